This is an optimization exercise on Yosys and OpenROAD, whose aim is small area and a short achievable clock period, not a production implementation.
At most, simulation tests tie the RTL to the original design; equivalence was not proved.
Runs are listed by start time; runs that overlapped did not see each other's results, and the first one shown may already differ from the original design.
Some runs may be left out. An edit can pass the tests and still lose a function that they never use.
No functional check of the RTL was part of runs 3 to 7, 9 to 19 and 25.
Power figures rest on the tool's default switching activity, not on a simulated workload.

--- design/flow/constraint.sdc ---
create_clock -name core_clock -period 8.0 [get_ports {clk}]
set_input_delay 1.6000 -clock core_clock [delete_from_list [all_inputs] [get_ports {clk}]]
set_output_delay 1.6000 -clock core_clock [all_outputs]
set_load 0.01 [all_outputs]
--- design/flow/run.sh ---
#!/bin/bash
# synth_recipe.tcl (not shown) runs the flow's synth.tcl, then flattens the netlist and writes it again
# the make line also repeats each setting of config.mk as NAME=value (left out here)
make -C /OpenROAD-flow-scripts/flow DESIGN_CONFIG=/design/flow/config.mk WORK_HOME=/design/flow/orfs CLKGATE_MAP_FILE= SYNTH_SCRIPT=/design/flow/synth_recipe.tcl finish
--- design/flow/config.mk ---
export PLATFORM = sky130hd
export DESIGN_NAME = cia402_fsm
export DESIGN_NICKNAME = cia402_fsm
export VERILOG_FILES = /design/flow/design.v
export SDC_FILE = /design/flow/constraint.sdc
export NUM_CORES = 4
export LEC_CHECK = 0
export CAP_MARGIN = 20
export CORE_MARGIN = 2
export CORE_UTILIZATION = 40
export SLEW_MARGIN = 20
--- design/flow/design.v ---
module cia402_decoder (
  input  wire [15:0] status,
  output reg  [2:0]  dstate
);
  always @(*) begin
    case (status)
      16'h1208: dstate = 3'd1;   
      16'h1250: dstate = 3'd2;   
      16'h1231: dstate = 3'd3;   
      16'h1233: dstate = 3'd4;   
      16'h1237: dstate = 3'd5;   
      16'h1637: dstate = 3'd5;   
      default:  dstate = 3'd0;   
    endcase
  end
endmodule
module cia402_fsm (
  input  wire         clk,
  input  wire         rst,
  input  wire         start,
  input  wire         operational,
  input  wire         stop_req,
  input  wire [31:0]  cfg_target_vel,
  input  wire [7:0]   cfg_mode,
  input  wire [15:0]  cfg_max_torque,
  output wire         ex_req,
  input  wire         ex_valid,
  input  wire         ex_resp_fresh,
  input  wire [127:0] ex_in,
  input  wire [15:0]  ex_wkc,
  output wire [127:0] ex_out,
  output wire [2:0]   phase,
  output wire         exit_code,
  output wire [2:0]   dstate,
  output wire [32:0]  delta,
  output wire         delta_valid,
  output wire         moving,
  output wire         enable_evt,
  output wire [31:0]  enable_pos,
  output wire         report_valid,
  output wire [63:0]  report_cycle,
  output wire [15:0]  report_status,
  output wire [15:0]  report_control,
  output wire [31:0]  report_position,
  output wire [32:0]  report_delta,
  output wire [35:0]  report_rpm,
  output wire [31:0]  report_velocity,
  output wire [7:0]   report_mode,
  output wire [15:0]  report_wkc
);
  localparam [2:0] PH_IDLE   = 3'd0;
  localparam [2:0] PH_RUN    = 3'd1;
  localparam [2:0] PH_DRAIN  = 3'd2;
  localparam [2:0] PH_HALTED = 3'd3;
  localparam [2:0] PH_FAILED = 3'd4;
  localparam [5:0] DRAIN_CYCLES   = 6'd50;
  localparam [8:0] REPORT_LAST    = 9'd499;    
  localparam [32:0] MOVE_THRESHOLD = 33'd1000;
  localparam [2:0] DS_FAULT   = 3'd1;
  localparam [2:0] DS_SOD     = 3'd2;
  localparam [2:0] DS_RTSO    = 3'd3;
  localparam [2:0] DS_SWON    = 3'd4;
  localparam [2:0] DS_OPEN    = 3'd5;
  reg [2:0]   phase_q;
  reg         run_flag;
  reg [5:0]   drain_count;
  reg [63:0]  cycle_count;
  reg [8:0]   report_count;    
  reg [31:0]  tv_set;
  reg [31:0]  start_pos;
  reg         motor_enabled;
  reg [15:0]  wkc;
  reg [127:0] out_rec;         
  reg [127:0] in_rec;          
  reg         enable_evt_q;
  reg         report_q;
  wire in_idle  = (phase_q == PH_IDLE);
  wire in_run   = (phase_q == PH_RUN);
  wire in_drain = (phase_q == PH_DRAIN);
  assign ex_req = (in_run && run_flag) || in_drain;
  wire do_start = in_idle && start && operational;
  wire do_sfail = in_idle && start && !operational;
  wire do_cycle = in_run && run_flag && ex_valid;
  wire do_stop  = in_run && !run_flag;
  wire do_drain = in_drain && ex_valid;
  wire do_exch  = do_cycle || do_drain;
  wire [127:0] in_new = (do_exch && ex_resp_fresh) ? ex_in : in_rec;
  wire [2:0] new_dstate;
  cia402_decoder u_dec_new (.status(in_new[15:0]), .dstate(new_dstate));
  reg [15:0] decide_cw;
  reg [31:0] decide_tv;
  always @(*) begin
    decide_tv    = 32'd0;
    case (new_dstate)
      DS_FAULT: decide_cw = 16'h0080;
      DS_SOD:   decide_cw = 16'h0006;
      DS_RTSO:  decide_cw = 16'h0007;
      DS_SWON:  decide_cw = 16'h000F;
      DS_OPEN: begin
        decide_cw = 16'h000F;
        decide_tv = tv_set;
      end
      default: begin
        decide_cw    = out_rec[15:0];
        decide_tv    = out_rec[79:48];
      end
    endcase
  end
  wire do_latch = do_cycle && (new_dstate == DS_OPEN) && !motor_enabled;
  always @(posedge clk) begin
    if (rst) begin
      phase_q       <= PH_IDLE;
      run_flag      <= 1'b1;
      drain_count   <= 6'd0;
      cycle_count   <= 64'd0;
      report_count  <= 9'd0;
      tv_set        <= 32'd0;
      start_pos     <= 32'd0;
      motor_enabled <= 1'b0;
      wkc           <= 16'd0;
      out_rec       <= 128'd0;
      in_rec        <= 128'd0;
      enable_evt_q  <= 1'b0;
      report_q      <= 1'b0;
    end else begin
      enable_evt_q <= 1'b0;
      report_q     <= 1'b0;
      if (stop_req)
        run_flag <= 1'b0;
      if (do_start) begin
        tv_set        <= cfg_target_vel;
        motor_enabled <= 1'b0;
        start_pos     <= 32'd0;
        cycle_count   <= 64'd0;
        report_count  <= 9'd0;
        phase_q       <= PH_RUN;
      end
      if (do_sfail)
        phase_q <= PH_FAILED;
      if (do_exch) begin
        in_rec <= in_new;
        wkc    <= ex_wkc;
      end
      if (do_cycle) begin
        out_rec[15:0]    <= decide_cw;
        out_rec[79:48]   <= decide_tv;
        out_rec[111:96]  <= cfg_max_torque;
        out_rec[119:112] <= cfg_mode;
        cycle_count      <= cycle_count + 64'd1;
        if (report_count == REPORT_LAST) begin
          report_count <= 9'd0;
          report_q     <= 1'b1;
        end else begin
          report_count <= report_count + 9'd1;
        end
        if (do_latch) begin
          motor_enabled <= 1'b1;
          start_pos     <= in_new[47:16];
          enable_evt_q  <= 1'b1;
        end
      end
      if (do_stop || do_drain) begin
        out_rec[15:0]    <= 16'h0000;
        out_rec[79:48]   <= 32'd0;
        out_rec[111:96]  <= cfg_max_torque;
        out_rec[119:112] <= cfg_mode;
      end
      if (do_stop) begin
        drain_count <= 6'd0;
        phase_q     <= PH_DRAIN;
      end
      if (do_drain) begin
        drain_count <= drain_count + 6'd1;
        if (drain_count + 6'd1 == DRAIN_CYCLES)
          phase_q <= PH_HALTED;
      end
    end
  end
  wire signed [31:0] act_pos = in_rec[47:16];
  wire signed [31:0] act_vel = in_rec[79:48];
  wire signed [32:0] delta_s = {act_pos[31], act_pos} - {start_pos[31], start_pos};
  wire        [32:0] delta_abs = delta_s[32] ? -delta_s : delta_s;
  cia402_decoder u_dec_cur (.status(in_rec[15:0]), .dstate(dstate));
  assign ex_out      = out_rec;
  assign phase       = phase_q;
  assign exit_code   = (phase_q == PH_FAILED);
  assign delta       = delta_s;
  assign delta_valid = motor_enabled;
  assign moving      = motor_enabled && (delta_abs > MOVE_THRESHOLD);
  assign enable_evt  = enable_evt_q;
  assign enable_pos  = start_pos;
  assign report_valid    = report_q;
  assign report_cycle    = cycle_count;
  assign report_status   = in_rec[15:0];
  assign report_control  = out_rec[15:0];
  assign report_position = act_pos;
  assign report_delta    = delta_s;
  assign report_rpm      = {{4{act_vel[31]}}, act_vel} * 36'sd15;
  assign report_velocity = act_vel;
  assign report_mode     = in_rec[119:112];
  assign report_wkc      = wkc;
endmodule
==> notes.md, run 1 <==
Tmin final: 7.33 ns
synth-to-layout area growth: 34.1%
Crit Path Class: register to output port
synth warn: 2
worst slew pin tran: 1.07 ns
r2r setup slk: 3.29 ns
top-level I/O count: 665
Max stage delay on crit path: 0.61 ns
Num CTS Buffers: 38
P_leak: 10.2 nW
crit path cell chain: fa_1 -> fa_1 -> fa_1 -> a21o_1 -> a21oi_1 -> o21ba_2 -> o31ai_1 -> a31o_2 -> o41ai_1 -> o21ba_2 -> nor2_1 -> nor2_1 -> o21ai_0 -> a211oi_1 -> xnor2_1 -> clkdlybuf4s50_1
status: timing/DRC/antenna clean
Final #Nets: 3261
setup TNS: 0 ns
Crit. End Element: output port
Die Y-Extent: 224 um
clock buffer depth: 3
M1 wire length: 26700 um
max-cap violation count: 0
CTS H-tree depth: 2
Worst EP required: 6.40 ns
distinct cell type count of the synthesized netlist: 96
number of synthesized register bits: 314
Commonest cells post-synth: nand2_1, dfxtp_1, a21oi_1, nand3_1, nor2_1
routed wire length: 66900 um
synthesized area per cell: 7.87 um2
# DRC: 0
Starting DRT DRC Count: 1287
hold slack: 0.450 ns
clock tree root driver cell: clkbuf_16
initial core utilization: 40.6%
share of the synthesized area in the top cell type: 32.3%
fmax: 0.137 GHz
DIE WIDTH: 224 um
Pwr Total: 0.00442 W
CTS tree: built
Yosys top cell by area: dfxtp_1
RSZ-0062 raised after global routing: false
top routing layer in use: met5
min-delay src: ex_out[76]
async set-reset flop share out of synthesis: 0%
vias per cell: 5.33
hold endpoint: ex_out[76]
Hold Crit Depth: 2
final core utilization: 54.5%
Total Die Area: 50400 um2
DR WL/cell: 18.8 um
detailed-router iteration count before antenna repair: 5
crit-path most repeated cell: fa_1
final setup fails: 0
grt ovf: 0
Placed Area: 24800 um2
Post-CTS Setup Bufs: 0
Worst Path Arrival: 5.73 ns
top cells by area, synth: dfxtp_1, nand2_1, a21oi_1
Final Slew Violations: 0
Hold Buf Count CTS: 0
met2 wire length: 32600 um
CTS Sinks: 314
Clock Skews: 0.0167 ns
final period utilization: 91.6%
Final ANT Viol Nets: 0
post-DP HPWL: 50300 um
Netlist Area Pre-Place: 19400 um2
Post-synth EDFFs: 0
Reg clk slew, reported paths: 0.06 ns
max_slew headroom: 28.4%
clock latency on the worst-skew pair: 0.56 ns
Routed met3 length: 4890 um
initial antenna violation count: 9
top_reg_cell synth: dfxtp_1
HP Class: register to register
Finished Cell Area: 26100 um2
sequential fraction of the synthesis area: 32.3%
Vias: 19000
first-pass GRT wire length: 102000 um
layout cell share with drive strength beyond 1: 5.61%
slowest CP cell: clkdlybuf4s50_1
GPL Wtd Cong: 0.880
Reg2Reg Launch Point: phase_q[1]
GR Util All Layers: 25.5%
core area: 47800 um2
cell with the most instances after synthesis: nand2_1
Port-buffer cells: 546
vias in the first global route: 17800
critical path launch point type: register
Synth Instances: 2469
cts repair resizes: 0
Fin. Hold Viols: 0
Worst Path Max Fanout: 6
largest net degree at the start of global routing: 106
Max IR drop VDD: 0.145 mV
FF-to-FF End: ex_out[56]
num rows: 80
FF-to-FF path depth: 12
pwr dens: 170 nW/um2
[how the worst max path moves through the flow]
stage                  startpoint             end  slack [ns]
5_1_grt        report_velocity[4]  report_rpm[35]        0.30
3_3_place_gp   report_velocity[2]  report_rpm[29]        1.38
6_report       report_velocity[2]  report_rpm[34]        0.67
3_5_place_dp   report_velocity[2]  report_rpm[34]        1.30
4_1_cts        report_velocity[2]  report_rpm[34]        0.68
2_1_floorplan  report_velocity[2]  report_rpm[35]        2.30
[layout by cell type (no fill, tap or decap), types with 25 or more instances in the layout]
cell type / n
a21o_1: 36
a21oi_1: 287
and3_1: 34
clkbuf_16: 39
clkdlybuf4s50_1: 545
conb_1: 78
dfxtp_1: 314
fa_1: 62
ha_1: 77
inv_1: 73
mux2i_1: 25
nand2_1: 446
nand3_1: 177
nor2_1: 168
nor3_1: 41
o21ai_0: 55
or3_1: 36
xnor2_1: 46
[report_power, final]
part,total (W),switching (W),internal (W)
combinational,0.00103,0.000554,0.000471
clock,0.00178,0.000700,0.00108
sequential,0.00162,0.0000256,0.00159
[metal layers]
metal / vias up / GRT usage [%]
met1: 9025 / 30.1
met3: 112 / 6.47
met4: 2 / 10.7
met5: - / 0
li1: 9265 / -
met2: 608 / 43.9
[layout make-up]
type	instances	area (um2)
clock inverters	15	210
diodes	9	22.5
fillers	4552	21800
repair buffers	566	5620
well taps	615	769
multi-input cells	1918	11800
flip-flops and latches	314	6290
inverters	77	289
clock buffers	50	1050
[flip-flops by register name, indices dropped and copies added, names as in the netlist]
| name | flops |
|---|---|
| cycle_count | 64 |
| ex_out | 56 |
| report_position | 32 |
| report_velocity | 32 |
| start_pos | 32 |
| tv_set | 32 |
| report_status | 16 |
| wkc | 16 |
| report_count | 9 |
| report_mode | 8 |
| drain_count | 6 |
| report_control | 4 |
| phase_q | 3 |
| enable_evt_q | 1 |
| motor_enabled | 1 |
| report_q | 1 |
| run_flag | 1 |
[cells by family (layout without fill, tap and decap cells)]
group	after synthesis	after routing	share of synthesized area (%)
AOI/OAI and AO/OA	535	535	17.3
xor gates and xnor gates	62	62	2.79
adders and majority gates	139	139	11.3
buffers and inverters	314	708	8.49
DFF	314	314	32.3
muxes	32	32	1.69
other	1	87	0.0193
and+or+nand+nor	1072	1072	26.1
[metrics by stage]
step | instances | setup slack (ns)
floorplan | 2546 | 2.30
global placement | 3490 | 1.38
detailed placement | 3490 | 1.30
CTS | 3555 | 0.684
global route | 3561 | 0.297
finish | 3564 | 0.674
[worst max-delay path: cells and delay by family (launching register included)]
kind | cells | cell delay, ns
and+or+nand+nor | 2 | 0.26
adders and majority gates | 3 | 1.44
DFF | 1 | 0.50
AOI/OAI and AO/OA | 9 | 2.20
buffers and inverters | 1 | 0.61
xor gates and xnor gates | 1 | 0.15
==> inputs of run 2 (changes only) <==
==> design/flow/design.v (replaced) <==
module cia402_fsm (
  input  wire         clk,
  input  wire         rst,
  input  wire         start,
  input  wire         operational,
  input  wire         stop_req,
  input  wire [31:0]  cfg_target_vel,
  input  wire [7:0]   cfg_mode,
  input  wire [15:0]  cfg_max_torque,
  output wire         ex_req,
  input  wire         ex_valid,
  input  wire         ex_resp_fresh,
  input  wire [127:0] ex_in,
  input  wire [15:0]  ex_wkc,
  output wire [127:0] ex_out,
  output wire [2:0]   phase,
  output wire         exit_code,
  output wire [2:0]   dstate,
  output wire [32:0]  delta,
  output wire         delta_valid,
  output wire         moving,
  output wire         enable_evt,
  output wire [31:0]  enable_pos,
  output wire         report_valid,
  output wire [63:0]  report_cycle,
  output wire [15:0]  report_status,
  output wire [15:0]  report_control,
  output wire [31:0]  report_position,
  output wire [32:0]  report_delta,
  output wire [35:0]  report_rpm,
  output wire [31:0]  report_velocity,
  output wire [7:0]   report_mode,
  output wire [15:0]  report_wkc
);
  localparam [2:0] PH_IDLE   = 3'd0;
  localparam [2:0] PH_RUN    = 3'd1;
  localparam [2:0] PH_DRAIN  = 3'd2;
  localparam [2:0] PH_HALTED = 3'd3;
  localparam [2:0] PH_FAILED = 3'd4;
  reg [2:0]   phase_q;
  reg         run_flag;
  reg [63:0]  cnt;             
  reg [6:0]   c125;            
  reg [31:0]  start_pos;
  reg         motor_enabled;
  reg [15:0]  wkc;
  reg         cw7, cw3, cw21, cw0;    
  reg         tv_on;           
  reg         cfg_on;          
  reg [15:0]  in_sw;           
  reg [31:0]  in_pos;          
  reg [31:0]  in_vel;          
  reg [7:0]   in_mode;         
  reg         enable_evt_q;
  reg         report_q;
  wire in_idle  = (phase_q == PH_IDLE);
  wire in_run   = (phase_q == PH_RUN);
  wire in_drain = (phase_q == PH_DRAIN);
  assign ex_req = (in_run && run_flag) || in_drain;
  wire do_start = in_idle && start && operational;
  wire do_sfail = in_idle && start && !operational;
  wire do_cycle = in_run && run_flag && ex_valid;
  wire do_stop  = in_run && !run_flag;
  wire do_drain = in_drain && ex_valid;
  wire do_exch  = do_cycle || do_drain;
  wire take_in  = do_exch && ex_resp_fresh;
  function [2:0] dec;
    input [15:0] s;
    begin
      case (s)
        16'h1208: dec = 3'd1;
        16'h1250: dec = 3'd2;
        16'h1231: dec = 3'd3;
        16'h1233: dec = 3'd4;
        16'h1237: dec = 3'd5;
        16'h1637: dec = 3'd5;
        default:  dec = 3'd0;
      endcase
    end
  endfunction
  wire [2:0] cur_dstate = dec(in_sw);
  wire [2:0] in_dstate  = dec(ex_in[15:0]);
  wire [2:0] new_dstate = ex_resp_fresh ? in_dstate : cur_dstate;
  wire ds_fault = (new_dstate == 3'd1);
  wire ds_sod   = (new_dstate == 3'd2);
  wire ds_rtso  = (new_dstate == 3'd3);
  wire ds_swon  = (new_dstate == 3'd4);
  wire ds_open  = (new_dstate == 3'd5);
  wire ds_known = (new_dstate != 3'd0);
  wire do_latch = do_cycle && ds_open && !motor_enabled;
  wire rep_hit  = (cnt[1:0] == 2'd3) && (c125 == 7'd124);
  always @(posedge clk) begin
    if (rst) begin
      phase_q       <= PH_IDLE;
      run_flag      <= 1'b1;
      start_pos     <= 32'd0;
      motor_enabled <= 1'b0;
      cw7           <= 1'b0;
      cw3           <= 1'b0;
      cw21          <= 1'b0;
      cw0           <= 1'b0;
      tv_on         <= 1'b0;
      cfg_on        <= 1'b0;
      in_sw         <= 16'd0;
      in_pos        <= 32'd0;
      in_vel        <= 32'd0;
      in_mode       <= 8'd0;
      enable_evt_q  <= 1'b0;
      report_q      <= 1'b0;
    end else begin
      enable_evt_q <= do_latch;
      report_q     <= do_cycle && rep_hit;
      if (stop_req)
        run_flag <= 1'b0;
      if (do_start)
        phase_q <= PH_RUN;
      if (do_sfail)
        phase_q <= PH_FAILED;
      if (take_in) begin
        in_sw   <= ex_in[15:0];
        in_pos  <= ex_in[47:16];
        in_vel  <= ex_in[79:48];
        in_mode <= ex_in[119:112];
      end
      if (do_cycle) begin
        cfg_on <= 1'b1;
        if (ds_known) begin
          cw7   <= ds_fault;
          cw3   <= ds_swon || ds_open;
          cw21  <= !ds_fault;
          cw0   <= !ds_fault && !ds_sod;
          tv_on <= ds_open;
        end
        if (do_latch) begin
          motor_enabled <= 1'b1;
          start_pos     <= take_in ? ex_in[47:16] : in_pos;
        end
      end
      if (do_stop || do_drain) begin
        cfg_on <= 1'b1;
        cw7    <= 1'b0;
        cw3    <= 1'b0;
        cw21   <= 1'b0;
        cw0    <= 1'b0;
        tv_on  <= 1'b0;
      end
      if (do_stop)
        phase_q <= PH_DRAIN;
      if (do_drain && cnt[5:0] == 6'd49)
        phase_q <= PH_HALTED;
    end
  end
  always @(posedge clk) begin
    if (in_idle || do_stop)
      cnt <= 64'd0;
    else if (do_exch)
      cnt <= cnt + 64'd1;
    if (in_idle)
      c125 <= 7'd0;
    else if (do_cycle && cnt[1:0] == 2'd3)
      c125 <= (c125 == 7'd124) ? 7'd0 : c125 + 7'd1;
    if (do_exch)
      wkc <= ex_wkc;
  end
  wire [32:0] delta_s = {in_pos[31], in_pos} - {start_pos[31], start_pos};
  wire pos_big = !delta_s[32] && ((|delta_s[31:10]) || (delta_s[9:0] > 10'd1000));
  wire neg_big =  delta_s[32] && (!(&delta_s[31:10]) || (delta_s[9:0] < 10'd24));
  wire [15:0] cw = {8'd0, cw7, 3'd0, cw3, cw21, cw21, cw0};
  assign ex_out      = {8'd0,
                        cfg_mode & {8{cfg_on}},
                        cfg_max_torque & {16{cfg_on}},
                        16'd0,
                        cfg_target_vel & {32{tv_on}},
                        32'd0,
                        cw};
  assign phase       = phase_q;
  assign exit_code   = phase_q[2];
  assign dstate      = cur_dstate;
  assign delta       = delta_s;
  assign delta_valid = motor_enabled;
  assign moving      = motor_enabled && (pos_big || neg_big);
  assign enable_evt  = enable_evt_q;
  assign enable_pos  = in_pos;
  assign report_valid    = report_q;
  assign report_cycle    = cnt;
  assign report_status   = in_sw;
  assign report_control  = cw;
  assign report_position = in_pos;
  assign report_delta    = delta_s;
  assign report_rpm      = {in_vel, 4'd0} - {{4{in_vel[31]}}, in_vel};
  assign report_velocity = in_vel;
  assign report_mode     = in_mode;
  assign report_wkc      = wkc;
endmodule
==> run 2 against run 1 <==
Routed wire length decreased by 25%. Sequential share of layout area decreased by 1.3 points. Largest cell class unchanged. Critical path type unchanged. Critical endpoint is now moving. Clock power decreased by 31%. Clock skew decreased by 0.0088 ns. Maximum frequency increased by 15%. Synthesized cell count decreased by 27%. Die area decreased by 26%. Cell count decreased by 24%. Largest power group unchanged. Count of clock-buffer cells in the layout decreased by 12.
==> notes.md, run 2 <==
P_leak: 7.63 nW
fmax: 0.157 GHz
clock tree root driver cell: clkbuf_16
share of the synthesized area in the top cell type: 28.7%
initial antenna violation count: 9
number of synthesized register bits: 220
vias per cell: 5.02
Total Die Area: 37100 um2
CTS H-tree depth: 1
Fill cells: 3371
Max IR drop VDD: 0.168 mV
cts repair resizes: 0
first-pass GRT wire length: 74200 um
detailed-router iteration count before antenna repair: 5
final core utilization: 56.7%
GPL Wtd Cong: 0.906
initial core utilization: 40.3%
Port-buffer cells: 546
top_reg_cell synth: dfxtp_1
cell with the most instances after synthesis: nor2_1
sequential fraction of the synthesis area: 32.1%
final setup fails: 0
post-DP HPWL: 39800 um
r2r setup slk: 4.39 ns
Tmin final: 6.37 ns
CTS tree: built
placed cells: 2655
Starting DRT DRC Count: 781
Vias: 13600
Final ANT Viol Nets: 0
core area: 35300 um2
clock latency on the worst-skew pair: 0.54 ns
vias in the first global route: 12700
routed wire length: 50400 um
CTS Sinks: 220
distinct cell type count of the synthesized netlist: 85
critical path launch point type: register
setup TNS: 0 ns
Crit. Startpoint: in_pos[0]
Commonest cells post-synth: nor2_1, dfxtp_1, nand2_1, buf_4, a21oi_1
Worst EP required: 6.40 ns
most common cell after layout, fill and taps aside: clkdlybuf4s50_1
largest net degree at the start of global routing: 75
Post-synth EDFFs: 16
Biggest register: cnt
Reg clk slew, reported paths: 0.06 ns
hold slack: 0.453 ns
final period utilization: 79.6%
DR WL/cell: 18.6 um
Fin. Hold Viols: 0
Hold Buf Count CTS: 0
synth warn: 1
Reg2Reg Launch Point: phase_q[0]
synthesized area per cell: 7.93 um2
GR Util All Layers: 25.7%
Synth Instances: 1792
Final Slew Violations: 0
Worst Path Max Fanout: 5
Finished Cell Area: 20000 um2
crit path capture: moving
Clock Skews: 0.00784 ns
synth-to-layout area growth: 40.9%
commonest non-fill, non-tap cells in the layout: clkdlybuf4s50_1, nor2_1, dfxtp_1, nand2_1, a21oi_1
Crit. End Element: output port
RSZ-0062 raised after global routing: false
Worst Path Arrival: 4.77 ns
layout cell share with drive strength beyond 1: 3.79%
max-cap violation count: 0
Crit Path Class: register to output port
FF-to-FF End: cnt[63]
Die Y-Extent: 193 um
clock buffer depth: 3
# DRC: 0
fin cells: 2705
Num CTS Buffers: 26
Post-CTS Setup Bufs: 0
worst slew pin tran: 0.929 ns
Hold Crit Depth: 2
Yosys top cell by area: dfxtp_1
async set-reset flop share out of synthesis: 0%
DIE WIDTH: 193 um
max reg flops: 64
max_slew headroom: 36.5%
pwr dens: 165 nW/um2
grt ovf: 0
status: timing/DRC/antenna clean
Netlist Area Pre-Place: 14200 um2
top-level I/O count: 665
top cells by area, synth: dfxtp_1, buf_4, ha_1
Final #Nets: 2498
num rows: 69
FF-to-FF path depth: 10
Placed Area: 19100 um2
HP Class: register to register
-- run 2: cell types whose count changed after synthesis, moves of 50 or more --
cell and delta:
xor2_1 +50, fa_1 -61, dfxtp_1 -110, nand3_1 -139
nand2_1 -247, a21oi_1 -153, and2_1 +58
-- run 2: critical path, stage by stage (launching register included) --
cell and delay, ns:
dfxtp_1 0.39, inv_1 0.08, ha_1 0.25, fa_1 0.41, nor2b_1 0.24, o31ai_2 0.12
o21a_2 0.27, a21oi_2 0.26, nor2_1 0.10, xnor2_1 0.47, nand4_1 0.18, or4_1 0.57
nor4_1 0.29, nor3_1 0.07, clkdlybuf4s50_1 0.52
-- run 2: layout make-up --
type                    count  area, um2  area share, %
diodes                      2       5.00         0.0250
inverters                 100        375           1.87
well taps                 461        577           2.88
repair buffers            550       5490           27.4
multi-input cells        1324       8120           40.5
clock buffers              38        786           3.92
clock inverters            10        118          0.587
flip-flops and latches    220       4560           22.8
-- run 2: per-layer routing --
metal / track usage (%) / share of wire [%]
met5: 0 / 0.16
met4: 6.46 / 2.3
met3: 6.87 / 7.5
met2: 42.8 / 47
met1: 33.0 / 43
-- run 2: worst min path at each step --
stage,start,endpoint
5_1_grt,in_mode[6],in_mode[6]
2_1_floorplan,c125[6],report_q
6_report,in_mode[6],in_mode[6]
4_1_cts,in_mode[6],in_mode[6]
3_3_place_gp,in_mode[1],in_mode[1]
3_5_place_dp,in_mode[6],in_mode[6]
-- run 2: cells by family after synthesis --
kind of cell             share of synthesized area (%)
AO/OA/AOI/OAI                                     16.4
multiplexers                                      2.47
XOR/XNOR                                          7.02
other                                           0.0264
AND/OR/NAND/NOR                                   22.8
buffers and inverters                             13.0
flip-flops                                        32.1
adder cells (fa/ha/maj)                           6.13
-- run 2: power by group --
group / leakage (nW) / switching, W / total (W) / internal, W
Clock: 0.448 / 0.000489 / 0.00123 / 0.000746
Combinational: 5.40 / 0.000463 / 0.000942 / 0.000479
Sequential: 1.79 / 0.0000181 / 0.00114 / 0.00112
Total: 7.63 / 0.000970 / 0.00331 / 0.00235
-- run 2: through the flow --
stage | power (W) | setup WS (ns)
6_report | 0.00332 | 1.63
2_1_floorplan | 0.00167 | 3.13
5_1_grt | 0.00346 | 1.32
3_3_place_gp | 0.00210 | 2.26
3_5_place_dp | 0.00210 | 2.20
4_1_cts | 0.00335 | 1.61
==> inputs of run 3 (changes only) <==
==> design/flow/design.v (replaced) <==
module cia402_fsm (
  input  wire         clk,
  input  wire         rst,
  input  wire         start,
  input  wire         operational,
  input  wire         stop_req,
  input  wire [31:0]  cfg_target_vel,
  input  wire [7:0]   cfg_mode,
  input  wire [15:0]  cfg_max_torque,
  output wire         ex_req,
  input  wire         ex_valid,
  input  wire         ex_resp_fresh,
  input  wire [127:0] ex_in,
  input  wire [15:0]  ex_wkc,
  output wire [127:0] ex_out,
  output wire [2:0]   phase,
  output wire         exit_code,
  output wire [2:0]   dstate,
  output wire [32:0]  delta,
  output wire         delta_valid,
  output wire         moving,
  output wire         enable_evt,
  output wire [31:0]  enable_pos,
  output wire         report_valid,
  output wire [63:0]  report_cycle,
  output wire [15:0]  report_status,
  output wire [15:0]  report_control,
  output wire [31:0]  report_position,
  output wire [32:0]  report_delta,
  output wire [35:0]  report_rpm,
  output wire [31:0]  report_velocity,
  output wire [7:0]   report_mode,
  output wire [15:0]  report_wkc
);
  localparam [2:0] PH_IDLE   = 3'd0;
  localparam [2:0] PH_RUN    = 3'd1;
  localparam [2:0] PH_DRAIN  = 3'd2;
  localparam [2:0] PH_HALTED = 3'd3;
  localparam [2:0] PH_FAILED = 3'd4;
  reg [2:0]   phase_q;
  reg         run_flag;
  reg         ex_req_q;
  reg [63:0]  cnt;             
  reg [6:0]   c125;            
  reg [31:0]  start_pos;
  reg         motor_enabled;
  reg [15:0]  wkc;
  reg         cw7, cw3, cw21, cw0;    
  reg         tv_on;           
  reg         cfg_on;          
  reg [31:0]  out_tv;
  reg [15:0]  out_mt;
  reg [7:0]   out_mode;
  reg [15:0]  in_sw;           
  reg [2:0]   in_ds;           
  reg [31:0]  in_pos;          
  reg [31:0]  in_vel;          
  reg [7:0]   in_mode;         
  reg [32:0]  delta_q;         
  reg         moving_q;
  reg [35:0]  rpm_q;           
  reg         enable_evt_q;
  reg         report_q;
  wire in_idle  = (phase_q == PH_IDLE);
  wire in_run   = (phase_q == PH_RUN);
  wire in_drain = (phase_q == PH_DRAIN);
  wire do_start = in_idle && start && operational;
  wire do_sfail = in_idle && start && !operational;
  wire do_cycle = in_run && run_flag && ex_valid;
  wire do_stop  = in_run && !run_flag;
  wire do_drain = in_drain && ex_valid;
  wire do_exch  = do_cycle || do_drain;
  wire take_in  = do_exch && ex_resp_fresh;
  wire do_halt  = do_drain && (cnt[5:0] == 6'd49);
  function [2:0] dec;
    input [15:0] s;
    begin
      case (s)
        16'h1208: dec = 3'd1;
        16'h1250: dec = 3'd2;
        16'h1231: dec = 3'd3;
        16'h1233: dec = 3'd4;
        16'h1237: dec = 3'd5;
        16'h1637: dec = 3'd5;
        default:  dec = 3'd0;
      endcase
    end
  endfunction
  wire [2:0] ex_ds      = dec(ex_in[15:0]);
  wire [2:0] new_dstate = ex_resp_fresh ? ex_ds : in_ds;
  wire ds_fault = (new_dstate == 3'd1);
  wire ds_sod   = (new_dstate == 3'd2);
  wire ds_swon  = (new_dstate == 3'd4);
  wire ds_open  = (new_dstate == 3'd5);
  wire ds_known = (new_dstate != 3'd0);
  wire do_latch = do_cycle && ds_open && !motor_enabled;
  wire rep_hit  = (cnt[1:0] == 2'd3) && (c125 == 7'd124);
  wire tv_on_next  = !rst && ((do_cycle && ds_known) ? ds_open :
                              (do_stop || do_drain) ? 1'b0 : tv_on);
  wire cfg_on_next = !rst && (cfg_on || do_cycle || do_stop || do_drain);
  wire [31:0] ex_pos  = ex_in[47:16];
  wire [31:0] ex_vel  = ex_in[79:48];
  wire [32:0] ex_delta = {ex_pos[31], ex_pos} - {start_pos[31], start_pos};
  wire ex_big = ex_delta[32] ? (!(&ex_delta[31:10]) || (ex_delta[9:0] < 10'd24))
                             : ((|ex_delta[31:10]) || (ex_delta[9:0] > 10'd1000));
  wire [2:0] phase_next = rst      ? PH_IDLE   :
                          do_start ? PH_RUN    :
                          do_sfail ? PH_FAILED :
                          do_stop  ? PH_DRAIN  :
                          do_halt  ? PH_HALTED : phase_q;
  wire run_next = rst || (run_flag && !stop_req);
  always @(posedge clk) begin
    phase_q  <= phase_next;
    run_flag <= run_next;
    ex_req_q <= ((phase_next == PH_RUN) && run_next) || (phase_next == PH_DRAIN);
    tv_on    <= tv_on_next;
    cfg_on   <= cfg_on_next;
    out_tv   <= cfg_target_vel & {32{tv_on_next}};
    out_mt   <= cfg_max_torque & {16{cfg_on_next}};
    out_mode <= cfg_mode & {8{cfg_on_next}};
    if (rst) begin
      start_pos     <= 32'd0;
      motor_enabled <= 1'b0;
      cw7           <= 1'b0;
      cw3           <= 1'b0;
      cw21          <= 1'b0;
      cw0           <= 1'b0;
      in_sw         <= 16'd0;
      in_ds         <= 3'd0;
      in_pos        <= 32'd0;
      in_vel        <= 32'd0;
      in_mode       <= 8'd0;
      rpm_q         <= 36'd0;
      delta_q       <= 33'd0;
      moving_q      <= 1'b0;
      enable_evt_q  <= 1'b0;
      report_q      <= 1'b0;
    end else begin
      enable_evt_q <= do_latch;
      report_q     <= do_cycle && rep_hit;
      if (take_in) begin
        in_sw   <= ex_in[15:0];
        in_ds   <= ex_ds;
        in_pos  <= ex_pos;
        in_vel  <= ex_vel;
        in_mode <= ex_in[119:112];
        rpm_q   <= {ex_vel, 4'd0} - {{4{ex_vel[31]}}, ex_vel};
      end
      if (do_latch) begin
        motor_enabled <= 1'b1;
        start_pos     <= take_in ? ex_pos : in_pos;
        delta_q       <= 33'd0;
        moving_q      <= 1'b0;
      end else if (take_in) begin
        delta_q       <= ex_delta;
        moving_q      <= motor_enabled && ex_big;
      end
      if (do_cycle && ds_known) begin
        cw7  <= ds_fault;
        cw3  <= ds_swon || ds_open;
        cw21 <= !ds_fault;
        cw0  <= !ds_fault && !ds_sod;
      end
      if (do_stop || do_drain) begin
        cw7  <= 1'b0;
        cw3  <= 1'b0;
        cw21 <= 1'b0;
        cw0  <= 1'b0;
      end
    end
  end
  always @(posedge clk) begin
    if (in_idle || do_stop)
      cnt <= 64'd0;
    else if (do_exch)
      cnt <= cnt + 64'd1;
    if (in_idle)
      c125 <= 7'd0;
    else if (do_cycle && cnt[1:0] == 2'd3)
      c125 <= (c125 == 7'd124) ? 7'd0 : c125 + 7'd1;
    if (do_exch)
      wkc <= ex_wkc;
  end
  wire [15:0] cw = {8'd0, cw7, 3'd0, cw3, cw21, cw21, cw0};
  assign ex_req      = ex_req_q;
  assign ex_out      = {8'd0, out_mode, out_mt, 16'd0, out_tv, 32'd0, cw};
  assign phase       = phase_q;
  assign exit_code   = phase_q[2];
  assign dstate      = in_ds;
  assign delta       = delta_q;
  assign delta_valid = motor_enabled;
  assign moving      = moving_q;
  assign enable_evt  = enable_evt_q;
  assign enable_pos  = in_pos;
  assign report_valid    = report_q;
  assign report_cycle    = cnt;
  assign report_status   = in_sw;
  assign report_control  = cw;
  assign report_position = in_pos;
  assign report_delta    = delta_q;
  assign report_rpm      = rpm_q;
  assign report_velocity = in_vel;
  assign report_mode     = in_mode;
  assign report_wkc      = wkc;
endmodule
==> run 3 against run 2 <==
Still clean. Via count increased by 10%. Cell count increased by 11%. Setup slack improved by 1.5 ns. Global-route usage decreased by 1.7 points. Largest power group unchanged.
==> notes.md, run 3 <==
status: timing/DRC/antenna clean
# DRC: 0
Placed Area: 22000 um2
Netlist Area Pre-Place: 16900 um2
fmax: 0.204 GHz
CTS H-tree depth: 2
grt ovf: 0
final period utilization: 61.2%
largest net degree at the start of global routing: 104
setup TNS: 0 ns
layout cell share with drive strength beyond 1: 4.05%
clock buffer depth: 3
synth-to-layout area growth: 38.7%
GR Util All Layers: 24.1%
Reg clk slew, reported paths: 0.06 ns
CTS Sinks: 349
distinct cell type count of the synthesized netlist: 75
RSZ-0062 raised after global routing: false
Post-CTS Setup Bufs: 0
Finished Cell Area: 23400 um2
top cells by area, synth: dfxtp_1, buf_4, nand2_1
GPL Wtd Cong: 0.876
number of synthesized register bits: 349
initial antenna violation count: 4
pwr dens: 186 nW/um2
placed cells: 2935
synth warn: 1
routed wire length: 54900 um
max_slew headroom: 43.6%
Post-synth EDFFs: 16
commonest non-fill, non-tap cells in the layout: clkdlybuf4s50_1, dfxtp_1, nand2_1, a21oi_1, nor2_1
Max stage delay on crit path: 0.50 ns
detailed-router iteration count before antenna repair: 5
Vias: 14900
critical path launch point type: input port
Total Die Area: 43900 um2
max-cap violation count: 0
Buf+Inv Stages, Crit Path: 2
Biggest register: cnt
Crit Path Class: input port to register
Port-buffer cells: 546
Final Slew Violations: 0
cell with the most instances after synthesis: dfxtp_1
sequential fraction of the synthesis area: 42.3%
Placement Setup Slack: 2.55 ns
Die Y-Extent: 210 um
Num CTS Buffers: 40
P_leak: 8.67 nW
worst slew pin tran: 0.845 ns
final core utilization: 56.0%
Final #Nets: 2714
Final ANT Viol Nets: 0
HP Class: register to register
Yosys top cell by area: dfxtp_1
vias per cell: 4.97
DR WL/cell: 18.2 um
Worst Path Arrival: 5.34 ns
top_reg_cell synth: dfxtp_1
initial core utilization: 40.4%
first-pass GRT wire length: 82600 um
top-level I/O count: 665
crit path cell chain: clkdlybuf4s50_1 -> inv_1 -> ha_1 -> fa_1 -> nor2b_1 -> o2111ai_1 -> and3_1 -> o21ai_4 -> a21oi_1 -> xnor2_1 -> and3_1 -> nand4_1 -> or4_1 -> nor4_1 -> nor3_1
share of the synthesized area in the top cell type: 39.4%
Crit. End Element: register
Worst Path Max Fanout: 4
Fin. Hold Viols: 0
post-DP HPWL: 41700 um
crit-path most repeated cell: and3_1
clock latency on the worst-skew pair: 0.56 ns
num rows: 75
CTS tree: built
clock tree root driver cell: clkbuf_16
Worst EP required: 8.45 ns
fin cells: 3008
most common cell after layout, fill and taps aside: clkdlybuf4s50_1
DIE WIDTH: 210 um
vias in the first global route: 14300
Hold Buf Count CTS: 0
async set-reset flop share out of synthesis: 0%
Synth Instances: 2000
Starting DRT DRC Count: 739
Clock Skews: 0.0125 ns
critical path's top delay family: simple AND/OR/NAND/NOR gates
Tmin final: 4.90 ns
final worst slack: 3.10 ns
cts repair resizes: 0
max reg flops: 64
Commonest cells post-synth: dfxtp_1, nand2_1, a21oi_1, nor2_1, buf_4
synthesized area per cell: 8.45 um2
core area: 41900 um2
Max IR drop VDD: 0.106 mV
final setup fails: 0
slowest CP cell: or4_1
[run 3: metrics by stage]
| step | power, W | hold slack (ns) |
|---|---|---|
| 2_1_floorplan | 0.00218 | 0.429 |
| 3_3_place_gp | 0.00238 | 0.440 |
| 3_5_place_dp | 0.00239 | 0.444 |
| 4_1_cts | 0.00442 | 0.452 |
| 5_1_grt | 0.00453 | 0.467 |
| 6_report | 0.00436 | 0.452 |
[run 3: layer usage]
layer | vias to the layer above | track usage (%) | wire (um)
li1 | 7441 | - | -
met1 | 6992 | 29.9 | 23600
met2 | 439 | 40.7 | 26100
met3 | 72 | 6.13 | 3730
met4 | 4 | 8.29 | 1470
met5 | - | 0 | 24
[run 3: area by class of cell]
| cell class | instances | area, um2 |
|---|---|---|
| inverters | 93 | 349 |
| repair buffers | 554 | 5540 |
| clock buffers | 58 | 1260 |
| clock inverters | 13 | 208 |
| fillers | 3859 | 18400 |
| multi-input cells | 1400 | 8260 |
| flip-flops and latches | 349 | 7150 |
| diodes | 2 | 5.00 |
| well taps | 539 | 674 |
[run 3: cell families (layout without fill, tap and decap cells)]
group                    count (synthesis)  in the layout  synth area share, %
multiplexers                            35             35                 2.07
buffers and inverters                  328            718                 10.8
AND/OR/NAND/NOR                        699            699                 19.3
flip-flops                             349            349                 42.3
XOR/XNOR                               108            108                 5.64
AO/OA/AOI/OAI                          411            411                 14.7
adder cells (fa/ha/maj)                 69             69                 5.15
other                                    1             80               0.0222
[run 3: worst register-to-register path, stage by stage, from the launching register on]
cell,delay (ns)
dfxtp_1,0.32
ha_1,0.24
fa_1,0.43
nor2b_1,0.18
o2111ai_1,0.20
and3_1,0.27
o21ai_4,0.23
a21oi_1,0.16
xnor2_1,0.32
and3_1,0.24
nand4_1,0.12
or4_1,0.50
nor4_1,0.24
nor3_1,0.08
[run 3: path summary, 6_finish.rpt]
| path | from | to | slack (ns) | cells after the start |
|---|---|---|---|---|
| max | ex_in[16] | moving_q | 3.10 | 15 |
| min | in_sw[1] | in_sw[1] | 0.45 | 2 |
| max reg2reg | start_pos[0] | moving_q | 4.37 | 13 |
| min reg2reg | in_sw[1] | in_sw[1] | 0.45 | 2 |
[run 3: where the power goes]
| part | internal [W] | leakage (nW) | switching (W) | total [W] |
|---|---|---|---|---|
| Combinational | 0.000252 | 5.12 | 0.000302 | 0.000554 |
| Clock | 0.00126 | 0.726 | 0.000754 | 0.00201 |
| Sequential | 0.00178 | 2.83 | 0.0000199 | 0.00180 |
| Total | 0.00329 | 8.67 | 0.00108 | 0.00436 |
==> inputs of run 4 (changes only) <==
--- a/design/flow/config.mk
+++ b/design/flow/config.mk
@@ -8,4 +8,5 @@
 export CAP_MARGIN = 20
 export CORE_MARGIN = 2
 export CORE_UTILIZATION = 40
+export SETUP_SLACK_MARGIN = 5
 export SLEW_MARGIN = 20
==> run 4 against run 3 <==
Critical path depth unchanged. Routed wire length up 23%. Non-clock buffer count up 182. Highest routed layer is now met4.
==> notes.md, run 4 <==
CTS Sinks: 349
Die Y-Extent: 210 um
routed wire length: 67400 um
max_slew headroom: 44.0%
Max IR drop VDD: 0.145 mV
Synth Instances: 2000
final core utilization: 64.8%
core area: 41900 um2
Crit. End Element: register
Yosys top cell by area: dfxtp_1
first-pass GRT wire length: 98200 um
grt ovf: 0
Final Slew Violations: 0
clock latency on the worst-skew pair: 0.56 ns
num rows: 75
Placement Setup Slack: 2.62 ns
Total Die Area: 43900 um2
busiest grt layer: met2
Worst EP required: 8.45 ns
Hold Buf Count CTS: 0
top-level I/O count: 665
synth-to-layout area growth: 60.4%
GPL Wtd Cong: 0.878
met2 usage: 49.8%
met1 global-route usage: 37.2%
commonest non-fill, non-tap cells in the layout: dlygate4sd2_1, dfxtp_1, nand2_1, nor2_1, a21oi_1
CTS H-tree depth: 2
async set-reset flop share out of synthesis: 0%
Worst Path Max Fanout: 4
Post-synth EDFFs: 16
Num CTS Buffers: 40
synth warn: 1
GR Util All Layers: 29.1%
Biggest register: cnt
sequential fraction of the synthesis area: 42.3%
top_reg_cell synth: dfxtp_1
initial antenna violation count: 0
clock tree root driver cell: clkbuf_16
fmax: 0.244 GHz
Reg clk slew, reported paths: 0.06 ns
Fin. Hold Viols: 0
status: timing/DRC/antenna clean
CTS tree: built
max reg flops: 64
max-cap violation count: 0
number of synthesized register bits: 349
distinct cell type count of the synthesized netlist: 75
critical path launch point type: input port
DIE WIDTH: 210 um
final worst slack: 3.89 ns
vias per cell: 5.21
cell with the most instances after synthesis: dfxtp_1
worst slew pin tran: 0.841 ns
P_leak: 12.0 nW
# DRC: 0
pwr dens: 167 nW/um2
Worst Path Arrival: 4.55 ns
Starting DRT DRC Count: 964
hold slack: 0.451 ns
RSZ-0062 raised after global routing: true
vias in the first global route: 16000
layout cell share with drive strength beyond 1: 25.4%
final setup fails: 0
Placed Area: 22700 um2
Netlist Area Pre-Place: 16900 um2
Clock Skews: 0.0110 ns
Vias: 16700
top cells by area, synth: dfxtp_1, buf_4, nand2_1
setup TNS: 0 ns
largest net degree at the start of global routing: 92
initial core utilization: 40.4%
post-DP HPWL: 43100 um
share of the synthesized area in the top cell type: 39.4%
Tmin final: 4.11 ns
clock buffer depth: 3
Finished Cell Area: 27100 um2
synthesized area per cell: 8.45 um2
Final ANT Viol Nets: 0
Port-buffer cells: 546
Final #Nets: 2901
Commonest cells post-synth: dfxtp_1, nand2_1, a21oi_1, nor2_1, buf_4
met3 Track Usage GR: 5.63%
Crit Path Class: input port to register
final period utilization: 51.3%
detailed-router iteration count before antenna repair: 5
HP Class: register to register
DR WL/cell: 21.1 um
most common cell after layout, fill and taps aside: dlygate4sd2_1
[run 4: cell count changes in the layout (fill, tap and decap cells not counted), sizes merged, moves of 8 or more]
| cell | previous run | this run |
|---|---|---|
| buf | 9 | 233 |
| clkdlybuf4s50 | 545 | 94 |
| clkbuf | 58 | 66 |
| clkdlybuf4s15 | 0 | 11 |
| dlygate4sd2 | 0 | 391 |
[run 4: worst max-delay path, stage by stage]
cell	delay, ns
buf_8	0.09
inv_8	0.03
ha_4	0.15
fa_2	0.42
nor2b_4	0.16
o2111ai_4	0.14
and3_4	0.23
o31a_1	0.37
o21bai_1	0.19
a21oi_1	0.10
xnor2_1	0.26
nand4_1	0.15
or4_4	0.45
nor4_4	0.14
nor3_1	0.07
[run 4: worst paths after layout]
kind                 from    endpoint  slack [ns]  depth (start not counted)
max             ex_in[16]    moving_q        3.89                         15
min reg2reg    in_mode[2]  in_mode[2]        0.45                          2
max reg2reg  start_pos[1]    moving_q        4.62                         14
min            in_mode[2]  in_mode[2]        0.45                          2
[run 4: where the power goes]
group / leakage (nW) / internal, W / switching, W
logic: 8.46 / 0.000376 / 0.000413
clock network: 0.689 / 0.00118 / 0.000767
registers: 2.85 / 0.00178 / 0.0000193
total: 12.0 / 0.00333 / 0.00120
[run 4: metal layers]
layer	up-vias	part of all wire, %
met1	8066	42
met3	124	6.8
met4	0	2.7
met2	618	48
li1	7845	-
met5	-	0
[run 4: cells by family after synthesis]
logic type	share of synthesized area, %
and+or+nand+nor	19.3
AOI/OAI and AO/OA	14.7
DFF	42.3
buffers and inverters	10.8
xor gates and xnor gates	5.64
adders and majority gates	5.15
muxes	2.07
other	0.0222
[run 4: what timing repair did]
action | in CTS | in global routing
endpoints found under the hold margin | 0 | 0
pin swaps | 119 | 110
gates cloned | 20 | 1
gates resized for setup | 903 | 161
setup buffers | 113 | 53
setup endpoints to repair | 671 | 155
[run 4: per-stage QoR]
stage / std cells / power (W)
2_1_floorplan: 2077 / 0.00222
3_3_place_gp: 2935 / 0.00243
3_5_place_dp: 2935 / 0.00244
4_1_cts: 3142 / 0.00448
5_1_grt: 3196 / 0.00468
6_report: 3197 / 0.00453
[run 4: area by class of cell]
class                      count  area, um2
inverter                      93        414
tap                          539        674
antenna                        1       2.50
sequential                   349       7200
fill                        3641      14700
multi-input combinational   1405      10400
clock buffer                  61       1210
clock inverter                13        176
timing repair buffer         736       7030
==> inputs of run 5 (changes only) <==
==> design/flow/flow/run.sh (new file) <==
#!/bin/bash
# The standard layout (standard.sh: the standard flow's synthesis, floorplan, place, CTS, route), with the
# port buffers that placement inserts on every input and output made from the small
# sky130_fd_sc_hd__buf_1 instead of the default pick; repair may still resize them.
set -euo pipefail
bash standard.sh 'BUFFER_PORTS_ARGS=-buffer_cell sky130_fd_sc_hd__buf_1' finish > standard_flow.log 2>&1
==> design/flow/standard.sh (new file) <==
#!/bin/bash
# synth_recipe.tcl (not shown) runs the flow's synth.tcl, then flattens the netlist and writes it again
# the make line also repeats each setting of config.mk as NAME=value (left out here)
make -C /OpenROAD-flow-scripts/flow DESIGN_CONFIG=/design/flow/config.mk WORK_HOME=/design/flow/orfs CLKGATE_MAP_FILE= SYNTH_SCRIPT=/design/flow/synth_recipe.tcl "${@:-finish}"
removed: design/flow/run.sh
==> run 5 against run 4 <==
Sequential cell count stayed put. Clock power down 11%. Clock skew is 0.0069 ns higher. Critical path type unchanged. Highest routed layer unchanged.
==> notes.md, run 5 <==
status: timing/DRC/antenna clean
Worst Path Arrival: 4.50 ns
Tmin final: 4.08 ns
P_leak: 8.58 nW
setup TNS: 0 ns
max_slew headroom: 36.1%
final worst slack: 3.92 ns
detailed-router iteration count before antenna repair: 5
Final Slew Violations: 0
Placement Setup Slack: 3.14 ns
Crit Path Class: input port to register
Worst EP required: 8.43 ns
top-level I/O count: 665
clock buffer depth: 3
most common cell after layout, fill and taps aside: buf_1
top cells by area, synth: dfxtp_1, buf_4, nand2_1
Biggest register: cnt
routed wire length: 59900 um
GR Util All Layers: 25.3%
initial core utilization: 40.4%
largest net degree at the start of global routing: 96
critical path's top delay family: simple AND/OR/NAND/NOR gates
Vias: 16100
Pwr Total: 0.00421 W
slowest CP cell: or4_4
initial antenna violation count: 1
HP Class: register to register
Netlist Area Pre-Place: 16900 um2
RSZ-0062 raised after global routing: true
Max stage delay on crit path: 0.58 ns
Max IR drop VDD: 0.146 mV
final period utilization: 50.9%
worst slew pin tran: 0.959 ns
sequential fraction of the synthesis area: 42.3%
DIE WIDTH: 210 um
pwr dens: 179 nW/um2
Crit. End Element: register
Total Die Area: 43900 um2
# DRC: 0
CTS H-tree depth: 2
commonest non-fill, non-tap cells in the layout: buf_1, dfxtp_1, nand2_1, nor2_1, a21oi_1
Synth Instances: 2000
clock tree root driver cell: clkbuf_16
GPL Wtd Cong: 0.897
Num CTS Buffers: 39
cell with the most instances after synthesis: dfxtp_1
core area: 41900 um2
async set-reset flop share out of synthesis: 0%
Final #Nets: 2846
clock latency on the worst-skew pair: 0.56 ns
grt ovf: 0
critical path launch point type: input port
post-DP HPWL: 39600 um
first-pass GRT wire length: 86800 um
Post-synth EDFFs: 16
final setup fails: 0
fmax: 0.245 GHz
Clock Skews: 0.0179 ns
vias per cell: 5.15
Hold Buf Count CTS: 0
share of the synthesized area in the top cell type: 39.4%
Starting DRT DRC Count: 1103
DR WL/cell: 19.1 um
num rows: 75
max reg flops: 64
Fill cells: 3761
distinct cell type count of the synthesized netlist: 75
synth-to-layout area growth: 39.2%
layout cell share with drive strength beyond 1: 21.4%
CTS Sinks: 349
Commonest cells post-synth: dfxtp_1, nand2_1, a21oi_1, nor2_1, buf_4
max-cap violation count: 0
Buf+Inv Stages, Crit Path: 3
Port-buffer cells: 546
Yosys top cell by area: dfxtp_1
Worst Path Max Fanout: 6
CTS tree: built
synth warn: 1
top_reg_cell synth: dfxtp_1
synthesized area per cell: 8.45 um2
Fin. Hold Viols: 0
number of synthesized register bits: 349
Die Y-Extent: 210 um
Reg clk slew, reported paths: 0.06 ns
vias in the first global route: 15100
Final ANT Viol Nets: 0
crit path cell chain: buf_1 -> ha_4 -> nand4_1 -> or4_4 -> o21ai_4 -> a31oi_4 -> a311oi_1 -> and4b_1 -> buf_4 -> buf_6 -> nor3_2 -> nand4_1 -> nor3_2 -> nor3_1
n_diodes: 0
run 5: cell count changes in the layout (fill, tap and decap cells not counted), sizes merged, moves of 4 or more:
| cell | delta |
|---|---|
| a21oi | +4 |
| clkdlybuf4s15 | -10 |
| dlygate4sd2 | -391 |
| buf | +431 |
| clkdlybuf4s50 | -94 |
run 5: report_power, final:
group	switching (W)	leakage [nW]	internal, W
clock	0.000742	0.595	0.000986
combinational	0.000395	5.15	0.000292
sequential	0.0000196	2.83	0.00178
total	0.00116	8.58	0.00306
run 5: final timing paths:
path | startpoint | end | slack [ns] | depth (start not counted)
setup / recovery | ex_in[30] | moving_q | 3.92 | 14
hold reg to reg | in_vel[15] | in_vel[15] | 0.45 | 2
setup reg to reg | start_pos[14] | moving_q | 4.67 | 14
hold / removal | in_vel[15] | in_vel[15] | 0.45 | 2
run 5: metrics by stage:
| stage | utilization (%) | hold slack, ns | cells | cell area [um2] |
|---|---|---|---|---|
| floorplan | - | 0.451 | 2077 | 18200 |
| global placement | 46.1 | 0.440 | 2936 | 19300 |
| detailed placement | 46.1 | 0.446 | 2936 | 19300 |
| CTS | 53.4 | 0.454 | 3099 | 22300 |
| global route | 56.2 | 0.468 | 3138 | 23500 |
| finish | 56.2 | 0.452 | 3138 | 23500 |
run 5: final cells by class:
| cell class | instances | area (um2) | area share [%] |
|---|---|---|---|
| Multi-Input combinational cell | 1408 | 10300 | 43.7 |
| Clock buffer | 56 | 1090 | 4.63 |
| Clock inverter | 14 | 116 | 0.495 |
| Inverter | 93 | 413 | 1.76 |
| Tap cell | 539 | 674 | 2.87 |
| Timing Repair Buffer | 679 | 3790 | 16.1 |
| Sequential cell | 349 | 7150 | 30.4 |
run 5: tightest hold or removal path, cell delays in order, from the launching register on:
cell and delay, ns:
dfxtp_1 0.31, nand2_1 0.05, a21oi_1 0.05
run 5: timing repair:
action,in CTS,in global routing
pin swaps,103,102
resized for setup,229,180
gates cloned,17,2
setup endpoints to repair,285,155
setup buffers,76,37
run 5: metal layers:
| layer | global-route usage [%] | up-vias | share of wire (%) |
|---|---|---|---|
| met4 | 6.31 | 0 | 2.8 |
| met1 | 32.8 | 7720 | 42 |
| met2 | 43.6 | 603 | 48 |
| met5 | 0 | - | 0 |
| met3 | 4.52 | 107 | 6.6 |
| li1 | - | 7716 | - |
run 5: cell families (layout without fill, tap and decap cells):
| family | after synthesis | count (layout) | synth area share (%) |
|---|---|---|---|
| AND/OR/NAND/NOR | 699 | 702 | 19.3 |
| AO/OA/AOI/OAI | 411 | 416 | 14.7 |
| flip-flops | 349 | 349 | 42.3 |
| buffers and inverters | 328 | 842 | 10.8 |
| XOR/XNOR | 108 | 108 | 5.64 |
| adder cells (fa/ha/maj) | 69 | 69 | 5.15 |
| multiplexers | 35 | 35 | 2.07 |
| other | 1 | 78 | 0.0222 |
==> inputs of run 6 (changes only) <==
--- a/design/flow/design.v
+++ b/design/flow/design.v
@@ -1,3 +1,101 @@
+module cia402_gpn (
+  input  wire gh,
+  input  wire ph,
+  input  wire gl,
+  input  wire pl,
+  output wire gn,
+  output wire pn
+);
+  assign gn = !(gh | (ph & gl));
+  assign pn = !(ph & pl);
+endmodule
+module cia402_gpp (
+  input  wire ghn,
+  input  wire phn,
+  input  wire gln,
+  input  wire pln,
+  output wire g,
+  output wire p
+);
+  assign g = !(ghn & (phn | gln));
+  assign p = !(phn | pln);
+endmodule
+module cia402_gp1 (
+  input  wire ah,
+  input  wire bh,
+  input  wire al,
+  input  wire bl,
+  output wire gn,
+  output wire pn
+);
+  assign gn = !((ah & bh) | ((ah | bh) & al & bl));
+  assign pn = !((ah | bh) & (al | bl));
+endmodule
+module cia402_gp1c (
+  input  wire ah,
+  input  wire bh,
+  input  wire c,
+  output wire gn
+);
+  assign gn = !((ah & bh) | ((ah | bh) & c));
+endmodule
+module cia402_add #(parameter W = 33, parameter CI = 1) (
+  input  wire [W-1:0] a,
+  input  wire [W-1:0] b,
+  output wire [W-1:0] s,
+  output wire [W-1:0] co
+);
+  localparam L = $clog2(W);
+  wire [(L+1)*W-1:0] g;
+  wire [(L+1)*W-1:0] p;
+  wire g0 = CI ? (a[0] | b[0]) : (a[0] & b[0]);
+  genvar l, i;
+  generate
+    for (l = 0; l <= L; l = l + 1) begin : z
+      assign g[l*W] = g0;
+      assign p[l*W] = 1'b0;
+    end
+    for (i = 1; i < W; i = i + 1) begin : l1
+      if (i == 1) begin : c
+        cia402_gp1c u (.ah(a[1]), .bh(b[1]), .c(g0), .gn(g[W+1]));
+        assign p[W+1] = 1'b0;
+      end else begin : n
+        cia402_gp1 u (.ah(a[i]), .bh(b[i]), .al(a[i-1]), .bl(b[i-1]),
+                      .gn(g[W+i]), .pn(p[W+i]));
+      end
+    end
+    for (l = 2; l <= L; l = l + 1) begin : lvl
+      for (i = 1; i < W; i = i + 1) begin : col
+        if (i >= (1 << (l - 1))) begin : node
+          localparam integer J  = i - (1 << (l - 1));
+          localparam integer NJ = (J == 0) ? 0 :
+                                  (($clog2(J + 1) < l - 1) ? $clog2(J + 1) : l - 1);
+          wire gl = ((NJ % 2) == ((l - 1) % 2)) ? g[(l-1)*W+J] : !g[(l-1)*W+J];
+          wire pl = ((NJ % 2) == ((l - 1) % 2)) ? p[(l-1)*W+J] : !p[(l-1)*W+J];
+          if (((l - 1) % 2) == 0) begin : n
+            cia402_gpn u (.gh(g[(l-1)*W+i]), .ph(p[(l-1)*W+i]), .gl(gl), .pl(pl),
+                          .gn(g[l*W+i]), .pn(p[l*W+i]));
+          end else begin : pp
+            cia402_gpp u (.ghn(g[(l-1)*W+i]), .phn(p[(l-1)*W+i]), .gln(gl), .pln(pl),
+                          .g(g[l*W+i]), .p(p[l*W+i]));
+          end
+        end else begin : pass
+          assign g[l*W+i] = g[(l-1)*W+i];
+          assign p[l*W+i] = p[(l-1)*W+i];
+        end
+      end
+    end
+    for (i = 0; i < W; i = i + 1) begin : cout
+      if (i == 0) begin : c0
+        assign co[0] = CI;
+      end else begin : ck
+        localparam integer NI = (i == 1) ? 0 : (($clog2(i) < L) ? $clog2(i) : L);
+        assign co[i] = ((NI % 2) == 0) ? g[L*W+i-1] : !g[L*W+i-1];
+      end
+    end
+  endgenerate
+  assign s = a ^ b ^ co;
+endmodule
 module cia402_fsm (
   input  wire         clk,
   input  wire         rst,
@@ -39,7 +137,9 @@
   localparam [2:0] PH_FAILED = 3'd4;
   reg [2:0]   phase_q;
   reg         run_flag;
-  reg         ex_req_q;
+  reg         ex_req_q;        
+  reg         run_act_q;       
+  reg         drain_q;         
   reg [63:0]  cnt;             
   reg [6:0]   c125;            
   reg [31:0]  start_pos;
@@ -63,14 +163,13 @@
   reg         report_q;
   wire in_idle  = (phase_q == PH_IDLE);
   wire in_run   = (phase_q == PH_RUN);
-  wire in_drain = (phase_q == PH_DRAIN);
   wire do_start = in_idle && start && operational;
   wire do_sfail = in_idle && start && !operational;
-  wire do_cycle = in_run && run_flag && ex_valid;
+  wire do_cycle = run_act_q && ex_valid;
   wire do_stop  = in_run && !run_flag;
-  wire do_drain = in_drain && ex_valid;
-  wire do_exch  = do_cycle || do_drain;
-  wire take_in  = do_exch && ex_resp_fresh;
+  wire do_drain = drain_q && ex_valid;
+  wire do_exch  = ex_req_q && ex_valid;
+  wire take_in  = ex_req_q && ex_valid && ex_resp_fresh;
   wire do_halt  = do_drain && (cnt[5:0] == 6'd49);
   function [2:0] dec;
     input [15:0] s;
@@ -100,9 +199,23 @@
   wire cfg_on_next = !rst && (cfg_on || do_cycle || do_stop || do_drain);
   wire [31:0] ex_pos  = ex_in[47:16];
   wire [31:0] ex_vel  = ex_in[79:48];
-  wire [32:0] ex_delta = {ex_pos[31], ex_pos} - {start_pos[31], start_pos};
-  wire ex_big = ex_delta[32] ? (!(&ex_delta[31:10]) || (ex_delta[9:0] < 10'd24))
-                             : ((|ex_delta[31:10]) || (ex_delta[9:0] > 10'd1000));
+  wire [31:0] sp_eff = start_pos & {32{motor_enabled}};
+  wire [32:0] dA = {ex_pos[31], ex_pos};
+  wire [32:0] dB = ~{sp_eff[31], sp_eff};
+  wire [32:0] ex_delta;
+  wire [32:0] dC;
+  cia402_add #(.W(33), .CI(1)) u_delta (.a(dA), .b(dB), .s(ex_delta), .co(dC));
+  wire [35:0] ex_rpm;
+  wire [35:0] rC;
+  cia402_add #(.W(36), .CI(1)) u_rpm (.a({ex_vel, 4'd0}), .b(~{{4{ex_vel[31]}}, ex_vel}),
+                                       .s(ex_rpm), .co(rC));
+  wire [32:0] dH = dA ^ dB;
+  wire [32:0] dO = dA | dB;
+  wire [32:0] dN = dA & dB;
+  wire hi_zero = (dC[10] == dH[10]) && (&(dH[32:11] ~^ dO[31:10]));
+  wire hi_ones = (dC[10] != dH[10]) && (&(dH[32:11] ^ dN[31:10]));
+  wire ex_big = !((hi_zero && (ex_delta[9:0] <= 10'd1000)) ||
+                  (hi_ones && (ex_delta[9:0] >= 10'd24)));
   wire [2:0] phase_next = rst      ? PH_IDLE   :
                           do_start ? PH_RUN    :
                           do_sfail ? PH_FAILED :
@@ -112,7 +225,9 @@
   always @(posedge clk) begin
     phase_q  <= phase_next;
     run_flag <= run_next;
-    ex_req_q <= ((phase_next == PH_RUN) && run_next) || (phase_next == PH_DRAIN);
+    ex_req_q  <= ((phase_next == PH_RUN) && run_next) || (phase_next == PH_DRAIN);
+    run_act_q <= (phase_next == PH_RUN) && run_next;
+    drain_q   <= (phase_next == PH_DRAIN);
     tv_on    <= tv_on_next;
     cfg_on   <= cfg_on_next;
     out_tv   <= cfg_target_vel & {32{tv_on_next}};
@@ -144,11 +259,12 @@
         in_pos  <= ex_pos;
         in_vel  <= ex_vel;
         in_mode <= ex_in[119:112];
-        rpm_q   <= {ex_vel, 4'd0} - {{4{ex_vel[31]}}, ex_vel};
-      end
+        rpm_q   <= ex_rpm;
+      end
+      if (!motor_enabled)
+        start_pos <= take_in ? ex_pos : in_pos;
       if (do_latch) begin
         motor_enabled <= 1'b1;
-        start_pos     <= take_in ? ex_pos : in_pos;
         delta_q       <= 33'd0;
         moving_q      <= 1'b0;
       end else if (take_in) begin
@@ -169,11 +285,22 @@
       end
     end
   end
+  wire [63:0] cnt_inc;
+  genvar k;
+  generate
+    for (k = 0; k < 64; k = k + 1) begin : incb
+      if (k == 0) begin : b0
+        assign cnt_inc[k] = !cnt[0];
+      end else begin : bk
+        assign cnt_inc[k] = cnt[k] ^ (&cnt[k-1:0]);
+      end
+    end
+  endgenerate
   always @(posedge clk) begin
     if (in_idle || do_stop)
       cnt <= 64'd0;
     else if (do_exch)
-      cnt <= cnt + 64'd1;
+      cnt <= cnt_inc;
     if (in_idle)
       c125 <= 7'd0;
     else if (do_cycle && cnt[1:0] == 2'd3)
--- a/design/flow/config.mk
+++ b/design/flow/config.mk
@@ -8,5 +8,7 @@
 export CAP_MARGIN = 20
 export CORE_MARGIN = 2
 export CORE_UTILIZATION = 40
-export SETUP_SLACK_MARGIN = 5
+export SETUP_SLACK_MARGIN = 4
 export SLEW_MARGIN = 20
+export SYNTH_HIERARCHICAL = 1
+export SYNTH_MINIMUM_KEEP_SIZE = 0
==> run 6 against run 5 <==
Sequential power barely moved. Largest power group is now the clock network. Register-to-register slack got worse by 0.22 ns. Power rose by 0.82%. Critical path depth did not move. First-iteration DRC count fell by 3.4%. Sequential cell count rose by 3. Highest routed layer unchanged. Still clean. Global-route usage fell by 1.6 points. Non-clock buffer count fell by 117. Via count rose by 16%.
==> notes.md, run 6 <==
Starting DRT DRC Count: 1066
vias in the first global route: 17500
initial core utilization: 40.5%
Die Y-Extent: 232 um
largest net degree at the start of global routing: 117
Crit Path Class: input port to register
sequential share of power: 42.2%
max_slew headroom: 50.0%
Final Slew Violations: 0
Final ANT Viol Nets: 0
DR WL/cell: 18.1 um
Biggest register: cnt
max-cap violation count: 0
clock buffer depth: 3
Reg clk slew, reported paths: 0.06 ns
CTS H-tree depth: 2
clock tree root driver cell: clkbuf_16
most common cell after layout, fill and taps aside: buf_1
GPL Wtd Cong: 0.908
setup TNS: 0 ns
DIE WIDTH: 232 um
post-DP HPWL: 51100 um
Fill cells: 5165
grt ovf: 0
Clock Skews: 0.0243 ns
fmax: 0.254 GHz
Total Die Area: 53800 um2
final setup fails: 0
top-level I/O count: 665
Worst Path Arrival: 4.45 ns
CTS tree: built
Pwr Total: 0.00425 W
max reg flops: 64
synth-to-layout area growth: 16.1%
clock power share: 44.7%
Register Area: 7210 um2
synthesized area per cell: 8.38 um2
Fin. Hold Viols: 0
core area: 51400 um2
Hold Buf Count CTS: 0
synth warn: 7
Cell Int Power: 0.00312 W
area of the multi-input gates: 12100 um2
Combinational Power Share: 13.1%
critical path launch point type: input port
routed wire length: 66200 um
worst slew pin tran: 0.745 ns
Worst Path Max Fanout: 4
Tmin final: 3.94 ns
final period utilization: 49.3%
clock latency on the worst-skew pair: 0.58 ns
status: timing/DRC/antenna clean
GR Util All Layers: 23.7%
layout cell share with drive strength beyond 1: 10.7%
pwr dens: 176 nW/um2
switching pwr: 0.00113 W
Max stage delay on crit path: 0.52 ns
crit-path most repeated cell: inv_1
num rows: 83
Synth Instances: 2482
Switching Fraction: 26.6%
Reg2Reg Launch Point: motor_enabled
commonest non-fill, non-tap cells in the layout: buf_1, nand2_1, dfxtp_1, a21oi_1, nor2_1
Final #Nets: 3206
RSZ-0062 raised after global routing: true
crit path cell chain: buf_1 -> inv_1 -> ha_1 -> inv_1 -> a21o_1 -> o21ai_2 -> inv_1 -> a21oi_2 -> xnor3_1 -> nor4_4 -> a2111oi_0 -> a41oi_1 -> o211ai_1 -> a21oi_1
min-delay src: rpm_q[34]
first-pass GRT wire length: 99800 um
Vias: 18800
n_diodes: 0
vias per cell: 5.14
detailed-router iteration count before antenna repair: 5
Netlist Area Pre-Place: 20800 um2
Crit. End Element: register
slowest CP cell: xnor3_1
# DRC: 0
Port-buffer cells: 546
CTS Sinks: 352
initial antenna violation count: 1
Worst EP required: 8.51 ns
HP Class: register to register
P_leak: 9.15 nW
Num CTS Buffers: 40
Max IR drop VDD: 0.158 mV
Crit. Startpoint: ex_in[16]
-- run 6: changes by cell type in the layout (fill, tap and decap cells not counted), sizes merged, moves of 42 or more --
cell,before,now
xnor3,0,44
buf,664,561
a31oi,13,63
and2,71,29
nand2,277,456
or2,1,63
a21oi,191,341
o21ai,63,132
-- run 6: worst paths after layout --
check	slack, ns	depth (start not counted)	to
setup reg to reg	4.45	11	moving_q
hold reg to reg	0.45	2	rpm_q[34]
hold / removal	0.45	2	rpm_q[34]
setup / recovery	4.06	14	moving_q
-- run 6: area by class of cell --
class,count,share of cell area (%)
Timing Repair inverter,1,0.0207
Multi-Input combinational cell,1866,50.0
Timing Repair Buffer,562,9.11
Clock buffer,56,4.85
Inverter,119,1.87
Sequential cell,352,29.9
Clock inverter,16,0.808
Tap cell,680,3.52
-- run 6: worst max-delay path, delay by kind of cell --
kind | cells | cell delay, ns
AOI/OAI and AO/OA | 7 | 1.36
xor gates and xnor gates | 1 | 0.52
adders and majority gates | 1 | 0.14
buffers and inverters | 4 | 0.39
and+or+nand+nor | 1 | 0.42
-- run 6: per-layer routing --
layer  global-route usage [%]  share of wire [%]  vias up
li1                         -                  -     9195
met5                        0                  0        -
met2                     38.2                 46      618
met1                     31.6                 45     8891
met3                     5.94                7.7       74
met4                     6.15                2.2        0
-- run 6: power groups by stage --
stage / clock network (W) / logic (W) / registers [W]
after floorplan: 0 / 0.000398 / 0.00184
after global placement: 0 / 0.000544 / 0.00183
after detailed placement: 0 / 0.000547 / 0.00183
after CTS: 0.00194 / 0.000552 / 0.00179
after global routing: 0.00202 / 0.000607 / 0.00179
final: 0.00190 / 0.000556 / 0.00179
-- run 6: timing repair --
item                       in CTS  in global routing
cloned                          1                  0
setup endpoints to repair     146                 34
setup buffers                   0                  2
resized for setup               5                  3
-- run 6: stage by stage --
step / setup slack (ns) / area, um2 / hold WS (ns) / std cells / util [%]
2_1_floorplan: 4.12 / 21200 / 0.436 / 2580 / -
5_1_grt: 3.87 / 24100 / 0.470 / 3652 / 47.0
3_3_place_gp: 2.86 / 22700 / 0.440 / 3576 / 44.2
3_5_place_dp: 2.85 / 22700 / 0.447 / 3576 / 44.2
6_report: 4.06 / 24100 / 0.453 / 3652 / 47.0
4_1_cts: 3.87 / 24100 / 0.455 / 3649 / 46.9
==> inputs of run 7 (changes only) <==
--- a/design/flow/config.mk
+++ b/design/flow/config.mk
@@ -8,7 +8,7 @@
 export CAP_MARGIN = 20
 export CORE_MARGIN = 2
 export CORE_UTILIZATION = 40
-export SETUP_SLACK_MARGIN = 4
+export SETUP_SLACK_MARGIN = 5
 export SLEW_MARGIN = 20
 export SYNTH_HIERARCHICAL = 1
 export SYNTH_MINIMUM_KEEP_SIZE = 0
==> run 7 against run 6 <==
Critical path type unchanged. Design area up 6.3%. Sequential cell count unchanged. Die area unchanged. Critical path depth up 2. Clock power up 4%. First-iteration DRC count up 3.1%. Setup slack better by 0.63 ns. Largest power group unchanged. Via count up 1.7%. Highest routed layer unchanged. Count of clock-buffer cells in the layout up 2. Register-to-register slack better by 0.38 ns. Routed wire length up 2.6%. Non-clock buffer count up 47.
==> notes.md, run 7 <==
Buf+Inv Stages, Crit Path: 6
fmax: 0.302 GHz
initial core utilization: 40.5%
largest net degree at the start of global routing: 108
slowest CP cell: xnor3_2
Crit. End Element: register
synthesized area per cell: 8.38 um2
Final Slew Violations: 0
clock power share: 45.0%
sequential share of power: 40.9%
most common cell after layout, fill and taps aside: buf_1
critical path launch point type: input port
commonest non-fill, non-tap cells in the layout: buf_1, nand2_1, dfxtp_1, a21oi_1, nor2_1
CTS Sinks: 352
Die Y-Extent: 232 um
HP Class: register to register
final period utilization: 41.4%
clock tree root driver cell: clkbuf_16
Clock Skews: 0.0245 ns
P_leak: 9.74 nW
Num CTS Buffers: 41
vias per cell: 5.15
Final #Nets: 3255
Switching Fraction: 26.4%
Placed Area: 23000 um2
max_slew headroom: 36.3%
Placement Setup Slack: 3.41 ns
crit-path most repeated cell: buf_4
Synth Instances: 2482
GR Util All Layers: 23.6%
detailed-router iteration count before antenna repair: 5
final setup fails: 0
first-pass GRT wire length: 100000 um
Crit Path Class: input port to register
Biggest register: cnt
worst slew pin tran: 0.955 ns
pwr dens: 171 nW/um2
Max IR drop VDD: 0.154 mV
DIE WIDTH: 232 um
Vias: 19100
clock latency on the worst-skew pair: 0.58 ns
Worst Path Max Fanout: 4
CTS H-tree depth: 2
GPL Wtd Cong: 0.980
Starting DRT DRC Count: 1099
core area: 51400 um2
synth warn: 7
Combinational Power Share: 14.1%
vias in the first global route: 17600
Hold Buf Count CTS: 0
top-level I/O count: 665
clock buffer depth: 3
Cell Int Power: 0.00322 W
Netlist Area Pre-Place: 20800 um2
max reg flops: 64
num rows: 83
layout cell share with drive strength beyond 1: 19.3%
# DRC: 0
Worst Path Arrival: 3.78 ns
routed wire length: 67900 um
Final ANT Viol Nets: 0
Worst EP required: 8.47 ns
RSZ-0062 raised after global routing: true
Fin. Hold Viols: 0
Total Die Area: 53800 um2
Tmin final: 3.31 ns
grt ovf: 0
Finished Cell Area: 25700 um2
synth-to-layout area growth: 23.4%
fin cells: 3706
critical path's top delay family: compound AO/OA/AOI/OAI gates
post-DP HPWL: 49900 um
setup TNS: 0 ns
Max stage delay on crit path: 0.30 ns
max-cap violation count: 0
switching pwr: 0.00116 W
DR WL/cell: 18.3 um
placed cells: 3574
crit path cell chain: buf_6 -> inv_12 -> ha_4 -> inv_6 -> a21o_1 -> o21ai_4 -> inv_2 -> a21oi_4 -> xnor3_2 -> buf_4 -> buf_4 -> and3_1 -> o2111ai_4 -> nand3_1 -> o211ai_1 -> a21oi_1
initial antenna violation count: 3
CTS tree: built
Reg clk slew, reported paths: 0.06 ns
status: timing/DRC/antenna clean
Port-buffer cells: 546
final worst slack: 4.69 ns
-- run 7: layout make-up --
cell class / instances / area [um2]
antenna: 3 / 7.51
clock buffer: 58 / 1180
clock inverter: 17 / 245
fill: 4971 / 25700
inverter: 119 / 512
multi-input combinational: 1867 / 12800
sequential: 352 / 7210
tap: 680 / 851
timing repair buffer: 609 / 2870
timing repair inverter: 1 / 7.51
-- run 7: path summary, 6_finish.rpt --
kind / slack [ns] / startpoint / endpoint / cells after the start
hold reg to reg: 0.45 / rpm_q[29] / rpm_q[29] / 2
setup / recovery: 4.69 / ex_in[16] / moving_q / 16
setup reg to reg: 4.83 / motor_enabled / moving_q / 13
hold / removal: 0.45 / rpm_q[29] / rpm_q[29] / 2
-- run 7: through the flow --
| step | utilization [%] | total power, W | hold slack [ns] |
|---|---|---|---|
| 2_1_floorplan | - | 0.00224 | 0.436 |
| 3_3_place_gp | 44.8 | 0.00238 | 0.441 |
| 3_5_place_dp | 44.8 | 0.00238 | 0.448 |
| 4_1_cts | 48.7 | 0.00440 | 0.455 |
| 5_1_grt | 49.9 | 0.00456 | 0.470 |
| 6_report | 49.9 | 0.00438 | 0.453 |
-- run 7: metal layers --
| metal | share of wire (%) | global-route usage [%] | vias to the layer above |
|---|---|---|---|
| met1 | 43 | 30.2 | 9132 |
| met5 | 0 | 0 | - |
| met3 | 6.7 | 5.64 | 71 |
| met2 | 48 | 40.2 | 576 |
| li1 | - | - | 9322 |
| met4 | 1.8 | 5.59 | 0 |
-- run 7: power by group through the flow --
stage / Clock (W) / Combinational, W / Sequential [W]
global route: 0.00210 / 0.000665 / 0.00179
global placement: 0 / 0.000547 / 0.00183
floorplan: 0 / 0.000403 / 0.00184
detailed placement: 0 / 0.000553 / 0.00183
finish: 0.00197 / 0.000616 / 0.00179
CTS: 0.00202 / 0.000578 / 0.00179
-- run 7: worst register-to-register path: stages, from the launching register on --
cell and delay (ns):
dfxtp_2 0.45, buf_8 0.27, nand2_1 0.27, o22ai_1 0.43, nor2_2 0.11, a21oi_4 0.18
xnor3_2 0.30, buf_4 0.15, buf_4 0.12, and3_1 0.16, o2111ai_4 0.12, nand3_1 0.11
o211ai_1 0.28, a21oi_1 0.10
-- run 7: timing repair --
item                       CTS  global route
pin swaps                   25            44
setup endpoints to repair  242           109
hold endpoints to repair     0             0
gates cloned                 3             4
resized for setup          119           126
setup buffers               21            26
==> inputs of run 8 (changes only) <==
--- a/design/flow/design.v
+++ b/design/flow/design.v
@@ -45,7 +45,19 @@
   output wire [W-1:0] s,
   output wire [W-1:0] co
 );
-  localparam L = $clog2(W);
+  function integer cl2;
+    input integer x;
+    integer v;
+    begin
+      cl2 = 0;
+      v = 1;
+      while (v < x) begin
+        v = v * 2;
+        cl2 = cl2 + 1;
+      end
+    end
+  endfunction
+  localparam L = cl2(W);
   wire [(L+1)*W-1:0] g;
   wire [(L+1)*W-1:0] p;
   wire g0 = CI ? (a[0] | b[0]) : (a[0] & b[0]);
@@ -69,7 +81,7 @@
         if (i >= (1 << (l - 1))) begin : node
           localparam integer J  = i - (1 << (l - 1));
           localparam integer NJ = (J == 0) ? 0 :
-                                  (($clog2(J + 1) < l - 1) ? $clog2(J + 1) : l - 1);
+                                  ((cl2(J + 1) < l - 1) ? cl2(J + 1) : l - 1);
           wire gl = ((NJ % 2) == ((l - 1) % 2)) ? g[(l-1)*W+J] : !g[(l-1)*W+J];
           wire pl = ((NJ % 2) == ((l - 1) % 2)) ? p[(l-1)*W+J] : !p[(l-1)*W+J];
           if (((l - 1) % 2) == 0) begin : n
@@ -89,7 +101,7 @@
       if (i == 0) begin : c0
         assign co[0] = CI;
       end else begin : ck
-        localparam integer NI = (i == 1) ? 0 : (($clog2(i) < L) ? $clog2(i) : L);
+        localparam integer NI = (i == 1) ? 0 : ((cl2(i) < L) ? cl2(i) : L);
         assign co[i] = ((NI % 2) == 0) ? g[L*W+i-1] : !g[L*W+i-1];
       end
     end
==> run 8 against run 7 <==
Sequential cell count stayed put. Routed wire length stayed put. First-iteration DRC count stayed put. Sequential power hardly changed. Combinational power hardly changed. Largest cell class unchanged. Power stayed put. Sequential share of layout area stayed put. Cell count stayed put. Non-clock buffer count stayed put. Die area stayed put. Hold slack stayed put.
==> notes.md, run 8 <==
P_leak: 9.74 nW
worst slew pin tran: 0.955 ns
pwr dens: 171 nW/um2
Switching Fraction: 26.4%
routed wire length: 67900 um
Port-buffer cells: 546
crit path cell chain: buf_6 -> inv_12 -> ha_4 -> inv_6 -> a21o_1 -> o21ai_4 -> inv_2 -> a21oi_4 -> xnor3_2 -> buf_4 -> buf_4 -> and3_1 -> o2111ai_4 -> nand3_1 -> o211ai_1 -> a21oi_1
final period utilization: 41.4%
CTS H-tree depth: 2
max_slew headroom: 36.3%
first-pass GRT wire length: 100000 um
FF-to-FF path depth: 13
Placed Area: 23000 um2
max reg flops: 64
Max stage delay on crit path: 0.30 ns
setup TNS: 0 ns
hold slack: 0.453 ns
crit-path most repeated cell: buf_4
DR WL/cell: 18.3 um
Starting DRT DRC Count: 1099
Hold Buf Count CTS: 0
Worst Path Max Fanout: 4
Combinational Power Share: 14.1%
Crit Path Class: input port to register
largest net degree at the start of global routing: 108
Buf+Inv Stages, Crit Path: 6
clock tree root driver cell: clkbuf_16
Biggest register: cnt
status: timing/DRC/antenna clean
Tmin final: 3.31 ns
detailed-router iteration count before antenna repair: 5
Netlist Area Pre-Place: 20800 um2
Final #Nets: 3255
max-cap violation count: 0
clock buffer depth: 3
synthesized area per cell: 8.38 um2
slowest CP cell: xnor3_2
core area: 51400 um2
CTS Sinks: 352
switching pwr: 0.00116 W
clock latency on the worst-skew pair: 0.58 ns
final setup fails: 0
FF-to-FF End: moving_q
clock power share: 45.0%
sequential share of power: 40.9%
Hold Crit Depth: 2
grt ovf: 0
vias in the first global route: 17600
Worst Path Arrival: 3.78 ns
fin cells: 3706
Clock Skews: 0.0245 ns
synth warn: 7
Fin. Hold Viols: 0
num rows: 83
Synth Instances: 2482
GPL Wtd Cong: 0.980
# DRC: 0
HP Class: register to register
critical path launch point type: input port
CTS tree: built
Cell Int Power: 0.00322 W
post-DP HPWL: 49900 um
Finished Cell Area: 25700 um2
hold endpoint: rpm_q[29]
DIE WIDTH: 232 um
fmax: 0.302 GHz
initial antenna violation count: 3
Vias: 19100
synth-to-layout area growth: 23.4%
GR Util All Layers: 23.6%
Reg2Reg Launch Point: motor_enabled
Total Die Area: 53800 um2
RSZ-0062 raised after global routing: true
placed cells: 3574
Final ANT Viol Nets: 0
r2r setup slk: 4.83 ns
commonest non-fill, non-tap cells in the layout: buf_1, nand2_1, dfxtp_1, a21oi_1, nor2_1
layout cell share with drive strength beyond 1: 19.3%
Max IR drop VDD: 0.154 mV
Reg clk slew, reported paths: 0.06 ns
Worst EP required: 8.47 ns
min-delay src: rpm_q[29]
Final Slew Violations: 0
Die Y-Extent: 232 um
critical path's top delay family: compound AO/OA/AOI/OAI gates
Num CTS Buffers: 41
initial core utilization: 40.5%
top-level I/O count: 665
vias per cell: 5.15
most common cell after layout, fill and taps aside: buf_1
Crit. End Element: register
[run 8: per-layer routing]
layer,GRT usage (%),wire [um],up-vias
met2,40.2,32600,576
met3,5.64,4580,71
met1,30.2,29500,9132
met5,0,0,-
li1,-,-,9322
met4,5.59,1230,0
[run 8: worst max path at each step]
| stage | from | to | slack, ns | depth (start not counted) |
|---|---|---|---|---|
| after CTS | ex_in[16] | moving_q | 4.75 | 14 |
| final | ex_in[16] | moving_q | 4.69 | 16 |
| after detailed placement | ex_in[16] | moving_q | 3.41 | 14 |
| after global routing | ex_in[16] | moving_q | 4.63 | 16 |
| after floorplan | ex_in[16] | moving_q | 4.57 | 10 |
| after global placement | ex_in[16] | moving_q | 3.42 | 14 |
[run 8: area by class of cell]
| class | count | area [um2] |
|---|---|---|
| sequential | 352 | 7210 |
| tap | 680 | 851 |
| timing repair inverter | 1 | 7.51 |
| multi-input combinational | 1867 | 12800 |
| antenna | 3 | 7.51 |
| clock inverter | 17 | 245 |
| fill | 4971 | 25700 |
| inverter | 119 | 512 |
| clock buffer | 58 | 1180 |
| timing repair buffer | 609 | 2870 |
[run 8: what timing repair did]
action | 4_1_cts | 5_1_grt
setup buffers | 21 | 26
gates resized for setup | 119 | 126
gates cloned | 3 | 4
endpoints found under the setup margin | 242 | 109
pin swaps | 25 | 44
[run 8: worst reg2reg max path, delay by kind of cell, from the launching register on]
kind,cells,cell delay (ns)
compound gates,5,1.11
simple gates,4,0.65
buf+inv,3,0.54
flops,1,0.45
xor+xnor,1,0.30
[run 8: metrics by stage]
stage | setup WS [ns] | util, % | power [W]
2_1_floorplan | 4.57 | - | 0.00224
3_3_place_gp | 3.42 | 44.8 | 0.00238
3_5_place_dp | 3.41 | 44.8 | 0.00238
4_1_cts | 4.75 | 48.7 | 0.00440
5_1_grt | 4.63 | 49.9 | 0.00456
6_report | 4.69 | 49.9 | 0.00438
[run 8: power by group through the flow]
stage	combinational (W)	clock (W)	sequential, W
after global routing	0.000665	0.00210	0.00179
after CTS	0.000578	0.00202	0.00179
final	0.000616	0.00197	0.00179
after floorplan	0.000403	0	0.00184
after global placement	0.000547	0	0.00183
after detailed placement	0.000553	0	0.00183
==> inputs of run 9 (changes only) <==
--- a/design/flow/design.v
+++ b/design/flow/design.v
@@ -106,7 +106,46 @@
       end
     end
   endgenerate
-  assign s = a ^ b ^ co;
+  wire [W-1:0] h = a ^ b;
+  generate
+    for (i = 0; i < W; i = i + 1) begin : sum
+      cia402_x2 u (.a(h[i]), .b(co[i]), .y(s[i]));
+    end
+  endgenerate
+endmodule
+module cia402_x2 (
+  input  wire a,
+  input  wire b,
+  output wire y
+);
+  assign y = a ^ b;
+endmodule
+module cia402_dec (
+  input  wire [15:0] s,
+  output wire [2:0]  code,
+  output wire        f_fault,
+  output wire        f_sod,
+  output wire        f_rtso,
+  output wire        f_swon,
+  output wire        f_open
+);
+  assign f_fault = (s == 16'h1208);
+  assign f_sod   = (s == 16'h1250);
+  assign f_rtso  = (s == 16'h1231);
+  assign f_swon  = (s == 16'h1233);
+  assign f_open  = (s == 16'h1237) || (s == 16'h1637);
+  assign code = f_fault ? 3'd1 : f_sod ? 3'd2 : f_rtso ? 3'd3 : f_swon ? 3'd4 :
+                f_open ? 3'd5 : 3'd0;
+endmodule
+module cia402_near (
+  input  wire [9:0] d,
+  input  wire       z,
+  input  wire       o,
+  output wire       near
+);
+  wire ge1001 = (&d[9:5]) && (d[4] || (d[3] && (d[2] || d[1] || d[0])));
+  wire ge24   = (|d[9:5]) || (d[4] && d[3]);
+  assign near = (z && !ge1001) || (o && ge24);
 endmodule
 module cia402_fsm (
   input  wire         clk,
@@ -182,28 +221,23 @@
   wire do_drain = drain_q && ex_valid;
   wire do_exch  = ex_req_q && ex_valid;
   wire take_in  = ex_req_q && ex_valid && ex_resp_fresh;
-  wire do_halt  = do_drain && (cnt[5:0] == 6'd49);
-  function [2:0] dec;
-    input [15:0] s;
-    begin
-      case (s)
-        16'h1208: dec = 3'd1;
-        16'h1250: dec = 3'd2;
-        16'h1231: dec = 3'd3;
-        16'h1233: dec = 3'd4;
-        16'h1237: dec = 3'd5;
-        16'h1637: dec = 3'd5;
-        default:  dec = 3'd0;
-      endcase
-    end
-  endfunction
-  wire [2:0] ex_ds      = dec(ex_in[15:0]);
-  wire [2:0] new_dstate = ex_resp_fresh ? ex_ds : in_ds;
-  wire ds_fault = (new_dstate == 3'd1);
-  wire ds_sod   = (new_dstate == 3'd2);
-  wire ds_swon  = (new_dstate == 3'd4);
-  wire ds_open  = (new_dstate == 3'd5);
-  wire ds_known = (new_dstate != 3'd0);
+  wire last_drain = (cnt[5:0] == 6'd49);
+  wire do_halt  = do_drain && last_drain;
+  wire [2:0] ex_ds;
+  wire ex_fault, ex_sod, ex_rtso, ex_swon, ex_open;
+  cia402_dec u_dec (.s(ex_in[15:0]), .code(ex_ds), .f_fault(ex_fault), .f_sod(ex_sod),
+                    .f_rtso(ex_rtso), .f_swon(ex_swon), .f_open(ex_open));
+  wire q_fault = (in_ds == 3'd1);
+  wire q_sod   = (in_ds == 3'd2);
+  wire q_swon  = (in_ds == 3'd4);
+  wire q_open  = (in_ds == 3'd5);
+  wire q_known = (in_ds != 3'd0);
+  wire ex_known = ex_fault || ex_sod || ex_rtso || ex_swon || ex_open;
+  wire ds_fault = ex_resp_fresh ? ex_fault : q_fault;
+  wire ds_sod   = ex_resp_fresh ? ex_sod   : q_sod;
+  wire ds_swon  = ex_resp_fresh ? ex_swon  : q_swon;
+  wire ds_open  = ex_resp_fresh ? ex_open  : q_open;
+  wire ds_known = ex_resp_fresh ? ex_known : q_known;
   wire do_latch = do_cycle && ds_open && !motor_enabled;
   wire rep_hit  = (cnt[1:0] == 2'd3) && (c125 == 7'd124);
   wire tv_on_next  = !rst && ((do_cycle && ds_known) ? ds_open :
@@ -226,25 +260,30 @@
   wire [32:0] dN = dA & dB;
   wire hi_zero = (dC[10] == dH[10]) && (&(dH[32:11] ~^ dO[31:10]));
   wire hi_ones = (dC[10] != dH[10]) && (&(dH[32:11] ^ dN[31:10]));
-  wire ex_big = !((hi_zero && (ex_delta[9:0] <= 10'd1000)) ||
-                  (hi_ones && (ex_delta[9:0] >= 10'd24)));
+  wire ex_near;
+  cia402_near u_near (.d(ex_delta[9:0]), .z(hi_zero), .o(hi_ones), .near(ex_near));
+  wire run_next   = rst || (run_flag && !stop_req);
+  wire run_act_nx = !rst && !stop_req && (run_act_q || (do_start && run_flag));
+  wire drain_nx   = !rst && (do_stop || (drain_q && !do_halt));
   wire [2:0] phase_next = rst      ? PH_IDLE   :
                           do_start ? PH_RUN    :
                           do_sfail ? PH_FAILED :
                           do_stop  ? PH_DRAIN  :
                           do_halt  ? PH_HALTED : phase_q;
-  wire run_next = rst || (run_flag && !stop_req);
+  wire keep_delta = !rst && !do_latch;
   always @(posedge clk) begin
-    phase_q  <= phase_next;
-    run_flag <= run_next;
-    ex_req_q  <= ((phase_next == PH_RUN) && run_next) || (phase_next == PH_DRAIN);
-    run_act_q <= (phase_next == PH_RUN) && run_next;
-    drain_q   <= (phase_next == PH_DRAIN);
-    tv_on    <= tv_on_next;
-    cfg_on   <= cfg_on_next;
-    out_tv   <= cfg_target_vel & {32{tv_on_next}};
-    out_mt   <= cfg_max_torque & {16{cfg_on_next}};
-    out_mode <= cfg_mode & {8{cfg_on_next}};
+    phase_q   <= phase_next;
+    run_flag  <= run_next;
+    ex_req_q  <= run_act_nx || drain_nx;
+    run_act_q <= run_act_nx;
+    drain_q   <= drain_nx;
+    tv_on     <= tv_on_next;
+    cfg_on    <= cfg_on_next;
+    out_tv    <= cfg_target_vel & {32{tv_on_next}};
+    out_mt    <= cfg_max_torque & {16{cfg_on_next}};
+    out_mode  <= cfg_mode & {8{cfg_on_next}};
+    delta_q   <= {33{keep_delta}} & (take_in ? ex_delta : delta_q);
+    moving_q  <= keep_delta && (take_in ? (motor_enabled && !ex_near) : moving_q);
     if (rst) begin
       start_pos     <= 32'd0;
       motor_enabled <= 1'b0;
@@ -258,8 +297,6 @@
       in_vel        <= 32'd0;
       in_mode       <= 8'd0;
       rpm_q         <= 36'd0;
-      delta_q       <= 33'd0;
-      moving_q      <= 1'b0;
       enable_evt_q  <= 1'b0;
       report_q      <= 1'b0;
     end else begin
@@ -275,14 +312,8 @@
       end
       if (!motor_enabled)
         start_pos <= take_in ? ex_pos : in_pos;
-      if (do_latch) begin
+      if (do_latch)
         motor_enabled <= 1'b1;
-        delta_q       <= 33'd0;
-        moving_q      <= 1'b0;
-      end else if (take_in) begin
-        delta_q       <= ex_delta;
-        moving_q      <= motor_enabled && ex_big;
-      end
       if (do_cycle && ds_known) begin
         cw7  <= ds_fault;
         cw3  <= ds_swon || ds_open;
==> run 9 against run 8 <==
Still clean on timing, DRC and antenna. Clock skew increased by 0.0015 ns. Combinational power shrank 2%. First-iteration DRC count grew 10%. Cell count up 2.9%. Count of clock-buffer cells in the layout stayed put. Via count grew 4.8%. Utilization is 0.34 points lower. Sequential share of layout area increased by 0.31 points. Sequential cell count did not move. Clock power decreased by 4%. Synthesized area fell by 0.56%. Register-to-register slack better by 0.22 ns. Critical path type unchanged. Critical endpoint is now moving_q.
==> notes.md, run 9 <==
P_leak: 9.16 nW
Port-buffer cells: 546
clock latency on the worst-skew pair: 0.58 ns
synthesized area per cell: 7.97 um2
# DRC: 0
top-level I/O count: 665
Die Y-Extent: 231 um
FF-to-FF path depth: 15
pwr dens: 170 nW/um2
first-pass GRT wire length: 105000 um
Crit Path Class: input port to register
CTS tree: built
fmax: 0.308 GHz
Clock Skews: 0.0260 ns
max reg flops: 64
Total Die Area: 53600 um2
Reg clk slew, reported paths: 0.06 ns
num rows: 83
initial core utilization: 40.4%
n_diodes: 0
Worst Path Arrival: 3.70 ns
Hold Crit Depth: 2
Register Area: 7210 um2
Fin. Hold Viols: 0
layout cell share with drive strength beyond 1: 18.1%
synth warn: 7
GPL Wtd Cong: 0.970
CTS Sinks: 352
clock buffer depth: 3
Starting DRT DRC Count: 1212
GR Util All Layers: 24.9%
synth-to-layout area growth: 22.8%
Biggest register: cnt
core area: 51200 um2
largest net degree at the start of global routing: 91
Synth Instances: 2596
max-cap violation count: 0
DR WL/cell: 18.6 um
Pwr Total: 0.00431 W
worst slew pin tran: 1.09 ns
Worst EP required: 8.45 ns
DIE WIDTH: 231 um
Final ANT Viol Nets: 0
Vias: 20000
Max IR drop VDD: 0.165 mV
area of the multi-input gates: 12600 um2
post-DP HPWL: 51700 um
Tmin final: 3.25 ns
Worst Path Max Fanout: 8
vias in the first global route: 18600
most common cell after layout, fill and taps aside: buf_1
detailed-router iteration count before antenna repair: 5
RSZ-0062 raised after global routing: true
Num CTS Buffers: 41
HP Class: register to register
Fill cells: 5031
Final #Nets: 3367
Netlist Area Pre-Place: 20700 um2
routed wire length: 71000 um
final setup fails: 0
grt ovf: 0
setup TNS: 0 ns
initial antenna violation count: 1
critical path launch point type: input port
status: timing/DRC/antenna clean
max_slew headroom: 27.5%
Crit. End Element: register
r2r setup slk: 5.05 ns
clock tree root driver cell: clkbuf_16
Final Slew Violations: 0
final period utilization: 40.6%
vias per cell: 5.25
CTS H-tree depth: 2
commonest non-fill, non-tap cells in the layout: buf_1, nand2_1, dfxtp_1, a21oi_1, xor2_1
run 9: through the flow:
step                setup WS, ns  hold slack, ns  area [um2]  utilization (%)  cells
global route                4.66           0.469       25400             49.6   3815
CTS                         4.75           0.457       24900             48.6   3804
global placement            3.55           0.441       22700             44.4   3691
finish                      4.75           0.452       25400             49.6   3815
floorplan                   4.58           0.436       21300                -   2694
detailed placement          3.47           0.447       22700             44.4   3691
run 9: worst max-delay path, stage by stage:
cell	delay [ns]
buf_8	0.11
a31oi_4	0.14
or2_1	0.17
o21ai_2	0.08
a21oi_2	0.23
o21ai_4	0.11
xnor2_2	0.22
nand4_1	0.20
nor4_4	0.38
o31ai_1	0.13
nand2_1	0.09
nor3_1	0.04
a21oi_1	0.13
nor2_1	0.06
run 9: final timing paths:
| kind | endpoint | from |
|---|---|---|
| worst max register to register | moving_q | motor_enabled |
| worst max-delay path | moving_q | ex_in[19] |
| worst min-delay path | rpm_q[20] | rpm_q[20] |
| worst min register to register | rpm_q[20] | rpm_q[20] |
run 9: layer usage:
metal | vias up | share of wire, % | track usage, %
met5 | - | 0 | 0
met1 | 9474 | 42 | 31.3
met3 | 152 | 6.2 | 4.21
met4 | 0 | 4.3 | 10.3
li1 | 9617 | - | -
met2 | 774 | 47 | 42.2
run 9: power breakdown:
part           internal (W)  leakage (nW)  total, W  switching (W)
logic              0.000201          5.62  0.000603       0.000402
clock network       0.00111         0.682   0.00190       0.000787
registers           0.00179          2.86   0.00180      0.0000157
run 9: cell type report:
class,instances,area share (%)
inverter,144,2.18
sequential,352,28.4
timing repair buffer,599,11.1
tap,680,3.35
clock buffer,58,4.69
timing repair inverter,1,0.0296
clock inverter,17,0.759
multi-input combinational,1964,49.5
run 9: what timing repair did:
item,in CTS,in global routing
pin swaps,32,25
setup buffers,32,10
hold buffers,0,0
gates resized for setup,131,121
endpoints found under the setup margin,230,128
cloned,6,1
==> inputs of run 10 (changes only) <==
--- a/design/flow/design.v
+++ b/design/flow/design.v
@@ -123,29 +123,49 @@
 module cia402_dec (
   input  wire [15:0] s,
   output wire [2:0]  code,
-  output wire        f_fault,
-  output wire        f_sod,
-  output wire        f_rtso,
-  output wire        f_swon,
-  output wire        f_open
+  output wire        f_known,
+  output wire        f_open,
+  output wire        f_cw7,
+  output wire        f_cw3,
+  output wire        f_cw21,
+  output wire        f_cw0
 );
-  assign f_fault = (s == 16'h1208);
-  assign f_sod   = (s == 16'h1250);
-  assign f_rtso  = (s == 16'h1231);
-  assign f_swon  = (s == 16'h1233);
-  assign f_open  = (s == 16'h1237) || (s == 16'h1637);
-  assign code = f_fault ? 3'd1 : f_sod ? 3'd2 : f_rtso ? 3'd3 : f_swon ? 3'd4 :
-                f_open ? 3'd5 : 3'd0;
+  wire fault = (s == 16'h1208);
+  wire sod   = (s == 16'h1250);
+  wire rtso  = (s == 16'h1231);
+  wire swon  = (s == 16'h1233);
+  wire open  = (s == 16'h1237) || (s == 16'h1637);
+  assign code    = fault ? 3'd1 : sod ? 3'd2 : rtso ? 3'd3 : swon ? 3'd4 :
+                   open ? 3'd5 : 3'd0;
+  assign f_known = fault || sod || rtso || swon || open;
+  assign f_open  = open;
+  assign f_cw7   = fault;
+  assign f_cw3   = swon || open;
+  assign f_cw21  = sod || rtso || swon || open;
+  assign f_cw0   = rtso || swon || open;
+endmodule
+module cia402_sel (
+  input  wire nrst,
+  input  wire a,
+  input  wire x,
+  input  wire k,
+  input  wire r,
+  output wire y
+);
+  assign y = nrst && ((a && x) || (!(a && k) && r));
 endmodule
 module cia402_near (
   input  wire [9:0] d,
   input  wire       z,
   input  wire       o,
-  output wire       near
+  input  wire       s,
+  input  wire       q,
+  output wire       y
 );
   wire ge1001 = (&d[9:5]) && (d[4] || (d[3] && (d[2] || d[1] || d[0])));
   wire ge24   = (|d[9:5]) || (d[4] && d[3]);
-  assign near = (z && !ge1001) || (o && ge24);
+  wire near   = (z && !ge1001) || (o && ge24);
+  assign y = (s && !near) || q;
 endmodule
 module cia402_fsm (
   input  wire         clk,
@@ -224,24 +244,32 @@
   wire last_drain = (cnt[5:0] == 6'd49);
   wire do_halt  = do_drain && last_drain;
   wire [2:0] ex_ds;
-  wire ex_fault, ex_sod, ex_rtso, ex_swon, ex_open;
-  cia402_dec u_dec (.s(ex_in[15:0]), .code(ex_ds), .f_fault(ex_fault), .f_sod(ex_sod),
-                    .f_rtso(ex_rtso), .f_swon(ex_swon), .f_open(ex_open));
-  wire q_fault = (in_ds == 3'd1);
-  wire q_sod   = (in_ds == 3'd2);
-  wire q_swon  = (in_ds == 3'd4);
-  wire q_open  = (in_ds == 3'd5);
+  wire ex_known, ex_open, ex_cw7, ex_cw3, ex_cw21, ex_cw0;
+  cia402_dec u_dec (.s(ex_in[15:0]), .code(ex_ds), .f_known(ex_known), .f_open(ex_open),
+                    .f_cw7(ex_cw7), .f_cw3(ex_cw3), .f_cw21(ex_cw21), .f_cw0(ex_cw0));
   wire q_known = (in_ds != 3'd0);
-  wire ex_known = ex_fault || ex_sod || ex_rtso || ex_swon || ex_open;
-  wire ds_fault = ex_resp_fresh ? ex_fault : q_fault;
-  wire ds_sod   = ex_resp_fresh ? ex_sod   : q_sod;
-  wire ds_swon  = ex_resp_fresh ? ex_swon  : q_swon;
-  wire ds_open  = ex_resp_fresh ? ex_open  : q_open;
-  wire ds_known = ex_resp_fresh ? ex_known : q_known;
+  wire q_open  = (in_ds == 3'd5);
+  wire q_cw7   = (in_ds == 3'd1);
+  wire q_cw3   = (in_ds == 3'd4) || (in_ds == 3'd5);
+  wire q_cw21  = q_known && !q_cw7;
+  wire q_cw0   = (in_ds == 3'd3) || q_cw3;
+  wire ds_open  = ex_resp_fresh ? ex_open : q_open;
   wire do_latch = do_cycle && ds_open && !motor_enabled;
   wire rep_hit  = (cnt[1:0] == 2'd3) && (c125 == 7'd124);
-  wire tv_on_next  = !rst && ((do_cycle && ds_known) ? ds_open :
-                              (do_stop || do_drain) ? 1'b0 : tv_on);
+  wire cyc_f  = do_cycle && ex_resp_fresh;
+  wire cyc_h  = do_cycle && !ex_resp_fresh && q_known;
+  wire clr_cw = do_stop || do_drain;
+  wire tv_on_next, cw7_nx, cw3_nx, cw21_nx, cw0_nx;
+  cia402_sel u_tv  (.nrst(!rst), .a(cyc_f), .x(ex_open), .k(ex_known),
+                    .r(cyc_h ? q_open : (!clr_cw && tv_on)), .y(tv_on_next));
+  cia402_sel u_cw7 (.nrst(!rst), .a(cyc_f), .x(ex_cw7), .k(ex_known),
+                    .r(cyc_h ? q_cw7 : (!clr_cw && cw7)), .y(cw7_nx));
+  cia402_sel u_cw3 (.nrst(!rst), .a(cyc_f), .x(ex_cw3), .k(ex_known),
+                    .r(cyc_h ? q_cw3 : (!clr_cw && cw3)), .y(cw3_nx));
+  cia402_sel u_cw21 (.nrst(!rst), .a(cyc_f), .x(ex_cw21), .k(ex_known),
+                     .r(cyc_h ? q_cw21 : (!clr_cw && cw21)), .y(cw21_nx));
+  cia402_sel u_cw0 (.nrst(!rst), .a(cyc_f), .x(ex_cw0), .k(ex_known),
+                    .r(cyc_h ? q_cw0 : (!clr_cw && cw0)), .y(cw0_nx));
   wire cfg_on_next = !rst && (cfg_on || do_cycle || do_stop || do_drain);
   wire [31:0] ex_pos  = ex_in[47:16];
   wire [31:0] ex_vel  = ex_in[79:48];
@@ -260,8 +288,11 @@
   wire [32:0] dN = dA & dB;
   wire hi_zero = (dC[10] == dH[10]) && (&(dH[32:11] ~^ dO[31:10]));
   wire hi_ones = (dC[10] != dH[10]) && (&(dH[32:11] ^ dN[31:10]));
-  wire ex_near;
-  cia402_near u_near (.d(ex_delta[9:0]), .z(hi_zero), .o(hi_ones), .near(ex_near));
+  wire keep_delta = !rst && !do_latch;
+  wire moving_nx;
+  cia402_near u_near (.d(ex_delta[9:0]), .z(hi_zero), .o(hi_ones),
+                      .s(keep_delta && take_in && motor_enabled),
+                      .q(keep_delta && !take_in && moving_q), .y(moving_nx));
   wire run_next   = rst || (run_flag && !stop_req);
   wire run_act_nx = !rst && !stop_req && (run_act_q || (do_start && run_flag));
   wire drain_nx   = !rst && (do_stop || (drain_q && !do_halt));
@@ -270,7 +301,6 @@
                           do_sfail ? PH_FAILED :
                           do_stop  ? PH_DRAIN  :
                           do_halt  ? PH_HALTED : phase_q;
-  wire keep_delta = !rst && !do_latch;
   always @(posedge clk) begin
     phase_q   <= phase_next;
     run_flag  <= run_next;
@@ -283,14 +313,14 @@
     out_mt    <= cfg_max_torque & {16{cfg_on_next}};
     out_mode  <= cfg_mode & {8{cfg_on_next}};
     delta_q   <= {33{keep_delta}} & (take_in ? ex_delta : delta_q);
-    moving_q  <= keep_delta && (take_in ? (motor_enabled && !ex_near) : moving_q);
+    moving_q  <= moving_nx;
+    cw7       <= cw7_nx;
+    cw3       <= cw3_nx;
+    cw21      <= cw21_nx;
+    cw0       <= cw0_nx;
     if (rst) begin
       start_pos     <= 32'd0;
       motor_enabled <= 1'b0;
-      cw7           <= 1'b0;
-      cw3           <= 1'b0;
-      cw21          <= 1'b0;
-      cw0           <= 1'b0;
       in_sw         <= 16'd0;
       in_ds         <= 3'd0;
       in_pos        <= 32'd0;
@@ -314,18 +344,6 @@
         start_pos <= take_in ? ex_pos : in_pos;
       if (do_latch)
         motor_enabled <= 1'b1;
-      if (do_cycle && ds_known) begin
-        cw7  <= ds_fault;
-        cw3  <= ds_swon || ds_open;
-        cw21 <= !ds_fault;
-        cw0  <= !ds_fault && !ds_sod;
-      end
-      if (do_stop || do_drain) begin
-        cw7  <= 1'b0;
-        cw3  <= 1'b0;
-        cw21 <= 1'b0;
-        cw0  <= 1'b0;
-      end
     end
   end
   wire [63:0] cnt_inc;
==> run 10 against run 9 <==
Still clean on timing, DRC and antenna. Utilization fell by 0.66 points. Register-to-register slack barely moved. Maximum frequency rose by 4.2%. Clock power barely moved. Count of clock-buffer cells in the layout fell by 8. Sequential cell count did not move. Sequential share of layout area rose by 0.40 points. First-iteration DRC count fell by 13%. Synthesized cell count fell by 0.27%. Power fell by 0.51%. Largest power group unchanged. Highest routed layer unchanged.
==> notes.md, run 10 <==
n_diodes: 0
fmax: 0.321 GHz
commonest non-fill, non-tap cells in the layout: buf_1, nand2_1, dfxtp_1, a21oi_1, nor2_1
synth-to-layout area growth: 21.0%
P_leak: 9.18 nW
post-DP HPWL: 49700 um
crit path cell chain: clkbuf_4 -> inv_1 -> ha_1 -> xnor2_1 -> or4_1 -> nor3_4 -> o41ai_2 -> a31o_1
vias in the first global route: 18300
Finished Cell Area: 25100 um2
num rows: 83
r2r setup slk: 5.04 ns
slowest CP cell: or4_1
Clock Skews: 0.0118 ns
clock tree root driver cell: clkbuf_16
setup TNS: 0 ns
clock latency on the worst-skew pair: 0.57 ns
Netlist Area Pre-Place: 20700 um2
area of the multi-input gates: 12400 um2
layout cell share with drive strength beyond 1: 16.1%
worst slew pin tran: 1.01 ns
Max stage delay on crit path: 0.53 ns
Register Area: 7210 um2
max-cap violation count: 0
Final ANT Viol Nets: 0
Biggest register: cnt
critical path launch point type: input port
max reg flops: 64
clock buffer depth: 3
critical path depth: 8
Fill cells: 5156
critical path's top delay family: simple AND/OR/NAND/NOR gates
# DRC: 0
Final #Nets: 3356
Hold Crit Depth: 2
DIE WIDTH: 231 um
synth warn: 7
CTS Sinks: 352
clock power share: 44.1%
routed wire length: 68400 um
HP Class: register to register
initial antenna violation count: 1
Synth Instances: 2589
detailed-router iteration count before antenna repair: 7
GPL Wtd Cong: 0.952
final setup fails: 0
Port-buffer cells: 546
Worst Path Arrival: 3.57 ns
Worst EP required: 8.45 ns
initial core utilization: 40.4%
Tmin final: 3.12 ns
Vias: 19700
max_slew headroom: 32.6%
core area: 51200 um2
switching pwr: 0.00120 W
CTS H-tree depth: 2
grt ovf: 0
Switching Fraction: 28.0%
first-pass GRT wire length: 102000 um
placed cells: 3684
Starting DRT DRC Count: 1055
vias per cell: 5.17
Pwr Total: 0.00429 W
Num CTS Buffers: 40
min-delay src: rpm_q[30]
status: timing/DRC/antenna clean
Placement Setup Slack: 3.21 ns
top-level I/O count: 665
DR WL/cell: 18.0 um
FF-to-FF End: moving_q
Cell Int Power: 0.00309 W
Max IR drop VDD: 0.166 mV
FF-to-FF path depth: 15
Fin. Hold Viols: 0
Placed Area: 22700 um2
CTS tree: built
Die Y-Extent: 231 um
pwr dens: 171 nW/um2
sequential share of power: 42.1%
Total Die Area: 53600 um2
fin cells: 3802
final period utilization: 39.0%
GR Util All Layers: 24.0%
Combinational Power Share: 13.8%
Crit. End Element: register
Reg clk slew, reported paths: 0.05 ns
RSZ-0062 raised after global routing: true
Reg2Reg Launch Point: motor_enabled
Final Slew Violations: 0
Buf+Inv Stages, Crit Path: 2
synthesized area per cell: 7.99 um2
Crit Path Class: input port to register
hold endpoint: rpm_q[30]
largest net degree at the start of global routing: 90
Worst Path Max Fanout: 10
most common cell after layout, fill and taps aside: buf_1
final worst slack: 4.88 ns
==> run 10: repair_timing <==
item	4_1_cts	5_1_grt
pin swaps	24	20
resized for setup	113	85
gates cloned	6	2
endpoints found under the setup margin	255	149
setup buffers	26	12
endpoints found under the hold margin	0	0
hold buffers	0	0
==> run 10: how the worst max path moves through the flow <==
stage,startpoint,to
2_1_floorplan,ex_in[15],moving_q
4_1_cts,ex_in[19],moving_q
3_5_place_dp,ex_valid,cnt[62]
3_3_place_gp,ex_valid,cnt[62]
5_1_grt,ex_in[21],moving_q
6_report,ex_in[28],moving_q
==> run 10: final cells by class <==
cell class,instances,share of cell area [%]
Multi-Input combinational cell,1960,49.4
Sequential cell,352,28.8
Timing Repair Buffer,596,10.8
Clock buffer,50,4.47
Tap cell,680,3.40
Inverter,141,2.15
Clock inverter,22,0.934
Timing Repair inverter,1,0.0300
==> run 10: worst register-to-register path, cell delays in order (launching register included) <==
cell and delay [ns]:
dfxtp_4 0.53, buf_8 0.28, nand2_1 0.11, inv_1 0.13, ha_4 0.16, inv_4 0.04, a21o_1 0.17, o21ai_4 0.11
buf_4 0.16, inv_2 0.06, a21oi_2 0.22, inv_2 0.11, xor2_2 0.20, a211o_1 0.25, o41ai_2 0.21, a31o_1 0.17
==> run 10: metrics by stage <==
stage / utilization (%) / hold slack, ns
floorplan: - / 0.444
global placement: 44.3 / 0.443
detailed placement: 44.3 / 0.448
CTS: 48.2 / 0.457
global route: 48.9 / 0.470
finish: 48.9 / 0.454
==> run 10: per-layer routing <==
metal / track usage (%) / share of wire [%] / vias up
met2: 43.1 / 50 / 673
met5: 0 / 0 / -
met4: 7.86 / 3.2 / 0
met3: 3.89 / 5.6 / 121
met1: 28.9 / 41 / 9325
li1: - / - / 9553
==> run 10: power groups by stage <==
| stage | clock (W) | combinational (W) | sequential [W] |
|---|---|---|---|
| detailed placement | 0 | 0.000541 | 0.00184 |
| global placement | 0 | 0.000537 | 0.00184 |
| CTS | 0.00193 | 0.000567 | 0.00180 |
| global route | 0.00200 | 0.000643 | 0.00180 |
| floorplan | 0 | 0.000386 | 0.00185 |
| finish | 0.00189 | 0.000592 | 0.00180 |
==> inputs of run 11 (changes only) <==
--- a/design/flow/config.mk
+++ b/design/flow/config.mk
@@ -7,7 +7,7 @@
 export LEC_CHECK = 0
 export CAP_MARGIN = 20
 export CORE_MARGIN = 2
-export CORE_UTILIZATION = 40
+export CORE_UTILIZATION = 65
 export SETUP_SLACK_MARGIN = 5
 export SLEW_MARGIN = 20
 export SYNTH_HIERARCHICAL = 1
==> run 11 against run 10 <==
The flow now stops in I/O pin placement (3_2_place_iop). Synthesized area did not move. Synthesized cell count unchanged.
==> notes.md, run 11 <==
DIE WIDTH: 182 um
initial core utilization: 65.8%
status: aborted with a tool error
Synth Instances: 2589
synth warn: 7
tool error: [ERROR PPL-0024] Number of IO pins (665) exceeds maximum number of available positions (652). Increase the die perimeter from 729.78um to 904.40um.
Netlist Area Pre-Place: 20700 um2
synthesized area per cell: 7.99 um2
num rows: 65
Last stage: I/O pin placement (3_2_place_iop)
Die Y-Extent: 182 um
==> inputs of run 12 (changes only) <==
--- a/design/flow/design.v
+++ b/design/flow/design.v
@@ -155,18 +155,33 @@
   assign y = nrst && ((a && x) || (!(a && k) && r));
 endmodule
 module cia402_near (
-  input  wire [9:0] d,
+  input  wire [9:0] h,
+  input  wire [5:0] c,
+  input  wire [8:5] a,
+  input  wire [8:5] b,
   input  wire       z,
   input  wire       o,
   input  wire       s,
   input  wire       q,
   output wire       y
 );
-  wire ge1001 = (&d[9:5]) && (d[4] || (d[3] && (d[2] || d[1] || d[0])));
-  wire ge24   = (|d[9:5]) || (d[4] && d[3]);
+  wire [4:0] d = h[4:0] ^ c[4:0];
+  wire lo_zero = (c[5] == h[5]) && (&(h[9:6] ~^ (a[8:5] | b[8:5])));
+  wire lo_ones = (c[5] != h[5]) && (&(h[9:6] ^ (a[8:5] & b[8:5])));
+  wire ge1001 = lo_ones && (d[4] || (d[3] && (d[2] || d[1] || d[0])));
+  wire ge24   = !lo_zero || (d[4] && d[3]);
   wire near   = (z && !ge1001) || (o && ge24);
   assign y = (s && !near) || q;
 endmodule
+module cia402_keep (
+  input  wire nrst,
+  input  wire x1,
+  input  wire x2,
+  input  wire e,
+  output wire y
+);
+  assign y = nrst && !x2 && !(x1 && e);
+endmodule
 module cia402_fsm (
   input  wire         clk,
   input  wire         rst,
@@ -229,7 +244,7 @@
   reg [7:0]   in_mode;         
   reg [32:0]  delta_q;         
   reg         moving_q;
-  reg [35:0]  rpm_q;           
+  reg [35:1]  rpm_q;           
   reg         enable_evt_q;
   reg         report_q;
   wire in_idle  = (phase_q == PH_IDLE);
@@ -288,9 +303,13 @@
   wire [32:0] dN = dA & dB;
   wire hi_zero = (dC[10] == dH[10]) && (&(dH[32:11] ~^ dO[31:10]));
   wire hi_ones = (dC[10] != dH[10]) && (&(dH[32:11] ^ dN[31:10]));
-  wire keep_delta = !rst && !do_latch;
+  wire keep_delta;
+  cia402_keep u_keep (.nrst(!rst), .x1(do_cycle && !motor_enabled && ex_resp_fresh),
+                      .x2(do_cycle && !motor_enabled && !ex_resp_fresh && q_open),
+                      .e(ex_open), .y(keep_delta));
   wire moving_nx;
-  cia402_near u_near (.d(ex_delta[9:0]), .z(hi_zero), .o(hi_ones),
+  cia402_near u_near (.h(dH[9:0]), .c(dC[5:0]), .a(dA[8:5]), .b(dB[8:5]),
+                      .z(hi_zero), .o(hi_ones),
                       .s(keep_delta && take_in && motor_enabled),
                       .q(keep_delta && !take_in && moving_q), .y(moving_nx));
   wire run_next   = rst || (run_flag && !stop_req);
@@ -326,7 +345,7 @@
       in_pos        <= 32'd0;
       in_vel        <= 32'd0;
       in_mode       <= 8'd0;
-      rpm_q         <= 36'd0;
+      rpm_q         <= 35'd0;
       enable_evt_q  <= 1'b0;
       report_q      <= 1'b0;
     end else begin
@@ -338,7 +357,7 @@
         in_pos  <= ex_pos;
         in_vel  <= ex_vel;
         in_mode <= ex_in[119:112];
-        rpm_q   <= ex_rpm;
+        rpm_q   <= ex_rpm[35:1];
       end
       if (!motor_enabled)
         start_pos <= take_in ? ex_pos : in_pos;
@@ -386,7 +405,7 @@
   assign report_control  = cw;
   assign report_position = in_pos;
   assign report_delta    = delta_q;
-  assign report_rpm      = rpm_q;
+  assign report_rpm      = {rpm_q, in_vel[0]};
   assign report_velocity = in_vel;
   assign report_mode     = in_mode;
   assign report_wkc      = wkc;
--- a/design/flow/config.mk
+++ b/design/flow/config.mk
@@ -7,7 +7,7 @@
 export LEC_CHECK = 0
 export CAP_MARGIN = 20
 export CORE_MARGIN = 2
-export CORE_UTILIZATION = 65
+export CORE_UTILIZATION = 40
 export SETUP_SLACK_MARGIN = 5
 export SLEW_MARGIN = 20
 export SYNTH_HIERARCHICAL = 1
==> run 12 against run 11 <==
The run now finishes clean. Synthesized cell count increased by 1.5%. Synthesized area increased by 1.3%.
==> notes.md, run 12 <==
status: timing/DRC/antenna clean
Port-buffer cells: 546
clock buffer depth: 3
Worst EP required: 8.46 ns
Max IR drop VDD: 0.131 mV
top-level I/O count: 665
first-pass GRT wire length: 101000 um
Crit Path Class: input port to register
Worst Path Arrival: 3.60 ns
detailed-router iteration count before antenna repair: 7
HP Class: register to register
vias per cell: 5.17
routed wire length: 68300 um
Reg clk slew, reported paths: 0.06 ns
layout cell share with drive strength beyond 1: 16.4%
final setup fails: 0
Synth Instances: 2629
Biggest register: cnt
FF-to-FF path depth: 12
clock latency on the worst-skew pair: 0.57 ns
DIE WIDTH: 233 um
clock tree root driver cell: clkbuf_16
Final Slew Violations: 0
Total Die Area: 54200 um2
setup TNS: 0 ns
area of the multi-input gates: 12600 um2
final core utilization: 49.3%
synth-to-layout area growth: 21.2%
grt ovf: 0
initial antenna violation count: 2
Netlist Area Pre-Place: 21000 um2
Fin. Hold Viols: 0
Die Y-Extent: 233 um
vias in the first global route: 18300
Final ANT Viol Nets: 0
crit path capture: moving_q
Crit. Startpoint: ex_in[21]
FF-to-FF End: moving_q
CTS H-tree depth: 2
max reg flops: 64
n_diodes: 0
CTS tree: built
GR Util All Layers: 23.7%
pwr dens: 171 nW/um2
DR WL/cell: 17.8 um
GPL Wtd Cong: 0.929
critical path launch point type: input port
Register Area: 7190 um2
post-DP HPWL: 51000 um
Num CTS Buffers: 41
Worst Path Max Fanout: 12
max_slew headroom: 40.5%
most common cell after layout, fill and taps aside: buf_1
Final #Nets: 3399
Clock Skews: 0.0145 ns
# DRC: 0
Starting DRT DRC Count: 1401
initial core utilization: 40.7%
num rows: 83
Fill cells: 5168
CTS Sinks: 351
synthesized area per cell: 7.97 um2
largest net degree at the start of global routing: 83
RSZ-0062 raised after global routing: true
max-cap violation count: 0
Tmin final: 3.14 ns
commonest non-fill, non-tap cells in the layout: buf_1, nand2_1, dfxtp_1, a21oi_1, xor2_1
r2r setup slk: 5.12 ns
core area: 51500 um2
worst slew pin tran: 0.892 ns
Crit. End Element: register
fmax: 0.318 GHz
Vias: 19900
Reg2Reg Launch Point: motor_enabled
P_leak: 9.35 nW
synth warn: 7
Hold Buf Count CTS: 0
final period utilization: 39.3%
-- run 12: metal layers --
layer | vias up | global-route usage, % | part of all wire (%)
met5 | - | 0 | 0.032
met4 | 4 | 7.32 | 2.8
met2 | 573 | 40.3 | 49
met1 | 9483 | 30.1 | 42
met3 | 113 | 4.40 | 5.8
li1 | 9693 | - | -
-- run 12: what timing repair did --
item	4_1_cts	5_1_grt
pin swaps	8	18
setup buffers	16	22
setup endpoints to repair	290	75
gates resized for setup	127	92
cloned	4	2
-- run 12: layout make-up --
| type | count | share of cell area [%] |
|---|---|---|
| Sequential cell | 351 | 28.3 |
| Tap cell | 680 | 3.35 |
| Clock buffer | 55 | 4.61 |
| Inverter | 148 | 2.32 |
| Timing Repair Buffer | 600 | 10.8 |
| Timing Repair inverter | 2 | 0.0591 |
| Clock inverter | 18 | 0.916 |
| Multi-Input combinational cell | 1991 | 49.6 |
-- run 12: through the flow --
step | total power (W) | worst slack [ns] | instances | hold slack, ns | instance area (um2)
5_1_grt | 0.00453 | 4.78 | 3845 | 0.476 | 25400
3_5_place_dp | 0.00239 | 3.47 | 3728 | 0.448 | 23000
3_3_place_gp | 0.00239 | 3.51 | 3728 | 0.443 | 23000
6_report | 0.00435 | 4.86 | 3845 | 0.454 | 25400
4_1_cts | 0.00437 | 4.88 | 3821 | 0.457 | 24900
2_1_floorplan | 0.00223 | 4.69 | 2728 | 0.450 | 21400
-- run 12: where the power goes --
| part | internal, W | switching, W |
|---|---|---|
| Sequential | 0.00178 | 0.0000144 |
| Clock | 0.00116 | 0.000777 |
| Combinational | 0.000210 | 0.000406 |
| Total | 0.00316 | 0.00120 |
-- run 12: worst min path at each step --
stage	slack, ns	startpoint	to	cells past startpoint
2_1_floorplan	0.45	c125[6]	report_q	2
3_3_place_gp	0.44	in_vel[10]	in_vel[10]	2
3_5_place_dp	0.45	in_sw[8]	in_sw[8]	2
4_1_cts	0.46	in_sw[8]	in_sw[8]	2
5_1_grt	0.48	rpm_q[9]	rpm_q[9]	2
6_report	0.45	rpm_q[14]	rpm_q[14]	2
-- run 12: critical path, stage by stage --
cell and delay [ns]:
buf_4 0.16, o22ai_2 0.11, nor2_1 0.25, nand2_1 0.16, o21ai_4 0.26, xnor2_4 0.11, nor4_1 0.18, nand4_1 0.17
nor3_4 0.22, nor2b_1 0.08, o32a_1 0.28
==> inputs of run 13 (changes only) <==
--- a/design/flow/config.mk
+++ b/design/flow/config.mk
@@ -5,6 +5,7 @@
 export SDC_FILE = /design/flow/constraint.sdc
 export NUM_CORES = 4
 export LEC_CHECK = 0
+export ABC_AREA = 1
 export CAP_MARGIN = 20
 export CORE_MARGIN = 2
 export CORE_UTILIZATION = 40
==> run 13 against run 12 <==
Clock skew increased by 0.011 ns. Non-clock buffer count decreased by 3. Hold slack better by 0.0078 ns. Count of clock-buffer cells in the layout is 6 higher. Maximum frequency rose by 4.3%. Via count grew 20%. Critical endpoint is now rpm_q[33]. Largest cell class unchanged.
==> notes.md, run 13 <==
DR WL/cell: 14.4 um
Final ANT Viol Nets: 0
fmax: 0.332 GHz
Hold Crit Depth: 2
setup TNS: 0 ns
Die Y-Extent: 250 um
CTS H-tree depth: 2
core area: 60000 um2
fin cells: 5286
Max stage delay on crit path: 0.32 ns
Buf+Inv Stages, Crit Path: 3
area of the multi-input gates: 12700 um2
critical path depth: 14
synth warn: 7
Reg2Reg Launch Point: motor_enabled
post-DP HPWL: 57600 um
Combinational Power Share: 15.2%
met1 global-route usage: 29.3%
Cell Int Power: 0.00327 W
max_slew headroom: 51.5%
clock power share: 45.6%
sequential share of power: 39.2%
clock tree root driver cell: clkbuf_16
Final #Nets: 4734
max reg flops: 64
Vias: 23800
worst slew pin tran: 0.728 ns
Register Area: 7190 um2
final setup fails: 0
Biggest register: cnt
Synth Instances: 3973
FF-to-FF End: moving_q
largest net degree at the start of global routing: 89
vias per cell: 4.50
CTS tree: built
switching pwr: 0.00134 W
critical path's top delay family: simple AND/OR/NAND/NOR gates
hold endpoint: cnt[23]
critical path launch point type: input port
layout cell share with drive strength beyond 1: 12.8%
P_leak: 16.0 nW
Worst EP required: 8.49 ns
num rows: 90
first-pass GRT wire length: 115000 um
min-delay src: cnt[23]
Worst Path Arrival: 3.50 ns
max-cap violation count: 0
slowest CP cell: buf_1
Total Die Area: 62300 um2
CTS Sinks: 351
Num CTS Buffers: 42
# DRC: 0
initial antenna violation count: 2
DIE WIDTH: 250 um
FF-to-FF path depth: 17
Starting DRT DRC Count: 1321
Switching Fraction: 29.0%
pwr dens: 161 nW/um2
Port-buffer cells: 546
crit path cell chain: buf_1 -> inv_1 -> nand2_2 -> nand2_1 -> nor2_4 -> nand2_1 -> nor2_1 -> nand2_1 -> o21ai_2 -> inv_1 -> nand2_1 -> nand2_1 -> nor2_1 -> nor2_1
HP Class: register to register
Crit. End Element: register
synthesized area per cell: 6.07 um2
Clock Skews: 0.0251 ns
Tmin final: 3.01 ns
status: timing/DRC/antenna clean
placed cells: 5167
vias in the first global route: 20900
busiest grt layer: met2
crit-path most repeated cell: nand2_1
met3 Track Usage GR: 3.95%
Final Slew Violations: 0
final period utilization: 37.7%
grt ovf: 0
GR Util All Layers: 23.2%
GPL Wtd Cong: 0.920
synth-to-layout area growth: 18.2%
clock latency on the worst-skew pair: 0.60 ns
r2r setup slk: 5.18 ns
Fin. Hold Viols: 0
top-level I/O count: 665
Crit Path Class: input port to register
Reg clk slew, reported paths: 0.06 ns
Worst Path Max Fanout: 7
most common cell after layout, fill and taps aside: nand2_1
Fill cells: 6490
final core utilization: 47.5%
initial core utilization: 40.2%
RSZ-0062 raised after global routing: true
routed wire length: 76000 um
detailed-router iteration count before antenna repair: 6
Netlist Area Pre-Place: 24100 um2
met2 usage: 40.1%
commonest non-fill, non-tap cells in the layout: nand2_1, inv_1, buf_1, nor2_1, dfxtp_1
Max IR drop VDD: 0.149 mV
clock buffer depth: 3
-- run 13: worst register-to-register path: cells and delay by family, from the launching register on --
family | cells | cell delay [ns]
xor+xnor | 1 | 0.25
compound gates | 4 | 0.50
buf+inv | 3 | 0.47
simple gates | 9 | 1.08
flops | 1 | 0.41
-- run 13: metrics by stage --
| stage | setup slack, ns | hold slack, ns | power [W] | area, um2 |
|---|---|---|---|---|
| after floorplan | 4.82 | 0.441 | 0.00233 | 24600 |
| after global placement | 3.46 | 0.448 | 0.00249 | 26100 |
| after detailed placement | 3.42 | 0.454 | 0.00250 | 26100 |
| after CTS | 4.92 | 0.463 | 0.00462 | 28000 |
| after global routing | 4.89 | 0.487 | 0.00482 | 28500 |
| final | 4.99 | 0.462 | 0.00460 | 28500 |
-- run 13: worst max path at each step --
stage	startpoint	to	slack (ns)
floorplan	ex_in[25]	moving_q	4.82
global placement	rst	moving_q	3.46
detailed placement	rst	moving_q	3.42
CTS	ex_in[16]	moving_q	4.92
global route	ex_in[68]	rpm_q[33]	4.89
finish	ex_in[68]	rpm_q[33]	4.99
-- run 13: power groups by stage --
stage               clock network (W)  logic [W]  registers (W)
floorplan                           0   0.000481        0.00185
global placement                    0   0.000651        0.00184
detailed placement                  0   0.000658        0.00184
CTS                           0.00215   0.000670        0.00180
global route                  0.00222   0.000790        0.00181
finish                        0.00210   0.000700        0.00180
-- run 13: metal layers --
layer	up-vias	part of all wire [%]	wire length, um
li1	12600	-	-
met5	-	0	0
met1	10500	45	33900
met4	0	3.1	2360
met2	591	47	35700
met3	110	5.4	4090
-- run 13: layout make-up --
class / count / share of cell area, %
multi-input cells: 2591 / 44.7
flip-flops and latches: 351 / 25.2
inverters: 885 / 11.7
repair buffers: 597 / 9.51
clock buffers: 61 / 4.50
well taps: 782 / 3.43
clock inverters: 15 / 0.895
repair inverters: 2 / 0.0526
diodes: 2 / 0.0175
-- run 13: repair_timing --
item	4_1_cts	5_1_grt
hold buffers	0	0
setup endpoints to repair	216	115
gates resized for setup	40	157
gates cloned	2	4
pin swaps	3	18
setup buffers	10	25
==> inputs of run 14 (changes only) <==
--- a/design/flow/design.v
+++ b/design/flow/design.v
@@ -20,30 +20,14 @@
   assign g = !(ghn & (phn | gln));
   assign p = !(phn | pln);
 endmodule
-module cia402_gp1 (
-  input  wire ah,
-  input  wire bh,
-  input  wire al,
-  input  wire bl,
-  output wire gn,
-  output wire pn
-);
-  assign gn = !((ah & bh) | ((ah | bh) & al & bl));
-  assign pn = !((ah | bh) & (al | bl));
-endmodule
-module cia402_gp1c (
-  input  wire ah,
-  input  wire bh,
-  input  wire c,
-  output wire gn
-);
-  assign gn = !((ah & bh) | ((ah | bh) & c));
-endmodule
 module cia402_add #(parameter W = 33, parameter CI = 1) (
   input  wire [W-1:0] a,
   input  wire [W-1:0] b,
   output wire [W-1:0] s,
-  output wire [W-1:0] co
+  output wire [W-1:0] co,
+  output wire [W-1:0] h,
+  output wire [W-1:0] g0,
+  output wire [W-1:0] t0
 );
   function integer cl2;
     input integer x;
@@ -58,25 +42,18 @@
     end
   endfunction
   localparam L = cl2(W);
+  assign h  = a ^ b;
+  assign g0 = a & b;
+  assign t0 = a | b;
   wire [(L+1)*W-1:0] g;
   wire [(L+1)*W-1:0] p;
-  wire g0 = CI ? (a[0] | b[0]) : (a[0] & b[0]);
+  assign g[W-1:0] = {g0[W-1:1], CI ? t0[0] : g0[0]};
+  assign p[W-1:0] = {t0[W-1:1], 1'b0};
   genvar l, i;
   generate
-    for (l = 0; l <= L; l = l + 1) begin : z
-      assign g[l*W] = g0;
+    for (l = 1; l <= L; l = l + 1) begin : lvl
+      assign g[l*W] = g[0];
       assign p[l*W] = 1'b0;
-    end
-    for (i = 1; i < W; i = i + 1) begin : l1
-      if (i == 1) begin : c
-        cia402_gp1c u (.ah(a[1]), .bh(b[1]), .c(g0), .gn(g[W+1]));
-        assign p[W+1] = 1'b0;
-      end else begin : n
-        cia402_gp1 u (.ah(a[i]), .bh(b[i]), .al(a[i-1]), .bl(b[i-1]),
-                      .gn(g[W+i]), .pn(p[W+i]));
-      end
-    end
-    for (l = 2; l <= L; l = l + 1) begin : lvl
       for (i = 1; i < W; i = i + 1) begin : col
         if (i >= (1 << (l - 1))) begin : node
           localparam integer J  = i - (1 << (l - 1));
@@ -101,13 +78,10 @@
       if (i == 0) begin : c0
         assign co[0] = CI;
       end else begin : ck
-        localparam integer NI = (i == 1) ? 0 : ((cl2(i) < L) ? cl2(i) : L);
+        localparam integer NI = (cl2(i) < L) ? cl2(i) : L;
         assign co[i] = ((NI % 2) == 0) ? g[L*W+i-1] : !g[L*W+i-1];
       end
     end
-  endgenerate
-  wire [W-1:0] h = a ^ b;
-  generate
     for (i = 0; i < W; i = i + 1) begin : sum
       cia402_x2 u (.a(h[i]), .b(co[i]), .y(s[i]));
     end
@@ -157,8 +131,8 @@
 module cia402_near (
   input  wire [9:0] h,
   input  wire [5:0] c,
-  input  wire [8:5] a,
-  input  wire [8:5] b,
+  input  wire [8:5] t,
+  input  wire [8:5] n,
   input  wire       z,
   input  wire       o,
   input  wire       s,
@@ -166,8 +140,8 @@
   output wire       y
 );
   wire [4:0] d = h[4:0] ^ c[4:0];
-  wire lo_zero = (c[5] == h[5]) && (&(h[9:6] ~^ (a[8:5] | b[8:5])));
-  wire lo_ones = (c[5] != h[5]) && (&(h[9:6] ^ (a[8:5] & b[8:5])));
+  wire lo_zero = (c[5] == h[5]) && (&(h[9:6] ~^ t[8:5]));
+  wire lo_ones = (c[5] != h[5]) && (&(h[9:6] ^ n[8:5]));
   wire ge1001 = lo_ones && (d[4] || (d[3] && (d[2] || d[1] || d[0])));
   wire ge24   = !lo_zero || (d[4] && d[3]);
   wire near   = (z && !ge1001) || (o && ge24);
@@ -291,16 +265,12 @@
   wire [31:0] sp_eff = start_pos & {32{motor_enabled}};
   wire [32:0] dA = {ex_pos[31], ex_pos};
   wire [32:0] dB = ~{sp_eff[31], sp_eff};
-  wire [32:0] ex_delta;
-  wire [32:0] dC;
-  cia402_add #(.W(33), .CI(1)) u_delta (.a(dA), .b(dB), .s(ex_delta), .co(dC));
-  wire [35:0] ex_rpm;
-  wire [35:0] rC;
+  wire [32:0] ex_delta, dC, dH, dO, dN;
+  cia402_add #(.W(33), .CI(1)) u_delta (.a(dA), .b(dB), .s(ex_delta), .co(dC),
+                                        .h(dH), .g0(dN), .t0(dO));
+  wire [35:0] ex_rpm, rC, rH, rG, rT;
   cia402_add #(.W(36), .CI(1)) u_rpm (.a({ex_vel, 4'd0}), .b(~{{4{ex_vel[31]}}, ex_vel}),
-                                       .s(ex_rpm), .co(rC));
-  wire [32:0] dH = dA ^ dB;
-  wire [32:0] dO = dA | dB;
-  wire [32:0] dN = dA & dB;
+                                       .s(ex_rpm), .co(rC), .h(rH), .g0(rG), .t0(rT));
   wire hi_zero = (dC[10] == dH[10]) && (&(dH[32:11] ~^ dO[31:10]));
   wire hi_ones = (dC[10] != dH[10]) && (&(dH[32:11] ^ dN[31:10]));
   wire keep_delta;
@@ -308,7 +278,7 @@
                       .x2(do_cycle && !motor_enabled && !ex_resp_fresh && q_open),
                       .e(ex_open), .y(keep_delta));
   wire moving_nx;
-  cia402_near u_near (.h(dH[9:0]), .c(dC[5:0]), .a(dA[8:5]), .b(dB[8:5]),
+  cia402_near u_near (.h(dH[9:0]), .c(dC[5:0]), .t(dO[8:5]), .n(dN[8:5]),
                       .z(hi_zero), .o(hi_ones),
                       .s(keep_delta && take_in && motor_enabled),
                       .q(keep_delta && !take_in && moving_q), .y(moving_nx));
--- a/design/flow/config.mk
+++ b/design/flow/config.mk
@@ -5,7 +5,6 @@
 export SDC_FILE = /design/flow/constraint.sdc
 export NUM_CORES = 4
 export LEC_CHECK = 0
-export ABC_AREA = 1
 export CAP_MARGIN = 20
 export CORE_MARGIN = 2
 export CORE_UTILIZATION = 40
==> run 14 against run 13 <==
Critical path type unchanged. Still clean on timing, DRC and antenna. Global-route usage is 0.84 points lower. Cell count is 27% lower. Count of clock-buffer cells in the layout fell by 2. Synthesized area shrank 9.8%. Sequential cell count is the same. Synthesized cell count is 32% lower.
==> notes.md, run 14 <==
top-level I/O count: 665
slowest CP cell: nor4_4
initial antenna violation count: 1
clock tree root driver cell: clkbuf_16
Final #Nets: 3489
vias in the first global route: 17300
routed wire length: 66300 um
core area: 53800 um2
synthesized area per cell: 8.02 um2
Fill cells: 5435
Synth Instances: 2713
final setup fails: 0
fmax: 0.310 GHz
Crit. End Element: register
Crit Path Class: input port to register
Worst Path Arrival: 3.67 ns
max_slew headroom: 33.9%
# DRC: 0
GR Util All Layers: 22.4%
placed cells: 3749
vias per cell: 4.89
Worst Path Max Fanout: 3
Placement Setup Slack: 3.74 ns
CTS Sinks: 351
clock power share: 44.1%
largest net degree at the start of global routing: 91
Netlist Area Pre-Place: 21800 um2
grt ovf: 0
clock buffer depth: 3
Max IR drop VDD: 0.166 mV
final period utilization: 40.3%
Cell Int Power: 0.00309 W
Final Slew Violations: 0
post-DP HPWL: 49800 um
switching pwr: 0.00118 W
initial core utilization: 40.5%
Reg clk slew, reported paths: 0.06 ns
Combinational Power Share: 13.9%
met2 usage: 36.7%
Switching Fraction: 27.7%
Port-buffer cells: 546
status: timing/DRC/antenna clean
clock latency on the worst-skew pair: 0.57 ns
Fin. Hold Viols: 0
crit path cell chain: buf_6 -> ha_2 -> a21oi_4 -> o21ai_2 -> a21oi_2 -> o21ai_4 -> xor2_2 -> nand4_1 -> nor4_4 -> o22ai_2 -> a2bb2oi_2
Num CTS Buffers: 41
GPL Wtd Cong: 0.937
final worst slack: 4.78 ns
met1 global-route usage: 29.5%
most common cell after layout, fill and taps aside: buf_1
DR WL/cell: 17.2 um
Worst EP required: 8.45 ns
sequential share of power: 42.0%
Final ANT Viol Nets: 0
setup TNS: 0 ns
pwr dens: 164 nW/um2
synth warn: 7
Max stage delay on crit path: 0.46 ns
CTS tree: built
Register Area: 7200 um2
P_leak: 10.2 nW
busiest grt layer: met2
Hold Buf Count CTS: 0
Biggest register: cnt
HP Class: register to register
area of the multi-input gates: 12800 um2
synth-to-layout area growth: 19.5%
Clock Skews: 0.0210 ns
Die Y-Extent: 237 um
fin cells: 3864
num rows: 85
layout cell share with drive strength beyond 1: 19.2%
RSZ-0062 raised after global routing: true
Vias: 18900
n_diodes: 0
Total Die Area: 56300 um2
Tmin final: 3.22 ns
DIE WIDTH: 237 um
max reg flops: 64
Starting DRT DRC Count: 885
detailed-router iteration count before antenna repair: 7
met3 Track Usage GR: 5.17%
critical path launch point type: input port
worst slew pin tran: 0.992 ns
max-cap violation count: 0
commonest non-fill, non-tap cells in the layout: buf_1, nand2_1, dfxtp_1, inv_1, a21oi_2
first-pass GRT wire length: 99400 um
CTS H-tree depth: 2
run 14: area by class of cell:
| class | count | area share (%) |
|---|---|---|
| repair inverters | 1 | 0.0289 |
| repair buffers | 595 | 10.3 |
| well taps | 696 | 3.35 |
| inverters | 298 | 4.46 |
| flip-flops and latches | 351 | 27.7 |
| clock inverters | 15 | 0.712 |
| clock buffers | 59 | 4.44 |
| multi-input cells | 1849 | 49.0 |
run 14: critical path, delay by kind of cell:
kind | cells | cell delay [ns]
and+or+nand+nor | 2 | 0.65
xor gates and xnor gates | 1 | 0.22
AOI/OAI and AO/OA | 6 | 0.86
adders and majority gates | 1 | 0.22
buffers and inverters | 1 | 0.11
run 14: final timing paths:
path	from	end	slack, ns	cells after the start
setup reg to reg	motor_enabled	moving_q	5.13	11
hold / removal	in_sw[10]	in_sw[10]	0.45	2
hold reg to reg	in_sw[10]	in_sw[10]	0.45	2
setup / recovery	ex_in[19]	moving_q	4.78	11
run 14: per-layer routing:
| metal | part of all wire, % | up-vias | routed length, um |
|---|---|---|---|
| li1 | - | 9347 | - |
| met1 | 45 | 8877 | 29900 |
| met2 | 46 | 569 | 30300 |
| met3 | 6.6 | 95 | 4400 |
| met4 | 2.6 | 0 | 1700 |
| met5 | 0 | - | 0 |
run 14: power by group through the flow:
stage	sequential (W)	clock [W]	combinational (W)
floorplan	0.00184	0	0.000421
finish	0.00180	0.00188	0.000594
global placement	0.00184	0	0.000554
global route	0.00180	0.00201	0.000649
detailed placement	0.00184	0	0.000553
CTS	0.00180	0.00194	0.000569
run 14: through the flow:
stage                     area (um2)  power, W  hold slack [ns]  utilization (%)
after floorplan                22400   0.00226            0.444                -
after global placement         23500   0.00239            0.442             43.6
after detailed placement       23500   0.00239            0.446             43.6
after CTS                      25300   0.00431            0.453             47.0
after global routing           26000   0.00446            0.469             48.3
final                          26000   0.00428            0.452             48.3
run 14: what timing repair did:
action / CTS / global route
cloned: 4 / 2
setup buffers: 15 / 20
endpoints found under the setup margin: 214 / 107
pin swaps: 21 / 42
resized for setup: 66 / 160
==> inputs of run 15 (changes only) <==
--- a/design/flow/design.v
+++ b/design/flow/design.v
@@ -128,6 +128,39 @@
 );
   assign y = nrst && ((a && x) || (!(a && k) && r));
 endmodule
+module cia402_run (
+  input  wire c,
+  input  wire h,
+  input  wire zb,
+  input  wire ob,
+  output wire zero,
+  output wire ones
+);
+  assign zero = (c == h) && zb;
+  assign ones = (c != h) && ob;
+endmodule
+module cia402_ge (
+  input  wire [4:0] d,
+  input  wire       lz,
+  input  wire       lo,
+  output wire       ge1001,
+  output wire       ge24
+);
+  assign ge1001 = lo && (d[4] || (d[3] && (d[2] || d[1] || d[0])));
+  assign ge24   = !lz || (d[4] && d[3]);
+endmodule
+module cia402_mv (
+  input  wire z,
+  input  wire o,
+  input  wire ge1001,
+  input  wire ge24,
+  input  wire s,
+  input  wire q,
+  output wire y
+);
+  wire near = (z && !ge1001) || (o && ge24);
+  assign y = (s && !near) || q;
+endmodule
 module cia402_near (
   input  wire [9:0] h,
   input  wire [5:0] c,
@@ -139,13 +172,18 @@
   input  wire       q,
   output wire       y
 );
-  wire [4:0] d = h[4:0] ^ c[4:0];
-  wire lo_zero = (c[5] == h[5]) && (&(h[9:6] ~^ t[8:5]));
-  wire lo_ones = (c[5] != h[5]) && (&(h[9:6] ^ n[8:5]));
-  wire ge1001 = lo_ones && (d[4] || (d[3] && (d[2] || d[1] || d[0])));
-  wire ge24   = !lo_zero || (d[4] && d[3]);
-  wire near   = (z && !ge1001) || (o && ge24);
-  assign y = (s && !near) || q;
+  wire [4:0] d;
+  genvar i;
+  generate
+    for (i = 0; i < 5; i = i + 1) begin : dl
+      cia402_x2 u (.a(h[i]), .b(c[i]), .y(d[i]));
+    end
+  endgenerate
+  wire lz, lo, ge1001, ge24;
+  cia402_run u_run (.c(c[5]), .h(h[5]), .zb(&(h[9:6] ~^ t[8:5])), .ob(&(h[9:6] ^ n[8:5])),
+                    .zero(lz), .ones(lo));
+  cia402_ge u_ge (.d(d), .lz(lz), .lo(lo), .ge1001(ge1001), .ge24(ge24));
+  cia402_mv u_mv (.z(z), .o(o), .ge1001(ge1001), .ge24(ge24), .s(s), .q(q), .y(y));
 endmodule
 module cia402_keep (
   input  wire nrst,
@@ -156,6 +194,12 @@
 );
   assign y = nrst && !x2 && !(x1 && e);
 endmodule
+module cia402_inc #(parameter W = 64) (
+  input  wire [W-1:0] a,
+  output wire [W-1:0] y
+);
+  assign y = a + 1'b1;
+endmodule
 module cia402_fsm (
   input  wire         clk,
   input  wire         rst,
@@ -271,8 +315,9 @@
   wire [35:0] ex_rpm, rC, rH, rG, rT;
   cia402_add #(.W(36), .CI(1)) u_rpm (.a({ex_vel, 4'd0}), .b(~{{4{ex_vel[31]}}, ex_vel}),
                                        .s(ex_rpm), .co(rC), .h(rH), .g0(rG), .t0(rT));
-  wire hi_zero = (dC[10] == dH[10]) && (&(dH[32:11] ~^ dO[31:10]));
-  wire hi_ones = (dC[10] != dH[10]) && (&(dH[32:11] ^ dN[31:10]));
+  wire hi_zero, hi_ones;
+  cia402_run u_hi (.c(dC[10]), .h(dH[10]), .zb(&(dH[32:11] ~^ dO[31:10])),
+                   .ob(&(dH[32:11] ^ dN[31:10])), .zero(hi_zero), .ones(hi_ones));
   wire keep_delta;
   cia402_keep u_keep (.nrst(!rst), .x1(do_cycle && !motor_enabled && ex_resp_fresh),
                       .x2(do_cycle && !motor_enabled && !ex_resp_fresh && q_open),
@@ -329,23 +374,14 @@
         in_mode <= ex_in[119:112];
         rpm_q   <= ex_rpm[35:1];
       end
-      if (!motor_enabled)
-        start_pos <= take_in ? ex_pos : in_pos;
+      if (take_in && !motor_enabled)
+        start_pos <= ex_pos;
       if (do_latch)
         motor_enabled <= 1'b1;
     end
   end
   wire [63:0] cnt_inc;
-  genvar k;
-  generate
-    for (k = 0; k < 64; k = k + 1) begin : incb
-      if (k == 0) begin : b0
-        assign cnt_inc[k] = !cnt[0];
-      end else begin : bk
-        assign cnt_inc[k] = cnt[k] ^ (&cnt[k-1:0]);
-      end
-    end
-  endgenerate
+  cia402_inc #(.W(64)) u_inc (.a(cnt), .y(cnt_inc));
   always @(posedge clk) begin
     if (in_idle || do_stop)
       cnt <= 64'd0;
==> run 15 against run 14 <==
Still clean. Design area is 2.2% higher. Non-clock buffer count decreased by 24. Largest cell class unchanged. Sequential cell count stayed put. Maximum frequency increased by 6.8%. Critical path depth is 2 lower. Sequential share of layout area is 0.63 points lower. Sequential power hardly changed. Global-route usage down 0.46 points. Power is 3.0% higher. Register-to-register slack better by 0.15 ns. Synthesized area rose by 3.6%. Count of clock-buffer cells in the layout shrank 1.
==> notes.md, run 15 <==
status: timing/DRC/antenna clean
Tmin final: 3.02 ns
HP Class: register to register
Final Slew Violations: 0
Crit. End Element: register
# DRC: 0
clock latency on the worst-skew pair: 0.58 ns
max_slew headroom: 48.9%
Vias: 19400
Worst Path Arrival: 3.48 ns
routed wire length: 66800 um
clock buffer depth: 3
Final ANT Viol Nets: 0
Fin. Hold Viols: 0
pwr dens: 166 nW/um2
CTS H-tree depth: 2
commonest non-fill, non-tap cells in the layout: nand2_1, buf_1, dfxtp_1, inv_1, a21oi_1
Worst Path Max Fanout: 4
Port-buffer cells: 546
initial core utilization: 40.2%
Combinational Power Share: 13.9%
Max stage delay on crit path: 0.38 ns
Cell Int Power: 0.00318 W
max-cap violation count: 0
final setup fails: 0
Hold Buf Count CTS: 0
Num CTS Buffers: 42
Crit Path Class: input port to register
Max IR drop VDD: 0.156 mV
most common cell after layout, fill and taps aside: nand2_1
P_leak: 10.4 nW
synthesized area per cell: 7.74 um2
slowest CP cell: nor4_4
core area: 56100 um2
synth warn: 7
CTS tree: built
crit path cell chain: buf_2 -> inv_1 -> ha_1 -> xor2_1 -> nand4_1 -> nor4_4 -> and2_1 -> nand2_1 -> a31o_1
fmax: 0.331 GHz
Final #Nets: 3649
worst slew pin tran: 0.767 ns
largest net degree at the start of global routing: 65
detailed-router iteration count before antenna repair: 5
Clock Skews: 0.0163 ns
initial antenna violation count: 3
GR Util All Layers: 21.9%
switching pwr: 0.00123 W
layout cell share with drive strength beyond 1: 19.2%
RSZ-0062 raised after global routing: true
GPL Wtd Cong: 0.933
DIE WIDTH: 241 um
Reg clk slew, reported paths: 0.06 ns
final core utilization: 47.4%
Fill cells: 5678
sequential share of power: 40.9%
Total Die Area: 58300 um2
post-DP HPWL: 50400 um
Starting DRT DRC Count: 1015
clock tree root driver cell: clkbuf_16
critical path launch point type: input port
max reg flops: 64
vias per cell: 4.74
top-level I/O count: 665
synth-to-layout area growth: 17.8%
DR WL/cell: 16.3 um
grt ovf: 0
vias in the first global route: 18100
first-pass GRT wire length: 100000 um
Switching Fraction: 27.8%
r2r setup slk: 5.28 ns
Die Y-Extent: 241 um
Synth Instances: 2914
setup TNS: 0 ns
Netlist Area Pre-Place: 22600 um2
CTS Sinks: 351
Biggest register: cnt
Worst EP required: 8.46 ns
num rows: 87
final period utilization: 37.7%
clock power share: 45.2%
[run 15: power by group through the flow]
stage | Clock, W | Sequential, W | Combinational, W
detailed placement | 0 | 0.00184 | 0.000570
CTS | 0.00204 | 0.00180 | 0.000591
global placement | 0 | 0.00184 | 0.000571
floorplan | 0 | 0.00185 | 0.000434
finish | 0.00199 | 0.00180 | 0.000612
global route | 0.00211 | 0.00180 | 0.000674
[run 15: final cells by class]
class | instances | area (um2) | area share, %
antenna | 2 | 5.00 | 0.0188
clock buffer | 58 | 1200 | 4.52
clock inverter | 19 | 248 | 0.932
inverter | 301 | 1160 | 4.36
multi-input combinational | 2036 | 13500 | 50.8
sequential | 351 | 7190 | 27.0
tap | 756 | 946 | 3.56
timing repair buffer | 571 | 2330 | 8.77
[run 15: metrics by stage]
step	instances	power, W	instance area, um2	hold WS (ns)	setup slack [ns]
after floorplan	2999	0.00228	23100	0.436	4.87
after global placement	4001	0.00241	24200	0.442	3.92
after detailed placement	4001	0.00241	24200	0.445	3.90
after CTS	4083	0.00443	26000	0.454	4.89
after global routing	4093	0.00458	26600	0.468	4.91
final	4094	0.00440	26600	0.452	4.98
[run 15: critical path: cells and delay by family]
family	cells	cell delay (ns)
AND/OR/NAND/NOR	4	0.84
adder cells (fa/ha/maj)	1	0.35
XOR/XNOR	1	0.33
AO/OA/AOI/OAI	1	0.19
buffers and inverters	2	0.17
[run 15: repair_timing]
action                     CTS  global route
pin swaps                   18            32
gates cloned                 2             0
gates resized for setup     83           142
setup endpoints to repair  214            76
setup buffers                3             9
[run 15: path summary, 6_finish.rpt]
kind / startpoint / end / depth (start not counted)
setup reg to reg: motor_enabled / delta_q[22] / 14
hold / removal: in_vel[26] / in_vel[26] / 2
hold reg to reg: in_vel[26] / in_vel[26] / 2
setup / recovery: ex_in[28] / moving_q / 9
[run 15: routing by layer]
layer  global-route usage (%)  wire length, um  up-vias
met5                        0               22        -
met4                     7.67             2200        4
met3                     4.47             3850      108
met2                     38.2            32600      517
met1                     26.9            28000     8954
li1                         -                -     9815
==> inputs of run 16 (changes only) <==
--- a/design/flow/design.v
+++ b/design/flow/design.v
@@ -20,14 +20,30 @@
   assign g = !(ghn & (phn | gln));
   assign p = !(phn | pln);
 endmodule
+module cia402_gp1 (
+  input  wire ah,
+  input  wire bh,
+  input  wire al,
+  input  wire bl,
+  output wire gn,
+  output wire pn
+);
+  assign gn = !((ah & bh) | ((ah | bh) & al & bl));
+  assign pn = !((ah | bh) & (al | bl));
+endmodule
+module cia402_gp1c (
+  input  wire ah,
+  input  wire bh,
+  input  wire c,
+  output wire gn
+);
+  assign gn = !((ah & bh) | ((ah | bh) & c));
+endmodule
 module cia402_add #(parameter W = 33, parameter CI = 1) (
   input  wire [W-1:0] a,
   input  wire [W-1:0] b,
   output wire [W-1:0] s,
-  output wire [W-1:0] co,
-  output wire [W-1:0] h,
-  output wire [W-1:0] g0,
-  output wire [W-1:0] t0
+  output wire [W-1:0] co
 );
   function integer cl2;
     input integer x;
@@ -42,18 +58,25 @@
     end
   endfunction
   localparam L = cl2(W);
-  assign h  = a ^ b;
-  assign g0 = a & b;
-  assign t0 = a | b;
   wire [(L+1)*W-1:0] g;
   wire [(L+1)*W-1:0] p;
-  assign g[W-1:0] = {g0[W-1:1], CI ? t0[0] : g0[0]};
-  assign p[W-1:0] = {t0[W-1:1], 1'b0};
+  wire g0 = CI ? (a[0] | b[0]) : (a[0] & b[0]);
   genvar l, i;
   generate
-    for (l = 1; l <= L; l = l + 1) begin : lvl
-      assign g[l*W] = g[0];
+    for (l = 0; l <= L; l = l + 1) begin : z
+      assign g[l*W] = g0;
       assign p[l*W] = 1'b0;
+    end
+    for (i = 1; i < W; i = i + 1) begin : l1
+      if (i == 1) begin : c
+        cia402_gp1c u (.ah(a[1]), .bh(b[1]), .c(g0), .gn(g[W+1]));
+        assign p[W+1] = 1'b0;
+      end else begin : n
+        cia402_gp1 u (.ah(a[i]), .bh(b[i]), .al(a[i-1]), .bl(b[i-1]),
+                      .gn(g[W+i]), .pn(p[W+i]));
+      end
+    end
+    for (l = 2; l <= L; l = l + 1) begin : lvl
       for (i = 1; i < W; i = i + 1) begin : col
         if (i >= (1 << (l - 1))) begin : node
           localparam integer J  = i - (1 << (l - 1));
@@ -78,10 +101,13 @@
       if (i == 0) begin : c0
         assign co[0] = CI;
       end else begin : ck
-        localparam integer NI = (cl2(i) < L) ? cl2(i) : L;
+        localparam integer NI = (i == 1) ? 0 : ((cl2(i) < L) ? cl2(i) : L);
         assign co[i] = ((NI % 2) == 0) ? g[L*W+i-1] : !g[L*W+i-1];
       end
     end
+  endgenerate
+  wire [W-1:0] h = a ^ b;
+  generate
     for (i = 0; i < W; i = i + 1) begin : sum
       cia402_x2 u (.a(h[i]), .b(co[i]), .y(s[i]));
     end
@@ -309,12 +335,14 @@
   wire [31:0] sp_eff = start_pos & {32{motor_enabled}};
   wire [32:0] dA = {ex_pos[31], ex_pos};
   wire [32:0] dB = ~{sp_eff[31], sp_eff};
-  wire [32:0] ex_delta, dC, dH, dO, dN;
-  cia402_add #(.W(33), .CI(1)) u_delta (.a(dA), .b(dB), .s(ex_delta), .co(dC),
-                                        .h(dH), .g0(dN), .t0(dO));
-  wire [35:0] ex_rpm, rC, rH, rG, rT;
+  wire [32:0] ex_delta, dC;
+  cia402_add #(.W(33), .CI(1)) u_delta (.a(dA), .b(dB), .s(ex_delta), .co(dC));
+  wire [35:0] ex_rpm, rC;
   cia402_add #(.W(36), .CI(1)) u_rpm (.a({ex_vel, 4'd0}), .b(~{{4{ex_vel[31]}}, ex_vel}),
-                                       .s(ex_rpm), .co(rC), .h(rH), .g0(rG), .t0(rT));
+                                       .s(ex_rpm), .co(rC));
+  wire [32:0] dH = dA ^ dB;
+  wire [32:0] dO = dA | dB;
+  wire [32:0] dN = dA & dB;
   wire hi_zero, hi_ones;
   cia402_run u_hi (.c(dC[10]), .h(dH[10]), .zb(&(dH[32:11] ~^ dO[31:10])),
                    .ob(&(dH[32:11] ^ dN[31:10])), .zero(hi_zero), .ones(hi_ones));
==> run 16 against run 15 <==
Critical path depth grew 1. Largest cell class unchanged. Clock power down 4%. Hold slack hardly changed. Synthesized area is 2.7% lower. Design area fell by 2.5%. Still clean on timing, DRC and antenna.
==> notes.md, run 16 <==
Total Die Area: 56800 um2
Biggest register: cnt
Port-buffer cells: 546
CTS Sinks: 351
largest net degree at the start of global routing: 89
Vias: 20100
status: timing/DRC/antenna clean
Final Slew Violations: 0
DR WL/cell: 17.1 um
GR Util All Layers: 22.7%
r2r setup slk: 5.23 ns
final period utilization: 38.4%
initial antenna violation count: 2
vias per cell: 5.01
Max stage delay on crit path: 0.37 ns
clock tree root driver cell: clkbuf_16
Final #Nets: 3551
Max IR drop VDD: 0.132 mV
P_leak: 9.40 nW
clock buffer depth: 3
Buf+Inv Stages, Crit Path: 2
FF-to-FF End: moving_q
Fill cells: 5582
Clock Skews: 0.0160 ns
Netlist Area Pre-Place: 22000 um2
Hold Crit Depth: 2
Worst EP required: 8.47 ns
Crit. Startpoint: ex_in[45]
pwr dens: 167 nW/um2
synth warn: 7
max_slew headroom: 42.6%
fmax: 0.326 GHz
synth-to-layout area growth: 18.1%
# DRC: 0
Starting DRT DRC Count: 1084
DIE WIDTH: 238 um
Die Y-Extent: 238 um
crit path cell chain: buf_6 -> inv_1 -> ha_4 -> xnor2_1 -> nor4_1 -> nand4_1 -> nor4_4 -> and2_4 -> nand2_1 -> a31o_1
Synth Instances: 2835
Reg2Reg Launch Point: motor_enabled
Fin. Hold Viols: 0
CTS H-tree depth: 2
max reg flops: 64
post-DP HPWL: 48900 um
final core utilization: 48.0%
final setup fails: 0
Crit Path Class: input port to register
critical path launch point type: input port
critical path's top delay family: simple AND/OR/NAND/NOR gates
HP Class: register to register
Tmin final: 3.07 ns
most common cell after layout, fill and taps aside: nand2_1
min-delay src: in_vel[30]
Final ANT Viol Nets: 0
GPL Wtd Cong: 0.915
FF-to-FF path depth: 11
Reg clk slew, reported paths: 0.06 ns
Worst Path Arrival: 3.54 ns
Num CTS Buffers: 41
commonest non-fill, non-tap cells in the layout: nand2_1, buf_1, dfxtp_1, a21oi_1, xor2_1
hold endpoint: in_vel[30]
routed wire length: 68500 um
first-pass GRT wire length: 103000 um
core area: 54000 um2
slowest CP cell: nor4_4
top-level I/O count: 665
layout cell share with drive strength beyond 1: 14.6%
clock latency on the worst-skew pair: 0.57 ns
detailed-router iteration count before antenna repair: 5
RSZ-0062 raised after global routing: true
max-cap violation count: 0
num rows: 85
CTS tree: built
setup TNS: 0 ns
Crit. End Element: register
vias in the first global route: 18200
grt ovf: 0
synthesized area per cell: 7.74 um2
Worst Path Max Fanout: 11
initial core utilization: 40.6%
worst slew pin tran: 0.861 ns
Hold Buf Count CTS: 0
-- run 16: through the flow --
step	std cells	hold WS (ns)	power, W	worst slack [ns]	instance area (um2)
2_1_floorplan	2934	0.436	0.00226	4.92	22600
3_3_place_gp	3927	0.442	0.00241	3.74	24000
3_5_place_dp	3927	0.446	0.00241	3.74	24000
4_1_cts	4010	0.454	0.00438	5.00	25800
5_1_grt	4014	0.472	0.00452	4.86	25900
6_report	4014	0.452	0.00433	4.93	25900
-- run 16: report_power, final --
group / switching, W / internal [W]
registers: 0.0000161 / 0.00179
clock network: 0.000785 / 0.00114
logic: 0.000407 / 0.000198
total: 0.00121 / 0.00312
-- run 16: how the worst max path moves through the flow --
stage                 endpoint  slack, ns  cells past startpoint
CTS                   moving_q       5.00                     10
detailed placement    moving_q       3.74                     10
global route          moving_q       4.86                     11
finish                moving_q       4.93                     10
global placement    in_pos[22]       3.74                      5
floorplan             moving_q       4.92                     12
-- run 16: area by class of cell --
cell class / instances / area (um2) / area share [%]
antenna: 1 / 2.50 / 0.00965
clock buffer: 55 / 1180 / 4.55
inverter: 154 / 597 / 2.30
clock inverter: 18 / 205 / 0.792
timing repair inverter: 1 / 7.51 / 0.0290
sequential: 351 / 7190 / 27.7
multi-input combinational: 2174 / 13400 / 51.8
tap: 696 / 871 / 3.36
timing repair buffer: 564 / 2440 / 9.41
-- run 16: metal layers --
layer	up-vias	part of all wire (%)	wire, um	GRT usage, %
met5	-	0	0	0
met3	111	5.0	3450	3.88
met2	582	48	32600	38.0
met1	9295	44	30000	29.1
met4	0	3.5	2400	8.86
li1	10100	-	-	-
-- run 16: worst reg2reg max path, cell delays in order, from the launching register on --
cell,delay [ns]
dfxtp_2,0.38
buf_12,0.17
nand2_1,0.28
inv_1,0.18
ha_4,0.23
xnor2_1,0.13
nor4_1,0.31
nand4_1,0.19
nor4_4,0.37
and2_4,0.21
nand2_1,0.05
a31o_1,0.19
-- run 16: timing repair --
action,4_1_cts,5_1_grt
setup endpoints to repair,189,194
pin swaps,14,10
setup buffers,4,2
gates cloned,6,1
gates resized for setup,128,42
==> inputs of run 17 (changes only) <==
--- a/design/flow/design.v
+++ b/design/flow/design.v
@@ -220,11 +220,31 @@
 );
   assign y = nrst && !x2 && !(x1 && e);
 endmodule
-module cia402_inc #(parameter W = 64) (
-  input  wire [W-1:0] a,
-  output wire [W-1:0] y
+module cia402_inc (
+  input  wire [63:0] a,
+  output wire [63:0] y
 );
-  assign y = a + 1'b1;
+  wire [15:0] ga;
+  wire [15:0] gc;
+  wire [64:0] c;
+  genvar k, i;
+  generate
+    for (k = 0; k < 16; k = k + 1) begin : grp
+      assign ga[k] = &a[4*k+3:4*k];
+      if (k == 0) begin : g0
+        assign gc[k] = 1'b1;
+      end else begin : gk
+        assign gc[k] = &ga[k-1:0];
+      end
+      assign c[4*k] = gc[k];
+      for (i = 4 * k; i < 4 * k + 4; i = i + 1) begin : b
+        assign y[i] = a[i] ^ c[i];
+        if (i < 4 * k + 3) begin : n
+          assign c[i+1] = a[i] & c[i];
+        end
+      end
+    end
+  endgenerate
 endmodule
 module cia402_fsm (
   input  wire         clk,
@@ -409,7 +429,7 @@
     end
   end
   wire [63:0] cnt_inc;
-  cia402_inc #(.W(64)) u_inc (.a(cnt), .y(cnt_inc));
+  cia402_inc u_inc (.a(cnt), .y(cnt_inc));
   always @(posedge clk) begin
     if (in_idle || do_stop)
       cnt <= 64'd0;
==> run 17 against run 16 <==
First-iteration DRC count up 2.5%. Design area down 1.0%. Count of clock-buffer cells in the layout up 4. Sequential power about the same. Clock power down 4%. Critical endpoint unchanged. Largest power group unchanged. Highest routed layer unchanged.
==> notes.md, run 17 <==
slowest CP cell: nor4_2
synth warn: 7
layout cell share with drive strength beyond 1: 15.8%
Final ANT Viol Nets: 0
GR Util All Layers: 23.2%
post-DP HPWL: 50800 um
CTS H-tree depth: 2
vias per cell: 5.07
met2 usage: 40.5%
initial antenna violation count: 0
final core utilization: 48.6%
Final Slew Violations: 0
Vias: 19800
Tmin final: 3.04 ns
max reg flops: 64
Fin. Hold Viols: 0
r2r setup slk: 5.12 ns
core area: 52800 um2
initial core utilization: 40.7%
met1 global-route usage: 28.8%
Total Die Area: 55500 um2
final setup fails: 0
most common cell after layout, fill and taps aside: nand2_1
clock power share: 43.1%
clock buffer depth: 3
num rows: 84
Synth Instances: 2736
synth-to-layout area growth: 19.7%
hold slack: 0.451 ns
Combinational Power Share: 14.6%
routed wire length: 68300 um
detailed-router iteration count before antenna repair: 8
P_leak: 9.53 nW
max_slew headroom: 45.1%
GPL Wtd Cong: 0.926
critical path launch point type: input port
RSZ-0062 raised after global routing: true
vias in the first global route: 18100
Port-buffer cells: 546
Starting DRT DRC Count: 1111
Num CTS Buffers: 41
met3 Track Usage GR: 4.50%
Max IR drop VDD: 0.147 mV
Switching Fraction: 28.0%
worst slew pin tran: 0.823 ns
grt ovf: 0
Crit. End Element: register
max-cap violation count: 0
commonest non-fill, non-tap cells in the layout: nand2_1, buf_1, dfxtp_1, a21oi_1, xor2_1
final period utilization: 38.1%
fmax: 0.328 GHz
Worst Path Arrival: 3.50 ns
synthesized area per cell: 7.84 um2
pwr dens: 166 nW/um2
Biggest register: cnt
switching pwr: 0.00119 W
Worst Path Max Fanout: 11
CTS Sinks: 351
crit-path most repeated cell: nor4_2
CTS tree: built
HP Class: register to register
DR WL/cell: 17.4 um
sequential share of power: 42.3%
Worst EP required: 8.45 ns
status: timing/DRC/antenna clean
# DRC: 0
clock tree root driver cell: clkbuf_16
Clock Skews: 0.0151 ns
DIE WIDTH: 236 um
Reg clk slew, reported paths: 0.06 ns
Die Y-Extent: 236 um
Crit Path Class: input port to register
first-pass GRT wire length: 103000 um
Netlist Area Pre-Place: 21400 um2
Final #Nets: 3505
Cell Int Power: 0.00307 W
Fill cells: 5249
clock latency on the worst-skew pair: 0.57 ns
largest net degree at the start of global routing: 97
crit path cell chain: buf_6 -> inv_1 -> ha_4 -> xnor2_1 -> nor4_2 -> nand4_1 -> nor4_2 -> and2_4 -> nand2_1 -> a31o_1
busiest grt layer: met2
setup TNS: 0 ns
Max stage delay on crit path: 0.35 ns
top-level I/O count: 665
==> run 17: power groups by stage <==
stage	logic (W)	registers (W)	clock network, W
after floorplan	0.000411	0.00185	0
after global placement	0.000571	0.00184	0
after detailed placement	0.000576	0.00184	0
after CTS	0.000594	0.00180	0.00189
after global routing	0.000682	0.00180	0.00196
final	0.000624	0.00180	0.00184
==> run 17: critical path, delay by kind of cell <==
kind / cells / cell delay (ns)
fa+ha+maj: 1 / 0.25
xor+xnor: 1 / 0.14
simple gates: 5 / 1.10
buf+inv: 2 / 0.23
compound gates: 1 / 0.20
==> run 17: per-stage QoR <==
step	power, W	cell area [um2]	worst slack, ns	cells
finish	0.00426	25700	4.96	3913
global route	0.00445	25700	4.82	3911
CTS	0.00429	25100	4.83	3901
detailed placement	0.00241	23500	3.55	3822
global placement	0.00241	23500	3.65	3822
floorplan	0.00226	22100	4.92	2835
==> run 17: routing by layer <==
layer	wire, um	part of all wire (%)	vias up
met3	4070	6.0	79
li1	-	-	9820
met2	33200	49	583
met4	1730	2.5	0
met5	0	0	-
met1	29300	43	9340
==> run 17: repair_timing <==
action	CTS	global route
pin swaps	5	19
setup buffers	4	9
gates cloned	4	1
setup endpoints to repair	244	190
resized for setup	94	147
hold buffers	0	0
==> run 17: layout make-up <==
cell class | instances | area [um2] | share of cell area (%)
Antenna cell | 2 | 5.00 | 0.0195
Tap cell | 688 | 861 | 3.35
Clock buffer | 59 | 1190 | 4.66
Clock inverter | 12 | 119 | 0.463
Sequential cell | 351 | 7190 | 28.0
Timing Repair Buffer | 570 | 2540 | 9.90
Multi-Input combinational cell | 2081 | 13200 | 51.3
Timing Repair inverter | 1 | 7.51 | 0.0293
Inverter | 149 | 592 | 2.31
==> run 17: path summary, 6_finish.rpt <==
path                       from        end  cells past startpoint
setup / recovery      ex_in[36]   moving_q                     10
hold / removal        in_sw[12]  in_sw[12]                      2
setup reg to reg  motor_enabled   moving_q                     12
hold reg to reg       in_sw[12]  in_sw[12]                      2
==> inputs of run 18 (changes only) <==
--- a/design/flow/config.mk
+++ b/design/flow/config.mk
@@ -8,6 +8,7 @@
 export CAP_MARGIN = 20
 export CORE_MARGIN = 2
 export CORE_UTILIZATION = 40
+export CTS_BUF_LIST = sky130_fd_sc_hd__clkbuf_8
 export SETUP_SLACK_MARGIN = 5
 export SLEW_MARGIN = 20
 export SYNTH_HIERARCHICAL = 1
==> run 18 against run 17 <==
Still clean on timing, DRC and antenna. Power up 1.0%. Synthesized area unchanged. Maximum frequency up 1.8%. Setup slack better by 0.053 ns. Largest power group unchanged.
==> notes.md, run 18 <==
max-cap violation count: 0
Reg clk slew, reported paths: 0.06 ns
Max IR drop VDD: 0.148 mV
Finished Cell Area: 25500 um2
DIE WIDTH: 236 um
Final #Nets: 3525
P_leak: 9.64 nW
Starting DRT DRC Count: 1106
placed cells: 3822
setup TNS: 0 ns
Biggest register: cnt
Netlist Area Pre-Place: 21400 um2
max reg flops: 64
Crit. End Element: register
CTS tree: built
initial core utilization: 40.7%
area of the multi-input gates: 13000 um2
Fill cells: 5270
fmax: 0.334 GHz
CTS Sinks: 351
synth warn: 7
Die Y-Extent: 236 um
num rows: 84
Register Area: 7190 um2
detailed-router iteration count before antenna repair: 5
Fin. Hold Viols: 0
most common cell after layout, fill and taps aside: nand2_1
Clock Skews: 0.0372 ns
Port-buffer cells: 546
Num CTS Buffers: 66
vias in the first global route: 18300
commonest non-fill, non-tap cells in the layout: nand2_1, buf_1, dfxtp_1, a21oi_1, xor2_1
RSZ-0062 raised after global routing: true
top-level I/O count: 665
FF-to-FF End: moving_q
Worst Path Arrival: 3.51 ns
core area: 52800 um2
vias per cell: 5.02
pwr dens: 169 nW/um2
Final ANT Viol Nets: 0
Crit. Startpoint: ex_in[31]
HP Class: register to register
# DRC: 0
Final Slew Violations: 0
post-DP HPWL: 50800 um
Hold Buf Count CTS: 0
clock buffer depth: 3
Worst Path Max Fanout: 11
Reg2Reg Launch Point: motor_enabled
first-pass GRT wire length: 103000 um
FF-to-FF path depth: 12
grt ovf: 0
GPL Wtd Cong: 0.926
largest net degree at the start of global routing: 97
CTS H-tree depth: 3
synth-to-layout area growth: 19.0%
status: timing/DRC/antenna clean
Placed Area: 23500 um2
worst slew pin tran: 0.784 ns
initial antenna violation count: 1
max_slew headroom: 47.7%
Worst EP required: 8.52 ns
GR Util All Layers: 23.3%
routed wire length: 68000 um
layout cell share with drive strength beyond 1: 15.5%
Synth Instances: 2736
fin cells: 3955
r2r setup slk: 5.21 ns
final period utilization: 37.4%
clock tree root driver cell: clkbuf_8
DR WL/cell: 17.2 um
synthesized area per cell: 7.84 um2
clock latency on the worst-skew pair: 0.63 ns
final setup fails: 0
Vias: 19900
crit path capture: moving_q
Pwr Total: 0.00431 W
Crit Path Class: input port to register
Tmin final: 2.99 ns
critical path launch point type: input port
Total Die Area: 55500 um2
run 18: cell type report:
type / count / share of cell area (%)
repair inverters: 1 / 0.0294
flip-flops and latches: 351 / 28.2
diodes: 2 / 0.0196
well taps: 688 / 3.37
multi-input cells: 2080 / 50.8
clock buffers: 87 / 4.69
repair buffers: 566 / 9.66
inverters: 149 / 2.26
clock inverters: 31 / 1.00
run 18: worst min path at each step:
stage                  startpoint             to  cells past startpoint
detailed placement      rpm_q[26]      rpm_q[26]                      2
finish                  in_sw[12]      in_sw[12]                      2
global placement    start_pos[21]  start_pos[21]                      2
floorplan           start_pos[12]  start_pos[12]                      2
CTS                     rpm_q[26]      rpm_q[26]                      2
global route         start_pos[0]   start_pos[0]                      2
run 18: routing by layer:
metal / wire, um / vias to the layer above / GRT usage, %
met2: 33300 / 613 / 40.7
met3: 4070 / 90 / 4.62
met5: 0 / - / 0
met1: 29000 / 9304 / 29.0
li1: - / 9857 / -
met4: 1640 / 0 / 6.89
run 18: critical path, stage by stage:
cell	delay, ns
buf_4	0.18
inv_1	0.06
ha_1	0.33
xnor2_1	0.14
nor4_1	0.27
nand4_1	0.16
nor4_2	0.30
and2_4	0.21
nand2_1	0.06
a31o_1	0.20
run 18: repair_timing:
item | in CTS | in global routing
gates cloned | 4 | 0
gates resized for setup | 76 | 110
setup buffers | 1 | 8
setup endpoints to repair | 243 | 134
pin swaps | 3 | 13
run 18: per-stage QoR:
stage,setup WS (ns),util [%],hold slack (ns)
floorplan,4.92,-,0.436
global placement,3.65,44.5,0.442
detailed placement,3.55,44.5,0.446
CTS,4.90,47.6,0.454
global route,4.89,48.4,0.472
finish,5.01,48.4,0.452
run 18: where the power goes:
part / internal [W] / switching (W) / leakage [nW] / total, W
Clock: 0.00111 / 0.000793 / 0.805 / 0.00190
Sequential: 0.00179 / 0.0000155 / 2.85 / 0.00180
Combinational: 0.000198 / 0.000407 / 5.98 / 0.000605
==> inputs of run 19 (changes only) <==
--- a/design/flow/config.mk
+++ b/design/flow/config.mk
@@ -9,7 +9,7 @@
 export CORE_MARGIN = 2
 export CORE_UTILIZATION = 40
 export CTS_BUF_LIST = sky130_fd_sc_hd__clkbuf_8
-export SETUP_SLACK_MARGIN = 5
+export SETUP_SLACK_MARGIN = 4.6
 export SLEW_MARGIN = 20
 export SYNTH_HIERARCHICAL = 1
 export SYNTH_MINIMUM_KEEP_SIZE = 0
==> run 19 against run 18 <==
Clock power decreased by 3%. Largest cell class unchanged. Combinational power decreased by 5.1%. Utilization decreased by 1.6 points.
==> notes.md, run 19 <==
Crit. End Element: register
Switching Fraction: 29.2%
grt ovf: 0
Total Die Area: 55500 um2
core area: 52800 um2
worst slew pin tran: 1.04 ns
most common cell after layout, fill and taps aside: nand2_1
post-DP HPWL: 48600 um
fin cells: 3938
final worst slack: 4.69 ns
Worst Path Max Fanout: 11
Combinational Power Share: 13.6%
Placement Setup Slack: 3.61 ns
Biggest register: cnt
detailed-router iteration count before antenna repair: 5
Netlist Area Pre-Place: 21400 um2
RSZ-0062 raised after global routing: true
num rows: 84
initial antenna violation count: 2
CTS tree: built
final core utilization: 46.8%
synth-to-layout area growth: 15.1%
placed cells: 3824
routed wire length: 65700 um
Final #Nets: 3515
Max stage delay on crit path: 0.35 ns
GPL Wtd Cong: 0.944
# DRC: 0
clock tree root driver cell: clkbuf_8
final setup fails: 0
Crit Path Class: input port to register
Starting DRT DRC Count: 1233
clock buffer depth: 3
Final ANT Viol Nets: 0
Cell Int Power: 0.00299 W
HP Class: register to register
top-level I/O count: 665
met2 wire length: 30900 um
critical path launch point type: input port
crit path cell chain: buf_2 -> inv_1 -> ha_1 -> xnor2_1 -> nor4_1 -> nand4_1 -> nor4_1 -> inv_1 -> nor2_2 -> nand2b_1 -> a31o_1
synth warn: 7
P_leak: 9.32 nW
max-cap violation count: 0
largest net degree at the start of global routing: 95
setup TNS: 0 ns
Fill cells: 5400
Reg clk slew, reported paths: 0.06 ns
layout cell share with drive strength beyond 1: 11.7%
clock power share: 43.7%
max reg flops: 64
Num CTS Buffers: 66
M1 wire length: 29200 um
top routing layer in use: met5
Clock Skews: 0.0324 ns
status: timing/DRC/antenna clean
switching pwr: 0.00123 W
Final Slew Violations: 0
GR Util All Layers: 22.5%
Fin. Hold Viols: 0
fmax: 0.303 GHz
clock latency on the worst-skew pair: 0.65 ns
CTS Sinks: 351
pwr dens: 171 nW/um2
Worst EP required: 8.52 ns
Port-buffer cells: 546
Vias: 19500
Die Y-Extent: 236 um
Post-CTS Setup Bufs: 0
DIE WIDTH: 236 um
Register Area: 7190 um2
commonest non-fill, non-tap cells in the layout: nand2_1, buf_1, dfxtp_1, a21oi_1, xor2_1
final period utilization: 41.3%
vias in the first global route: 18000
DR WL/cell: 16.7 um
Tmin final: 3.31 ns
Worst Path Arrival: 3.83 ns
first-pass GRT wire length: 100000 um
Synth Instances: 2736
vias per cell: 4.95
slowest CP cell: nor4_1
synthesized area per cell: 7.84 um2
max_slew headroom: 31.0%
area of the multi-input gates: 12500 um2
CTS H-tree depth: 3
Routed met3 length: 3820 um
sequential share of power: 42.7%
Max IR drop VDD: 0.123 mV
initial core utilization: 40.7%
[run 19: area by class of cell]
type,count,area share (%)
flip-flops and latches,351,29.1
well taps,688,3.49
inverters,149,2.28
repair buffers,559,8.82
clock inverters,23,0.745
multi-input cells,2078,50.6
clock buffers,88,4.91
diodes,2,0.0203
[run 19: critical path, delay by kind of cell]
| family | cells | cell delay, ns |
|---|---|---|
| buffers and inverters | 3 | 0.42 |
| AO/OA/AOI/OAI | 1 | 0.21 |
| adder cells (fa/ha/maj) | 1 | 0.33 |
| XOR/XNOR | 1 | 0.17 |
| AND/OR/NAND/NOR | 5 | 1.11 |
[run 19: per-stage QoR]
stage | hold slack [ns] | area, um2 | total power [W]
floorplan | 0.436 | 21800 | 0.00225
global placement | 0.442 | 23200 | 0.00240
detailed placement | 0.446 | 23200 | 0.00241
CTS | 0.455 | 24600 | 0.00428
global route | 0.468 | 24700 | 0.00442
finish | 0.452 | 24700 | 0.00422
[run 19: worst paths after layout]
path / start / to / slack [ns] / cells after the start
worst min-delay path: in_vel[16] / in_vel[16] / 0.45 / 2
worst max register to register: motor_enabled / moving_q / 4.86 / 12
worst max-delay path: ex_in[37] / moving_q / 4.69 / 11
worst min register to register: in_vel[16] / in_vel[16] / 0.45 / 2
[run 19: power groups by stage]
stage / Combinational [W] / Sequential, W / Clock [W]
3_3_place_gp: 0.000566 / 0.00184 / 0
5_1_grt: 0.000632 / 0.00180 / 0.00199
6_report: 0.000574 / 0.00180 / 0.00185
3_5_place_dp: 0.000567 / 0.00184 / 0
4_1_cts: 0.000571 / 0.00180 / 0.00191
2_1_floorplan: 0.000404 / 0.00185 / 0
[run 19: timing repair]
item	in CTS	in global routing
cloned	0	1
gates resized for setup	19	11
hold endpoints to repair	0	0
endpoints found under the setup margin	42	39
pin swaps	0	1
hold buffers	0	0
[run 19: metal layers]
metal	up-vias	track usage (%)
met5	-	0
met4	2	8.59
met3	107	5.00
met2	551	36.9
met1	9006	28.7
li1	9830	-
==> inputs of run 20 (changes only) <==
--- a/design/flow/design.v
+++ b/design/flow/design.v
@@ -220,32 +220,6 @@
 );
   assign y = nrst && !x2 && !(x1 && e);
 endmodule
-module cia402_inc (
-  input  wire [63:0] a,
-  output wire [63:0] y
-);
-  wire [15:0] ga;
-  wire [15:0] gc;
-  wire [64:0] c;
-  genvar k, i;
-  generate
-    for (k = 0; k < 16; k = k + 1) begin : grp
-      assign ga[k] = &a[4*k+3:4*k];
-      if (k == 0) begin : g0
-        assign gc[k] = 1'b1;
-      end else begin : gk
-        assign gc[k] = &ga[k-1:0];
-      end
-      assign c[4*k] = gc[k];
-      for (i = 4 * k; i < 4 * k + 4; i = i + 1) begin : b
-        assign y[i] = a[i] ^ c[i];
-        if (i < 4 * k + 3) begin : n
-          assign c[i+1] = a[i] & c[i];
-        end
-      end
-    end
-  endgenerate
-endmodule
 module cia402_fsm (
   input  wire         clk,
   input  wire         rst,
@@ -429,7 +403,16 @@
     end
   end
   wire [63:0] cnt_inc;
-  cia402_inc u_inc (.a(cnt), .y(cnt_inc));
+  genvar k;
+  generate
+    for (k = 0; k < 64; k = k + 1) begin : incb
+      if (k == 0) begin : b0
+        assign cnt_inc[k] = !cnt[0];
+      end else begin : bk
+        assign cnt_inc[k] = cnt[k] ^ (&cnt[k-1:0]);
+      end
+    end
+  endgenerate
   always @(posedge clk) begin
     if (in_idle || do_stop)
       cnt <= 64'd0;
--- a/design/flow/config.mk
+++ b/design/flow/config.mk
@@ -9,7 +9,7 @@
 export CORE_MARGIN = 2
 export CORE_UTILIZATION = 40
 export CTS_BUF_LIST = sky130_fd_sc_hd__clkbuf_8
-export SETUP_SLACK_MARGIN = 4.6
+export SETUP_SLACK_MARGIN = 5
 export SLEW_MARGIN = 20
 export SYNTH_HIERARCHICAL = 1
 export SYNTH_MINIMUM_KEEP_SIZE = 0
==> run 20 against run 19 <==
Still clean on timing, DRC and antenna. Design area increased by 1.2%. Global-route usage rose by 0.97 points. Utilization up 0.75 points. Combinational power is 1% higher. First-iteration DRC count shrank 29%. Non-clock buffer count up 5. Register-to-register slack improved by 0.27 ns. Critical path type unchanged. Largest cell class unchanged. Largest power group is now sequential cells.
==> notes.md, run 20 <==
status: timing/DRC/antenna clean
clock latency on the worst-skew pair: 0.70 ns
GR Util All Layers: 23.4%
Finished Cell Area: 25000 um2
Worst Path Arrival: 3.58 ns
switching pwr: 0.00118 W
Fin. Hold Viols: 0
min-delay src: in_sw[1]
Final Slew Violations: 0
Worst Path Max Fanout: 11
Worst EP required: 8.59 ns
critical path launch point type: input port
Cell Int Power: 0.00283 W
Crit Path Class: input port to register
clock power share: 40.7%
Max IR drop VDD: 0.121 mV
synth-to-layout area growth: 17.7%
RSZ-0062 raised after global routing: true
CTS tree: built
worst slew pin tran: 1.04 ns
Crit. End Element: register
sequential share of power: 44.8%
CTS H-tree depth: 2
most common cell after layout, fill and taps aside: nand2_1
HP Class: register to register
layout cell share with drive strength beyond 1: 14.5%
Synth Instances: 2722
Buf+Inv Stages, Crit Path: 2
placed cells: 3811
setup TNS: 0 ns
pwr dens: 161 nW/um2
critical path's top delay family: simple AND/OR/NAND/NOR gates
synthesized area per cell: 7.80 um2
FF-to-FF End: moving_q
max_slew headroom: 30.8%
commonest non-fill, non-tap cells in the layout: nand2_1, buf_1, dfxtp_1, a21oi_1, xor2_1
core area: 52600 um2
hold endpoint: in_sw[1]
Reg clk slew, reported paths: 0.06 ns
Combinational Power Share: 14.5%
max reg flops: 64
Starting DRT DRC Count: 871
vias per cell: 5.12
first-pass GRT wire length: 102000 um
Biggest register: cnt
Num CTS Buffers: 61
routed wire length: 67700 um
slowest CP cell: nor4_4
Port-buffer cells: 546
num rows: 84
Max stage delay on crit path: 0.34 ns
Hold Buf Count CTS: 0
clock buffer depth: 3
final core utilization: 47.5%
Switching Fraction: 29.5%
Reg2Reg Launch Point: motor_enabled
final period utilization: 37.3%
final setup fails: 0
fmax: 0.335 GHz
detailed-router iteration count before antenna repair: 6
# DRC: 0
Total Die Area: 54900 um2
DR WL/cell: 17.2 um
Fill cells: 5335
FF-to-FF path depth: 10
P_leak: 9.11 nW
clock tree root driver cell: clkbuf_8
post-DP HPWL: 49800 um
CTS Sinks: 351
r2r setup slk: 5.13 ns
initial core utilization: 40.4%
largest net degree at the start of global routing: 97
Final ANT Viol Nets: 0
Hold Crit Depth: 2
Die Y-Extent: 234 um
Tmin final: 2.99 ns
max-cap violation count: 0
vias in the first global route: 18800
crit path cell chain: clkbuf_4 -> inv_1 -> ha_1 -> xnor2_1 -> nor4_1 -> nand4_1 -> nor4_4 -> and2_1 -> nand2_1 -> a31o_1
Vias: 20100
Placed Area: 23300 um2
Clock Skews: 0.0382 ns
Final #Nets: 3469
fin cells: 3936
grt ovf: 0
top-level I/O count: 665
DIE WIDTH: 234 um
initial antenna violation count: 5
Netlist Area Pre-Place: 21200 um2
GPL Wtd Cong: 0.925
synth warn: 7
==> run 20: cell types whose count changed in the layout (fill, tap and decap cells not counted), sizes merged, moves of 7 or more <==
cell and delta:
nand2 -88, buf -42, ha -40, nor2 +37, clkbuf +35, a21oi -29, inv +19, nand3 +18
o21ai +17, or3 +14, o31ai +10, or4 +10, and3 +7
==> run 20: what timing repair did <==
action | in CTS | in global routing
hold endpoints to repair | 0 | 0
setup endpoints to repair | 246 | 112
gates resized for setup | 64 | 69
gates cloned | 3 | 1
pin swaps | 4 | 9
setup buffers | 3 | 6
==> run 20: how the worst max path moves through the flow <==
stage,from,to,slack [ns],cells past startpoint
4_1_cts,ex_in[79],rpm_q[35],4.95,11
3_3_place_gp,ex_valid,delta_q[9],3.55,5
5_1_grt,ex_in[77],rpm_q[35],4.89,12
6_report,ex_in[36],moving_q,5.01,10
3_5_place_dp,ex_valid,delta_q[4],3.47,5
2_1_floorplan,ex_in[16],moving_q,4.91,12
==> run 20: layout make-up <==
class,instances,area [um2],area share [%]
Tap cell,688,861,3.45
Sequential cell,351,7210,28.8
Multi-Input combinational cell,2064,12800,51.1
Inverter,156,594,2.38
Clock inverter,33,163,0.651
Timing Repair inverter,1,7.51,0.0300
Timing Repair Buffer,564,2330,9.33
Clock buffer,76,1050,4.19
Antenna cell,3,7.51,0.0300
==> run 20: tightest hold or removal path, delay by kind of cell, from the launching register on <==
family | cells | cell delay (ns)
flops | 1 | 0.30
simple gates | 1 | 0.05
compound gates | 1 | 0.05
==> run 20: power by group through the flow <==
stage                     Sequential [W]  Combinational (W)  Clock (W)
after floorplan                  0.00184           0.000397          0
after global placement           0.00184           0.000555          0
after detailed placement         0.00184           0.000561          0
after CTS                        0.00180           0.000572    0.00169
after global routing             0.00180           0.000640    0.00176
final                            0.00180           0.000581    0.00163
==> run 20: metrics by stage <==
| stage | power [W] | hold slack (ns) | worst slack (ns) |
|---|---|---|---|
| 2_1_floorplan | 0.00224 | 0.436 | 4.91 |
| 3_3_place_gp | 0.00239 | 0.441 | 3.55 |
| 3_5_place_dp | 0.00240 | 0.447 | 3.47 |
| 4_1_cts | 0.00406 | 0.455 | 4.95 |
| 5_1_grt | 0.00420 | 0.473 | 4.89 |
| 6_report | 0.00401 | 0.452 | 5.01 |
==> run 20: metal layers <==
| layer | GRT usage, % | share of wire (%) | up-vias |
|---|---|---|---|
| met3 | 4.58 | 5.5 | 134 |
| met1 | 28.6 | 42 | 9531 |
| met2 | 40.4 | 49 | 589 |
| li1 | - | - | 9887 |
| met4 | 9.45 | 3.6 | 2 |
| met5 | 0 | 0.019 | - |
==> inputs of run 21 (changes only) <==
--- a/design/flow/config.mk
+++ b/design/flow/config.mk
@@ -8,7 +8,7 @@
 export CAP_MARGIN = 20
 export CORE_MARGIN = 2
 export CORE_UTILIZATION = 40
-export CTS_BUF_LIST = sky130_fd_sc_hd__clkbuf_8
+export CTS_BUF_LIST = sky130_fd_sc_hd__clkbuf_4
 export SETUP_SLACK_MARGIN = 5
 export SLEW_MARGIN = 20
 export SYNTH_HIERARCHICAL = 1
==> run 21 against run 20 <==
Non-clock buffer count increased by 47. First-iteration DRC count increased by 6.1%. Critical path depth decreased by 9. Routed wire length increased by 4.0%. Setup slack got worse by 0.038 ns. Die area unchanged. Hold slack got worse by 0.0012 ns. Synthesized cell count unchanged. Largest cell class unchanged. Largest power group unchanged.
==> notes.md, run 21 <==
status: timing/DRC/antenna clean
most common cell after layout, fill and taps aside: nand2_1
Vias: 20700
Final ANT Viol Nets: 0
vias per cell: 5.14
Reg clk slew, reported paths: 0.06 ns
Worst EP required: 6.40 ns
Biggest register: cnt
first-pass GRT wire length: 104000 um
detailed-router iteration count before antenna repair: 5
clock tree root driver cell: clkbuf_4
worst slew pin tran: 1.06 ns
final period utilization: 37.8%
Buf+Inv Stages, Crit Path: 1
commonest non-fill, non-tap cells in the layout: nand2_1, a21oi_1, buf_6, xor2_1, nor2_1
max_slew headroom: 29.2%
Worst Path Max Fanout: 6
Die Y-Extent: 234 um
initial core utilization: 40.4%
Synth Instances: 2722
clock buffer depth: 3
CTS tree: built
sequential share of power: 44.3%
critical path launch point type: register
num rows: 84
critical path's top delay family: flip-flops
fmax: 0.331 GHz
top-level I/O count: 665
Worst Path Arrival: 1.42 ns
crit path cell chain: clkbuf_2
GR Util All Layers: 23.9%
Cell Int Power: 0.00281 W
routed wire length: 70400 um
synth warn: 7
CTS H-tree depth: 3
fin cells: 4034
Crit. End Element: output port
initial antenna violation count: 4
grt ovf: 0
CTS Sinks: 351
Fin. Hold Viols: 0
Clock Skews: 0.0764 ns
Tmin final: 3.02 ns
core area: 52600 um2
Port-buffer cells: 546
final core utilization: 51.9%
setup TNS: 0 ns
placed cells: 3811
Crit Path Class: register to output port
synth-to-layout area growth: 28.4%
Combinational Power Share: 14.9%
Starting DRT DRC Count: 924
post-DP HPWL: 49800 um
Total Die Area: 54900 um2
Num CTS Buffers: 98
Finished Cell Area: 27300 um2
Placed Area: 23300 um2
clock latency on the worst-skew pair: 0.86 ns
GPL Wtd Cong: 0.925
final setup fails: 0
Max stage delay on crit path: 0.43 ns
max-cap violation count: 0
switching pwr: 0.00120 W
Final #Nets: 3551
Netlist Area Pre-Place: 21200 um2
RSZ-0062 raised after global routing: true
Hold Buf Count CTS: 0
max reg flops: 64
P_leak: 11.0 nW
pwr dens: 147 nW/um2
synthesized area per cell: 7.80 um2
clock power share: 40.7%
hold slack: 0.450 ns
DR WL/cell: 17.5 um
largest net degree at the start of global routing: 97
vias in the first global route: 19500
# DRC: 0
slowest CP cell: dfxtp_4
HP Class: register to register
Switching Fraction: 30.0%
layout cell share with drive strength beyond 1: 33.1%
Final Slew Violations: 0
Max IR drop VDD: 0.171 mV
DIE WIDTH: 234 um
-- run 21: metal layers --
layer	vias up	global-route usage [%]	wire, um
li1	10100	-	-
met1	9759	28.5	28600
met2	703	41.4	34800
met3	179	5.46	4200
met4	2	9.98	2850
met5	-	0	13
-- run 21: cell type report --
class	count	area (um2)
timing repair buffer	611	4260
clock inverter	22	145
antenna	2	5.00
tap	688	861
multi-input combinational	2063	12700
sequential	351	7620
fill	5021	25300
inverter	156	594
clock buffer	141	1060
-- run 21: power groups by stage --
stage,logic (W),registers (W),clock network (W)
finish,0.000598,0.00178,0.00163
detailed placement,0.000561,0.00184,0
global placement,0.000555,0.00184,0
floorplan,0.000397,0.00184,0
global route,0.000656,0.00178,0.00179
CTS,0.000585,0.00178,0.00169
-- run 21: worst paths after layout --
check / start / to / slack, ns / cells after the start
max: motor_enabled / delta_valid / 4.98 / 1
min reg2reg: in_vel[22] / in_vel[22] / 0.45 / 2
min: in_vel[22] / in_vel[22] / 0.45 / 2
max reg2reg: motor_enabled / moving_q / 5.12 / 11
-- run 21: what timing repair did --
item | in CTS | in global routing
resized for setup | 679 | 258
endpoints found under the setup margin | 509 | 327
cloned | 2 | 0
pin swaps | 3 | 1
hold endpoints to repair | 0 | 0
setup buffers | 37 | 19
-- run 21: metrics by stage --
| stage | setup WS [ns] | total power [W] |
|---|---|---|
| finish | 4.98 | 0.00401 |
| global route | 4.87 | 0.00422 |
| CTS | 4.83 | 0.00406 |
| detailed placement | 3.47 | 0.00240 |
| global placement | 3.55 | 0.00239 |
| floorplan | 4.91 | 0.00224 |
==> inputs of run 22 (changes only) <==
--- a/design/flow/design.v
+++ b/design/flow/design.v
@@ -154,16 +154,48 @@
 );
   assign y = nrst && ((a && x) || (!(a && k) && r));
 endmodule
+module cia402_zo (
+  input  wire a1,
+  input  wire b1,
+  input  wire a0,
+  input  wire b0,
+  output wire zt,
+  output wire ot
+);
+  wire h = a1 ^ b1;
+  assign zt = h ~^ (a0 | b0);
+  assign ot = h ^ (a0 & b0);
+endmodule
+module cia402_nand4 (
+  input  wire [3:0] x,
+  output wire       y
+);
+  assign y = !(&x);
+endmodule
+module cia402_nand2 (
+  input  wire [1:0] x,
+  output wire       y
+);
+  assign y = !(&x);
+endmodule
+module cia402_nor3 (
+  input  wire [2:0] x,
+  output wire       y
+);
+  assign y = !(|x);
+endmodule
 module cia402_run (
   input  wire c,
   input  wire h,
-  input  wire zb,
-  input  wire ob,
+  input  wire z1,
+  input  wire z2,
+  input  wire o1,
+  input  wire o2,
   output wire zero,
   output wire ones
 );
-  assign zero = (c == h) && zb;
-  assign ones = (c != h) && ob;
+  assign zero = (c == h) && z1 && z2;
+  assign ones = (c != h) && o1 && o2;
 endmodule
 module cia402_ge (
   input  wire [4:0] d,
@@ -188,29 +220,67 @@
   assign y = (s && !near) || q;
 endmodule
 module cia402_near (
-  input  wire [9:0] h,
+  input  wire [9:0] a,
+  input  wire [9:0] b,
   input  wire [5:0] c,
-  input  wire [8:5] t,
-  input  wire [8:5] n,
   input  wire       z,
   input  wire       o,
   input  wire       s,
   input  wire       q,
   output wire       y
 );
+  wire [5:0] h;
   wire [4:0] d;
+  wire [9:6] zt, ot;
   genvar i;
   generate
+    for (i = 0; i < 6; i = i + 1) begin : hl
+      cia402_x2 u (.a(a[i]), .b(b[i]), .y(h[i]));
+    end
     for (i = 0; i < 5; i = i + 1) begin : dl
       cia402_x2 u (.a(h[i]), .b(c[i]), .y(d[i]));
     end
+    for (i = 6; i < 10; i = i + 1) begin : tl
+      cia402_zo u (.a1(a[i]), .b1(b[i]), .a0(a[i-1]), .b0(b[i-1]), .zt(zt[i]), .ot(ot[i]));
+    end
   endgenerate
   wire lz, lo, ge1001, ge24;
-  cia402_run u_run (.c(c[5]), .h(h[5]), .zb(&(h[9:6] ~^ t[8:5])), .ob(&(h[9:6] ^ n[8:5])),
-                    .zero(lz), .ones(lo));
+  cia402_run u_run (.c(c[5]), .h(h[5]), .z1(zt[6] & zt[7]), .z2(zt[8] & zt[9]),
+                    .o1(ot[6] & ot[7]), .o2(ot[8] & ot[9]), .zero(lz), .ones(lo));
   cia402_ge u_ge (.d(d), .lz(lz), .lo(lo), .ge1001(ge1001), .ge24(ge24));
   cia402_mv u_mv (.z(z), .o(o), .ge1001(ge1001), .ge24(ge24), .s(s), .q(q), .y(y));
 endmodule
+module cia402_hi (
+  input  wire [32:9] a,
+  input  wire [32:9] b,
+  input  wire        c,
+  output wire        zero,
+  output wire        ones
+);
+  wire [32:11] zt, ot;
+  genvar i;
+  generate
+    for (i = 11; i <= 32; i = i + 1) begin : tl
+      cia402_zo u (.a1(a[i]), .b1(b[i]), .a0(a[i-1]), .b0(b[i-1]), .zt(zt[i]), .ot(ot[i]));
+    end
+  endgenerate
+  wire [5:0] zg, og;
+  generate
+    for (i = 0; i < 5; i = i + 1) begin : g4
+      cia402_nand4 uz (.x(zt[11+4*i +: 4]), .y(zg[i]));
+      cia402_nand4 uo (.x(ot[11+4*i +: 4]), .y(og[i]));
+    end
+  endgenerate
+  cia402_nand2 uz5 (.x(zt[32:31]), .y(zg[5]));
+  cia402_nand2 uo5 (.x(ot[32:31]), .y(og[5]));
+  wire z1, z2, o1, o2, h10;
+  cia402_nor3 uz1 (.x(zg[2:0]), .y(z1));
+  cia402_nor3 uz2 (.x(zg[5:3]), .y(z2));
+  cia402_nor3 uo1 (.x(og[2:0]), .y(o1));
+  cia402_nor3 uo2 (.x(og[5:3]), .y(o2));
+  cia402_x2 uh (.a(a[10]), .b(b[10]), .y(h10));
+  cia402_run ur (.c(c), .h(h10), .z1(z1), .z2(z2), .o1(o1), .o2(o2), .zero(zero), .ones(ones));
+endmodule
 module cia402_keep (
   input  wire nrst,
   input  wire x1,
@@ -334,18 +404,14 @@
   wire [35:0] ex_rpm, rC;
   cia402_add #(.W(36), .CI(1)) u_rpm (.a({ex_vel, 4'd0}), .b(~{{4{ex_vel[31]}}, ex_vel}),
                                        .s(ex_rpm), .co(rC));
-  wire [32:0] dH = dA ^ dB;
-  wire [32:0] dO = dA | dB;
-  wire [32:0] dN = dA & dB;
   wire hi_zero, hi_ones;
-  cia402_run u_hi (.c(dC[10]), .h(dH[10]), .zb(&(dH[32:11] ~^ dO[31:10])),
-                   .ob(&(dH[32:11] ^ dN[31:10])), .zero(hi_zero), .ones(hi_ones));
+  cia402_hi u_hi (.a(dA[32:9]), .b(dB[32:9]), .c(dC[10]), .zero(hi_zero), .ones(hi_ones));
   wire keep_delta;
   cia402_keep u_keep (.nrst(!rst), .x1(do_cycle && !motor_enabled && ex_resp_fresh),
                       .x2(do_cycle && !motor_enabled && !ex_resp_fresh && q_open),
                       .e(ex_open), .y(keep_delta));
   wire moving_nx;
-  cia402_near u_near (.h(dH[9:0]), .c(dC[5:0]), .t(dO[8:5]), .n(dN[8:5]),
+  cia402_near u_near (.a(dA[9:0]), .b(dB[9:0]), .c(dC[5:0]),
                       .z(hi_zero), .o(hi_ones),
                       .s(keep_delta && take_in && motor_enabled),
                       .q(keep_delta && !take_in && moving_q), .y(moving_nx));
--- a/design/flow/config.mk
+++ b/design/flow/config.mk
@@ -8,7 +8,7 @@
 export CAP_MARGIN = 20
 export CORE_MARGIN = 2
 export CORE_UTILIZATION = 40
-export CTS_BUF_LIST = sky130_fd_sc_hd__clkbuf_4
+export CTS_BUF_LIST = sky130_fd_sc_hd__clkbuf_8
 export SETUP_SLACK_MARGIN = 5
 export SLEW_MARGIN = 20
 export SYNTH_HIERARCHICAL = 1
==> run 22 against run 21 <==
Still clean. Clock power rose by 4%. Global-route usage decreased by 0.87 points. Synthesized area fell by 0.96%. Highest routed layer is now met4.
==> notes.md, run 22 <==
GPL Wtd Cong: 0.927
Tmin final: 2.99 ns
max_slew headroom: 42.2%
most common cell after layout, fill and taps aside: nand2_1
max reg flops: 64
final setup fails: 0
CTS H-tree depth: 2
Biggest register: cnt
setup TNS: 0 ns
Hold Buf Count CTS: 0
commonest non-fill, non-tap cells in the layout: nand2_1, buf_1, dfxtp_1, a21oi_1, xor2_1
P_leak: 8.83 nW
largest net degree at the start of global routing: 96
worst slew pin tran: 0.867 ns
DIE WIDTH: 233 um
switching pwr: 0.00120 W
Vias: 20000
Crit. End Element: register
hold slack: 0.453 ns
max-cap violation count: 0
Switching Fraction: 29.3%
Cell Int Power: 0.00288 W
sequential share of power: 44.1%
Synth Instances: 2692
Fill cells: 5299
final period utilization: 37.4%
clock power share: 41.8%
Clock Skews: 0.0304 ns
synthesized area per cell: 7.81 um2
routed wire length: 67500 um
vias per cell: 5.10
Combinational Power Share: 14.1%
Num CTS Buffers: 61
synth-to-layout area growth: 18.0%
Worst Path Max Fanout: 6
synth warn: 7
initial core utilization: 40.3%
Crit Path Class: input port to register
detailed-router iteration count before antenna repair: 6
pwr dens: 164 nW/um2
num rows: 84
HP Class: register to register
fmax: 0.335 GHz
Netlist Area Pre-Place: 21000 um2
Total Die Area: 54400 um2
Worst EP required: 8.58 ns
status: timing/DRC/antenna clean
Fin. Hold Viols: 0
post-DP HPWL: 49200 um
clock buffer depth: 3
grt ovf: 0
CTS tree: built
RSZ-0062 raised after global routing: false
clock tree root driver cell: clkbuf_8
GR Util All Layers: 23.1%
DR WL/cell: 17.2 um
Reg clk slew, reported paths: 0.06 ns
Max IR drop VDD: 0.120 mV
Register Area: 7210 um2
CTS Sinks: 351
critical path launch point type: input port
initial antenna violation count: 3
Die Y-Extent: 233 um
first-pass GRT wire length: 99600 um
Worst Path Arrival: 3.57 ns
area of the multi-input gates: 12500 um2
Port-buffer cells: 546
Final ANT Viol Nets: 0
Final #Nets: 3400
# DRC: 0
vias in the first global route: 18200
Final Slew Violations: 0
top-level I/O count: 665
layout cell share with drive strength beyond 1: 15.3%
Starting DRT DRC Count: 1125
core area: 52200 um2
clock latency on the worst-skew pair: 0.68 ns
-- run 22: timing repair --
action                                  in CTS  in global routing
pin swaps                                    6                  5
setup buffers                                7                  6
gates cloned                                 4                  3
endpoints found under the setup margin     253                 97
gates resized for setup                     52                 73
-- run 22: metal layers --
metal	track usage (%)	part of all wire, %	up-vias
li1	-	-	9849
met1	28.6	42	9435
met2	39.7	49	613
met3	3.88	5.2	129
met4	9.12	3.7	0
met5	0	0	-
-- run 22: worst paths after layout --
kind / startpoint / to / depth (start not counted) / slack, ns
min: in_sw[0] / in_sw[0] / 2 / 0.45
min reg2reg: in_sw[0] / in_sw[0] / 2 / 0.45
max reg2reg: motor_enabled / delta_q[31] / 12 / 5.18
max: ex_in[16] / delta_q[22] / 14 / 5.01
-- run 22: cell type report --
class	count	area share, %
Antenna cell	5	0.0504
Clock buffer	74	4.10
Clock inverter	41	1.04
Inverter	102	1.62
Multi-Input combinational cell	2090	50.5
Sequential cell	351	29.0
Tap cell	688	3.47
Timing Repair Buffer	572	10.1
Timing Repair inverter	2	0.0605
-- run 22: critical path, cell delays in order --
cell      delay [ns]
buf_2           0.17
inv_12          0.07
ha_4            0.12
inv_4           0.06
a21o_1          0.16
o21ai_2         0.14
inv_2           0.14
a21oi_2         0.23
inv_1           0.16
a21oi_2         0.24
inv_1           0.08
xor2_1          0.17
nand2_1         0.06
a21boi_0        0.17
-- run 22: per-stage QoR --
step | total power, W | instance area (um2) | setup WS (ns) | util [%] | instances
global placement | 0.00238 | 23000 | 3.54 | 44.0 | 3784
finish | 0.00408 | 24800 | 5.01 | 47.5 | 3925
detailed placement | 0.00239 | 23000 | 3.47 | 44.0 | 3784
global route | 0.00426 | 24800 | 4.98 | 47.5 | 3921
floorplan | 0.00224 | 21600 | 4.92 | - | 2791
CTS | 0.00412 | 24600 | 4.98 | 47.0 | 3910
-- run 22: power by group through the flow --
stage                     Clock, W  Sequential, W  Combinational [W]
after detailed placement         0        0.00184           0.000551
after CTS                  0.00176        0.00180           0.000561
final                      0.00170        0.00180           0.000573
after global placement           0        0.00183           0.000545
after global routing       0.00183        0.00180           0.000629
after floorplan                  0        0.00184           0.000393
==> inputs of run 23 (changes only) <==
--- a/design/flow/config.mk
+++ b/design/flow/config.mk
@@ -8,7 +8,6 @@
 export CAP_MARGIN = 20
 export CORE_MARGIN = 2
 export CORE_UTILIZATION = 40
-export CTS_BUF_LIST = sky130_fd_sc_hd__clkbuf_8
 export SETUP_SLACK_MARGIN = 5
 export SLEW_MARGIN = 20
 export SYNTH_HIERARCHICAL = 1
==> run 23 against run 22 <==
Die area stayed put. Setup slack better by 0.026 ns. Critical path depth is 5 lower. Maximum frequency is 0.89% higher. Non-clock buffer count is 2 higher. Power is 7.0% higher. Clock skew is 0.018 ns lower. Synthesized cell count stayed put. Clock power is 16% higher. Count of clock-buffer cells in the layout is 17 lower.
==> notes.md, run 23 <==
status: timing/DRC/antenna clean
CTS H-tree depth: 2
synthesized area per cell: 7.81 um2
min-delay src: in_vel[10]
routed wire length: 67400 um
Worst Path Arrival: 3.44 ns
P_leak: 8.81 nW
final worst slack: 5.04 ns
Reg clk slew, reported paths: 0.06 ns
Final Slew Violations: 0
final core utilization: 48.0%
pwr dens: 174 nW/um2
Fin. Hold Viols: 0
synth warn: 7
Worst EP required: 8.47 ns
DR WL/cell: 17.3 um
Fill cells: 5246
busiest grt layer: met2
vias per cell: 5.12
met2 usage: 40.3%
first-pass GRT wire length: 101000 um
detailed-router iteration count before antenna repair: 5
vias in the first global route: 18100
Total Die Area: 54400 um2
synth-to-layout area growth: 19.2%
grt ovf: 0
fin cells: 3883
placed cells: 3784
max reg flops: 64
# DRC: 0
largest net degree at the start of global routing: 91
Hold Buf Count CTS: 0
Final #Nets: 3381
layout cell share with drive strength beyond 1: 15.0%
final period utilization: 37.0%
max_slew headroom: 42.2%
Crit Path Class: input port to register
Placement Setup Slack: 3.47 ns
max-cap violation count: 0
DIE WIDTH: 233 um
RSZ-0062 raised after global routing: true
Reg2Reg Launch Point: motor_enabled
Placed Area: 23000 um2
Crit. Startpoint: ex_in[24]
Die Y-Extent: 233 um
Netlist Area Pre-Place: 21000 um2
met1 global-route usage: 29.1%
Crit. End Element: register
clock latency on the worst-skew pair: 0.58 ns
CTS tree: built
worst slew pin tran: 0.868 ns
Max IR drop VDD: 0.156 mV
final setup fails: 0
Finished Cell Area: 25100 um2
most common cell after layout, fill and taps aside: nand2_1
Tmin final: 2.96 ns
GR Util All Layers: 23.5%
Port-buffer cells: 546
initial core utilization: 40.3%
Final ANT Viol Nets: 0
Worst Path Max Fanout: 12
Clock Skews: 0.0120 ns
Num CTS Buffers: 41
CTS Sinks: 351
top-level I/O count: 665
critical path launch point type: input port
initial antenna violation count: 6
Biggest register: cnt
clock tree root driver cell: clkbuf_16
core area: 52200 um2
clock buffer depth: 3
post-DP HPWL: 49200 um
Vias: 19900
num rows: 84
GPL Wtd Cong: 0.927
fmax: 0.338 GHz
Starting DRT DRC Count: 1105
setup TNS: 0 ns
HP Class: register to register
met3 Track Usage GR: 4.11%
commonest non-fill, non-tap cells in the layout: nand2_1, buf_1, dfxtp_1, a21oi_1, xor2_1
Synth Instances: 2692
-- run 23: worst paths after layout --
check	end	slack, ns	cells after the start
worst max-delay path	moving_q	5.04	9
worst min-delay path	in_vel[10]	0.45	2
worst max register to register	delta_q[25]	5.35	11
worst min register to register	in_vel[10]	0.45	2
-- run 23: area by class of cell --
| class | count | area, um2 | share of cell area, % |
|---|---|---|---|
| multi-input combinational | 2090 | 12600 | 50.4 |
| clock inverter | 16 | 236 | 0.944 |
| timing repair inverter | 1 | 7.51 | 0.0300 |
| timing repair buffer | 574 | 2530 | 10.1 |
| inverter | 102 | 404 | 1.61 |
| clock buffer | 57 | 1180 | 4.70 |
| antenna | 4 | 10.0 | 0.0399 |
| tap | 688 | 861 | 3.43 |
| sequential | 351 | 7190 | 28.7 |
-- run 23: timing repair --
item                                    in CTS  in global routing
pin swaps                                    9                 10
endpoints found under the setup margin     244                 29
setup buffers                               13                  3
gates cloned                                 6                  0
resized for setup                           95                 45
-- run 23: critical path, cell delays in order --
cell	delay (ns)
buf_2	0.25
o22ai_1	0.23
nor2_2	0.26
nand2_1	0.13
o21ai_2	0.29
xnor2_1	0.18
and3_1	0.25
nand2b_1	0.08
a31o_1	0.17
-- run 23: layer usage --
metal / wire length [um] / vias up
met4: 2690 / 0
met3: 3530 / 130
met2: 32600 / 586
met1: 28500 / 9362
met5: 0 / -
li1: - / 9796
-- run 23: per-stage QoR --
| stage | total power, W | hold WS, ns |
|---|---|---|
| after global routing | 0.00453 | 0.467 |
| after global placement | 0.00238 | 0.442 |
| after CTS | 0.00439 | 0.453 |
| after floorplan | 0.00224 | 0.436 |
| final | 0.00436 | 0.453 |
| after detailed placement | 0.00239 | 0.446 |
-- run 23: report_power, final --
part	switching, W	internal, W
Sequential	0.0000147	0.00178
Clock	0.000788	0.00119
Combinational	0.000389	0.000190
==> inputs of run 24 (changes only) <==
--- a/design/flow/config.mk
+++ b/design/flow/config.mk
@@ -8,6 +8,7 @@
 export CAP_MARGIN = 20
 export CORE_MARGIN = 2
 export CORE_UTILIZATION = 40
+export PLACE_DENSITY = 0.75
 export SETUP_SLACK_MARGIN = 5
 export SLEW_MARGIN = 20
 export SYNTH_HIERARCHICAL = 1
==> run 24 against run 23 <==
Critical path type unchanged. Setup slack got worse by 0.0076 ns. Combinational power increased by 2%. Routed wire length decreased by 1.8%. Design area increased by 0.57%. Count of clock-buffer cells in the layout decreased by 2. Via count increased by 1.5%.
==> notes.md, run 24 <==
Max stage delay on crit path: 0.24 ns
layout cell share with drive strength beyond 1: 15.7%
Synth Instances: 2692
hold endpoint: in_vel[8]
Final #Nets: 3391
commonest non-fill, non-tap cells in the layout: nand2_1, buf_1, dfxtp_1, a21oi_1, xor2_1
synth warn: 7
min-delay src: in_vel[8]
Crit. End Element: register
Fin. Hold Viols: 0
Routed met3 length: 4380 um
DR WL/cell: 17.0 um
num rows: 84
final setup fails: 0
clock tree root driver cell: clkbuf_16
RSZ-0062 raised after global routing: true
pwr dens: 174 nW/um2
Crit Path Class: input port to register
crit path cell chain: buf_4 -> inv_12 -> ha_4 -> inv_4 -> a21o_1 -> o21ai_4 -> o21ai_4 -> a21oi_4 -> o21ai_4 -> a21oi_2 -> inv_1 -> xor2_2 -> nand2_1 -> a21boi_1
setup TNS: 0 ns
Num CTS Buffers: 41
max reg flops: 64
grt ovf: 0
top routing layer in use: met4
Tmin final: 2.97 ns
Max IR drop VDD: 0.190 mV
worst slew pin tran: 0.977 ns
detailed-router iteration count before antenna repair: 6
Starting DRT DRC Count: 1463
CTS tree: built
clock buffer depth: 3
critical path launch point type: input port
Final Slew Violations: 0
Port-buffer cells: 546
Reg2Reg Launch Point: motor_enabled
initial antenna violation count: 2
CTS H-tree depth: 2
Hold Crit Depth: 2
core area: 52200 um2
Vias: 20200
FF-to-FF path depth: 12
post-DP HPWL: 47700 um
GR Util All Layers: 22.7%
Final ANT Viol Nets: 0
Placed Area: 23000 um2
Worst Path Max Fanout: 6
# DRC: 0
most common cell after layout, fill and taps aside: nand2_1
final core utilization: 48.3%
vias in the first global route: 17700
max-cap violation count: 0
initial core utilization: 40.3%
synthesized area per cell: 7.81 um2
GPL Wtd Cong: 0.943
Worst EP required: 8.49 ns
r2r setup slk: 5.29 ns
Total Die Area: 54400 um2
Reg clk slew, reported paths: 0.06 ns
slowest CP cell: o21ai_4
P_leak: 8.84 nW
largest net degree at the start of global routing: 73
crit-path most repeated cell: o21ai_4
Netlist Area Pre-Place: 21000 um2
clock latency on the worst-skew pair: 0.57 ns
DIE WIDTH: 233 um
first-pass GRT wire length: 97800 um
met2 wire length: 31800 um
vias per cell: 5.18
fmax: 0.337 GHz
HP Class: register to register
Biggest register: cnt
Pwr Total: 0.00439 W
Finished Cell Area: 25200 um2
synth-to-layout area growth: 19.9%
final period utilization: 37.1%
max_slew headroom: 34.9%
Die Y-Extent: 233 um
critical path's top delay family: compound AO/OA/AOI/OAI gates
top-level I/O count: 665
Buf+Inv Stages, Crit Path: 4
status: timing/DRC/antenna clean
FF-to-FF End: moving_q
Worst Path Arrival: 3.46 ns
M1 wire length: 28100 um
routed wire length: 66200 um
CTS Sinks: 351
Clock Skews: 0.0260 ns
run 24: worst max-delay path by stage:
| stage | slack (ns) | cells past startpoint | to | start |
|---|---|---|---|---|
| 3_5_place_dp | 2.84 | 8 | in_vel[22] | ex_valid |
| 3_3_place_gp | 2.89 | 8 | in_vel[22] | ex_valid |
| 4_1_cts | 4.93 | 1 | ex_req | ex_req_q |
| 2_1_floorplan | 4.92 | 12 | moving_q | ex_in[16] |
| 6_report | 5.03 | 14 | delta_q[32] | ex_in[16] |
| 5_1_grt | 4.93 | 12 | rpm_q[32] | ex_in[78] |
run 24: cell type report:
cell class / count / area (um2)
antenna: 2 / 5.00
clock buffer: 55 / 1130
clock inverter: 19 / 304
fill: 5132 / 27000
inverter: 102 / 413
multi-input combinational: 2091 / 12700
sequential: 351 / 7200
tap: 688 / 861
timing repair buffer: 582 / 2570
timing repair inverter: 2 / 12.5
run 24: what timing repair did:
action	4_1_cts	5_1_grt
resized for setup	88	80
endpoints found under the setup margin	249	161
pin swaps	9	14
hold buffers	0	0
gates cloned	7	1
setup buffers	10	13
run 24: power by group:
group	leakage, nW	switching (W)	internal (W)
sequential	2.85	0.0000145	0.00178
clock	0.698	0.000783	0.00123
combinational	5.29	0.000394	0.000193
total	8.84	0.00119	0.00320
run 24: layer usage:
| layer | up-vias | global-route usage, % |
|---|---|---|
| li1 | 9833 | - |
| met1 | 9440 | 29.4 |
| met2 | 768 | 38.4 |
| met3 | 125 | 4.19 |
| met4 | 0 | 6.79 |
| met5 | - | 0 |
run 24: worst register-to-register path, delay by kind of cell (launching register included):
kind / cells / cell delay (ns)
AO/OA/AOI/OAI: 4 / 0.83
XOR/XNOR: 1 / 0.21
buffers and inverters: 2 / 0.51
flip-flops: 1 / 0.39
AND/OR/NAND/NOR: 5 / 0.65
run 24: per-stage QoR:
stage / setup slack [ns] / hold WS (ns) / instances
after floorplan: 4.92 / 0.436 / 2791
final: 5.03 / 0.453 / 3892
after CTS: 4.93 / 0.453 / 3876
after detailed placement: 2.84 / 0.445 / 3785
after global routing: 4.93 / 0.470 / 3892
after global placement: 2.89 / 0.441 / 3785
==> inputs of run 25 (changes only) <==
--- a/design/flow/design.v
+++ b/design/flow/design.v
@@ -97,19 +97,164 @@
         end
       end
     end
-    for (i = 0; i < W; i = i + 1) begin : cout
+  endgenerate
+  wire [W-1:0] h = a ^ b;
+  generate
+    for (i = 0; i < W; i = i + 1) begin : sum
       if (i == 0) begin : c0
         assign co[0] = CI;
+        assign s[0]  = CI ? !h[0] : h[0];
       end else begin : ck
         localparam integer NI = (i == 1) ? 0 : ((cl2(i) < L) ? cl2(i) : L);
         assign co[i] = ((NI % 2) == 0) ? g[L*W+i-1] : !g[L*W+i-1];
+        if ((NI % 2) == 0) begin : t
+          cia402_x2 u (.a(h[i]), .b(g[L*W+i-1]), .y(s[i]));
+        end else begin : n
+          cia402_x2n u (.a(h[i]), .b(g[L*W+i-1]), .y(s[i]));
+        end
       end
     end
   endgenerate
+endmodule
+module cia402_gt (
+  input  wire a,
+  input  wire b,
+  output wire g,
+  output wire t
+);
+  assign g = a & b;
+  assign t = a | b;
+endmodule
+module cia402_gtn (
+  input  wire a,
+  input  wire b,
+  output wire gn,
+  output wire tn
+);
+  assign gn = !(a & b);
+  assign tn = !(a | b);
+endmodule
+module cia402_con (
+  input  wire g,
+  input  wire t,
+  input  wire c,
+  output wire yn
+);
+  assign yn = !(g | (t & c));
+endmodule
+module cia402_cop (
+  input  wire gn,
+  input  wire tn,
+  input  wire cn,
+  output wire y
+);
+  assign y = !(gn & (tn | cn));
+endmodule
+module cia402_x2n (
+  input  wire a,
+  input  wire b,
+  output wire y
+);
+  assign y = !(a ^ b);
+endmodule
+module cia402_addhc #(parameter W = 33, parameter CI = 1) (
+  input  wire [W-1:0] a,
+  input  wire [W-1:0] b,
+  output wire [W-1:0] s,
+  output wire [W-1:0] co
+);
+  function integer cl2;
+    input integer x;
+    integer v;
+    begin
+      cl2 = 0;
+      v = 1;
+      while (v < x) begin
+        v = v * 2;
+        cl2 = cl2 + 1;
+      end
+    end
+  endfunction
+  function integer npass;
+    input integer i;
+    input integer l;
+    integer k;
+    begin
+      npass = (l >= 1) ? 1 : 0;
+      for (k = 2; k <= l; k = k + 1)
+        if (i >= (1 << (k - 1)) + 1)
+          npass = npass + 1;
+    end
+  endfunction
+  localparam MO = ((W - 1) % 2 == 1) ? W - 1 : W - 2;    
+  localparam L  = cl2(MO + 1);
+  wire [(L+1)*W-1:0] g;
+  wire [(L+1)*W-1:0] p;
+  wire g0 = CI ? (a[0] | b[0]) : (a[0] & b[0]);
+  wire [W-1:0] cv;
   wire [W-1:0] h = a ^ b;
+  genvar l, i;
   generate
+    for (i = 1; i < W; i = i + 2) begin : l1
+      if (i == 1) begin : c
+        cia402_gp1c u (.ah(a[1]), .bh(b[1]), .c(g0), .gn(g[W+1]));
+        assign p[W+1] = 1'b0;
+      end else begin : n
+        cia402_gp1 u (.ah(a[i]), .bh(b[i]), .al(a[i-1]), .bl(b[i-1]),
+                      .gn(g[W+i]), .pn(p[W+i]));
+      end
+    end
+    for (l = 2; l <= L; l = l + 1) begin : lvl
+      for (i = 1; i < W; i = i + 2) begin : col
+        if (i >= (1 << (l - 1)) + 1) begin : node
+          localparam integer J  = i - (1 << (l - 1));
+          localparam integer NJ = npass(J, l - 1);
+          wire gl = ((NJ % 2) == ((l - 1) % 2)) ? g[(l-1)*W+J] : !g[(l-1)*W+J];
+          wire pl = ((NJ % 2) == ((l - 1) % 2)) ? p[(l-1)*W+J] : !p[(l-1)*W+J];
+          if (((l - 1) % 2) == 0) begin : n
+            cia402_gpn u (.gh(g[(l-1)*W+i]), .ph(p[(l-1)*W+i]), .gl(gl), .pl(pl),
+                          .gn(g[l*W+i]), .pn(p[l*W+i]));
+          end else begin : pp
+            cia402_gpp u (.ghn(g[(l-1)*W+i]), .phn(p[(l-1)*W+i]), .gln(gl), .pln(pl),
+                          .g(g[l*W+i]), .p(p[l*W+i]));
+          end
+        end else begin : pass
+          assign g[l*W+i] = g[(l-1)*W+i];
+          assign p[l*W+i] = p[(l-1)*W+i];
+        end
+      end
+    end
+    assign cv[0] = g0;
+    for (i = 1; i < W; i = i + 2) begin : oc
+      assign cv[i] = g[L*W+i];
+    end
+    for (i = 2; i < W; i = i + 2) begin : ev
+      localparam integer NO = npass(i - 1, L);
+      if ((NO % 2) == 0) begin : t
+        wire gi, ti;
+        cia402_gt ug (.a(a[i]), .b(b[i]), .g(gi), .t(ti));
+        cia402_con uc (.g(gi), .t(ti), .c(g[L*W+i-1]), .yn(cv[i]));
+      end else begin : f
+        wire gin, tin;
+        cia402_gtn ug (.a(a[i]), .b(b[i]), .gn(gin), .tn(tin));
+        cia402_cop uc (.gn(gin), .tn(tin), .cn(g[L*W+i-1]), .y(cv[i]));
+      end
+    end
     for (i = 0; i < W; i = i + 1) begin : sum
-      cia402_x2 u (.a(h[i]), .b(co[i]), .y(s[i]));
+      if (i == 0) begin : s0
+        assign co[0] = CI;
+        assign s[0]  = CI ? !h[0] : h[0];
+      end else begin : sk
+        localparam integer INV = (i - 1 == 0) ? 0 :
+                                 ((i - 1) % 2 == 1) ? (npass(i - 1, L) % 2) :
+                                 (1 - (npass(i - 2, L) % 2));
+        assign co[i] = INV ? !cv[i-1] : cv[i-1];
+        if (INV) begin : n
+          cia402_x2n u (.a(h[i]), .b(cv[i-1]), .y(s[i]));
+        end else begin : t
+          cia402_x2 u (.a(h[i]), .b(cv[i-1]), .y(s[i]));
+        end
+      end
     end
   endgenerate
 endmodule
@@ -400,7 +545,7 @@
   wire [32:0] dA = {ex_pos[31], ex_pos};
   wire [32:0] dB = ~{sp_eff[31], sp_eff};
   wire [32:0] ex_delta, dC;
-  cia402_add #(.W(33), .CI(1)) u_delta (.a(dA), .b(dB), .s(ex_delta), .co(dC));
+  cia402_addhc #(.W(33), .CI(1)) u_delta (.a(dA), .b(dB), .s(ex_delta), .co(dC));
   wire [35:0] ex_rpm, rC;
   cia402_add #(.W(36), .CI(1)) u_rpm (.a({ex_vel, 4'd0}), .b(~{{4{ex_vel[31]}}, ex_vel}),
                                        .s(ex_rpm), .co(rC));
--- a/design/flow/config.mk
+++ b/design/flow/config.mk
@@ -8,7 +8,6 @@
 export CAP_MARGIN = 20
 export CORE_MARGIN = 2
 export CORE_UTILIZATION = 40
-export PLACE_DENSITY = 0.75
 export SETUP_SLACK_MARGIN = 5
 export SLEW_MARGIN = 20
 export SYNTH_HIERARCHICAL = 1
==> run 25 against run 24 <==
Routed wire length decreased by 5.1%. Global-route usage about the same. Synthesized cell count decreased by 5.0%. Setup slack got worse by 0.014 ns. Power increased by 0.33%. Largest cell class unchanged. Sequential power about the same. Critical endpoint is now delta_q[27]. Critical path type unchanged. Combinational power decreased by 2%.
==> notes.md, run 25 <==
commonest non-fill, non-tap cells in the layout: nand2_1, buf_1, dfxtp_1, a21oi_1, xor2_1
final period utilization: 37.3%
Starting DRT DRC Count: 1095
Die Y-Extent: 229 um
P_leak: 8.56 nW
critical path launch point type: input port
Reg2Reg Launch Point: motor_enabled
Tmin final: 2.98 ns
grt ovf: 0
Final Slew Violations: 0
DR WL/cell: 16.8 um
met2 usage: 39.8%
final worst slack: 5.02 ns
final core utilization: 49.0%
fmax: 0.335 GHz
Reg clk slew, reported paths: 0.06 ns
clock tree root driver cell: clkbuf_16
slowest CP cell: o21ai_2
max reg flops: 64
Final ANT Viol Nets: 0
num rows: 82
FF-to-FF End: delta_q[27]
met3 Track Usage GR: 3.04%
GPL Wtd Cong: 0.954
top-level I/O count: 665
Fin. Hold Viols: 0
status: timing/DRC/antenna clean
crit path cell chain: buf_2 -> a31oi_1 -> or2_1 -> o21ai_2 -> a21oi_2 -> o21ai_4 -> a21oi_4 -> o21ai_1 -> xor2_1 -> nand2_1 -> a21boi_0
Placement Setup Slack: 3.19 ns
r2r setup slk: 5.33 ns
Final #Nets: 3262
critical path's top delay family: compound AO/OA/AOI/OAI gates
busiest grt layer: met2
synth-to-layout area growth: 21.1%
Placed Area: 22200 um2
Port-buffer cells: 546
Worst Path Max Fanout: 9
Max stage delay on crit path: 0.28 ns
Crit. End Element: register
Worst Path Arrival: 3.49 ns
Netlist Area Pre-Place: 20200 um2
core area: 50000 um2
initial antenna violation count: 2
CTS Sinks: 351
min-delay src: start_pos[29]
pwr dens: 180 nW/um2
layout cell share with drive strength beyond 1: 15.6%
synth warn: 7
RSZ-0062 raised after global routing: true
worst slew pin tran: 0.965 ns
Num CTS Buffers: 41
critical path depth: 11
crit path capture: delta_q[27]
Crit. Startpoint: ex_in[18]
Crit Path Class: input port to register
Hold Buf Count CTS: 0
HP Class: register to register
# DRC: 0
vias in the first global route: 17700
Total Die Area: 52300 um2
Worst EP required: 8.50 ns
Clock Skews: 0.0107 ns
Finished Cell Area: 24500 um2
final setup fails: 0
Buf+Inv Stages, Crit Path: 1
routed wire length: 62800 um
met1 global-route usage: 28.4%
DIE WIDTH: 229 um
synthesized area per cell: 7.90 um2
Synth Instances: 2558
largest net degree at the start of global routing: 89
Vias: 19000
max_slew headroom: 35.7%
clock buffer depth: 3
FF-to-FF path depth: 11
Max IR drop VDD: 0.174 mV
vias per cell: 5.07
first-pass GRT wire length: 96300 um
max-cap violation count: 0
most common cell after layout, fill and taps aside: nand2_1
setup TNS: 0 ns
post-DP HPWL: 45000 um
Biggest register: cnt
CTS tree: built
CTS H-tree depth: 2
n_diodes: 0
GR Util All Layers: 22.7%
initial core utilization: 40.4%
clock latency on the worst-skew pair: 0.57 ns
detailed-router iteration count before antenna repair: 6
-- run 25: metrics by stage --
| stage | std cells | hold slack [ns] | total power [W] |
|---|---|---|---|
| floorplan | 2656 | 0.436 | 0.00223 |
| global route | 3744 | 0.470 | 0.00458 |
| global placement | 3634 | 0.441 | 0.00237 |
| CTS | 3725 | 0.455 | 0.00444 |
| detailed placement | 3634 | 0.447 | 0.00238 |
| finish | 3744 | 0.453 | 0.00441 |
-- run 25: worst min path at each step --
stage,to,slack [ns],depth (start not counted)
after floorplan,start_pos[31],0.44,2
after global placement,start_pos[14],0.44,2
after detailed placement,in_vel[25],0.45,2
after CTS,in_vel[13],0.45,2
after global routing,start_pos[0],0.47,2
final,start_pos[29],0.45,2
-- run 25: final cells by class --
class / count / area, um2
clock inverter: 21 / 342
fill: 4937 / 25500
tap: 672 / 841
sequential: 351 / 7190
inverter: 69 / 277
clock buffer: 51 / 1130
multi-input combinational: 1989 / 12100
timing repair buffer: 589 / 2550
timing repair inverter: 2 / 12.5
-- run 25: metal layers --
metal | wire [um] | vias up
met5 | 12 | -
met4 | 1870 | 2
met3 | 3440 | 108
met2 | 30900 | 597
met1 | 26500 | 8932
li1 | - | 9336
-- run 25: where the power goes --
| group | total [W] | internal (W) | switching (W) | leakage [nW] |
|---|---|---|---|---|
| Combinational | 0.000578 | 0.000195 | 0.000383 | 4.99 |
| Sequential | 0.00180 | 0.00178 | 0.0000148 | 2.85 |
| Clock | 0.00203 | 0.00124 | 0.000791 | 0.717 |
| Total | 0.00441 | 0.00322 | 0.00119 | 8.56 |
-- run 25: what timing repair did --
item                                    4_1_cts  5_1_grt
resized for setup                            96       71
pin swaps                                     7       21
gates cloned                                  5        1
endpoints found under the setup margin      250      139
setup buffers                                14       18
-- run 25: tightest hold or removal path, stage by stage, from the launching register on --
cell and delay [ns]:
dfxtp_1 0.31, nand2_1 0.05, a21oi_1 0.05
==> inputs of run 26 (changes only) <==
--- a/design/flow/design.v
+++ b/design/flow/design.v
@@ -116,6 +116,17 @@
     end
   endgenerate
 endmodule
+module cia402_neg4 (
+  input  wire [3:0] v,
+  output wire [3:0] r,
+  output wire       c
+);
+  assign r[0] = v[0];
+  assign r[1] = v[1] ^ v[0];
+  assign r[2] = v[2] ^ (v[1] | v[0]);
+  assign r[3] = v[3] ^ (v[2] | v[1] | v[0]);
+  assign c    = !(v[3] | v[2] | v[1] | v[0]);
+endmodule
 module cia402_gt (
   input  wire a,
   input  wire b,
@@ -160,6 +171,7 @@
 module cia402_addhc #(parameter W = 33, parameter CI = 1) (
   input  wire [W-1:0] a,
   input  wire [W-1:0] b,
+  input  wire         ci,
   output wire [W-1:0] s,
   output wire [W-1:0] co
 );
@@ -190,7 +202,7 @@
   localparam L  = cl2(MO + 1);
   wire [(L+1)*W-1:0] g;
   wire [(L+1)*W-1:0] p;
-  wire g0 = CI ? (a[0] | b[0]) : (a[0] & b[0]);
+  wire g0 = (CI == 2) ? ci : CI ? (a[0] | b[0]) : (a[0] & b[0]);
   wire [W-1:0] cv;
   wire [W-1:0] h = a ^ b;
   genvar l, i;
@@ -242,8 +254,8 @@
     end
     for (i = 0; i < W; i = i + 1) begin : sum
       if (i == 0) begin : s0
-        assign co[0] = CI;
-        assign s[0]  = CI ? !h[0] : h[0];
+        assign co[0] = (CI == 2) ? 1'b0 : CI[0];
+        assign s[0]  = (CI == 2) ? 1'b0 : CI ? !h[0] : h[0];
       end else begin : sk
         localparam integer INV = (i - 1 == 0) ? 0 :
                                  ((i - 1) % 2 == 1) ? (npass(i - 1, L) % 2) :
@@ -545,10 +557,16 @@
   wire [32:0] dA = {ex_pos[31], ex_pos};
   wire [32:0] dB = ~{sp_eff[31], sp_eff};
   wire [32:0] ex_delta, dC;
-  cia402_addhc #(.W(33), .CI(1)) u_delta (.a(dA), .b(dB), .s(ex_delta), .co(dC));
-  wire [35:0] ex_rpm, rC;
-  cia402_add #(.W(36), .CI(1)) u_rpm (.a({ex_vel, 4'd0}), .b(~{{4{ex_vel[31]}}, ex_vel}),
-                                       .s(ex_rpm), .co(rC));
+  cia402_addhc #(.W(33), .CI(1)) u_delta (.a(dA), .b(dB), .ci(1'b0), .s(ex_delta),
+                                          .co(dC));
+  wire [35:0] ex_rpm;
+  wire rpm_c4;
+  cia402_neg4 u_neg4 (.v(ex_vel[3:0]), .r(ex_rpm[3:0]), .c(rpm_c4));
+  wire [32:0] rS, rC;
+  cia402_addhc #(.W(33), .CI(2)) u_rpm (.a({ex_vel, 1'b0}),
+                                        .b({~{{4{ex_vel[31]}}, ex_vel[31:4]}, 1'b0}),
+                                        .ci(rpm_c4), .s(rS), .co(rC));
+  assign ex_rpm[35:4] = rS[32:1];
   wire hi_zero, hi_ones;
   cia402_hi u_hi (.a(dA[32:9]), .b(dB[32:9]), .c(dC[10]), .zero(hi_zero), .ones(hi_ones));
   wire keep_delta;
==> run 26 against run 25 <==
Synthesized cell count fell by 5.6%. Cell count shrank 5.4%. Register-to-register slack is essentially flat. Critical path type is now register to output port. Largest power group unchanged. Highest routed layer unchanged.
==> notes.md, run 26 <==
GR Util All Layers: 22.9%
# DRC: 0
detailed-router iteration count before antenna repair: 6
RSZ-0062 raised after global routing: true
pwr dens: 180 nW/um2
final period utilization: 36.9%
Worst EP required: 6.40 ns
CTS Sinks: 351
Final ANT Viol Nets: 0
initial antenna violation count: 1
top-level I/O count: 665
FF-to-FF path depth: 11
Fin. Hold Viols: 0
DIE WIDTH: 224 um
GPL Wtd Cong: 0.905
Synth Instances: 2416
clock buffer depth: 3
Biggest register: cnt
initial core utilization: 40.5%
switching pwr: 0.00111 W
CTS tree: built
max reg flops: 64
final core utilization: 49.4%
Combinational Power Share: 11.7%
Worst Path Max Fanout: 9
Max stage delay on crit path: 0.53 ns
clock tree root driver cell: clkbuf_16
synth warn: 7
Fill cells: 4694
Hold Buf Count CTS: 0
met2 usage: 39.3%
core area: 47600 um2
fmax: 0.339 GHz
first-pass GRT wire length: 91400 um
routed wire length: 60700 um
vias in the first global route: 16300
Crit. Startpoint: in_ds[1]
Netlist Area Pre-Place: 19300 um2
largest net degree at the start of global routing: 72
most common cell after layout, fill and taps aside: nand2_1
FF-to-FF End: delta_q[19]
layout cell share with drive strength beyond 1: 15.1%
final setup fails: 0
Reg clk slew, reported paths: 0.06 ns
clock power share: 45.9%
Worst Path Arrival: 1.35 ns
Num CTS Buffers: 41
Final #Nets: 3113
Tmin final: 2.95 ns
grt ovf: 0
Die Y-Extent: 224 um
busiest grt layer: met2
Pwr Total: 0.00424 W
critical path launch point type: register
Switching Fraction: 26.2%
CTS H-tree depth: 2
critical path's top delay family: flip-flops
commonest non-fill, non-tap cells in the layout: nand2_1, buf_1, dfxtp_1, a21oi_1, xor2_1
HP Class: register to register
Max IR drop VDD: 0.213 mV
post-DP HPWL: 43600 um
Crit. End Element: output port
critical path depth: 1
Buf+Inv Stages, Crit Path: 1
Final Slew Violations: 0
worst slew pin tran: 0.877 ns
crit path cell chain: buf_2
met1 global-route usage: 28.5%
Clock Skews: 0.0102 ns
crit path capture: dstate[1]
Register Area: 7190 um2
vias per cell: 5.02
num rows: 80
met3 Track Usage GR: 4.84%
Reg2Reg Launch Point: motor_enabled
synth-to-layout area growth: 22.0%
sequential share of power: 42.4%
Starting DRT DRC Count: 925
synthesized area per cell: 7.99 um2
status: timing/DRC/antenna clean
P_leak: 8.35 nW
Cell Int Power: 0.00313 W
r2r setup slk: 5.34 ns
area of the multi-input gates: 11200 um2
clock latency on the worst-skew pair: 0.56 ns
slowest CP cell: dfxtp_1
DR WL/cell: 17.1 um
setup TNS: 0 ns
max_slew headroom: 41.1%
Vias: 17800
Port-buffer cells: 546
max-cap violation count: 0
Total Die Area: 50000 um2
Crit Path Class: register to output port
-- run 26: worst min-delay path by stage --
stage	endpoint	startpoint	cells past startpoint
final	in_vel[5]	in_vel[5]	2
after global routing	start_pos[14]	start_pos[14]	2
after global placement	start_pos[22]	start_pos[22]	2
after CTS	in_sw[0]	in_sw[0]	2
after detailed placement	in_sw[0]	in_sw[0]	2
after floorplan	start_pos[31]	start_pos[31]	2
-- run 26: final cells by class --
class / instances / area share, %
Antenna cell: 1 / 0.0106
Clock buffer: 55 / 4.84
Clock inverter: 19 / 1.11
Inverter: 58 / 1.03
Multi-Input combinational cell: 1836 / 47.5
Sequential cell: 351 / 30.6
Tap cell: 615 / 3.27
Timing Repair Buffer: 606 / 11.7
Timing Repair inverter: 1 / 0.0213
-- run 26: timing repair --
action | in CTS | in global routing
pin swaps | 11 | 36
hold endpoints to repair | 0 | 0
setup buffers | 16 | 30
endpoints found under the setup margin | 222 | 142
cloned | 3 | 2
gates resized for setup | 80 | 123
-- run 26: per-stage QoR --
stage | hold WS, ns | cell area [um2] | worst slack (ns) | instances
2_1_floorplan | 0.436 | 19700 | 4.69 | 2493
3_3_place_gp | 0.441 | 21100 | 3.91 | 3416
3_5_place_dp | 0.446 | 21100 | 3.83 | 3416
4_1_cts | 0.454 | 22900 | 4.92 | 3509
5_1_grt | 0.469 | 23500 | 4.86 | 3541
6_report | 0.452 | 23500 | 5.05 | 3542
-- run 26: routing by layer --
layer / vias to the layer above / part of all wire, %
met3: 81 / 6.4
met1: 8415 / 42
met2: 515 / 49
met5: - / 0.023
met4: 2 / 2.8
li1: 8763 / -
-- run 26: power by group through the flow --
stage / Combinational, W / Clock, W / Sequential, W
4_1_cts: 0.000463 / 0.00200 / 0.00180
3_5_place_dp: 0.000445 / 0 / 0.00184
3_3_place_gp: 0.000439 / 0 / 0.00183
6_report: 0.000497 / 0.00195 / 0.00180
2_1_floorplan: 0.000313 / 0 / 0.00184
5_1_grt: 0.000543 / 0.00207 / 0.00180
-- run 26: worst min-delay path: cells and delay by family (launching register included) --
| kind | cells | cell delay (ns) |
|---|---|---|
| AOI/OAI and AO/OA | 1 | 0.05 |
| and+or+nand+nor | 1 | 0.05 |
| DFF | 1 | 0.30 |
==> inputs of run 27 (changes only) <==
--- a/design/flow/design.v
+++ b/design/flow/design.v
@@ -173,7 +173,8 @@
   input  wire [W-1:0] b,
   input  wire         ci,
   output wire [W-1:0] s,
-  output wire [W-1:0] co
+  output wire [W-1:0] co,
+  output wire [W-1:0] h
 );
   function integer cl2;
     input integer x;
@@ -204,7 +205,7 @@
   wire [(L+1)*W-1:0] p;
   wire g0 = (CI == 2) ? ci : CI ? (a[0] | b[0]) : (a[0] & b[0]);
   wire [W-1:0] cv;
-  wire [W-1:0] h = a ^ b;
+  assign h = a ^ b;
   genvar l, i;
   generate
     for (i = 1; i < W; i = i + 2) begin : l1
@@ -312,16 +313,14 @@
   assign y = nrst && ((a && x) || (!(a && k) && r));
 endmodule
 module cia402_zo (
-  input  wire a1,
-  input  wire b1,
+  input  wire h1,
   input  wire a0,
   input  wire b0,
   output wire zt,
   output wire ot
 );
-  wire h = a1 ^ b1;
-  assign zt = h ~^ (a0 | b0);
-  assign ot = h ^ (a0 & b0);
+  assign zt = h1 ~^ (a0 | b0);
+  assign ot = h1 ^ (a0 & b0);
 endmodule
 module cia402_nand4 (
   input  wire [3:0] x,
@@ -377,6 +376,7 @@
   assign y = (s && !near) || q;
 endmodule
 module cia402_near (
+  input  wire [9:0] h,
   input  wire [9:0] a,
   input  wire [9:0] b,
   input  wire [5:0] c,
@@ -386,19 +386,15 @@
   input  wire       q,
   output wire       y
 );
-  wire [5:0] h;
   wire [4:0] d;
   wire [9:6] zt, ot;
   genvar i;
   generate
-    for (i = 0; i < 6; i = i + 1) begin : hl
-      cia402_x2 u (.a(a[i]), .b(b[i]), .y(h[i]));
-    end
     for (i = 0; i < 5; i = i + 1) begin : dl
       cia402_x2 u (.a(h[i]), .b(c[i]), .y(d[i]));
     end
     for (i = 6; i < 10; i = i + 1) begin : tl
-      cia402_zo u (.a1(a[i]), .b1(b[i]), .a0(a[i-1]), .b0(b[i-1]), .zt(zt[i]), .ot(ot[i]));
+      cia402_zo u (.h1(h[i]), .a0(a[i-1]), .b0(b[i-1]), .zt(zt[i]), .ot(ot[i]));
     end
   endgenerate
   wire lz, lo, ge1001, ge24;
@@ -408,6 +404,7 @@
   cia402_mv u_mv (.z(z), .o(o), .ge1001(ge1001), .ge24(ge24), .s(s), .q(q), .y(y));
 endmodule
 module cia402_hi (
+  input  wire [32:10] h,
   input  wire [32:9] a,
   input  wire [32:9] b,
   input  wire        c,
@@ -418,7 +415,7 @@
   genvar i;
   generate
     for (i = 11; i <= 32; i = i + 1) begin : tl
-      cia402_zo u (.a1(a[i]), .b1(b[i]), .a0(a[i-1]), .b0(b[i-1]), .zt(zt[i]), .ot(ot[i]));
+      cia402_zo u (.h1(h[i]), .a0(a[i-1]), .b0(b[i-1]), .zt(zt[i]), .ot(ot[i]));
     end
   endgenerate
   wire [5:0] zg, og;
@@ -430,13 +427,12 @@
   endgenerate
   cia402_nand2 uz5 (.x(zt[32:31]), .y(zg[5]));
   cia402_nand2 uo5 (.x(ot[32:31]), .y(og[5]));
-  wire z1, z2, o1, o2, h10;
+  wire z1, z2, o1, o2;
   cia402_nor3 uz1 (.x(zg[2:0]), .y(z1));
   cia402_nor3 uz2 (.x(zg[5:3]), .y(z2));
   cia402_nor3 uo1 (.x(og[2:0]), .y(o1));
   cia402_nor3 uo2 (.x(og[5:3]), .y(o2));
-  cia402_x2 uh (.a(a[10]), .b(b[10]), .y(h10));
-  cia402_run ur (.c(c), .h(h10), .z1(z1), .z2(z2), .o1(o1), .o2(o2), .zero(zero), .ones(ones));
+  cia402_run ur (.c(c), .h(h[10]), .z1(z1), .z2(z2), .o1(o1), .o2(o2), .zero(zero), .ones(ones));
 endmodule
 module cia402_keep (
   input  wire nrst,
@@ -557,24 +553,25 @@
   wire [32:0] dA = {ex_pos[31], ex_pos};
   wire [32:0] dB = ~{sp_eff[31], sp_eff};
   wire [32:0] ex_delta, dC;
+  wire [32:0] dH;
   cia402_addhc #(.W(33), .CI(1)) u_delta (.a(dA), .b(dB), .ci(1'b0), .s(ex_delta),
-                                          .co(dC));
+                                          .co(dC), .h(dH));
   wire [35:0] ex_rpm;
   wire rpm_c4;
   cia402_neg4 u_neg4 (.v(ex_vel[3:0]), .r(ex_rpm[3:0]), .c(rpm_c4));
-  wire [32:0] rS, rC;
+  wire [32:0] rS, rC, rH;
   cia402_addhc #(.W(33), .CI(2)) u_rpm (.a({ex_vel, 1'b0}),
                                         .b({~{{4{ex_vel[31]}}, ex_vel[31:4]}, 1'b0}),
-                                        .ci(rpm_c4), .s(rS), .co(rC));
+                                        .ci(rpm_c4), .s(rS), .co(rC), .h(rH));
   assign ex_rpm[35:4] = rS[32:1];
   wire hi_zero, hi_ones;
-  cia402_hi u_hi (.a(dA[32:9]), .b(dB[32:9]), .c(dC[10]), .zero(hi_zero), .ones(hi_ones));
+  cia402_hi u_hi (.h(dH[32:10]), .a(dA[32:9]), .b(dB[32:9]), .c(dC[10]), .zero(hi_zero), .ones(hi_ones));
   wire keep_delta;
   cia402_keep u_keep (.nrst(!rst), .x1(do_cycle && !motor_enabled && ex_resp_fresh),
                       .x2(do_cycle && !motor_enabled && !ex_resp_fresh && q_open),
                       .e(ex_open), .y(keep_delta));
   wire moving_nx;
-  cia402_near u_near (.a(dA[9:0]), .b(dB[9:0]), .c(dC[5:0]),
+  cia402_near u_near (.h(dH[9:0]), .a(dA[9:0]), .b(dB[9:0]), .c(dC[5:0]),
                       .z(hi_zero), .o(hi_ones),
                       .s(keep_delta && take_in && motor_enabled),
                       .q(keep_delta && !take_in && moving_q), .y(moving_nx));
==> run 27 against run 26 <==
Synthesized cell count down 1.4%. Hold slack about the same. Critical path depth up 4. Non-clock buffer count down 12. Global-route usage up 0.37 points. Sequential cell count unchanged. Largest cell class unchanged.
==> notes.md, run 27 <==
Register Area: 7190 um2
post-DP HPWL: 41800 um
Switching Fraction: 26.6%
Cell Int Power: 0.00304 W
FF-to-FF path depth: 12
# DRC: 0
HP Class: register to register
initial antenna violation count: 3
Biggest register: cnt
area of the multi-input gates: 10600 um2
first-pass GRT wire length: 91500 um
Max stage delay on crit path: 0.56 ns
critical path depth: 5
clock buffer depth: 3
GR Util All Layers: 23.3%
vias in the first global route: 16300
Die Y-Extent: 221 um
n_diodes: 0
Crit. End Element: register
Starting DRT DRC Count: 1018
num rows: 79
switching pwr: 0.00110 W
Max IR drop VDD: 0.209 mV
crit path capture: in_vel[18]
routed wire length: 59600 um
CTS Sinks: 351
DIE WIDTH: 221 um
Total Die Area: 48800 um2
worst slew pin tran: 1.03 ns
setup TNS: 0 ns
vias per cell: 5.01
Combinational Power Share: 11.2%
Netlist Area Pre-Place: 18800 um2
top-level I/O count: 665
Fill cells: 4670
crit path cell chain: clkdlybuf4s18_2 -> and3_4 -> buf_8 -> nand2_1 -> a21oi_1
r2r setup slk: 5.42 ns
Crit Path Class: input port to register
clock latency on the worst-skew pair: 0.58 ns
Synth Instances: 2383
Tmin final: 2.99 ns
grt ovf: 0
Placed Area: 20600 um2
Vias: 17500
synth-to-layout area growth: 20.9%
P_leak: 8.01 nW
synthesized area per cell: 7.89 um2
critical path's top delay family: buffers and inverters
Final ANT Viol Nets: 0
final setup fails: 0
critical path launch point type: input port
hold slack: 0.451 ns
clock power share: 45.5%
Buf+Inv Stages, Crit Path: 2
commonest non-fill, non-tap cells in the layout: nand2_1, buf_1, dfxtp_1, a21oi_1, xor2_1
layout cell share with drive strength beyond 1: 12.9%
Clock Skews: 0.0152 ns
Final #Nets: 3069
largest net degree at the start of global routing: 91
Pwr Total: 0.00415 W
Port-buffer cells: 546
core area: 46500 um2
status: timing/DRC/antenna clean
Worst EP required: 8.50 ns
GPL Wtd Cong: 0.896
Reg clk slew, reported paths: 0.06 ns
most common cell after layout, fill and taps aside: nand2_1
CTS tree: built
CTS H-tree depth: 2
initial core utilization: 40.5%
fin cells: 3489
synth warn: 7
DR WL/cell: 17.1 um
pwr dens: 182 nW/um2
max-cap violation count: 0
detailed-router iteration count before antenna repair: 5
clock tree root driver cell: clkbuf_16
fmax: 0.334 GHz
Hold Buf Count CTS: 0
Finished Cell Area: 22700 um2
Crit. Startpoint: ex_resp_fresh
slowest CP cell: and3_4
RSZ-0062 raised after global routing: true
Final Slew Violations: 0
Worst Path Max Fanout: 79
Worst Path Arrival: 3.50 ns
max_slew headroom: 31.0%
Reg2Reg Launch Point: motor_enabled
Fin. Hold Viols: 0
FF-to-FF End: moving_q
max reg flops: 64
sequential share of power: 43.4%
placed cells: 3371
Num CTS Buffers: 40
final period utilization: 37.4%
## run 27: cell count changes in the layout (fill, tap and decap cells not counted), sizes merged, moves of 2 or more
cell	previous run	this run
buf	573	560
xnor2	98	72
clkbuf	87	84
inv	55	57
xor2	158	151
## run 27: worst min-delay path by stage
stage | cells after the start | end | startpoint | slack (ns)
floorplan | 2 | start_pos[31] | start_pos[31] | 0.44
global placement | 2 | start_pos[18] | start_pos[18] | 0.44
detailed placement | 2 | start_pos[30] | start_pos[30] | 0.45
CTS | 2 | rpm_q[33] | rpm_q[33] | 0.46
global route | 2 | start_pos[9] | start_pos[9] | 0.47
finish | 2 | rpm_q[33] | rpm_q[33] | 0.45
## run 27: metrics by stage
stage	util, %	worst slack, ns
2_1_floorplan	-	4.69
5_1_grt	48.9	4.93
3_5_place_dp	44.2	2.80
3_3_place_gp	44.2	2.92
4_1_cts	48.0	5.00
6_report	48.9	5.01
## run 27: per-layer routing
layer / track usage, % / wire length [um]
met5: 0 / 23
met1: 29.0 / 24900
met4: 7.45 / 1520
met3: 5.44 / 3820
met2: 39.6 / 29300
## run 27: layout make-up
class	instances	area share (%)
repair inverters	1	0.0220
flip-flops and latches	351	31.6
clock inverters	21	1.18
inverters	58	1.10
multi-input cells	1805	46.5
well taps	607	3.34
clock buffers	52	4.73
repair buffers	594	11.5
## run 27: power by group through the flow
stage | clock, W | sequential, W | combinational [W]
after floorplan | 0 | 0.00184 | 0.000306
after global placement | 0 | 0.00183 | 0.000419
after detailed placement | 0 | 0.00184 | 0.000426
after CTS | 0.00193 | 0.00180 | 0.000445
after global routing | 0.00201 | 0.00180 | 0.000510
final | 0.00188 | 0.00180 | 0.000464
## run 27: worst reg2reg max path, cell delays in order, from the launching register on
cell,delay [ns]
dfxtp_4,0.41
bufbuf_16,0.33
nand2_1,0.11
a31oi_1,0.13
or2_1,0.19
o21ai_2,0.11
a21oi_2,0.24
o21ai_4,0.12
buf_4,0.15
xnor2_1,0.22
and3_1,0.20
nand2b_1,0.06
a31o_1,0.21
## run 27: repair_timing
action                                  CTS  global route
setup buffers                            16            22
endpoints found under the setup margin  259           103
resized for setup                        70            71
pin swaps                                10            24
cloned                                    6             1
==> inputs of run 28 (changes only) <==
==> design/flow/flow/run.sh (replaced) <==
#!/bin/bash
# The standard layout (standard.sh: the standard flow's synthesis, floorplan, place, CTS, route), with
# - the port buffers that placement inserts on every input and output made from the small
#   sky130_fd_sc_hd__buf_1 instead of the default pick (repair may still resize them);
set -euo pipefail
bash standard.sh 'BUFFER_PORTS_ARGS=-buffer_cell sky130_fd_sc_hd__buf_1' SETUP_SLACK_MARGIN=5.4 finish > standard_flow.log 2>&1
--- a/design/flow/config.mk
+++ b/design/flow/config.mk
@@ -8,7 +8,6 @@
 export CAP_MARGIN = 20
 export CORE_MARGIN = 2
 export CORE_UTILIZATION = 40
-export SETUP_SLACK_MARGIN = 5
 export SLEW_MARGIN = 20
 export SYNTH_HIERARCHICAL = 1
 export SYNTH_MINIMUM_KEEP_SIZE = 0
==> run 28 against run 27 <==
Sequential share of layout area fell by 4.6 points. First-iteration DRC count rose by 12%. Largest power group unchanged. Power rose by 3.5%. Routed wire length rose by 15%. Non-clock buffer count rose by 165. Still clean. Highest routed layer unchanged. Clock power rose by 3%. Design area rose by 26%. Die area did not move.
==> notes.md, run 28 <==
synth warn: 7
min-delay src: start_pos[21]
Switching Fraction: 26.3%
DIE WIDTH: 221 um
Reg clk slew, reported paths: 0.06 ns
# DRC: 0
r2r setup slk: 5.28 ns
first-pass GRT wire length: 102000 um
Port-buffer cells: 546
layout cell share with drive strength beyond 1: 44.1%
switching pwr: 0.00113 W
max-cap violation count: 0
clock tree root driver cell: clkbuf_16
commonest non-fill, non-tap cells in the layout: nand2_1, buf_6, a21oi_1, buf_4, dfxtp_2
vias per cell: 5.18
CTS H-tree depth: 2
FF-to-FF path depth: 14
clock buffer depth: 3
hold endpoint: start_pos[21]
Fin. Hold Viols: 0
synthesized area per cell: 7.89 um2
P_leak: 11.4 nW
Worst Path Max Fanout: 4
Combinational Power Share: 13.7%
max_slew headroom: 42.8%
Final #Nets: 3240
Final Slew Violations: 0
Crit Path Class: input port to register
Worst EP required: 8.50 ns
top-level I/O count: 665
DR WL/cell: 18.8 um
final setup fails: 0
status: timing/DRC/antenna clean
GPL Wtd Cong: 0.889
grt ovf: 0
Crit. End Element: register
post-DP HPWL: 42300 um
detailed-router iteration count before antenna repair: 6
Hold Buf Count CTS: 0
Final ANT Viol Nets: 0
max reg flops: 64
sequential share of power: 41.4%
Die Y-Extent: 221 um
Total Die Area: 48800 um2
Starting DRT DRC Count: 1139
RSZ-0062 raised after global routing: true
Synth Instances: 2383
FF-to-FF End: delta_q[19]
CTS tree: built
Biggest register: cnt
initial core utilization: 40.5%
Cell Int Power: 0.00316 W
Tmin final: 2.95 ns
Hold Crit Depth: 2
HP Class: register to register
synth-to-layout area growth: 52.3%
Worst Path Arrival: 3.45 ns
Vias: 19000
Clock Skews: 0.0228 ns
setup TNS: 0 ns
worst slew pin tran: 0.852 ns
Placement Setup Slack: 3.55 ns
GR Util All Layers: 26.1%
Max IR drop VDD: 0.173 mV
pwr dens: 150 nW/um2
initial antenna violation count: 3
clock latency on the worst-skew pair: 0.57 ns
num rows: 79
fmax: 0.339 GHz
Num CTS Buffers: 41
vias in the first global route: 18200
largest net degree at the start of global routing: 94
clock power share: 44.9%
final worst slack: 5.05 ns
Netlist Area Pre-Place: 18800 um2
most common cell after layout, fill and taps aside: nand2_1
Reg2Reg Launch Point: motor_enabled
core area: 46500 um2
CTS Sinks: 351
final period utilization: 36.9%
routed wire length: 68800 um
critical path launch point type: input port
## run 28: cell types whose count changed in the layout (fill, tap and decap cells not counted), sizes merged, moves of 2 or more
cell / change
a31o: +3
buf: +179
clkbuf: -4
clkinv: -5
clkinvlp: -2
## run 28: per-stage QoR
step	std cells	instance area (um2)	hold WS [ns]	util (%)	power, W
floorplan	2460	19500	0.436	-	0.00215
global placement	3370	20700	0.442	44.6	0.00226
detailed placement	3370	20700	0.445	44.6	0.00227
CTS	3604	27400	0.455	59.0	0.00429
global route	3659	28700	0.463	61.7	0.00444
finish	3659	28700	0.455	61.7	0.00429
## run 28: timing repair
item / 4_1_cts / 5_1_grt
endpoints found under the setup margin: 669 / 561
gates resized for setup: 1364 / 237
cloned: 9 / 2
pin swaps: 115 / 119
setup buffers: 153 / 52
## run 28: worst max path at each step
stage	cells after the start	slack [ns]	endpoint	startpoint
after global routing	16	4.95	moving_q	ex_in[16]
after CTS	16	5.11	moving_q	ex_in[16]
after detailed placement	5	3.55	in_vel[16]	ex_valid
after floorplan	11	4.70	rpm_q[32]	ex_in[49]
final	16	5.05	moving_q	ex_in[16]
after global placement	5	3.57	in_vel[16]	ex_valid
## run 28: layout make-up
cell class	instances	area, um2
clock inverter	12	168
timing repair buffer	759	6940
multi-input combinational	1810	11500
inverter	58	274
timing repair inverter	1	5.00
fill	3847	17800
tap	607	759
clock buffer	60	1220
sequential	351	7750
antenna	1	2.50
## run 28: worst max-delay path, stage by stage
cell and delay, ns:
buf_12 0.12, inv_12 0.04, ha_4 0.13, inv_4 0.04
a21o_1 0.18, o21ai_4 0.11, o21ai_4 0.11, buf_6 0.15
a21oi_4 0.15, inv_1 0.09, xnor2_2 0.14, nor2_1 0.15
o21ai_1 0.08, nor2_1 0.11, nand2b_1 0.11, a31o_1 0.13
## run 28: power groups by stage
stage | registers (W) | clock network [W] | logic [W]
finish | 0.00177 | 0.00193 | 0.000589
global route | 0.00178 | 0.00203 | 0.000633
CTS | 0.00178 | 0.00196 | 0.000543
detailed placement | 0.00184 | 0 | 0.000431
global placement | 0.00184 | 0 | 0.000424
floorplan | 0.00184 | 0 | 0.000312
## run 28: per-layer routing
metal | track usage (%) | wire length [um] | vias to the layer above
met2 | 46.0 | 34700 | 661
met1 | 31.3 | 27500 | 9152
met4 | 9.89 | 2320 | 2
li1 | - | - | 9013
met5 | 0 | 11 | -
met3 | 4.86 | 4190 | 130
==> inputs of run 29 (changes only) <==
==> design/flow/flow/run.sh (replaced) <==
#!/bin/bash
# The standard layout (standard.sh: the standard flow's synthesis, floorplan, place, CTS, route), with the
# port buffers that placement inserts on every input and output made from the small
# sky130_fd_sc_hd__buf_1 instead of the default pick; repair may still resize them.
set -euo pipefail
bash standard.sh 'BUFFER_PORTS_ARGS=-buffer_cell sky130_fd_sc_hd__buf_1' finish > standard_flow.log 2>&1
--- a/design/flow/config.mk
+++ b/design/flow/config.mk
@@ -7,7 +7,8 @@
 export LEC_CHECK = 0
 export CAP_MARGIN = 20
 export CORE_MARGIN = 2
-export CORE_UTILIZATION = 40
+export CORE_UTILIZATION = 44
+export SETUP_SLACK_MARGIN = 5
 export SLEW_MARGIN = 20
 export SYNTH_HIERARCHICAL = 1
 export SYNTH_MINIMUM_KEEP_SIZE = 0
==> run 29 against run 28 <==
Still clean on timing, DRC and antenna. Power decreased by 5.1%. First-iteration DRC count shrank 16%. Utilization is 8.1 points lower. Routed wire length is 15% lower. Cell count down 6.8%. Via count down 8.7%. Synthesized area did not move. Register-to-register slack about the same. Global-route usage shrank 1.2 points. Non-clock buffer count is 173 lower. Sequential power about the same. Critical endpoint unchanged. Largest cell class unchanged. Highest routed layer is now met4.
==> notes.md, run 29 <==
Worst Path Max Fanout: 10
Fill cells: 4118
worst slew pin tran: 0.812 ns
Starting DRT DRC Count: 956
max-cap violation count: 0
Die Y-Extent: 211 um
Total Die Area: 44400 um2
Final #Nets: 3058
post-DP HPWL: 42200 um
# DRC: 0
DR WL/cell: 17.1 um
Num CTS Buffers: 39
clock buffer depth: 3
Port-buffer cells: 546
r2r setup slk: 5.27 ns
GPL Wtd Cong: 0.916
Biggest register: cnt
met1 global-route usage: 29.5%
Max IR drop VDD: 0.134 mV
busiest grt layer: met2
Netlist Area Pre-Place: 18800 um2
Final ANT Viol Nets: 0
num rows: 75
min-delay src: in_vel[19]
Hold Buf Count CTS: 0
grt ovf: 0
setup TNS: 0 ns
max reg flops: 64
commonest non-fill, non-tap cells in the layout: nand2_1, buf_1, dfxtp_1, a21oi_1, xor2_1
initial core utilization: 44.7%
Vias: 17300
routed wire length: 58200 um
final period utilization: 37.2%
synthesized area per cell: 7.89 um2
hold slack: 0.454 ns
P_leak: 7.93 nW
first-pass GRT wire length: 87300 um
status: timing/DRC/antenna clean
final setup fails: 0
Worst Path Arrival: 3.42 ns
DIE WIDTH: 211 um
vias in the first global route: 16000
largest net degree at the start of global routing: 81
Crit. End Element: register
synth warn: 7
Fin. Hold Viols: 0
FF-to-FF End: moving_q
synth-to-layout area growth: 19.7%
final worst slack: 5.02 ns
initial antenna violation count: 2
clock tree root driver cell: clkbuf_16
critical path launch point type: input port
Crit. Startpoint: ex_in[46]
RSZ-0062 raised after global routing: true
met3 Track Usage GR: 5.14%
Reg clk slew, reported paths: 0.06 ns
pwr dens: 181 nW/um2
GR Util All Layers: 24.9%
max_slew headroom: 45.9%
Reg2Reg Launch Point: motor_enabled
vias per cell: 5.08
Crit Path Class: input port to register
most common cell after layout, fill and taps aside: nand2_1
Final Slew Violations: 0
crit path capture: moving_q
detailed-router iteration count before antenna repair: 5
CTS tree: built
Placement Setup Slack: 2.94 ns
CTS H-tree depth: 2
core area: 42000 um2
Clock Skews: 0.0142 ns
Tmin final: 2.98 ns
Synth Instances: 2383
clock latency on the worst-skew pair: 0.56 ns
FF-to-FF path depth: 11
HP Class: register to register
top-level I/O count: 665
layout cell share with drive strength beyond 1: 13.1%
Worst EP required: 8.45 ns
CTS Sinks: 351
fmax: 0.336 GHz
met2 usage: 44.3%
==> run 29: worst min-delay path by stage <==
| stage | to | slack [ns] | depth (start not counted) |
|---|---|---|---|
| 6_report | in_vel[19] | 0.45 | 2 |
| 5_1_grt | in_vel[9] | 0.47 | 2 |
| 4_1_cts | in_vel[9] | 0.45 | 2 |
| 3_5_place_dp | in_vel[9] | 0.45 | 2 |
| 3_3_place_gp | in_sw[4] | 0.44 | 2 |
| 2_1_floorplan | start_pos[31] | 0.44 | 2 |
==> run 29: power breakdown <==
group,internal (W),total (W),leakage [nW],switching [W]
combinational,0.000164,0.000464,4.44,0.000300
clock,0.00106,0.00181,0.635,0.000754
sequential,0.00178,0.00180,2.85,0.0000149
total,0.00300,0.00407,7.93,0.00107
==> run 29: worst max-delay path, stage by stage <==
cell and delay (ns):
buf_1 0.38, xor2_1 0.38, xor2_1 0.20, nand4_1 0.15
nor3_2 0.22, and3_1 0.22, nand2b_4 0.06, a31o_1 0.21
==> run 29: per-stage QoR <==
step / power, W / area (um2) / instances / utilization, %
after detailed placement: 0.00226 / 20500 / 3304 / 48.7
after floorplan: 0.00215 / 19200 / 2460 / -
after global routing: 0.00423 / 22500 / 3412 / 53.6
after CTS: 0.00409 / 22000 / 3391 / 52.4
final: 0.00407 / 22500 / 3412 / 53.6
after global placement: 0.00225 / 20500 / 3304 / 48.7
==> run 29: routing by layer <==
metal / vias to the layer above / wire [um]
met2: 481 / 29200
met3: 87 / 3390
met5: - / 0
met4: 0 / 1810
met1: 8133 / 23700
li1: 8615 / -
==> run 29: cell type report <==
class,instances,area [um2],area share (%)
Clock buffer,57,1130,5.04
Sequential cell,351,7190,31.9
Multi-Input combinational cell,1803,10600,47.0
Antenna cell,2,5.00,0.0222
Tap cell,539,674,3.00
Timing Repair inverter,1,5.00,0.0222
Inverter,58,248,1.10
Clock inverter,15,150,0.667
Timing Repair Buffer,586,2510,11.2
==> run 29: timing repair <==
action / in CTS / in global routing
pin swaps: 10 / 20
resized for setup: 52 / 104
endpoints found under the hold margin: 0 / 0
setup buffers: 11 / 19
endpoints found under the setup margin: 263 / 101
cloned: 4 / 0

==> port drivers added, routing unchanged <==
The results above use ideal ports. As a check the final layouts listed here were re-extracted and re-timed, cells and wires unchanged.
Step 1 sets driving cells, clkbuf_16 on the clock port and buf_2 on the other inputs (assumed; they add their load-dependent delay and slew).
Step 2 times the ports against the registers' clock, not the clock port: input delays grow and output delays shrink by t, the midpoint of the rising clock arrivals with the driver on.
Slacks: no drivers / after step 1 / after step 2; pairs: no drivers / after step 1.
| run | t, ns | setup WS [ns] | hold WS [ns] |
|---|---|---|---|
| run 1 | 0.606 | 0.674 / 0.617 / 1.223 | 0.450 / 0.450 / 0.450 |
| run 2 | 0.585 | 1.630 / 1.578 / 2.163 | 0.453 / 0.453 / 0.453 |
| run 3 | 0.613 | 3.104 / 3.090 / 2.478 | 0.452 / 0.452 / 0.452 |
| run 4 | 0.616 | 3.894 / 3.829 / 3.213 | 0.451 / 0.451 / 0.451 |
| run 5 | 0.603 | 3.924 / 3.908 / 3.305 | 0.452 / 0.452 / 0.452 |
| run 6 | 0.625 | 4.056 / 4.052 / 3.427 | 0.453 / 0.453 / 0.453 |
| run 7 | 0.628 | 4.687 / 4.706 / 4.078 | 0.453 / 0.453 / 0.453 |
| run 8 | 0.628 | 4.687 / 4.706 / 4.078 | 0.453 / 0.453 / 0.453 |
| run 9 | 0.630 | 4.750 / 4.736 / 4.106 | 0.452 / 0.452 / 0.452 |
| run 10 | 0.624 | 4.881 / 4.883 / 4.259 | 0.454 / 0.454 / 0.454 |
| run 12 | 0.620 | 4.858 / 4.851 / 4.231 | 0.454 / 0.454 / 0.454 |
| run 13 | 0.643 | 4.987 / 4.994 / 4.378 | 0.462 / 0.462 / 0.462 |
| run 14 | 0.619 | 4.779 / 4.785 / 4.166 | 0.452 / 0.452 / 0.452 |
| run 15 | 0.629 | 4.983 / 5.014 / 4.385 | 0.451 / 0.451 / 0.451 |
| run 16 | 0.619 | 4.929 / 4.937 / 4.317 | 0.452 / 0.452 / 0.452 |
| run 17 | 0.613 | 4.955 / 4.934 / 4.322 | 0.451 / 0.451 / 0.451 |
| run 18 | 0.661 | 5.008 / 4.996 / 4.335 | 0.452 / 0.452 / 0.452 |
| run 19 | 0.690 | 4.694 / 4.729 / 4.039 | 0.452 / 0.452 / 0.452 |
| run 20 | 0.737 | 5.013 / 5.005 / 4.304 | 0.452 / 0.452 / 0.452 |
| run 21 | 0.887 | 4.976 / 4.916 / 4.123 | 0.450 / 0.450 / 0.450 |
| run 22 | 0.720 | 5.012 / 4.980 / 4.318 | 0.453 / 0.453 / 0.453 |
| run 23 | 0.634 | 5.038 / 4.986 / 4.421 | 0.453 / 0.453 / 0.453 |
| run 24 | 0.615 | 5.030 / 5.029 / 4.431 | 0.453 / 0.453 / 0.453 |
| run 25 | 0.613 | 5.016 / 5.024 / 4.411 | 0.453 / 0.453 / 0.453 |
| run 26 | 0.615 | 5.050 / 4.991 / 4.432 | 0.452 / 0.452 / 0.452 |
| run 27 | 0.629 | 5.005 / 5.001 / 4.372 | 0.451 / 0.451 / 0.451 |
| run 28 | 0.623 | 5.048 / 5.056 / 4.432 | 0.455 / 0.455 / 0.455 |
| run 29 | 0.611 | 5.025 / 5.033 / 4.422 | 0.454 / 0.454 / 0.454 |
After both steps setup and hold are still met in every run listed. For run 21, which loses most, drivers alone change the setup slack by -0.060 ns; drivers and shift together by -0.853 ns.
